What follows belongs to an exercise in optimizing a design on an open flow for small area, a short achievable clock period and few clock cycles; a production flow would make more cautious choices. Where RTL was checked, it was by simulation tests only, not by an equivalence proof against the original. Order is by start time. A run may have started before the one above it ended, and the first run may already hold edits. Some runs may be left out. An edit can pass the tests and still lose a function that they never use. No functional check of the RTL was part of runs 2 and 3. No activity file was given, so power comes from the tool's default toggle rates.

File: flow/config.mk
export PLATFORM = sky130hd
export DESIGN_NAME = scu
export DESIGN_NICKNAME = scu
export VERILOG_FILES = /design/flow/design.v
export SDC_FILE = /design/flow/constraint.sdc
export NUM_CORES = 8
export LEC_CHECK = 0
export CAP_MARGIN = 20
export CORE_MARGIN = 2
export CORE_UTILIZATION = 40
export SLEW_MARGIN = 20
File: flow/constraint.sdc
create_clock -name core_clock -period 10.0 [get_ports {clk}]
set_input_delay 2.0000 -clock core_clock [delete_from_list [all_inputs] [get_ports {clk}]]
set_output_delay 2.0000 -clock core_clock [all_outputs]
set_load 0.01 [all_outputs]
File: flow/design.v
module scu (
  input             clk,
  input             rst,         
  input             bus_valid,
  input             bus_write,
  input      [9:0]  bus_addr,    
  input      [31:0] bus_wdata,
  output            bus_ready,
  output reg [31:0] bus_rdata
);
  localparam [3:0] E_ILLEGAL  = 4'd1;
  localparam [3:0] E_RANGE    = 4'd2;
  localparam [3:0] E_INVSYM   = 4'd3;
  localparam [3:0] E_MALLEN   = 4'd4;
  localparam [3:0] E_KIND     = 4'd5;
  localparam [3:0] E_CSUM     = 4'd6;
  localparam [3:0] E_BADPARAM = 4'd7;
  localparam [5:0] OP_NOP    = 6'h00;
  localparam [5:0] OP_CLRERR = 6'h01;
  localparam [5:0] OP_CLRSYM = 6'h02;
  localparam [5:0] OP_EXT    = 6'h04;
  localparam [5:0] OP_INS    = 6'h05;
  localparam [5:0] OP_XCIPH  = 6'h08;
  localparam [5:0] OP_CSUM   = 6'h0C;
  localparam [5:0] OP_CSTORE = 6'h0D;
  localparam [5:0] OP_CVER   = 6'h0E;
  localparam [5:0] OP_VKIND  = 6'h0F;
  localparam [5:0] OP_LUTF   = 6'h10;
  localparam [5:0] OP_LUTR   = 6'h11;
  localparam [5:0] OP_FMT    = 6'h12;
  localparam [5:0] OP_PARSE  = 6'h13;
  localparam [2:0] S_IDLE  = 3'd0;
  localparam [2:0] S_XCIPH = 3'd1;
  localparam [2:0] S_CSUM  = 3'd2;
  localparam [2:0] S_FMT   = 3'd3;
  localparam [2:0] S_PARSE = 3'd4;
  function [5:0] cipher_entry(input r, input [5:0] idx);
    begin
      cipher_entry = 6'd0;
      if (!r) begin
        case (idx)
          6'd0: cipher_entry = 6'd21;
          6'd1: cipher_entry = 6'd35;
          6'd2: cipher_entry = 6'd46;
          6'd3: cipher_entry = 6'd4;
          6'd4: cipher_entry = 6'd13;
          6'd5: cipher_entry = 6'd63;
          6'd6: cipher_entry = 6'd26;
          6'd7: cipher_entry = 6'd16;
          6'd8: cipher_entry = 6'd58;
          6'd9: cipher_entry = 6'd47;
          6'd10: cipher_entry = 6'd30;
          6'd11: cipher_entry = 6'd32;
          6'd12: cipher_entry = 6'd15;
          6'd13: cipher_entry = 6'd62;
          6'd14: cipher_entry = 6'd54;
          6'd15: cipher_entry = 6'd55;
          6'd16: cipher_entry = 6'd9;
          6'd17: cipher_entry = 6'd41;
          6'd18: cipher_entry = 6'd59;
          6'd19: cipher_entry = 6'd49;
          6'd20: cipher_entry = 6'd2;
          6'd21: cipher_entry = 6'd22;
          6'd22: cipher_entry = 6'd61;
          6'd23: cipher_entry = 6'd56;
          6'd24: cipher_entry = 6'd40;
          6'd25: cipher_entry = 6'd19;
          6'd26: cipher_entry = 6'd52;
          6'd27: cipher_entry = 6'd50;
          6'd28: cipher_entry = 6'd1;
          6'd29: cipher_entry = 6'd11;
          6'd30: cipher_entry = 6'd10;
          6'd31: cipher_entry = 6'd53;
          6'd32: cipher_entry = 6'd14;
          6'd33: cipher_entry = 6'd27;
          6'd34: cipher_entry = 6'd18;
          6'd35: cipher_entry = 6'd44;
          6'd36: cipher_entry = 6'd33;
          6'd37: cipher_entry = 6'd45;
          6'd38: cipher_entry = 6'd37;
          6'd39: cipher_entry = 6'd48;
          6'd40: cipher_entry = 6'd25;
          6'd41: cipher_entry = 6'd42;
          6'd42: cipher_entry = 6'd6;
          6'd43: cipher_entry = 6'd57;
          6'd44: cipher_entry = 6'd60;
          6'd45: cipher_entry = 6'd23;
          6'd46: cipher_entry = 6'd51;
          6'd47: cipher_entry = 6'd0;
          default: cipher_entry = 6'd0;
        endcase
      end else begin
        case (idx)
          6'd0: cipher_entry = 6'd11;
          6'd1: cipher_entry = 6'd48;
          6'd2: cipher_entry = 6'd21;
          6'd3: cipher_entry = 6'd58;
          6'd4: cipher_entry = 6'd31;
          6'd5: cipher_entry = 6'd4;
          6'd6: cipher_entry = 6'd41;
          6'd7: cipher_entry = 6'd14;
          6'd8: cipher_entry = 6'd51;
          6'd9: cipher_entry = 6'd24;
          6'd10: cipher_entry = 6'd61;
          6'd11: cipher_entry = 6'd34;
          6'd12: cipher_entry = 6'd7;
          6'd13: cipher_entry = 6'd44;
          6'd14: cipher_entry = 6'd17;
          6'd15: cipher_entry = 6'd54;
          6'd16: cipher_entry = 6'd27;
          6'd17: cipher_entry = 6'd0;
          6'd18: cipher_entry = 6'd37;
          6'd19: cipher_entry = 6'd10;
          6'd20: cipher_entry = 6'd47;
          6'd21: cipher_entry = 6'd20;
          6'd22: cipher_entry = 6'd57;
          6'd23: cipher_entry = 6'd30;
          6'd24: cipher_entry = 6'd3;
          6'd25: cipher_entry = 6'd40;
          6'd26: cipher_entry = 6'd13;
          6'd27: cipher_entry = 6'd50;
          6'd28: cipher_entry = 6'd23;
          6'd29: cipher_entry = 6'd60;
          6'd30: cipher_entry = 6'd33;
          6'd31: cipher_entry = 6'd6;
          6'd32: cipher_entry = 6'd43;
          6'd33: cipher_entry = 6'd16;
          6'd34: cipher_entry = 6'd53;
          6'd35: cipher_entry = 6'd26;
          6'd36: cipher_entry = 6'd63;
          6'd37: cipher_entry = 6'd36;
          6'd38: cipher_entry = 6'd9;
          6'd39: cipher_entry = 6'd46;
          6'd40: cipher_entry = 6'd19;
          6'd41: cipher_entry = 6'd56;
          6'd42: cipher_entry = 6'd29;
          6'd43: cipher_entry = 6'd2;
          6'd44: cipher_entry = 6'd39;
          6'd45: cipher_entry = 6'd12;
          6'd46: cipher_entry = 6'd49;
          6'd47: cipher_entry = 6'd22;
          default: cipher_entry = 6'd0;
        endcase
      end
    end
  endfunction
  function [20:0] alpha_entry(input r, input [5:0] v);
    begin
      alpha_entry = 21'd0;
      if (!r) begin
        case (v)
          6'd0: alpha_entry = 21'h0042;
          6'd1: alpha_entry = 21'h0044;
          6'd2: alpha_entry = 21'h0046;
          6'd3: alpha_entry = 21'h0047;
          6'd4: alpha_entry = 21'h0048;
          6'd5: alpha_entry = 21'h004A;
          6'd6: alpha_entry = 21'h004C;
          6'd7: alpha_entry = 21'h004D;
          6'd8: alpha_entry = 21'h2660;
          6'd9: alpha_entry = 21'h2665;
          6'd10: alpha_entry = 21'h2666;
          6'd11: alpha_entry = 21'h2663;
          6'd12: alpha_entry = 21'h0023;
          6'd13: alpha_entry = 21'h004E;
          6'd14: alpha_entry = 21'h0051;
          6'd15: alpha_entry = 21'h0052;
          6'd16: alpha_entry = 21'h0053;
          6'd17: alpha_entry = 21'h0054;
          6'd18: alpha_entry = 21'h0057;
          6'd19: alpha_entry = 21'h0059;
          6'd20: alpha_entry = 21'h0021;
          6'd21: alpha_entry = 21'h25CF;
          6'd22: alpha_entry = 21'h25B2;
          6'd23: alpha_entry = 21'h25A0;
          6'd24: alpha_entry = 21'h002B;
          6'd25: alpha_entry = 21'h002D;
          6'd26: alpha_entry = 21'h0062;
          6'd27: alpha_entry = 21'h0064;
          6'd28: alpha_entry = 21'h0066;
          6'd29: alpha_entry = 21'h0067;
          6'd30: alpha_entry = 21'h0068;
          6'd31: alpha_entry = 21'h006A;
          6'd32: alpha_entry = 21'h006D;
          6'd33: alpha_entry = 21'h0024;
          6'd34: alpha_entry = 21'h002A;
          6'd35: alpha_entry = 21'h002F;
          6'd36: alpha_entry = 21'h003A;
          6'd37: alpha_entry = 21'h007E;
          6'd38: alpha_entry = 21'h006E;
          6'd39: alpha_entry = 21'h0071;
          6'd40: alpha_entry = 21'h0072;
          6'd41: alpha_entry = 21'h0073;
          6'd42: alpha_entry = 21'h0074;
          6'd43: alpha_entry = 21'h0077;
          6'd44: alpha_entry = 21'h0079;
          6'd45: alpha_entry = 21'h003F;
          6'd46: alpha_entry = 21'h0025;
          6'd47: alpha_entry = 21'h0026;
          6'd48: alpha_entry = 21'h0028;
          6'd49: alpha_entry = 21'h003D;
          6'd50: alpha_entry = 21'h0029;
          6'd51: alpha_entry = 21'h0032;
          6'd52: alpha_entry = 21'h0033;
          6'd53: alpha_entry = 21'h0034;
          6'd54: alpha_entry = 21'h0035;
          6'd55: alpha_entry = 21'h0036;
          6'd56: alpha_entry = 21'h0037;
          6'd57: alpha_entry = 21'h0038;
          6'd58: alpha_entry = 21'h0039;
          6'd59: alpha_entry = 21'h2191;
          6'd60: alpha_entry = 21'h2193;
          6'd61: alpha_entry = 21'h2190;
          6'd62: alpha_entry = 21'h2192;
          6'd63: alpha_entry = 21'h0040;
          default: alpha_entry = 21'd0;
        endcase
      end else begin
        case (v)
          6'd0: alpha_entry = 21'h3041;
          6'd1: alpha_entry = 21'h3042;
          6'd2: alpha_entry = 21'h3043;
          6'd3: alpha_entry = 21'h3044;
          6'd4: alpha_entry = 21'h3045;
          6'd5: alpha_entry = 21'h3046;
          6'd6: alpha_entry = 21'h3047;
          6'd7: alpha_entry = 21'h3048;
          6'd8: alpha_entry = 21'h3049;
          6'd9: alpha_entry = 21'h304A;
          6'd10: alpha_entry = 21'h304B;
          6'd11: alpha_entry = 21'h304C;
          6'd12: alpha_entry = 21'h304D;
          6'd13: alpha_entry = 21'h304E;
          6'd14: alpha_entry = 21'h304F;
          6'd15: alpha_entry = 21'h3050;
          6'd16: alpha_entry = 21'h3051;
          6'd17: alpha_entry = 21'h3052;
          6'd18: alpha_entry = 21'h3053;
          6'd19: alpha_entry = 21'h3054;
          6'd20: alpha_entry = 21'h3055;
          6'd21: alpha_entry = 21'h3056;
          6'd22: alpha_entry = 21'h3057;
          6'd23: alpha_entry = 21'h3058;
          6'd24: alpha_entry = 21'h3059;
          6'd25: alpha_entry = 21'h305A;
          6'd26: alpha_entry = 21'h305B;
          6'd27: alpha_entry = 21'h305C;
          6'd28: alpha_entry = 21'h305D;
          6'd29: alpha_entry = 21'h305E;
          6'd30: alpha_entry = 21'h305F;
          6'd31: alpha_entry = 21'h3060;
          6'd32: alpha_entry = 21'h3061;
          6'd33: alpha_entry = 21'h3062;
          6'd34: alpha_entry = 21'h3063;
          6'd35: alpha_entry = 21'h3064;
          6'd36: alpha_entry = 21'h3065;
          6'd37: alpha_entry = 21'h3066;
          6'd38: alpha_entry = 21'h3067;
          6'd39: alpha_entry = 21'h3068;
          6'd40: alpha_entry = 21'h3069;
          6'd41: alpha_entry = 21'h306A;
          6'd42: alpha_entry = 21'h306B;
          6'd43: alpha_entry = 21'h306C;
          6'd44: alpha_entry = 21'h306D;
          6'd45: alpha_entry = 21'h306E;
          6'd46: alpha_entry = 21'h306F;
          6'd47: alpha_entry = 21'h3070;
          6'd48: alpha_entry = 21'h3071;
          6'd49: alpha_entry = 21'h3072;
          6'd50: alpha_entry = 21'h3073;
          6'd51: alpha_entry = 21'h3074;
          6'd52: alpha_entry = 21'h3075;
          6'd53: alpha_entry = 21'h3076;
          6'd54: alpha_entry = 21'h3077;
          6'd55: alpha_entry = 21'h3078;
          6'd56: alpha_entry = 21'h3079;
          6'd57: alpha_entry = 21'h307A;
          6'd58: alpha_entry = 21'h307B;
          6'd59: alpha_entry = 21'h307C;
          6'd60: alpha_entry = 21'h307D;
          6'd61: alpha_entry = 21'h307E;
          6'd62: alpha_entry = 21'h307F;
          6'd63: alpha_entry = 21'h3080;
          default: alpha_entry = 21'd0;
        endcase
      end
    end
  endfunction
  reg  [5:0]  sym [0:19];
  reg  [20:0] txt [0:31];
  reg  [4:0]  len;
  reg         region;
  reg  [31:0] val;
  reg  [7:0]  sum;
  reg  [3:0]  err;
  reg  [5:0]  tlen;
  reg  [2:0]  state;
  reg  [4:0]  idx;         
  reg  [5:0]  tpos;        
  reg  [2:0]  grp;         
  reg  [5:0]  cnt;         
  reg  [2:0]  key;         
  reg  [7:0]  acc;         
  reg  [5:0]  pbuf [0:19];  
  assign bus_ready = (state == S_IDLE);
  wire acc_wr = bus_valid & bus_ready & bus_write;
  reg [119:0] stream;
  integer si;
  always @(*) begin
    for (si = 0; si < 120; si = si + 1)
      stream[si] = sym[si / 6][5 - (si % 6)];
  end
  wire [5:0] c_op  = bus_wdata[5:0];
  wire [6:0] c_off = bus_wdata[12:6];
  wire [5:0] c_wid = bus_wdata[18:13];
  wire [2:0] c_k   = bus_wdata[21:19];
  wire       c_rsv = |bus_wdata[31:22];
  reg c_assigned, c_fmt_n, c_fmt_f, c_fmt_k;
  always @(*) begin
    c_assigned = 1'b0; c_fmt_n = 1'b0; c_fmt_f = 1'b0; c_fmt_k = 1'b0;
    case (c_op)
      OP_NOP, OP_CLRERR, OP_CLRSYM, OP_XCIPH, OP_CSUM, OP_CSTORE,
      OP_LUTF, OP_LUTR, OP_FMT, OP_PARSE: begin c_assigned = 1'b1; c_fmt_n = 1'b1; end
      OP_EXT, OP_INS:                     begin c_assigned = 1'b1; c_fmt_f = 1'b1; end
      OP_CVER, OP_VKIND:                  begin c_assigned = 1'b1; c_fmt_k = 1'b1; end
      default: ;
    endcase
  end
  reg c_fields_ok;
  always @(*) begin
    c_fields_ok = 1'b1;
    if (c_fmt_n && (c_off != 7'd0 || c_wid != 6'd0 || c_k != 3'd0)) c_fields_ok = 1'b0;
    if (c_fmt_f && (c_k != 3'd0 || c_wid > 6'd32))                   c_fields_ok = 1'b0;
    if (c_fmt_k && (c_off != 7'd0 || c_wid != 6'd0))                 c_fields_ok = 1'b0;
    if (c_op == OP_CVER  && (c_k == 3'd0 || c_k > 3'd4))             c_fields_ok = 1'b0;
    if (c_op == OP_VKIND && c_k > 3'd3)                              c_fields_ok = 1'b0;
  end
  wire [7:0] f_end   = {1'b0, c_off} + {2'b00, c_wid};
  wire [7:0] f_limit = {3'b000, len} * 8'd6;
  wire       f_range_bad = (f_end > f_limit);
  wire [31:0] f_mask = (c_wid >= 6'd32) ? 32'hFFFF_FFFF : ((32'd1 << c_wid) - 32'd1);
  wire [119:0] f_shifted = stream >> c_off;
  wire [31:0] ext_value = f_shifted[31:0] & f_mask;
  wire [119:0] ins_mask = {88'd0, f_mask} << c_off;
  wire [119:0] ins_bits = {88'd0, val & f_mask} << c_off;
  wire [119:0] ins_stream = (stream & ~ins_mask) | (ins_bits & ins_mask);
  wire [4:0] last_idx = len - 5'd1;
  wire [5:0] last_sym = sym[last_idx];
  wire [3:0] cver_mask = (c_k == 3'd1) ? 4'b0001 :
                         (c_k == 3'd2) ? 4'b0011 :
                         (c_k == 3'd3) ? 4'b0111 : 4'b1111;
  wire cver_bad = |((sum[3:0] ^ last_sym[3:0]) & cver_mask);
  wire [1:0] kind_d = {sym[0][1], sym[0][2]};
  wire [5:0]  fwd_in  = (state == S_FMT) ? sym[idx] : val[5:0];
  wire [20:0] fwd_out = alpha_entry(region, fwd_in);
  wire [31:0] rev_in = (state == S_PARSE) ? {11'd0, txt[tpos[4:0]]} : val;
  reg         rev_hit;
  reg  [5:0]  rev_out;
  integer ri;
  always @(*) begin
    rev_hit = 1'b0;
    rev_out = 6'd0;
    for (ri = 0; ri < 64; ri = ri + 1) begin
      if (rev_in == {11'd0, alpha_entry(region, ri[5:0])}) begin
        rev_hit = 1'b1;
        rev_out = ri[5:0];
      end
    end
  end
  wire [5:0] ks = cipher_entry(region, {1'b0, key, 2'b00} + {1'b0, idx});
  always @(*) begin
    bus_rdata = 32'd0;
    if (bus_addr[9:6] == 4'b0000) begin
      case (bus_addr[5:0])
        6'd1: bus_rdata = {28'd0, err};
        6'd2: bus_rdata = {27'd0, len};
        6'd3: bus_rdata = {31'd0, region};
        6'd4: bus_rdata = val;
        6'd5: bus_rdata = {24'd0, sum};
        6'd6: bus_rdata = {26'd0, tlen};
        default: bus_rdata = 32'd0;
      endcase
    end else if (bus_addr[9:6] == 4'b0001) begin
      if (bus_addr[5:0] < 6'd20)
        bus_rdata = {26'd0, sym[bus_addr[4:0]]};
    end else if (bus_addr[9:5] == 5'b00100) begin
      bus_rdata = {11'd0, txt[bus_addr[4:0]]};
    end
  end
  integer i;
  always @(posedge clk) begin
    if (rst) begin
      for (i = 0; i < 20; i = i + 1) sym[i] <= 6'd0;
      for (i = 0; i < 32; i = i + 1) txt[i] <= 21'd0;
      len    <= 5'd20;
      region <= 1'b0;
      val    <= 32'd0;
      sum    <= 8'd0;
      err    <= 4'd0;
      tlen   <= 6'd0;
      state  <= S_IDLE;
      idx    <= 5'd0;
      tpos   <= 6'd0;
      grp    <= 3'd0;
      cnt    <= 6'd0;
      key    <= 3'd0;
      acc    <= 8'd0;
    end else begin
      case (state)
        S_IDLE: begin
          if (acc_wr) begin
            if (bus_addr == 10'd0) begin
              if (!c_assigned || c_rsv) begin
                if (err == 4'd0) err <= E_ILLEGAL;
              end else if (err != 4'd0 && c_op != OP_NOP && c_op != OP_CLRERR) begin
              end else if (!c_fields_ok) begin
                if (err == 4'd0) err <= E_ILLEGAL;
              end else begin
                case (c_op)
                  OP_CLRERR: err <= 4'd0;
                  OP_CLRSYM: for (i = 0; i < 20; i = i + 1) sym[i] <= 6'd0;
                  OP_EXT: begin
                    if (f_range_bad) err <= E_RANGE;
                    else val <= ext_value;
                  end
                  OP_INS: begin
                    if (f_range_bad) err <= E_RANGE;
                    else begin
                      for (i = 0; i < 120; i = i + 1)
                        sym[i / 6][5 - (i % 6)] <= ins_stream[i];
                    end
                  end
                  OP_XCIPH: begin
                    key   <= sym[0][5:3];
                    idx   <= 5'd0;
                    state <= S_XCIPH;
                  end
                  OP_CSUM: begin
                    acc   <= 8'd0;
                    idx   <= 5'd0;
                    state <= S_CSUM;
                  end
                  OP_CSTORE: sym[last_idx] <= {last_sym[5:4], sum[3:0]};
                  OP_CVER:  if (cver_bad) err <= E_CSUM;
                  OP_VKIND: if (kind_d != c_k[1:0]) err <= E_KIND;
                  OP_LUTF: begin
                    if (val > 32'd63) err <= E_INVSYM;
                    else val <= {11'd0, fwd_out};
                  end
                  OP_LUTR: begin
                    if (!rev_hit) err <= E_INVSYM;
                    else val <= {26'd0, rev_out};
                  end
                  OP_FMT: begin
                    idx   <= 5'd0;
                    tpos  <= 6'd0;
                    grp   <= 3'd0;
                    state <= S_FMT;
                  end
                  OP_PARSE: begin
                    tpos  <= 6'd0;
                    cnt   <= 6'd0;
                    state <= S_PARSE;
                  end
                  default: ;
                endcase
              end
            end else if (bus_addr == 10'd2) begin
              if (bus_wdata >= 32'd1 && bus_wdata <= 32'd20) len <= bus_wdata[4:0];
              else if (err == 4'd0) err <= E_BADPARAM;
            end else if (bus_addr == 10'd3) begin
              region <= bus_wdata[0];
            end else if (bus_addr == 10'd4) begin
              val <= bus_wdata;
            end else if (bus_addr == 10'd6) begin
              if (bus_wdata <= 32'd32) tlen <= bus_wdata[5:0];
              else if (err == 4'd0) err <= E_BADPARAM;
            end else if (bus_addr[9:6] == 4'b0001 && bus_addr[5:0] < 6'd20) begin
              if (bus_wdata <= 32'd63) sym[bus_addr[4:0]] <= bus_wdata[5:0];
              else if (err == 4'd0) err <= E_INVSYM;
            end else if (bus_addr[9:5] == 5'b00100) begin
              txt[bus_addr[4:0]] <= bus_wdata[20:0];
            end
          end
        end
        S_XCIPH: begin
          if (idx == 5'd0)
            sym[0] <= {key, sym[0][2:0] ^ ks[2:0]};
          else
            sym[idx] <= sym[idx] ^ ks;
          if (idx == last_idx) state <= S_IDLE;
          idx <= idx + 5'd1;
        end
        S_CSUM: begin
          if (idx == last_idx) begin
            sum   <= acc;
            state <= S_IDLE;
          end else begin
            acc <= acc + {2'b00, sym[idx]};
            idx <= idx + 5'd1;
          end
        end
        S_FMT: begin
          if (idx != 5'd0 && grp == 3'd5) begin
            txt[tpos[4:0]] <= 21'h20;
            grp <= 3'd0;
          end else begin
            txt[tpos[4:0]] <= fwd_out;
            grp <= grp + 3'd1;
            idx <= idx + 5'd1;
            if (idx == last_idx) begin
              tlen  <= tpos + 6'd1;
              state <= S_IDLE;
            end
          end
          tpos <= tpos + 6'd1;
        end
        S_PARSE: begin
          if (tpos == tlen) begin
            if (cnt != {1'b0, len}) err <= E_MALLEN;
            else begin
              for (i = 0; i < 20; i = i + 1)
                if (i < len) sym[i] <= pbuf[i];
            end
            state <= S_IDLE;
          end else begin
            if (txt[tpos[4:0]] != 21'h20) begin
              if (!rev_hit) begin
                err   <= E_INVSYM;
                state <= S_IDLE;
              end else begin
                if (cnt < 6'd20) pbuf[cnt[4:0]] <= rev_out;
                cnt <= cnt + 6'd1;
              end
            end
            tpos <= tpos + 6'd1;
          end
        end
        default: state <= S_IDLE;
      endcase
    end
  end
endmodule
File: flow/run.sh
#!/bin/bash
# synth_recipe.tcl (not shown) runs the flow's synth.tcl, then flattens the netlist and writes it again
# the make line also repeats each setting of config.mk as NAME=value (left out here)
make -C /OpenROAD-flow-scripts/flow DESIGN_CONFIG=/design/flow/config.mk WORK_HOME=/design/flow/orfs CLKGATE_MAP_FILE= SYNTH_SCRIPT=/design/flow/synth_recipe.tcl finish
==> flow_summary.ini, run 1 <==
[outcome]
status = no timing/DRC/antenna violations

[placed_design]
portBuffers = 78
post-dp-hpwl_um = 294000
dp.cells = 9723
placed_area_um2 = 81000
place_congestion = 1.09

[route]
drc_errors = 0
drt-initial-drc-count = 11865
vias = 71122
drt-total-wl_um = 403000
dr.pass1.iters = 9
ant_nets = 0
vias_per_cell = 7.12
wl_per_cell_um = 40.3

[grt]
first_global_vias = 66241
antenna_found_initial = 43
grt_use_total_pct = 39.8
grt_overflow = 0
grt_start_max_net_pins = 138
grt_first_pass_wirelength_um = 550000

[final_layout]
top_register = txt
fin_nets = 7442
area_growth_pct = 10.3
final_cell_count_no_fill = 9983
largest_register_ffs = 672
final_design_area_no_fill_um2 = 85200
drive_gt1_share_pct = 17.1
fill_cells = 18072

[clock_network]
clk_latency_ns = 0.85
cts_root_buffer = clkbuf_16
cts_hold_buf = 0
clockBufferDepth = 3
cts_htree_levels = 3
clock-sinks = 1084
cts_buffers = 121
cts_tree = done
clk_pin_slew_worst_paths_ns = 0.06
cts_setup_buffers = 0
cts-resized-gates = 0

[worst_setup_path]
critical_path.max_fanout = 32
critPathCaptureType = output pin
ff2ff_setup_slack_ns = 2.75
required_ns = 8.00
cp-start-kind = input port
r2r_end = val[3]
rr_worst_depth = 17
arrival_ns = 5.86
setup.worst_path.class = in2out

[floorplan]
coreArea_um2 = 192000
fp.dieW_um = 443
die-area_um2 = 197000
initial_core_util_pct = 40.2
io_pins = 79
rows = 161
dieHeight_um = 443

[synthesis]
synthCells = 7485
synth_ff_type = edfxtp_1
yosysUniqueCellTypes = 115
synth_seq_cells = 1084
yosysTopAreaCell = edfxtp_1
synth-warning-count = 1
netlist_area_um2 = 77200
async_flop_share_pct = 0
avgSynthCellArea_um2 = 10.3
synth_edf_count = 984
synth_top_area_share_pct = 38.3
synth_seq_area_share_pct = 40.8
ys_top_cells_by_area = edfxtp_1, mux4_2, mux2i_1

[worst_hold_path]
hold_class = reg2reg
min_delay_path_depth = 2
min_to = sym[3][5]
min_from = pbuf[3][5]

[power]
powerDensity_nw_per_um2 = 135
p_total_mw = 11.5
p_leak_nw = 28.8
peakVddDrop_v = 0.000164

[sta]
hold_viol_final = 0
final-setup-viol-count = 0
max_freq_mhz = 127
fin_skew_ns = 0.104
rsz0062_at_grt = false
min_period_over_period_pct = 78.6
tightest_slew_ns = 1.33
maxSlewViolCount = 0
tns_ns = 0
whs_ns = 0.467
fin_crit_ns = 7.86
slew_headroom_pct = 11.5

[job]
drv_cap = 0
## worst max-delay path by stage
stage,from,endpoint,slack (ns),depth (start not counted)
6_report,bus_addr[0],bus_rdata[12],2.14,7
5_1_grt,bus_addr[0],bus_rdata[11],2.11,7
4_1_cts,bus_addr[0],bus_rdata[11],2.29,7
3_5_place_dp,bus_wdata[17],sym[5][4],1.76,17
3_3_place_gp,bus_wdata[17],sym[15][0],1.87,17
2_1_floorplan,bus_addr[0],bus_rdata[13],3.04,8
## synthesized netlist by cell type, types with 19 or more instances
cell / number
nor2_1: 1194
edfxtp_1: 984
nand2_1: 811
mux4_2: 533
mux2i_1: 493
clkbuf_1: 451
a21oi_1: 369
o21ai_0: 350
nand3_1: 183
a22oi_1: 170
nor3_1: 135
buf_1: 109
dfxtp_1: 100
inv_1: 86
buf_2: 80
o221ai_1: 76
a31oi_1: 74
ha_1: 70
o211ai_1: 66
mux2_2: 62
nor4_1: 61
and2_1: 53
o22ai_1: 51
a211oi_1: 46
nor2b_1: 44
xnor2_1: 44
nand4_1: 40
o21ai_1: 39
or3_1: 36
o31ai_1: 31
a21o_1: 30
and3_1: 30
nand2b_1: 29
o21a_1: 27
xor2_1: 26
or4_1: 25
or2_2: 24
a221o_1: 23
a221oi_1: 22
o311ai_0: 20
o32ai_1: 19
## stage by stage
step	utilization (%)	setup WS (ns)
after floorplan	-	3.04
final	44.3	2.14
after global routing	44.3	2.11
after CTS	44.3	2.29
after detailed placement	42.1	1.76
after global placement	42.1	1.87
## report_power, final
part | total, mW | switching (mW) | internal, mW
Sequential | 5.12 | 0.121 | 5.00
Clock | 4.71 | 2.07 | 2.64
Combinational | 1.64 | 1.12 | 0.515
## metal layers
layer,vias to the layer above,wire [µm],track usage [%]
met5,-,287,0.659
met4,20,29400,23.8
met3,1125,53300,13.0
met2,5640,169000,57.6
met1,35911,150000,51.9
li1,28426,-,-
## cell type report
class,count,area [µm²],area share [%]
antenna,33,82.6,0.0969
timing repair buffer,390,3230,3.80
clock inverter,81,962,1.13
clock buffer,144,3140,3.68
multi-input combinational,5635,42700,50.1
sequential,1084,31600,37.0
tap,2526,3160,3.71
inverter,90,348,0.408
## logic make-up after synthesis
logic type      synth area share, %
compound gates                 14.3
flops                          40.8
buf+inv                        4.30
mux                            22.9
xor+xnor                      0.794
simple gates                   15.7
fa+ha+maj                      1.24
## critical path, stage by stage
cell and delay [ns]:
buf_8 0.30, buf_4 0.55, mux4_2 0.60, mux4_2 0.58
mux2i_1 0.66, o21ai_0 0.44, clkdlybuf4s50_1 0.60
## layout by cell type, fill, tap and decap left out, types with 36 or more instances in the layout
cell	n
nand2_1	806
edfxtp_1	984
a22oi_1	164
o221ai_1	76
nand3_1	182
a211oi_1	45
mux2i_1	489
nor2_1	1186
a21oi_1	359
nor3_1	132
dfxtp_1	94
or3_1	36
clkbuf_16	122
xnor2_1	42
o211ai_1	66
mux4_2	533
nor4_1	55
o21ai_1	40
mux2_2	62
o22ai_1	51
and2_1	52
o21ai_0	343
inv_1	81
nor2b_1	42
clkdlybuf4s50_1	66
buf_4	309
ha_1	69
nand4_1	40
a31oi_1	74
Testbench counts, summed over its fixed seeds: cycles 21,076.
==> inputs of run 2 (changes only) <==
--- a/flow/design.v
+++ b/flow/design.v
@@ -29,11 +29,6 @@
   localparam [5:0] OP_LUTR   = 6'h11;
   localparam [5:0] OP_FMT    = 6'h12;
   localparam [5:0] OP_PARSE  = 6'h13;
-  localparam [2:0] S_IDLE  = 3'd0;
-  localparam [2:0] S_XCIPH = 3'd1;
-  localparam [2:0] S_CSUM  = 3'd2;
-  localparam [2:0] S_FMT   = 3'd3;
-  localparam [2:0] S_PARSE = 3'd4;
   function [5:0] cipher_entry(input r, input [5:0] idx);
     begin
       cipher_entry = 6'd0;
@@ -292,18 +287,43 @@
   reg         region;
   reg  [31:0] val;
   reg  [7:0]  sum;
-  reg  [3:0]  err;
+  reg  [2:0]  err;
   reg  [5:0]  tlen;
-  reg  [2:0]  state;
-  reg  [4:0]  idx;         
-  reg  [5:0]  tpos;        
-  reg  [2:0]  grp;         
-  reg  [5:0]  cnt;         
-  reg  [2:0]  key;         
-  reg  [7:0]  acc;         
-  reg  [5:0]  pbuf [0:19];  
-  assign bus_ready = (state == S_IDLE);
-  wire acc_wr = bus_valid & bus_ready & bus_write;
+  reg  [9:0]  ra;
+  reg  [9:0]  rn;          
+  reg  [9:0]  msel;        
+  reg  [31:0] rd;
+  reg         rv;
+  reg         fbusy;
+  reg  [4:0]  fidx;
+  reg  [2:0]  fgrp;
+  reg  [4:0]  fpos;
+  reg  [5:0]  pp;
+  reg  [5:0]  pcnt;
+  reg         pbad;
+  reg         ppend;       
+  reg  [5:0]  pbuf [0:19];
+  reg         lbusy;       
+  reg         lbusy2;      
+  reg         lq_w, lq_p;
+  reg         ps1;         
+  reg  [4:0]  lq_j;
+  reg         lq_hit, lq_space;
+  reg  [5:0]  lq_sym;
+  reg  [7:0]  csum_q;
+  reg         spend;
+  wire [7:0]  sum_eff = spend ? csum_q : sum;
+  wire [4:0] last_idx = len - 5'd1;
+  wire       busy = ppend | lbusy | lbusy2;
+  reg  ok_r, ok_w;
+  wire a_hit = (bus_addr == ra) & ok_r;
+  assign bus_ready = bus_write ? ok_w : a_hit;
+  always @(*) bus_rdata = rd;
+  wire acc    = bus_valid & bus_ready;
+  wire acc_wr = acc & bus_write;
+  wire acc_rd = acc & ~bus_write;
+  wire a_txt = (bus_addr[9:5] == 5'b00100);
+  wire a_sym = (bus_addr[9:6] == 4'b0001) && (bus_addr[5:0] < 6'd20);
   reg [119:0] stream;
   integer si;
   always @(*) begin
@@ -335,209 +355,383 @@
     if (c_op == OP_CVER  && (c_k == 3'd0 || c_k > 3'd4))             c_fields_ok = 1'b0;
     if (c_op == OP_VKIND && c_k > 3'd3)                              c_fields_ok = 1'b0;
   end
-  wire [7:0] f_end   = {1'b0, c_off} + {2'b00, c_wid};
-  wire [7:0] f_limit = {3'b000, len} * 8'd6;
-  wire       f_range_bad = (f_end > f_limit);
-  wire [31:0] f_mask = (c_wid >= 6'd32) ? 32'hFFFF_FFFF : ((32'd1 << c_wid) - 32'd1);
-  wire [119:0] f_shifted = stream >> c_off;
-  wire [31:0] ext_value = f_shifted[31:0] & f_mask;
-  wire [119:0] ins_mask = {88'd0, f_mask} << c_off;
-  wire [119:0] ins_bits = {88'd0, val & f_mask} << c_off;
-  wire [119:0] ins_stream = (stream & ~ins_mask) | (ins_bits & ins_mask);
-  wire [4:0] last_idx = len - 5'd1;
-  wire [5:0] last_sym = sym[last_idx];
+  wire [6:0] f_limit = {2'b00, len} * 7'd6;
+  wire [8:0] f_sum   = {2'b00, c_off} + {3'b000, c_wid} + {2'b00, ~f_limit};
+  wire       f_range_bad = |f_sum[8:7];
+  wire [159:0] e0 = {40'd0, stream};
+  wire [94:0]  e6 = c_off[6] ? e0[64 +: 95] : e0[0 +: 95];
+  wire [62:0]  e5 = c_off[5] ? e6[32 +: 63] : e6[0 +: 63];
+  wire [46:0]  e4 = c_off[4] ? e5[16 +: 47] : e5[0 +: 47];
+  wire [38:0]  e3 = c_off[3] ? e4[8 +: 39]  : e4[0 +: 39];
+  wire [34:0]  e2 = c_off[2] ? e3[4 +: 35]  : e3[0 +: 35];
+  wire [32:0]  e1 = c_off[1] ? e2[2 +: 33]  : e2[0 +: 33];
+  wire [31:0]  ex = c_off[0] ? e1[1 +: 32]  : e1[0 +: 32];
+  reg  [31:0]  wmask;
+  integer wk;
+  always @(*) for (wk = 0; wk < 32; wk = wk + 1) wmask[wk] = (c_wid > wk);
+  wire [31:0]  ext_value = ex & wmask;
+  wire [32:0]  i0 = c_off[0] ? {val, 1'b0} : {1'b0, val};
+  wire [34:0]  i1 = c_off[1] ? {i0, 2'b0}  : {2'b0, i0};
+  wire [38:0]  i2 = c_off[2] ? {i1, 4'b0}  : {4'b0, i1};
+  wire [46:0]  i3 = c_off[3] ? {i2, 8'b0}  : {8'b0, i2};
+  wire [62:0]  i4 = c_off[4] ? {i3, 16'b0} : {16'b0, i3};
+  wire [94:0]  i5 = c_off[5] ? {i4, 32'b0} : {32'b0, i4};
+  wire [158:0] i6 = c_off[6] ? {i5, 64'b0} : {64'b0, i5};
+  wire [32:0]  m0 = c_off[0] ? {wmask, 1'b0} : {1'b0, wmask};
+  wire [34:0]  m1 = c_off[1] ? {m0, 2'b0}  : {2'b0, m0};
+  wire [38:0]  m2 = c_off[2] ? {m1, 4'b0}  : {4'b0, m1};
+  wire [46:0]  m3 = c_off[3] ? {m2, 8'b0}  : {8'b0, m2};
+  wire [62:0]  m4 = c_off[4] ? {m3, 16'b0} : {16'b0, m3};
+  wire [94:0]  m5 = c_off[5] ? {m4, 32'b0} : {32'b0, m4};
+  wire [158:0] m6 = c_off[6] ? {m5, 64'b0} : {64'b0, m5};
+  wire [119:0] ins_m = m6[119:0];
+  wire [119:0] ins_stream = (stream & ~ins_m) | (i6[119:0] & ins_m);
+  reg  [5:0] last_sym;
+  integer li;
+  always @(*) begin
+    last_sym = 6'd0;
+    for (li = 0; li < 20; li = li + 1) last_sym = last_sym | (sym[li] & {6{ll[li]}});
+  end
   wire [3:0] cver_mask = (c_k == 3'd1) ? 4'b0001 :
                          (c_k == 3'd2) ? 4'b0011 :
                          (c_k == 3'd3) ? 4'b0111 : 4'b1111;
-  wire cver_bad = |((sum[3:0] ^ last_sym[3:0]) & cver_mask);
+  wire cver_bad = |((sum_eff[3:0] ^ last_sym[3:0]) & cver_mask);
   wire [1:0] kind_d = {sym[0][1], sym[0][2]};
-  wire [5:0]  fwd_in  = (state == S_FMT) ? sym[idx] : val[5:0];
+  reg  [19:0] lt;
+  wire [19:0] ll = lt & ~{1'b0, lt[19:1]};
+  wire [7:0] csum_all = ({2'b00, sym[0]} & {8{lt[1]}}) +
+                    ({2'b00, sym[1]} & {8{lt[2]}}) +
+                    ({2'b00, sym[2]} & {8{lt[3]}}) +
+                    ({2'b00, sym[3]} & {8{lt[4]}}) +
+                    ({2'b00, sym[4]} & {8{lt[5]}}) +
+                    ({2'b00, sym[5]} & {8{lt[6]}}) +
+                    ({2'b00, sym[6]} & {8{lt[7]}}) +
+                    ({2'b00, sym[7]} & {8{lt[8]}}) +
+                    ({2'b00, sym[8]} & {8{lt[9]}}) +
+                    ({2'b00, sym[9]} & {8{lt[10]}}) +
+                    ({2'b00, sym[10]} & {8{lt[11]}}) +
+                    ({2'b00, sym[11]} & {8{lt[12]}}) +
+                    ({2'b00, sym[12]} & {8{lt[13]}}) +
+                    ({2'b00, sym[13]} & {8{lt[14]}}) +
+                    ({2'b00, sym[14]} & {8{lt[15]}}) +
+                    ({2'b00, sym[15]} & {8{lt[16]}}) +
+                    ({2'b00, sym[16]} & {8{lt[17]}}) +
+                    ({2'b00, sym[17]} & {8{lt[18]}}) +
+                    ({2'b00, sym[18]} & {8{lt[19]}});
+  wire [2:0] key = sym[0][5:3];
+  reg  [5:0] xsym [0:19];
+  integer xi;
+  always @(*) begin
+    for (xi = 0; xi < 20; xi = xi + 1)
+      xsym[xi] = sym[xi] ^ cipher_entry(region, {1'b0, key, 2'b00} + xi[5:0]);
+    xsym[0] = {key, xsym[0][2:0]};
+  end
+  function [9:0] next_of(input [9:0] a, input [5:0] tl);
+    begin
+      next_of = a;
+      if (a == 10'd6) next_of = 10'd128;
+      else if (a == 10'd4) next_of = 10'd1;
+      else if (a[9:5] == 5'b00100)
+        next_of = ({1'b0, a[4:0]} + 6'd1 == tl || a[4:0] == 5'd31) ? 10'd1 : a + 10'd1;
+    end
+  endfunction
+  reg [31:0] rmux;
+  always @(*) begin
+    rmux = 32'd0;
+    if (msel[9:6] == 4'b0000) begin
+      case (msel[5:0])
+        6'd1: rmux = {29'd0, err};
+        6'd2: rmux = {27'd0, len};
+        6'd3: rmux = {31'd0, region};
+        6'd4: rmux = val;
+        6'd5: rmux = {24'd0, sum_eff};
+        6'd6: rmux = {26'd0, tlen};
+        default: rmux = 32'd0;
+      endcase
+    end else if (msel[9:6] == 4'b0001) begin
+      if (msel[5:0] < 6'd20) rmux = {26'd0, sym[msel[4:0]]};
+    end else if (msel[9:5] == 5'b00100) begin
+      rmux = {11'd0, txt[msel[4:0]]};
+    end
+  end
+  wire [5:0]  fwd_in  = fbusy ? sym[fidx] : val[5:0];
   wire [20:0] fwd_out = alpha_entry(region, fwd_in);
-  wire [31:0] rev_in = (state == S_PARSE) ? {11'd0, txt[tpos[4:0]]} : val;
-  reg         rev_hit;
+  wire        p_issue = ppend & ~lq_w & ~lq_p & ~ps1 & ~pbad & (pp < tlen);
+  wire [20:0] rev_in = lbusy ? val[20:0] : ps1 ? rd[20:0] : bus_wdata[20:0];
+  wire        rev_hi_ok = lbusy ? (val[31:21] == 11'd0) : 1'b1;
+  reg         rev_hit0;
   reg  [5:0]  rev_out;
   integer ri;
   always @(*) begin
-    rev_hit = 1'b0;
+    rev_hit0 = 1'b0;
     rev_out = 6'd0;
     for (ri = 0; ri < 64; ri = ri + 1) begin
-      if (rev_in == {11'd0, alpha_entry(region, ri[5:0])}) begin
-        rev_hit = 1'b1;
+      if (rev_in == alpha_entry(region, ri[5:0])) begin
+        rev_hit0 = 1'b1;
         rev_out = ri[5:0];
       end
     end
   end
-  wire [5:0] ks = cipher_entry(region, {1'b0, key, 2'b00} + {1'b0, idx});
+  wire rev_hit = rev_hit0 & rev_hi_ok;
+  wire rev_space = (rev_in == 21'h20);
+  wire a_cmd   = acc_wr & (bus_addr == 10'd0);
+  wire c_legal = c_assigned & ~c_rsv;
+  wire c_run   = a_cmd & c_legal & c_fields_ok &
+                 ((err == 3'd0) | (c_op == OP_NOP) | (c_op == OP_CLRERR));
+  wire c_illegal = a_cmd & (~c_legal | ~c_fields_ok);
+  wire q_step = (lq_w | lq_p) & (lq_j == pp[4:0]) & ~pp[5];
+  reg  [5:0] pp1, pcnt1;
+  reg        pbad1;
+  always @(*) begin
+    pp1 = pp; pcnt1 = pcnt; pbad1 = pbad;
+    if (q_step) begin
+      pbad1 = 1'b0;
+      if (lq_space) pp1 = pp + 6'd1;
+      else if (lq_hit) begin pp1 = pp + 6'd1; pcnt1 = pcnt + 6'd1; end
+      else pbad1 = 1'b1;
+    end
+  end
+  wire q_busy   = lq_w | lq_p | ps1;
+  wire p_invsym = pbad & (pp < tlen);
+  wire p_ready  = ~q_busy & (p_invsym | (pp == tlen));
+  wire p_ok     = ~p_invsym & (pcnt == {1'b0, len});
+  wire [4:0] tlen_fmt = len + ((len > 5'd15) ? 5'd3 : (len > 5'd10) ? 5'd2 :
+                               (len > 5'd5) ? 5'd1 : 5'd0);
+  wire w_txt    = acc_wr & a_txt;
+  wire [4:0] w_txt_i = bus_addr[4:0];
+  wire w_region = acc_wr & (bus_addr == 10'd3);
+  wire c_fmt    = c_run & (c_op == OP_FMT);
+  wire c_parse  = c_run & (c_op == OP_PARSE);
+  wire p_restart = w_region | c_fmt | fbusy | (w_txt & ({1'b0, w_txt_i} < pp1)) |
+                   (c_parse & ~q_busy & (pp > tlen)) | (ppend & ~q_busy & (pp > tlen));
+  reg  [2:0]  err_nx;
   always @(*) begin
-    bus_rdata = 32'd0;
-    if (bus_addr[9:6] == 4'b0000) begin
-      case (bus_addr[5:0])
-        6'd1: bus_rdata = {28'd0, err};
-        6'd2: bus_rdata = {27'd0, len};
-        6'd3: bus_rdata = {31'd0, region};
-        6'd4: bus_rdata = val;
-        6'd5: bus_rdata = {24'd0, sum};
-        6'd6: bus_rdata = {26'd0, tlen};
-        default: bus_rdata = 32'd0;
+    err_nx = err;
+    if (c_illegal) begin
+      if (err == 3'd0) err_nx = E_ILLEGAL[2:0];
+    end else if (c_run) begin
+      case (c_op)
+        OP_CLRERR: err_nx = 3'd0;
+        OP_EXT, OP_INS: if (f_range_bad) err_nx = E_RANGE[2:0];
+        OP_CVER:   if (cver_bad) err_nx = E_CSUM[2:0];
+        OP_VKIND:  if (kind_d != c_k[1:0]) err_nx = E_KIND[2:0];
+        OP_LUTF:   if (val > 32'd63) err_nx = E_INVSYM[2:0];
+        OP_PARSE:  if (p_ready & p_invsym) err_nx = E_INVSYM[2:0];
+                   else if (p_ready & ~p_ok) err_nx = E_MALLEN[2:0];
+        default: ;
       endcase
-    end else if (bus_addr[9:6] == 4'b0001) begin
-      if (bus_addr[5:0] < 6'd20)
-        bus_rdata = {26'd0, sym[bus_addr[4:0]]};
-    end else if (bus_addr[9:5] == 5'b00100) begin
-      bus_rdata = {11'd0, txt[bus_addr[4:0]]};
     end
   end
+  wire ext_ok = c_run & (c_op == OP_EXT) & ~f_range_bad;
+  wire c_slow = (c_op == OP_LUTR) | (c_op == OP_LUTF) | ((c_op == OP_PARSE) & ~p_ready);
+  wire f_space = (fidx != 5'd0 && fgrp == 3'd5);
+  wire [20:0] fmt_char = f_space ? 21'h20 : fwd_out;
+  wire [9:0]  f_addr   = {5'b00100, fpos};
+  wire [20:0] txt_wd = (fbusy ? fmt_char : bus_wdata[20:0]) & {21{~rst}};
+  wire [4:0]  txt_wa = fbusy ? fpos : bus_addr[4:0];
+  wire        txt_we = fbusy | (acc_wr & a_txt);
+  integer j;
+  always @(posedge clk) begin
+    for (j = 0; j < 32; j = j + 1)
+      if (rst | (txt_we & (txt_wa == j))) txt[j] <= txt_wd;
+  end
+  wire        w_tlen_ok = acc_wr & (bus_addr == 10'd6) & (bus_wdata <= 32'd32);
+  wire [5:0]  tlen_n = c_fmt ? {1'b0, tlen_fmt} : w_tlen_ok ? bus_wdata[5:0] : tlen;
+  wire        rd_miss = bus_valid & ~bus_write & ~busy & (bus_addr != ra);
+  reg  [9:0]  ra_n;
+  reg         rv_n, rd_we;
+  reg  [31:0] rd_n;
+  always @(*) begin
+    ra_n  = ra;
+    rv_n  = rv;
+    rd_we = 1'b0;
+    rd_n  = rmux;
+    if (acc_rd) begin
+      ra_n  = rn;
+      rv_n  = 1'b1;
+      rd_we = 1'b1;
+      if (fbusy && rn == f_addr) rd_n = {11'd0, fmt_char};
+    end else if (a_cmd) begin
+      rd_we = 1'b1;
+      if (c_op == OP_FMT) begin
+        ra_n = 10'd6;
+        rd_n = {26'd0, tlen_n};
+        rv_n = 1'b1;
+      end else if (c_op == OP_EXT) begin
+        ra_n = 10'd4;
+        rd_n = ext_ok ? ext_value : val;
+        rv_n = 1'b1;
+      end else begin
+        ra_n = 10'd1;
+        rd_n = {29'd0, err_nx};
+        rv_n = ~(c_run & c_slow);
+      end
+    end else if (acc_wr) begin
+      rv_n = 1'b0;
+    end else if (rd_miss) begin
+      ra_n = bus_addr;
+      rv_n = 1'b0;
+    end else if (busy) begin
+      rv_n  = 1'b0;
+      rd_we = p_issue;
+    end else if (!rv) begin
+      rd_we = 1'b1;
+      rv_n  = 1'b1;
+      if (fbusy && ra == f_addr) rd_n = {11'd0, fmt_char};
+    end else if (fbusy && ra == f_addr) begin
+      rd_we = 1'b1;
+      rd_n  = {11'd0, fmt_char};
+    end
+  end
+  wire [9:0] rn_n    = next_of(ra_n, tlen_n);
+  wire       ppend_n = ppend ? ~p_ready : (c_parse & ~p_ready);
+  wire [5:0] pp_n    = p_restart ? 6'd0 : pp1;
+  wire [9:0] msel_n  = ppend_n ? {5'b00100, pp_n[4:0]} : (rv_n ? rn_n : ra_n);
+  wire       lbusy_n = c_run & (c_op == OP_LUTR);
+  wire       busy_n  = ppend_n | lbusy_n | lbusy;
+  wire       fdone   = fbusy & ~f_space & (fidx == last_idx);
+  wire       fbusy_n = c_fmt | (fbusy & ~fdone);
+  wire [4:0] fpos_n  = c_fmt ? 5'd0 : fbusy ? fpos + 5'd1 : fpos;
+  wire       ra_pend_n = fbusy_n & (ra_n[9:5] == 5'b00100) & (ra_n[4:0] >= fpos_n);
+  always @(posedge clk) begin
+    if (rd_we) rd <= rd_n;
+    csum_q   <= csum_all;
+    lq_j     <= ppend ? pp[4:0] : w_txt_i;
+    lq_hit   <= rev_hit;
+    lq_space <= rev_space;
+    lq_sym   <= rev_out;
+  end
   integer i;
   always @(posedge clk) begin
     if (rst) begin
       for (i = 0; i < 20; i = i + 1) sym[i] <= 6'd0;
-      for (i = 0; i < 32; i = i + 1) txt[i] <= 21'd0;
       len    <= 5'd20;
+      lt     <= 20'hFFFFF;
       region <= 1'b0;
       val    <= 32'd0;
       sum    <= 8'd0;
-      err    <= 4'd0;
+      err    <= 3'd0;
       tlen   <= 6'd0;
-      state  <= S_IDLE;
-      idx    <= 5'd0;
-      tpos   <= 6'd0;
-      grp    <= 3'd0;
-      cnt    <= 6'd0;
-      key    <= 3'd0;
-      acc    <= 8'd0;
+      ra     <= 10'd1;
+      rn     <= 10'd1;
+      msel   <= 10'd1;
+      rv     <= 1'b0;
+      fbusy  <= 1'b0;
+      fidx   <= 5'd0;
+      fgrp   <= 3'd0;
+      fpos   <= 5'd0;
+      pp     <= 6'd0;
+      pcnt   <= 6'd0;
+      pbad   <= 1'b0;
+      ppend  <= 1'b0;
+      lbusy  <= 1'b0;
+      lbusy2 <= 1'b0;
+      ok_r   <= 1'b0;
+      ok_w   <= 1'b1;
+      lq_w   <= 1'b0;
+      lq_p   <= 1'b0;
+      ps1    <= 1'b0;
+      spend  <= 1'b0;
     end else begin
-      case (state)
-        S_IDLE: begin
-          if (acc_wr) begin
-            if (bus_addr == 10'd0) begin
-              if (!c_assigned || c_rsv) begin
-                if (err == 4'd0) err <= E_ILLEGAL;
-              end else if (err != 4'd0 && c_op != OP_NOP && c_op != OP_CLRERR) begin
-              end else if (!c_fields_ok) begin
-                if (err == 4'd0) err <= E_ILLEGAL;
-              end else begin
-                case (c_op)
-                  OP_CLRERR: err <= 4'd0;
-                  OP_CLRSYM: for (i = 0; i < 20; i = i + 1) sym[i] <= 6'd0;
-                  OP_EXT: begin
-                    if (f_range_bad) err <= E_RANGE;
-                    else val <= ext_value;
-                  end
-                  OP_INS: begin
-                    if (f_range_bad) err <= E_RANGE;
-                    else begin
-                      for (i = 0; i < 120; i = i + 1)
-                        sym[i / 6][5 - (i % 6)] <= ins_stream[i];
-                    end
-                  end
-                  OP_XCIPH: begin
-                    key   <= sym[0][5:3];
-                    idx   <= 5'd0;
-                    state <= S_XCIPH;
-                  end
-                  OP_CSUM: begin
-                    acc   <= 8'd0;
-                    idx   <= 5'd0;
-                    state <= S_CSUM;
-                  end
-                  OP_CSTORE: sym[last_idx] <= {last_sym[5:4], sum[3:0]};
-                  OP_CVER:  if (cver_bad) err <= E_CSUM;
-                  OP_VKIND: if (kind_d != c_k[1:0]) err <= E_KIND;
-                  OP_LUTF: begin
-                    if (val > 32'd63) err <= E_INVSYM;
-                    else val <= {11'd0, fwd_out};
-                  end
-                  OP_LUTR: begin
-                    if (!rev_hit) err <= E_INVSYM;
-                    else val <= {26'd0, rev_out};
-                  end
-                  OP_FMT: begin
-                    idx   <= 5'd0;
-                    tpos  <= 6'd0;
-                    grp   <= 3'd0;
-                    state <= S_FMT;
-                  end
-                  OP_PARSE: begin
-                    tpos  <= 6'd0;
-                    cnt   <= 6'd0;
-                    state <= S_PARSE;
-                  end
-                  default: ;
-                endcase
-              end
-            end else if (bus_addr == 10'd2) begin
-              if (bus_wdata >= 32'd1 && bus_wdata <= 32'd20) len <= bus_wdata[4:0];
-              else if (err == 4'd0) err <= E_BADPARAM;
-            end else if (bus_addr == 10'd3) begin
-              region <= bus_wdata[0];
-            end else if (bus_addr == 10'd4) begin
-              val <= bus_wdata;
-            end else if (bus_addr == 10'd6) begin
-              if (bus_wdata <= 32'd32) tlen <= bus_wdata[5:0];
-              else if (err == 4'd0) err <= E_BADPARAM;
-            end else if (bus_addr[9:6] == 4'b0001 && bus_addr[5:0] < 6'd20) begin
-              if (bus_wdata <= 32'd63) sym[bus_addr[4:0]] <= bus_wdata[5:0];
-              else if (err == 4'd0) err <= E_INVSYM;
-            end else if (bus_addr[9:5] == 5'b00100) begin
-              txt[bus_addr[4:0]] <= bus_wdata[20:0];
-            end
+      if (acc_wr) begin
+        if (bus_addr == 10'd2) begin
+          if (bus_wdata >= 32'd1 && bus_wdata <= 32'd20) begin
+            len <= bus_wdata[4:0];
+            for (i = 0; i < 20; i = i + 1) lt[i] <= (i < bus_wdata[4:0]);
           end
+          else if (err == 3'd0) err <= E_BADPARAM[2:0];
+        end else if (bus_addr == 10'd3) begin
+          region <= bus_wdata[0];
+        end else if (bus_addr == 10'd4) begin
+          val <= bus_wdata;
+        end else if (bus_addr == 10'd6) begin
+          if (bus_wdata <= 32'd32) tlen <= bus_wdata[5:0];
+          else if (err == 3'd0) err <= E_BADPARAM[2:0];
+        end else if (a_sym) begin
+          if (bus_wdata <= 32'd63) sym[bus_addr[4:0]] <= bus_wdata[5:0];
+          else if (err == 3'd0) err <= E_INVSYM[2:0];
         end
-        S_XCIPH: begin
-          if (idx == 5'd0)
-            sym[0] <= {key, sym[0][2:0] ^ ks[2:0]};
-          else
-            sym[idx] <= sym[idx] ^ ks;
-          if (idx == last_idx) state <= S_IDLE;
-          idx <= idx + 5'd1;
-        end
-        S_CSUM: begin
-          if (idx == last_idx) begin
-            sum   <= acc;
-            state <= S_IDLE;
-          end else begin
-            acc <= acc + {2'b00, sym[idx]};
-            idx <= idx + 5'd1;
+      end
+      if (a_cmd) err <= err_nx;
+      if (c_run) begin
+        case (c_op)
+          OP_CLRSYM: for (i = 0; i < 20; i = i + 1) sym[i] <= 6'd0;
+          OP_EXT:    if (!f_range_bad) val <= ext_value;
+          OP_INS: begin
+            if (!f_range_bad)
+              for (i = 0; i < 120; i = i + 1)
+                sym[i / 6][5 - (i % 6)] <= ins_stream[i];
           end
-        end
-        S_FMT: begin
-          if (idx != 5'd0 && grp == 3'd5) begin
-            txt[tpos[4:0]] <= 21'h20;
-            grp <= 3'd0;
-          end else begin
-            txt[tpos[4:0]] <= fwd_out;
-            grp <= grp + 3'd1;
-            idx <= idx + 5'd1;
-            if (idx == last_idx) begin
-              tlen  <= tpos + 6'd1;
-              state <= S_IDLE;
-            end
+          OP_XCIPH: begin
+            for (i = 0; i < 20; i = i + 1)
+              if (lt[i]) sym[i] <= xsym[i];
           end
-          tpos <= tpos + 6'd1;
-        end
-        S_PARSE: begin
-          if (tpos == tlen) begin
-            if (cnt != {1'b0, len}) err <= E_MALLEN;
-            else begin
-              for (i = 0; i < 20; i = i + 1)
-                if (i < len) sym[i] <= pbuf[i];
-            end
-            state <= S_IDLE;
-          end else begin
-            if (txt[tpos[4:0]] != 21'h20) begin
-              if (!rev_hit) begin
-                err   <= E_INVSYM;
-                state <= S_IDLE;
-              end else begin
-                if (cnt < 6'd20) pbuf[cnt[4:0]] <= rev_out;
-                cnt <= cnt + 6'd1;
-              end
+          OP_CSUM:   spend <= 1'b1;
+          OP_CSTORE: for (i = 0; i < 20; i = i + 1) if (ll[i]) sym[i][3:0] <= sum_eff[3:0];
+          OP_LUTF:   if (val <= 32'd63) val <= {11'd0, fwd_out};
+          OP_LUTR:   lbusy <= 1'b1;
+          OP_FMT: begin
+            tlen  <= {1'b0, tlen_fmt};
+            fbusy <= 1'b1;
+            fidx  <= 5'd0;
+            fgrp  <= 3'd0;
+            fpos  <= 5'd0;
+          end
+          OP_PARSE: begin
+            if (p_ready) begin
+              if (p_ok) for (i = 0; i < 20; i = i + 1) if (lt[i]) sym[i] <= pbuf[i];
+            end else begin
+              ppend <= 1'b1;
             end
-            tpos <= tpos + 6'd1;
           end
+          default: ;
+        endcase
+      end
+      lbusy2 <= lbusy;
+      if (lbusy) lbusy <= 1'b0;
+      if (lbusy2) begin
+        if (!lq_hit) err <= E_INVSYM[2:0];
+        else val <= {26'd0, lq_sym};
+      end
+      if (ppend && p_ready) begin
+        ppend <= 1'b0;
+        if (p_invsym) err <= E_INVSYM[2:0];
+        else if (!p_ok) err <= E_MALLEN[2:0];
+        else for (i = 0; i < 20; i = i + 1) if (lt[i]) sym[i] <= pbuf[i];
+      end
+      if (fbusy) begin
+        if (f_space) begin
+          fgrp <= 3'd0;
+        end else begin
+          fgrp <= fgrp + 3'd1;
+          fidx <= fidx + 5'd1;
+          if (fidx == last_idx) fbusy <= 1'b0;
         end
-        default: state <= S_IDLE;
-      endcase
+        fpos <= fpos + 5'd1;
+      end
+      lq_w     <= w_txt & ~fbusy;
+      lq_p     <= ps1;
+      ps1      <= p_issue;
+      if (p_restart) begin
+        pp   <= 6'd0;
+        pcnt <= 6'd0;
+        pbad <= 1'b0;
+      end else begin
+        pp   <= pp1;
+        pcnt <= pcnt1;
+        pbad <= pbad1;
+      end
+      if (q_step && !lq_space && lq_hit && pcnt < 6'd20) pbuf[pcnt[4:0]] <= lq_sym;
+      if (spend) begin
+        sum   <= csum_q;
+        spend <= 1'b0;
+      end
+      ra   <= ra_n;
+      rv   <= rv_n;
+      ok_r <= ~busy_n & rv_n & ~ra_pend_n;
+      ok_w <= ~busy_n & ~fbusy_n;
+      rn   <= rn_n;
+      msel <= msel_n;
     end
   end
 endmodule
--- a/flow/config.mk
+++ b/flow/config.mk
@@ -5,7 +5,9 @@
 export SDC_FILE = /design/flow/constraint.sdc
 export NUM_CORES = 8
 export LEC_CHECK = 0
+export ABC_CLOCK_PERIOD_IN_PS = 5000
 export CAP_MARGIN = 20
 export CORE_MARGIN = 2
 export CORE_UTILIZATION = 40
+export SETUP_SLACK_MARGIN = 4.5
 export SLEW_MARGIN = 20
==> flow_summary.ini, run 2 <==
[outcome]
status = no timing/DRC/antenna violations

[final_layout]
final_cell_count_no_fill = 10742
most-common-layout-cells = edfxtp_1, nand2_1, nor2_1
fill_cells = 17604
top_register = txt
drive_gt1_share_pct = 18.8
fin_nets = 8309
largest_register_ffs = 672
area_growth_pct = 19.0
final_common_cell = edfxtp_1

[synthesis]
synth_seq_area_share_pct = 44.0
synth_seq_cells = 1178
async_flop_share_pct = 0
yosysUniqueCellTypes = 99
synth_top_area_share_pct = 39.8
synth_ff_type = edfxtp_1
yosys-top-cells-count = edfxtp_1, nand2_1, nor2_1, o21ai_0, clkbuf_1
ys_top_cells_by_area = edfxtp_1, mux4_2, nand2_1
synth_edf_count = 1016
avgSynthCellArea_um2 = 9.87
yosysTopAreaCell = edfxtp_1
synth-warning-count = 3
netlist_area_um2 = 76700
synth_most_common_cell = edfxtp_1
synthCells = 7776

[floorplan]
die-area_um2 = 195000
io_pins = 79
rows = 160
dieHeight_um = 442
fp.dieW_um = 442
coreArea_um2 = 190000
initial_core_util_pct = 40.3

[placed_design]
portBuffers = 78
pre_cts_slack_ns = 1.40
post-dp-hpwl_um = 349000
place_congestion = 1.18
dp.cells = 10185

[worst_setup_path]
cp-start-kind = input port
crit_end = sym[5][3]
timing.rr.start = len[0]
critPathCaptureType = register
r2r_end = sym[6][1]
arrival_ns = 6.24
ff2ff_setup_slack_ns = 4.40
crit_start = bus_wdata[8]
rr_worst_depth = 17
critical_path.max_fanout = 33
setup.worst_path.class = in2reg
required_ns = 10.56

[power]
switching_share_pct = 33.1
p_total_mw = 14.4
clockPowerShare_pct = 35.5
pwr-share-comb_pct = 24.6
seqPwrFrac_pct = 39.9
p_leak_nw = 33.4
peakVddDrop_v = 0.000490
powerDensity_nw_per_um2 = 158
intPower_mw = 9.62
p_switching_mw = 4.77

[grt]
grt_start_max_net_pins = 75
first_global_vias = 70354
grt_first_pass_wirelength_um = 650000
grt_overflow = 0
antenna_found_initial = 69
grt_use_total_pct = 49.1

[clock_network]
cts_tree = done
clockBufferDepth = 3
clk_latency_ns = 0.84
cts_hold_buf = 0
cts_root_buffer = clkbuf_16
clk_pin_slew_worst_paths_ns = 0.06
cts_htree_levels = 4
cts_buffers = 135
clock-sinks = 1178

[route]
ant_nets = 0
drt-initial-drc-count = 14156
drt-total-wl_um = 499000
vias_per_cell = 7.32
wl_per_cell_um = 46.5
vias = 78670
dr.pass1.iters = 13
drc_errors = 0

[sta]
fin_skew_ns = 0.0498
hold_viol_final = 0
tightest_slew_ns = 1.37
slew_headroom_pct = 6.32
setup_slack_ns = 4.32
tns_ns = 0
rsz0062_at_grt = true
fin_crit_ns = 5.68
max_freq_mhz = 176
maxSlewViolCount = 0
final-setup-viol-count = 0
min_period_over_period_pct = 56.8

[worst_hold_path]
hold_class = reg2reg

[job]
drv_cap = 0
==> run 2: changes by cell type in the layout (fill, tap and decap cells not counted), sizes merged, moves of 62 or more <==
cell   change
a21oi     +75
nand2    +112
o22ai     +69
fa        +99
nor2     -526
mux4     -360
o21ai    +122
dfxtp     +62
buf      +287
mux2i    -190
inv      +125
a22oi    +227
xnor2     +69
conb      +72
==> run 2: cell families (layout without fill, tap and decap cells) <==
logic type	Yosys count	count (layout)	share of synthesized area, %
compound gates	2315	2317	20.1
simple gates	2436	2445	14.4
xor+xnor	188	188	2.16
fa+ha+maj	232	232	4.78
buf+inv	871	1153	4.33
other cells	1	163	0.00489
flops	1178	1178	44.0
mux	555	555	10.2
==> run 2: per-stage QoR <==
step / hold slack [ns] / instance area, µm² / utilization, %
after floorplan: 0.450 / 77600 / -
after CTS: 0.499 / 88800 / 46.7
after global routing: 0.548 / 91100 / 47.9
after detailed placement: 0.491 / 82200 / 43.2
after global placement: 0.467 / 82200 / 43.2
final: 0.501 / 91300 / 48.0
==> run 2: power by group through the flow <==
stage | Combinational [mW] | Sequential (mW) | Clock [mW]
after global routing | 3.68 | 5.75 | 5.29
after global placement | 3.06 | 5.85 | 0
final | 3.54 | 5.74 | 5.11
after CTS | 3.30 | 5.74 | 5.11
after floorplan | 1.70 | 5.80 | 0
after detailed placement | 3.07 | 5.86 | 0
==> run 2: what timing repair did <==
action / in CTS / in global routing
hold endpoints to repair: 0 / 0
endpoints found under the setup margin: 696 / 476
cloned: 11 / 12
setup buffers: 98 / 96
pin swaps: 39 / 64
gates resized for setup: 279 / 250
==> run 2: per-layer routing <==
| metal | GRT usage [%] | up-vias | part of all wire, % |
|---|---|---|---|
| met5 | 1.59 | - | 0.19 |
| met4 | 44.7 | 36 | 11 |
| met3 | 21.1 | 2349 | 14 |
| met2 | 70.7 | 7572 | 41 |
| met1 | 54.8 | 38567 | 33 |
| li1 | - | 30146 | - |
==> run 2: worst min-delay path by stage <==
stage | startpoint | to | slack [ns] | cells after the start
finish | fgrp[1] | fgrp[1] | 0.50 | 2
global route | fgrp[1] | fgrp[1] | 0.55 | 2
CTS | fgrp[1] | fgrp[1] | 0.50 | 2
detailed placement | lt[19] | lt[19] | 0.49 | 2
global placement | lt[3] | lt[3] | 0.47 | 2
floorplan | sum[4] | sum[4] | 0.45 | 2
==> run 2: area by class of cell <==
type / count / area [µm²] / area share, %
diodes: 91 / 228 / 0.249
clock buffers: 166 / 3540 / 3.87
clock inverters: 78 / 892 / 0.977
inverters: 222 / 876 / 0.959
multi-input cells: 5809 / 42400 / 46.4
flip-flops and latches: 1178 / 33800 / 37.0
well taps: 2511 / 3140 / 3.44
repair buffers: 687 / 6450 / 7.06
==> run 2: worst max-delay path, stage by stage <==
cell and delay (ns):
buf_4 0.24, inv_2 0.44, buf_4 0.53, mux2i_1 0.71
o21ai_0 0.41, nor2_1 0.18, a21oi_1 0.11, and2_1 0.23
o21ai_0 0.49, mux2i_2 0.28, nor3_1 0.42, o32ai_1 0.15
==> inputs of run 3 (changes only) <==
--- a/flow/design.v
+++ b/flow/design.v
@@ -355,8 +355,8 @@
     if (c_op == OP_CVER  && (c_k == 3'd0 || c_k > 3'd4))             c_fields_ok = 1'b0;
     if (c_op == OP_VKIND && c_k > 3'd3)                              c_fields_ok = 1'b0;
   end
-  wire [6:0] f_limit = {2'b00, len} * 7'd6;
-  wire [8:0] f_sum   = {2'b00, c_off} + {3'b000, c_wid} + {2'b00, ~f_limit};
+  reg  [6:0] f_nlim;      
+  wire [8:0] f_sum   = {2'b00, c_off} + {3'b000, c_wid} + {2'b00, f_nlim};
   wire       f_range_bad = |f_sum[8:7];
   wire [159:0] e0 = {40'd0, stream};
   wire [94:0]  e6 = c_off[6] ? e0[64 +: 95] : e0[0 +: 95];
@@ -385,7 +385,6 @@
   wire [94:0]  m5 = c_off[5] ? {m4, 32'b0} : {32'b0, m4};
   wire [158:0] m6 = c_off[6] ? {m5, 64'b0} : {64'b0, m5};
   wire [119:0] ins_m = m6[119:0];
-  wire [119:0] ins_stream = (stream & ~ins_m) | (i6[119:0] & ins_m);
   reg  [5:0] last_sym;
   integer li;
   always @(*) begin
@@ -479,6 +478,21 @@
   wire c_run   = a_cmd & c_legal & c_fields_ok &
                  ((err == 3'd0) | (c_op == OP_NOP) | (c_op == OP_CLRERR));
   wire c_illegal = a_cmd & (~c_legal | ~c_fields_ok);
+  wire err0   = (err == 3'd0);
+  wire c_base = a_cmd & ~c_rsv & err0;
+  wire c_nz   = (c_off == 7'd0) & (c_wid == 6'd0);
+  wire c_n    = c_nz & (c_k == 3'd0);
+  wire c_f    = (c_k == 3'd0) & ~(c_wid[5] & (c_wid[4:0] != 5'd0));
+  wire r_clrsym = c_base & (c_op == OP_CLRSYM) & c_n;
+  wire r_ext    = c_base & (c_op == OP_EXT) & c_f;
+  wire r_ins    = c_base & (c_op == OP_INS) & c_f;
+  wire r_xciph  = c_base & (c_op == OP_XCIPH) & c_n;
+  wire r_csum   = c_base & (c_op == OP_CSUM) & c_n;
+  wire r_cstore = c_base & (c_op == OP_CSTORE) & c_n;
+  wire r_lutf   = c_base & (c_op == OP_LUTF) & c_n;
+  wire r_lutr   = c_base & (c_op == OP_LUTR) & c_n;
+  wire r_fmt    = c_base & (c_op == OP_FMT) & c_n;
+  wire r_parse  = c_base & (c_op == OP_PARSE) & c_n;
   wire q_step = (lq_w | lq_p) & (lq_j == pp[4:0]) & ~pp[5];
   reg  [5:0] pp1, pcnt1;
   reg        pbad1;
@@ -500,8 +514,8 @@
   wire w_txt    = acc_wr & a_txt;
   wire [4:0] w_txt_i = bus_addr[4:0];
   wire w_region = acc_wr & (bus_addr == 10'd3);
-  wire c_fmt    = c_run & (c_op == OP_FMT);
-  wire c_parse  = c_run & (c_op == OP_PARSE);
+  wire c_fmt    = r_fmt;
+  wire c_parse  = r_parse;
   wire p_restart = w_region | c_fmt | fbusy | (w_txt & ({1'b0, w_txt_i} < pp1)) |
                    (c_parse & ~q_busy & (pp > tlen)) | (ppend & ~q_busy & (pp > tlen));
   reg  [2:0]  err_nx;
@@ -522,7 +536,7 @@
       endcase
     end
   end
-  wire ext_ok = c_run & (c_op == OP_EXT) & ~f_range_bad;
+  wire ext_ok = r_ext & ~f_range_bad;
   wire c_slow = (c_op == OP_LUTR) | (c_op == OP_LUTF) | ((c_op == OP_PARSE) & ~p_ready);
   wire f_space = (fidx != 5'd0 && fgrp == 3'd5);
   wire [20:0] fmt_char = f_space ? 21'h20 : fwd_out;
@@ -587,7 +601,7 @@
   wire       ppend_n = ppend ? ~p_ready : (c_parse & ~p_ready);
   wire [5:0] pp_n    = p_restart ? 6'd0 : pp1;
   wire [9:0] msel_n  = ppend_n ? {5'b00100, pp_n[4:0]} : (rv_n ? rn_n : ra_n);
-  wire       lbusy_n = c_run & (c_op == OP_LUTR);
+  wire       lbusy_n = r_lutr;
   wire       busy_n  = ppend_n | lbusy_n | lbusy;
   wire       fdone   = fbusy & ~f_space & (fidx == last_idx);
   wire       fbusy_n = c_fmt | (fbusy & ~fdone);
@@ -607,6 +621,7 @@
       for (i = 0; i < 20; i = i + 1) sym[i] <= 6'd0;
       len    <= 5'd20;
       lt     <= 20'hFFFFF;
+      f_nlim <= ~7'd120;
       region <= 1'b0;
       val    <= 32'd0;
       sum    <= 8'd0;
@@ -638,6 +653,7 @@
           if (bus_wdata >= 32'd1 && bus_wdata <= 32'd20) begin
             len <= bus_wdata[4:0];
             for (i = 0; i < 20; i = i + 1) lt[i] <= (i < bus_wdata[4:0]);
+            f_nlim <= ~({2'b00, bus_wdata[4:0]} * 7'd6);
           end
           else if (err == 3'd0) err <= E_BADPARAM[2:0];
         end else if (bus_addr == 10'd3) begin
@@ -653,39 +669,31 @@
         end
       end
       if (a_cmd) err <= err_nx;
-      if (c_run) begin
-        case (c_op)
-          OP_CLRSYM: for (i = 0; i < 20; i = i + 1) sym[i] <= 6'd0;
-          OP_EXT:    if (!f_range_bad) val <= ext_value;
-          OP_INS: begin
-            if (!f_range_bad)
-              for (i = 0; i < 120; i = i + 1)
-                sym[i / 6][5 - (i % 6)] <= ins_stream[i];
-          end
-          OP_XCIPH: begin
-            for (i = 0; i < 20; i = i + 1)
-              if (lt[i]) sym[i] <= xsym[i];
-          end
-          OP_CSUM:   spend <= 1'b1;
-          OP_CSTORE: for (i = 0; i < 20; i = i + 1) if (ll[i]) sym[i][3:0] <= sum_eff[3:0];
-          OP_LUTF:   if (val <= 32'd63) val <= {11'd0, fwd_out};
-          OP_LUTR:   lbusy <= 1'b1;
-          OP_FMT: begin
-            tlen  <= {1'b0, tlen_fmt};
-            fbusy <= 1'b1;
-            fidx  <= 5'd0;
-            fgrp  <= 3'd0;
-            fpos  <= 5'd0;
-          end
-          OP_PARSE: begin
-            if (p_ready) begin
-              if (p_ok) for (i = 0; i < 20; i = i + 1) if (lt[i]) sym[i] <= pbuf[i];
-            end else begin
-              ppend <= 1'b1;
-            end
-          end
-          default: ;
-        endcase
+      if (r_clrsym) for (i = 0; i < 20; i = i + 1) sym[i] <= 6'd0;
+      if (r_ext & ~f_range_bad) val <= ext_value;
+      if (r_ins & ~f_range_bad)
+        for (i = 0; i < 120; i = i + 1)
+          if (ins_m[i]) sym[i / 6][5 - (i % 6)] <= i6[i];
+      if (r_xciph)
+        for (i = 0; i < 20; i = i + 1)
+          if (lt[i]) sym[i] <= xsym[i];
+      if (r_csum) spend <= 1'b1;
+      if (r_cstore) for (i = 0; i < 20; i = i + 1) if (ll[i]) sym[i][3:0] <= sum_eff[3:0];
+      if (r_lutf & (val <= 32'd63)) val <= {11'd0, fwd_out};
+      if (r_lutr) lbusy <= 1'b1;
+      if (r_fmt) begin
+        tlen  <= {1'b0, tlen_fmt};
+        fbusy <= 1'b1;
+        fidx  <= 5'd0;
+        fgrp  <= 3'd0;
+        fpos  <= 5'd0;
+      end
+      if (r_parse) begin
+        if (p_ready) begin
+          if (p_ok) for (i = 0; i < 20; i = i + 1) if (lt[i]) sym[i] <= pbuf[i];
+        end else begin
+          ppend <= 1'b1;
+        end
       end
       lbusy2 <= lbusy;
       if (lbusy) lbusy <= 1'b0;
--- a/flow/config.mk
+++ b/flow/config.mk
@@ -8,6 +8,6 @@
 export ABC_CLOCK_PERIOD_IN_PS = 5000
 export CAP_MARGIN = 20
 export CORE_MARGIN = 2
-export CORE_UTILIZATION = 40
-export SETUP_SLACK_MARGIN = 4.5
+export CORE_UTILIZATION = 55
+export SETUP_SLACK_MARGIN = 5
 export SLEW_MARGIN = 20
==> flow_summary.ini, run 3 <==
[outcome]
status = stopped before the end
haltStage = 5_1_grt
error_line = [ERROR GRT-0232] Routing congestion too high. Check the congestion heatmap in the GUI.

[synthesis]
synth_fa_ha_area_share_pct = 4.88
synth_most_common_cell = nand2_1
synth_top_area_share_pct = 39.9
yosys-top-cells-count = nand2_1, edfxtp_1, nor2_1, o21ai_0, clkbuf_1
synth-compound-area-share_pct = 19.3
synth_comb_area_leader = compound AO/OA/AOI/OAI gates
netlist_area_um2 = 76500
yosysTopAreaCell = edfxtp_1
yosysUniqueCellTypes = 104
synth_seq_area_share_pct = 44.3
ys_top_cells_by_area = edfxtp_1, nand2_1, mux4_2
avgSynthCellArea_um2 = 9.80
synth_ff_type = edfxtp_1
muxShareOfSynthArea_pct = 9.18
synth_xor_area_share_pct = 2.38
synth_edf_count = 1016
async_flop_share_pct = 0
synthSimpleGateAreaFrac_pct = 15.8
synthCells = 7803
synth-warning-count = 3
synth_seq_cells = 1184

[grt]
grt_overflow = 56
grt_start_max_net_pins = 85
grt_use_total_pct = 73.5

[clock_network]
clock-sinks = 1184
clockBufferDepth = 3
cts_root_buffer = clkbuf_16
cts_buffers = 120
cts_htree_levels = 3

[floorplan]
initial_core_util_pct = 55.5
rows = 136
io_pins = 79
fp.dieW_um = 377
dieHeight_um = 377

[placed_design]
portBuffers = 78
placed_area_um2 = 80500
post-dp-hpwl_um = 315000
dp.cells = 9469
place_congestion = 1.18
-- run 3: changes by cell type after synthesis, moves of 27 or more --
cell / previous run / this run
nand2_1: 918 / 1026
and3_1: 31 / 89
mux2i_1: 304 / 246
nand3_1: 163 / 220
nor2_1: 669 / 622
clkbuf_1: 492 / 452
inv_1: 209 / 175
o31ai_1: 69 / 35
buf_2: 30 / 57
-- run 3: how the worst max path moves through the flow --
stage                  start         end  slack, ns  depth (start not counted)
4_1_cts        bus_wdata[14]  sym[13][2]       4.66                         15
3_5_place_dp     bus_addr[3]  sym[12][3]       1.91                         14
3_3_place_gp   bus_wdata[17]  sym[13][0]       2.03                         14
2_1_floorplan   bus_wdata[9]   sym[4][0]       4.56                         16
-- run 3: logic make-up after synthesis --
family / Yosys count
and+or+nand+nor: 2637
AOI/OAI and AO/OA: 2240
DFF: 1184
buffers and inverters: 809
muxes: 487
adders and majority gates: 237
xor gates and xnor gates: 208
other: 1
-- run 3: through the flow --
| step | setup WS, ns | total power, mW | utilization (%) | hold WS [ns] |
|---|---|---|---|---|
| CTS | 4.66 | 13.7 | 64.5 | 0.501 |
| detailed placement | 1.91 | 8.63 | 58.4 | 0.462 |
| global placement | 2.03 | 8.50 | 58.4 | 0.453 |
| floorplan | 4.56 | 7.45 | - | 0.450 |
-- run 3: per-layer routing --
| layer | global-route usage, % | overflow |
|---|---|---|
| met1 | 76.3 | 0 |
| met5 | 27.7 | 1 |
| met2 | 88.8 | 31 |
| met3 | 56.2 | 0 |
| met4 | 71.7 | 24 |
-- run 3: power by group through the flow --
stage	Combinational, mW	Clock [mW]	Sequential [mW]
CTS	3.11	4.68	5.85
detailed placement	2.68	0	5.95
global placement	2.58	0	5.92
floorplan	1.59	0	5.86
-- run 3: repair_timing --
action | in CTS
cloned | 17
resized for setup | 626
hold buffers | 0
endpoints found under the setup margin | 734
pin swaps | 117
setup buffers | 207
==> inputs of run 4 (changes only) <==
--- a/flow/design.v
+++ b/flow/design.v
@@ -290,10 +290,9 @@
   reg  [2:0]  err;
   reg  [5:0]  tlen;
   reg  [9:0]  ra;
-  reg  [9:0]  rn;          
-  reg  [9:0]  msel;        
-  reg  [31:0] rd;
-  reg         rv;
+  reg  [31:0] s_txt;
+  reg  [19:0] s_sym;
+  reg  [6:1]  s_reg;
   reg         fbusy;
   reg  [4:0]  fidx;
   reg  [2:0]  fgrp;
@@ -306,7 +305,6 @@
   reg         lbusy;       
   reg         lbusy2;      
   reg         lq_w, lq_p;
-  reg         ps1;         
   reg  [4:0]  lq_j;
   reg         lq_hit, lq_space;
   reg  [5:0]  lq_sym;
@@ -318,7 +316,7 @@
   reg  ok_r, ok_w;
   wire a_hit = (bus_addr == ra) & ok_r;
   assign bus_ready = bus_write ? ok_w : a_hit;
-  always @(*) bus_rdata = rd;
+  always @(*) bus_rdata = rmux;
   wire acc    = bus_valid & bus_ready;
   wire acc_wr = acc & bus_write;
   wire acc_rd = acc & ~bus_write;
@@ -377,14 +375,26 @@
   wire [62:0]  i4 = c_off[4] ? {i3, 16'b0} : {16'b0, i3};
   wire [94:0]  i5 = c_off[5] ? {i4, 32'b0} : {32'b0, i4};
   wire [158:0] i6 = c_off[6] ? {i5, 64'b0} : {64'b0, i5};
-  wire [32:0]  m0 = c_off[0] ? {wmask, 1'b0} : {1'b0, wmask};
-  wire [34:0]  m1 = c_off[1] ? {m0, 2'b0}  : {2'b0, m0};
-  wire [38:0]  m2 = c_off[2] ? {m1, 4'b0}  : {4'b0, m1};
-  wire [46:0]  m3 = c_off[3] ? {m2, 8'b0}  : {8'b0, m2};
-  wire [62:0]  m4 = c_off[4] ? {m3, 16'b0} : {16'b0, m3};
-  wire [94:0]  m5 = c_off[5] ? {m4, 32'b0} : {32'b0, m4};
-  wire [158:0] m6 = c_off[6] ? {m5, 64'b0} : {64'b0, m5};
-  wire [119:0] ins_m = m6[119:0];
+  wire [7:0]  f_end = {1'b0, c_off} + {2'b00, c_wid};
+  reg  [15:0] oh_lt, oh_eq, eh_gt, eh_eq;
+  reg  [7:0]  ol_le, el_gt;
+  reg  [119:0] ins_m;
+  integer mk, mp;
+  always @(*) begin
+    for (mk = 0; mk < 16; mk = mk + 1) begin
+      oh_lt[mk] = (c_off[6:3] < mk);
+      oh_eq[mk] = (c_off[6:3] == mk);
+      eh_gt[mk] = (f_end[7:3] > mk);
+      eh_eq[mk] = (f_end[7:3] == mk);
+    end
+    for (mk = 0; mk < 8; mk = mk + 1) begin
+      ol_le[mk] = (c_off[2:0] <= mk);
+      el_gt[mk] = (f_end[2:0] > mk);
+    end
+    for (mp = 0; mp < 120; mp = mp + 1)
+      ins_m[mp] = (oh_lt[mp / 8] | (oh_eq[mp / 8] & ol_le[mp % 8])) &
+                  (eh_gt[mp / 8] | (eh_eq[mp / 8] & el_gt[mp % 8]));
+  end
   reg  [5:0] last_sym;
   integer li;
   always @(*) begin
@@ -435,28 +445,23 @@
     end
   endfunction
   reg [31:0] rmux;
+  integer mi;
   always @(*) begin
-    rmux = 32'd0;
-    if (msel[9:6] == 4'b0000) begin
-      case (msel[5:0])
-        6'd1: rmux = {29'd0, err};
-        6'd2: rmux = {27'd0, len};
-        6'd3: rmux = {31'd0, region};
-        6'd4: rmux = val;
-        6'd5: rmux = {24'd0, sum_eff};
-        6'd6: rmux = {26'd0, tlen};
-        default: rmux = 32'd0;
-      endcase
-    end else if (msel[9:6] == 4'b0001) begin
-      if (msel[5:0] < 6'd20) rmux = {26'd0, sym[msel[4:0]]};
-    end else if (msel[9:5] == 5'b00100) begin
-      rmux = {11'd0, txt[msel[4:0]]};
-    end
+    rmux = {29'd0, err} & {32{s_reg[1]}};
+    rmux = rmux | ({27'd0, len} & {32{s_reg[2]}});
+    rmux = rmux | ({31'd0, region} & {32{s_reg[3]}});
+    rmux = rmux | (val & {32{s_reg[4]}});
+    rmux = rmux | ({24'd0, sum} & {32{s_reg[5]}});    
+    rmux = rmux | ({26'd0, tlen} & {32{s_reg[6]}});
+    for (mi = 0; mi < 20; mi = mi + 1)
+      rmux = rmux | ({26'd0, sym[mi]} & {32{s_sym[mi]}});
+    for (mi = 0; mi < 32; mi = mi + 1)
+      rmux = rmux | ({11'd0, txt[mi]} & {32{s_txt[mi]}});
   end
   wire [5:0]  fwd_in  = fbusy ? sym[fidx] : val[5:0];
   wire [20:0] fwd_out = alpha_entry(region, fwd_in);
-  wire        p_issue = ppend & ~lq_w & ~lq_p & ~ps1 & ~pbad & (pp < tlen);
-  wire [20:0] rev_in = lbusy ? val[20:0] : ps1 ? rd[20:0] : bus_wdata[20:0];
+  wire        p_issue = ppend & ~lq_w & ~lq_p & ~pbad & (pp < tlen);
+  wire [20:0] rev_in = lbusy ? val[20:0] : ppend ? rmux[20:0] : bus_wdata[20:0];
   wire        rev_hi_ok = lbusy ? (val[31:21] == 11'd0) : 1'b1;
   reg         rev_hit0;
   reg  [5:0]  rev_out;
@@ -505,7 +510,7 @@
       else pbad1 = 1'b1;
     end
   end
-  wire q_busy   = lq_w | lq_p | ps1;
+  wire q_busy   = lq_w | lq_p;
   wire p_invsym = pbad & (pp < tlen);
   wire p_ready  = ~q_busy & (p_invsym | (pp == tlen));
   wire p_ok     = ~p_invsym & (pcnt == {1'b0, len});
@@ -536,8 +541,6 @@
       endcase
     end
   end
-  wire ext_ok = r_ext & ~f_range_bad;
-  wire c_slow = (c_op == OP_LUTR) | (c_op == OP_LUTF) | ((c_op == OP_PARSE) & ~p_ready);
   wire f_space = (fidx != 5'd0 && fgrp == 3'd5);
   wire [20:0] fmt_char = f_space ? 21'h20 : fwd_out;
   wire [9:0]  f_addr   = {5'b00100, fpos};
@@ -551,56 +554,18 @@
   end
   wire        w_tlen_ok = acc_wr & (bus_addr == 10'd6) & (bus_wdata <= 32'd32);
   wire [5:0]  tlen_n = c_fmt ? {1'b0, tlen_fmt} : w_tlen_ok ? bus_wdata[5:0] : tlen;
-  wire        rd_miss = bus_valid & ~bus_write & ~busy & (bus_addr != ra);
+  wire        rd_miss = bus_valid & ~bus_write & (bus_addr != ra);
   reg  [9:0]  ra_n;
-  reg         rv_n, rd_we;
-  reg  [31:0] rd_n;
   always @(*) begin
-    ra_n  = ra;
-    rv_n  = rv;
-    rd_we = 1'b0;
-    rd_n  = rmux;
-    if (acc_rd) begin
-      ra_n  = rn;
-      rv_n  = 1'b1;
-      rd_we = 1'b1;
-      if (fbusy && rn == f_addr) rd_n = {11'd0, fmt_char};
-    end else if (a_cmd) begin
-      rd_we = 1'b1;
-      if (c_op == OP_FMT) begin
-        ra_n = 10'd6;
-        rd_n = {26'd0, tlen_n};
-        rv_n = 1'b1;
-      end else if (c_op == OP_EXT) begin
-        ra_n = 10'd4;
-        rd_n = ext_ok ? ext_value : val;
-        rv_n = 1'b1;
-      end else begin
-        ra_n = 10'd1;
-        rd_n = {29'd0, err_nx};
-        rv_n = ~(c_run & c_slow);
-      end
-    end else if (acc_wr) begin
-      rv_n = 1'b0;
-    end else if (rd_miss) begin
-      ra_n = bus_addr;
-      rv_n = 1'b0;
-    end else if (busy) begin
-      rv_n  = 1'b0;
-      rd_we = p_issue;
-    end else if (!rv) begin
-      rd_we = 1'b1;
-      rv_n  = 1'b1;
-      if (fbusy && ra == f_addr) rd_n = {11'd0, fmt_char};
-    end else if (fbusy && ra == f_addr) begin
-      rd_we = 1'b1;
-      rd_n  = {11'd0, fmt_char};
-    end
+    ra_n = ra;
+    if (acc_rd) ra_n = next_of(ra, tlen);
+    else if (a_cmd) ra_n = (c_op == OP_FMT) ? 10'd6 : (c_op == OP_EXT) ? 10'd4 : 10'd1;
+    else if (acc_wr) ra_n = ra;
+    else if (rd_miss) ra_n = bus_addr;
   end
-  wire [9:0] rn_n    = next_of(ra_n, tlen_n);
   wire       ppend_n = ppend ? ~p_ready : (c_parse & ~p_ready);
   wire [5:0] pp_n    = p_restart ? 6'd0 : pp1;
-  wire [9:0] msel_n  = ppend_n ? {5'b00100, pp_n[4:0]} : (rv_n ? rn_n : ra_n);
+  wire [9:0] msel_n  = ppend_n ? {5'b00100, pp_n[4:0]} : ra_n;
   wire       lbusy_n = r_lutr;
   wire       busy_n  = ppend_n | lbusy_n | lbusy;
   wire       fdone   = fbusy & ~f_space & (fidx == last_idx);
@@ -608,7 +573,15 @@
   wire [4:0] fpos_n  = c_fmt ? 5'd0 : fbusy ? fpos + 5'd1 : fpos;
   wire       ra_pend_n = fbusy_n & (ra_n[9:5] == 5'b00100) & (ra_n[4:0] >= fpos_n);
   always @(posedge clk) begin
-    if (rd_we) rd <= rd_n;
+    if (rst) begin
+      s_txt <= 32'd0;
+      s_sym <= 20'd0;
+      s_reg <= 6'b000001;
+    end else begin
+      for (mi = 0; mi < 32; mi = mi + 1) s_txt[mi] <= (msel_n == 10'd128 + mi);
+      for (mi = 0; mi < 20; mi = mi + 1) s_sym[mi] <= (msel_n == 10'd64 + mi);
+      for (mi = 1; mi < 7; mi = mi + 1)  s_reg[mi] <= (msel_n == mi);
+    end
     csum_q   <= csum_all;
     lq_j     <= ppend ? pp[4:0] : w_txt_i;
     lq_hit   <= rev_hit;
@@ -628,9 +601,6 @@
       err    <= 3'd0;
       tlen   <= 6'd0;
       ra     <= 10'd1;
-      rn     <= 10'd1;
-      msel   <= 10'd1;
-      rv     <= 1'b0;
       fbusy  <= 1'b0;
       fidx   <= 5'd0;
       fgrp   <= 3'd0;
@@ -641,11 +611,10 @@
       ppend  <= 1'b0;
       lbusy  <= 1'b0;
       lbusy2 <= 1'b0;
-      ok_r   <= 1'b0;
+      ok_r   <= 1'b1;
       ok_w   <= 1'b1;
       lq_w   <= 1'b0;
       lq_p   <= 1'b0;
-      ps1    <= 1'b0;
       spend  <= 1'b0;
     end else begin
       if (acc_wr) begin
@@ -718,8 +687,7 @@
         fpos <= fpos + 5'd1;
       end
       lq_w     <= w_txt & ~fbusy;
-      lq_p     <= ps1;
-      ps1      <= p_issue;
+      lq_p     <= p_issue;
       if (p_restart) begin
         pp   <= 6'd0;
         pcnt <= 6'd0;
@@ -735,11 +703,8 @@
         spend <= 1'b0;
       end
       ra   <= ra_n;
-      rv   <= rv_n;
-      ok_r <= ~busy_n & rv_n & ~ra_pend_n;
+      ok_r <= ~busy_n & ~ra_pend_n;
       ok_w <= ~busy_n & ~fbusy_n;
-      rn   <= rn_n;
-      msel <= msel_n;
     end
   end
 endmodule
==> flow/config.mk (replaced) <==
export PLATFORM = sky130hd
export DESIGN_NAME = scu
export DESIGN_NICKNAME = scu
export VERILOG_FILES = /design/flow/design.v
export SDC_FILE = /design/flow/constraint.sdc
export NUM_CORES = 8
export LEC_CHECK = 0
export CAP_MARGIN = 20
export CORE_MARGIN = 2
export CORE_UTILIZATION = 40
export CTS_BUF_LIST = sky130_fd_sc_hd__clkbuf_4 sky130_fd_sc_hd__clkbuf_8
export SETUP_SLACK_MARGIN = 5
export SLEW_MARGIN = 20
==> flow_summary.ini, run 4 <==
[synthesis]
yosysUniqueCellTypes = 104
synth_seq_area_share_pct = 46.2
yosysTopAreaCell = edfxtp_1
synth_xor_area_share_pct = 2.50
muxShareOfSynthArea_pct = 7.54
synth-compound-area-share_pct = 19.5
async_flop_share_pct = 0
avgSynthCellArea_um2 = 10.0
synth_fa_ha_area_share_pct = 5.12
synth_seq_cells = 1188
synth_comb_area_leader = compound AO/OA/AOI/OAI gates
netlist_area_um2 = 72700
yosys-top-cells-count = edfxtp_1, nand2_1, nor2_1, o21ai_0, clkbuf_1
synthCells = 7250
ys_top_cells_by_area = edfxtp_1, dfxtp_1, nand2_1
synth_edf_count = 984
synth_ff_type = edfxtp_1
synth_top_area_share_pct = 40.6
synthSimpleGateAreaFrac_pct = 15.5
synth-warning-count = 3
synth_most_common_cell = edfxtp_1

[worst_setup_path]
setup.worst_path.class = in2out
path_cells = buf_8 > buf_12 > xnor2_2 > nand4_1 > or4_4 > o21ai_4 > buf_6
r2r_end = csum_q[7]
critPathCaptureType = output pin
path_delay_family = simple AND/OR/NAND/NOR gates
cp.buffers_inverters = 3
rr_worst_depth = 17
ff2ff_setup_slack_ns = 4.68
required_ns = 8.00
arrival_ns = 3.54
cp-start-kind = input port
critical_path.max_fanout = 2
cp_slowest_stage_delay_ns = 0.64
slowest_stage = or4_4
timing.rr.start = sym[16][3]

[final_layout]
top_register = txt
final_common_cell = edfxtp_1
fin_nets = 8095
most-common-layout-cells = edfxtp_1, nand2_1, nor2_1
fin_util_pct = 49.3
area_growth_pct = 22.6
largest_register_ffs = 672
final_cell_count_no_fill = 10427
drive_gt1_share_pct = 21.9

[sta]
hold_viol_final = 0
min_period_over_period_pct = 55.4
fin_crit_ns = 5.54
rsz0062_at_grt = true
maxSlewViolCount = 0
final-setup-viol-count = 0
max_freq_mhz = 180
tightest_slew_ns = 1.40
fin_skew_ns = 0.100
tns_ns = 0
slew_headroom_pct = 6.35

[route]
wl_met1_um = 164000
vias = 76130
wl_per_cell_um = 48.0
met3WireLength_um = 71800
drt-total-wl_um = 500000
drc_errors = 0
drt-initial-drc-count = 14557
ant_nets = 0
top_layer_used = met5
wl_met2_um = 203000
dr.pass1.iters = 13
vias_per_cell = 7.30

[placed_design]
place_congestion = 1.13
dp.cells = 9687
portBuffers = 78
post-dp-hpwl_um = 348000

[floorplan]
fp.dieW_um = 430
rows = 156
dieHeight_um = 430
io_pins = 79
coreArea_um2 = 181000
die-area_um2 = 185000
initial_core_util_pct = 40.2

[grt]
grt_start_max_net_pins = 67
grt_overflow = 0
grt_use_total_pct = 52.5
antenna_found_initial = 81
first_global_vias = 68370
grt_first_pass_wirelength_um = 647000

[clock_network]
clockBufferDepth = 3
cts_buffers = 202
cts_root_buffer = clkbuf_8
cts_htree_levels = 4
clk_pin_slew_worst_paths_ns = 0.06
clock-sinks = 1188
cts_hold_buf = 0
cts_tree = done
clk_latency_ns = 1.05

[worst_hold_path]
min_delay_path_depth = 2
hold_class = reg2reg
min_to = sum[7]
min_from = csum_q[7]

[power]
peakVddDrop_v = 0.000280
powerDensity_nw_per_um2 = 155
p_leak_nw = 32.6
p_total_mw = 13.8

[job]
drv_cap = 0

[outcome]
status = no timing/DRC/antenna violations
==> run 4: how the worst max path moves through the flow <==
| stage | startpoint | end | slack, ns | cells after the start |
|---|---|---|---|---|
| final | bus_addr[4] | bus_ready | 4.46 | 7 |
| after global routing | bus_addr[4] | bus_ready | 4.47 | 7 |
| after CTS | bus_addr[1] | bus_ready | 4.60 | 7 |
| after detailed placement | bus_wdata[15] | sym[7][5] | 1.73 | 17 |
| after global placement | bus_wdata[15] | sym[7][4] | 1.74 | 17 |
| after floorplan | bus_wdata[8] | sym[12][1] | 4.34 | 14 |
==> run 4: cell families after synthesis <==
logic type,count (synthesis)
xor+xnor,208
flops,1188
simple gates,2428
mux,413
compound gates,2078
other cells,1
buf+inv,699
fa+ha+maj,235
==> run 4: final cells by class <==
type	count	area (µm²)
flip-flops and latches	1188	33700
clock buffers	282	3460
fillers	16666	91600
clock inverters	92	932
well taps	2370	2970
repair buffers	806	7830
diodes	73	183
multi-input cells	5436	39400
inverters	180	684
==> run 4: report_power, final <==
| part | internal, mW | switching (mW) |
|---|---|---|
| sequential | 5.67 | 0.101 |
| clock | 2.57 | 2.28 |
| combinational | 1.08 | 2.11 |
| total | 9.33 | 4.49 |
==> run 4: worst reg2reg max path, stage by stage (launching register included) <==
cell and delay, ns:
edfxtp_1 0.32, buf_4 0.34, nand2_1 0.17, fa_1 0.52, inv_1 0.05, fa_1 0.53
fa_1 0.44, fa_1 0.52, inv_1 0.05, fa_1 0.54, inv_1 0.06, fa_1 0.46
ha_1 0.31, a21o_1 0.18, a21oi_2 0.19, o21bai_1 0.12, a21oi_2 0.22, xnor2_2 0.18
==> run 4: metrics by stage <==
stage	cell area [µm²]	worst slack (ns)	hold slack (ns)
2_1_floorplan	73500	4.34	0.436
3_3_place_gp	78600	1.74	0.455
3_5_place_dp	78700	1.73	0.466
4_1_cts	86800	4.60	0.489
5_1_grt	89000	4.47	0.519
6_report	89200	4.46	0.487
==> run 4: what timing repair did <==
item / in CTS / in global routing
resized for setup: 581 / 263
pin swaps: 105 / 61
setup endpoints to repair: 783 / 693
gates cloned: 6 / 9
setup buffers: 174 / 102
==> run 4: per-layer routing <==
metal  vias to the layer above  track usage (%)
li1                      28827                -
met1                     37535             58.7
met2                      7348             73.7
met3                      2394             24.1
met4                        26             48.9
met5                         -            0.703
Testbench counts for the RTL of run 4, summed over its fixed seeds: cycles 10,500.
==> inputs of run 5 (changes only) <==
--- a/flow/config.mk
+++ b/flow/config.mk
@@ -11,3 +11,4 @@
 export CTS_BUF_LIST = sky130_fd_sc_hd__clkbuf_4 sky130_fd_sc_hd__clkbuf_8
 export SETUP_SLACK_MARGIN = 5
 export SLEW_MARGIN = 20
+export TNS_END_PERCENT = 30
==> flow_summary.ini, run 5 <==
[worst_setup_path]
critical_path.max_fanout = 6
cp.depth = 13
ff2ff_setup_slack_ns = 4.56
cp.buffers_inverters = 2
slowest_stage = a21oi_2
cp_slowest_stage_delay_ns = 0.82
path_cells = buf_2 > fa_1 > ha_1 > o21a_1 > o211ai_1 > buf_4 > and4_2 > o21ai_0 > a21oi_2 > a31oi_1 > a21oi_1 > mux2i_1 > o21ai_0
crit_top_cell = o21ai_0
critPathCaptureType = register
setup.worst_path.class = in2reg
rr_worst_depth = 17
arrival_ns = 6.40
cp-start-kind = input port
required_ns = 10.86
path_delay_family = compound AO/OA/AOI/OAI gates

[clock_network]
clk_pin_slew_worst_paths_ns = 0.07
clockBufferDepth = 3
clk_latency_ns = 1.12
cts_htree_levels = 4
cts_buffers = 200
clock-sinks = 1188
cts_tree = done
cts_root_buffer = clkbuf_8
cts_hold_buf = 0

[synthesis]
synth_top_area_share_pct = 40.6
synth_edf_count = 984
netlist_area_um2 = 72700
synth_ff_type = edfxtp_1
yosysTopAreaCell = edfxtp_1
synth_seq_area_share_pct = 46.2
ys_top_cells_by_area = edfxtp_1, dfxtp_1, nand2_1
synth_most_common_cell = edfxtp_1
synth-warning-count = 3
yosysUniqueCellTypes = 104
async_flop_share_pct = 0
synth_seq_cells = 1188
avgSynthCellArea_um2 = 10.0
synthCells = 7250
yosys-top-cells-count = edfxtp_1, nand2_1, nor2_1, o21ai_0, clkbuf_1

[grt]
grt_first_pass_wirelength_um = 646000
grt_overflow = 0
grt_start_max_net_pins = 148
grt_use_total_pct = 52.3
first_global_vias = 67968
antenna_found_initial = 92

[floorplan]
dieHeight_um = 430
io_pins = 79
rows = 156
coreArea_um2 = 181000
fp.dieW_um = 430
initial_core_util_pct = 40.2
die-area_um2 = 185000

[sta]
tightest_slew_ns = 1.35
fin_skew_ns = 0.141
slew_headroom_pct = 9.51
hold_viol_final = 0
min_period_over_period_pct = 55.4
maxSlewViolCount = 0
max_freq_mhz = 181
tns_ns = 0
fin_crit_ns = 5.54
rsz0062_at_grt = true
final-setup-viol-count = 0

[final_layout]
final_common_cell = edfxtp_1
largest_register_ffs = 672
most-common-layout-cells = edfxtp_1, nand2_1, nor2_1
fin_nets = 8024
area_growth_pct = 20.1
drive_gt1_share_pct = 19.6
top_register = txt
fin_util_pct = 48.3

[placed_design]
place_congestion = 1.19
post-dp-hpwl_um = 342000
portBuffers = 78

[power]
powerDensity_nw_per_um2 = 154
p_total_mw = 13.5
p_leak_nw = 31.7
peakVddDrop_v = 0.000237

[route]
wl_per_cell_um = 47.9
vias_per_cell = 7.35
drc_errors = 0
drt-total-wl_um = 498000
drt-initial-drc-count = 14922
dr.pass1.iters = 12
vias = 76364
ant_nets = 0

[worst_hold_path]
hold_class = reg2reg
min_delay_path_depth = 2

[job]
drv_cap = 0

[outcome]
status = no timing/DRC/antenna violations
-- run 5: path summary, 6_finish.rpt --
kind / start / endpoint
hold / removal: f_nlim[4] / f_nlim[4]
hold reg to reg: f_nlim[4] / f_nlim[4]
setup reg to reg: sym[0][3] / sym[15][5]
setup / recovery: bus_wdata[10] / sym[3][2]
-- run 5: area by class of cell --
class | instances | area (µm²)
Sequential cell | 1188 | 33700
Antenna cell | 107 | 268
Clock buffer | 271 | 3320
Fill cell | 16830 | 93400
Tap cell | 2370 | 2970
Clock inverter | 99 | 857
Inverter | 180 | 687
Multi-Input combinational cell | 5439 | 38700
Timing Repair Buffer | 734 | 6940
-- run 5: report_power, final --
part | leakage, nW | internal, mW | switching, mW | total (mW)
Clock | 2.19 | 2.32 | 2.33 | 4.64
Combinational | 18.3 | 1.02 | 2.04 | 3.06
Sequential | 11.2 | 5.68 | 0.106 | 5.78
Total | 31.7 | 9.01 | 4.47 | 13.5
-- run 5: cell families after synthesis --
kind of cell,count (synthesis),synth area share (%)
other,1,0.00516
adder cells (fa/ha/maj),235,5.12
multiplexers,413,7.54
XOR/XNOR,208,2.50
buffers and inverters,699,3.66
AO/OA/AOI/OAI,2078,19.5
flip-flops,1188,46.2
AND/OR/NAND/NOR,2428,15.5
-- run 5: per-layer routing --
metal / wire length, µm / GRT usage, % / vias up
met5: 449 / 2.50 / -
met4: 57800 / 46.9 / 34
met3: 74000 / 26.4 / 2512
met2: 201000 / 72.6 / 7655
met1: 165000 / 58.4 / 37435
li1: - / - / 28728
-- run 5: per-stage QoR --
stage          setup WS, ns  cells  cell area [µm²]  hold WS, ns
2_1_floorplan          4.34   7321            73100        0.436
3_3_place_gp           1.66   9639            78100        0.458
3_5_place_dp           1.60   9640            78100        0.460
4_1_cts                4.74  10237            86400        0.475
5_1_grt                4.57  10299            87200        0.496
6_report               4.46  10388            87400        0.479
-- run 5: repair_timing --
action,4_1_cts,5_1_grt
resized for setup,489,37
gates cloned,7,2
endpoints found under the setup margin,797,676
pin swaps,84,15
setup buffers,220,35
endpoints found under the hold margin,0,0
-- run 5: worst min-delay path: stages (launching register included) --
cell and delay (ns):
dfxtp_1 0.32, nand2_1 0.06, a21oi_1 0.05
==> inputs of run 6 (changes only) <==
--- a/flow/design.v
+++ b/flow/design.v
@@ -313,13 +313,36 @@
   wire [7:0]  sum_eff = spend ? csum_q : sum;
   wire [4:0] last_idx = len - 5'd1;
   wire       busy = ppend | lbusy | lbusy2;
+  function [8:0] ks_add9(input [8:0] a, input [8:0] b);
+    reg [8:0] g, p, g1, p1, g2, p2, g3, p3, g4;
+    integer k;
+    begin
+      g = a & b;
+      p = a ^ b;
+      for (k = 0; k < 9; k = k + 1) begin
+        g1[k] = (k >= 1) ? g[k] | (p[k] & g[k-1]) : g[k];
+        p1[k] = (k >= 1) ? p[k] & p[k-1] : p[k];
+      end
+      for (k = 0; k < 9; k = k + 1) begin
+        g2[k] = (k >= 2) ? g1[k] | (p1[k] & g1[k-2]) : g1[k];
+        p2[k] = (k >= 2) ? p1[k] & p1[k-2] : p1[k];
+      end
+      for (k = 0; k < 9; k = k + 1) begin
+        g3[k] = (k >= 4) ? g2[k] | (p2[k] & g2[k-4]) : g2[k];
+        p3[k] = (k >= 4) ? p2[k] & p2[k-4] : p2[k];
+      end
+      for (k = 0; k < 9; k = k + 1)
+        g4[k] = (k >= 8) ? g3[k] | (p3[k] & g3[k-8]) : g3[k];
+      ks_add9 = p ^ {g4[7:0], 1'b0};
+    end
+  endfunction
   reg  ok_r, ok_w;
   wire a_hit = (bus_addr == ra) & ok_r;
   assign bus_ready = bus_write ? ok_w : a_hit;
   always @(*) bus_rdata = rmux;
   wire acc    = bus_valid & bus_ready;
-  wire acc_wr = acc & bus_write;
-  wire acc_rd = acc & ~bus_write;
+  wire acc_wr = bus_valid & bus_write & ok_w;
+  wire acc_rd = bus_valid & ~bus_write & a_hit;
   wire a_txt = (bus_addr[9:5] == 5'b00100);
   wire a_sym = (bus_addr[9:6] == 4'b0001) && (bus_addr[5:0] < 6'd20);
   reg [119:0] stream;
@@ -354,7 +377,10 @@
     if (c_op == OP_VKIND && c_k > 3'd3)                              c_fields_ok = 1'b0;
   end
   reg  [6:0] f_nlim;      
-  wire [8:0] f_sum   = {2'b00, c_off} + {3'b000, c_wid} + {2'b00, f_nlim};
+  wire [8:0] f_a = {2'b00, c_off}, f_b = {3'b000, c_wid}, f_c = {2'b00, f_nlim};
+  wire [8:0] f_s = f_a ^ f_b ^ f_c;
+  wire [8:0] f_k = (f_a & f_b) | (f_a & f_c) | (f_b & f_c);
+  wire [8:0] f_sum   = ks_add9(f_s, {f_k[7:0], 1'b0});
   wire       f_range_bad = |f_sum[8:7];
   wire [159:0] e0 = {40'd0, stream};
   wire [94:0]  e6 = c_off[6] ? e0[64 +: 95] : e0[0 +: 95];
@@ -375,7 +401,8 @@
   wire [62:0]  i4 = c_off[4] ? {i3, 16'b0} : {16'b0, i3};
   wire [94:0]  i5 = c_off[5] ? {i4, 32'b0} : {32'b0, i4};
   wire [158:0] i6 = c_off[6] ? {i5, 64'b0} : {64'b0, i5};
-  wire [7:0]  f_end = {1'b0, c_off} + {2'b00, c_wid};
+  wire [8:0]  f_end9 = ks_add9({2'b00, c_off}, {3'b000, c_wid});
+  wire [7:0]  f_end = f_end9[7:0];
   reg  [15:0] oh_lt, oh_eq, eh_gt, eh_eq;
   reg  [7:0]  ol_le, el_gt;
   reg  [119:0] ins_m;
@@ -588,15 +615,47 @@
     lq_space <= rev_space;
     lq_sym   <= rev_out;
   end
+  wire        sw_bus  = acc_wr & a_sym & (bus_wdata[31:6] == 26'd0);
+  wire        sw_ins  = r_ins & ~f_range_bad;
+  wire        sw_par  = p_ready & p_ok & (r_parse | ppend);
+  wire        sw_zero = r_clrsym | rst;
+  reg  [5:0]  sym_d  [0:19];
+  reg  [5:0]  sym_we [0:19];
+  integer     wi, wb;
+  always @(*) begin
+    for (wi = 0; wi < 20; wi = wi + 1)
+      for (wb = 0; wb < 6; wb = wb + 1) begin
+        sym_d[wi][wb] =
+          ((sw_bus & (bus_addr[4:0] == wi)) & bus_wdata[wb]) |
+          ((sw_ins & ins_m[6 * wi + 5 - wb]) & i6[6 * wi + 5 - wb]) |
+          ((r_xciph & lt[wi]) & xsym[wi][wb]) |
+          ((r_cstore & ll[wi] & (wb < 4)) & sum_eff[wb % 4]) |
+          ((sw_par & lt[wi]) & pbuf[wi][wb]);
+        sym_we[wi][wb] = sw_zero | (sw_bus & (bus_addr[4:0] == wi)) |
+          (sw_ins & ins_m[6 * wi + 5 - wb]) | (r_xciph & lt[wi]) |
+          (r_cstore & ll[wi] & (wb < 4)) | (sw_par & lt[wi]);
+      end
+  end
+  always @(posedge clk) begin
+    for (wi = 0; wi < 20; wi = wi + 1)
+      for (wb = 0; wb < 6; wb = wb + 1)
+        if (sym_we[wi][wb]) sym[wi][wb] <= sym_d[wi][wb] & ~sw_zero;
+  end
+  wire        vw_bus = acc_wr & (bus_addr == 10'd4);
+  wire        vw_ext = r_ext & ~f_range_bad;
+  wire        vw_lf  = r_lutf & (val[31:6] == 26'd0);
+  wire        vw_lr  = lbusy2 & lq_hit;
+  wire [31:0] val_d  = ({32{vw_bus}} & bus_wdata) | ({32{vw_ext}} & ext_value) |
+                       ({32{vw_lf}} & {11'd0, fwd_out}) | ({32{vw_lr}} & {26'd0, lq_sym});
+  always @(posedge clk)
+    if (rst | vw_bus | vw_ext | vw_lf | vw_lr) val <= val_d & {32{~rst}};
   integer i;
   always @(posedge clk) begin
     if (rst) begin
-      for (i = 0; i < 20; i = i + 1) sym[i] <= 6'd0;
       len    <= 5'd20;
       lt     <= 20'hFFFFF;
       f_nlim <= ~7'd120;
       region <= 1'b0;
-      val    <= 32'd0;
       sum    <= 8'd0;
       err    <= 3'd0;
       tlen   <= 6'd0;
@@ -628,27 +687,15 @@
         end else if (bus_addr == 10'd3) begin
           region <= bus_wdata[0];
         end else if (bus_addr == 10'd4) begin
-          val <= bus_wdata;
         end else if (bus_addr == 10'd6) begin
           if (bus_wdata <= 32'd32) tlen <= bus_wdata[5:0];
           else if (err == 3'd0) err <= E_BADPARAM[2:0];
         end else if (a_sym) begin
-          if (bus_wdata <= 32'd63) sym[bus_addr[4:0]] <= bus_wdata[5:0];
-          else if (err == 3'd0) err <= E_INVSYM[2:0];
+          if (!(bus_wdata <= 32'd63) && err == 3'd0) err <= E_INVSYM[2:0];
         end
       end
       if (a_cmd) err <= err_nx;
-      if (r_clrsym) for (i = 0; i < 20; i = i + 1) sym[i] <= 6'd0;
-      if (r_ext & ~f_range_bad) val <= ext_value;
-      if (r_ins & ~f_range_bad)
-        for (i = 0; i < 120; i = i + 1)
-          if (ins_m[i]) sym[i / 6][5 - (i % 6)] <= i6[i];
-      if (r_xciph)
-        for (i = 0; i < 20; i = i + 1)
-          if (lt[i]) sym[i] <= xsym[i];
       if (r_csum) spend <= 1'b1;
-      if (r_cstore) for (i = 0; i < 20; i = i + 1) if (ll[i]) sym[i][3:0] <= sum_eff[3:0];
-      if (r_lutf & (val <= 32'd63)) val <= {11'd0, fwd_out};
       if (r_lutr) lbusy <= 1'b1;
       if (r_fmt) begin
         tlen  <= {1'b0, tlen_fmt};
@@ -658,23 +705,18 @@
         fpos  <= 5'd0;
       end
       if (r_parse) begin
-        if (p_ready) begin
-          if (p_ok) for (i = 0; i < 20; i = i + 1) if (lt[i]) sym[i] <= pbuf[i];
-        end else begin
-          ppend <= 1'b1;
-        end
+        if (!p_ready) ppend <= 1'b1;
       end
       lbusy2 <= lbusy;
       if (lbusy) lbusy <= 1'b0;
       if (lbusy2) begin
         if (!lq_hit) err <= E_INVSYM[2:0];
-        else val <= {26'd0, lq_sym};
+        else ;
       end
       if (ppend && p_ready) begin
         ppend <= 1'b0;
         if (p_invsym) err <= E_INVSYM[2:0];
         else if (!p_ok) err <= E_MALLEN[2:0];
-        else for (i = 0; i < 20; i = i + 1) if (lt[i]) sym[i] <= pbuf[i];
       end
       if (fbusy) begin
         if (f_space) begin
==> flow_summary.ini, run 6 <==
[outcome]
status = no timing/DRC/antenna violations

[grt]
grt_start_max_net_pins = 99
top_usage_layer = met2
grt_use_total_pct = 49.7
grt_use_met2_pct = 68.6
first_global_vias = 63879
grt_overflow = 0
antenna_found_initial = 78
met1_usage_pct = 56.3
grtUsageMet3_pct = 25.2
grt_first_pass_wirelength_um = 585000

[final_layout]
fin_nets = 7470
most-common-layout-cells = edfxtp_1, nand2_1, nor2_1
area_growth_pct = 19.2
final_design_area_no_fill_um2 = 81700
top_register = txt
drive_gt1_share_pct = 19.3
largest_register_ffs = 672
final_common_cell = edfxtp_1

[synthesis]
netlist_area_um2 = 68500
yosysTopAreaCell = edfxtp_1
yosys-top-cells-count = edfxtp_1, nand2_1, nor2_1, a22oi_1, a21oi_1
ys_top_cells_by_area = edfxtp_1, dfxtp_1, nand2_1
synth_edf_count = 944
synth_seq_area_share_pct = 46.4
synth_ff_type = edfxtp_1
synth_seq_cells = 1116
synth_most_common_cell = edfxtp_1
synthCells = 6835
synth-warning-count = 6
async_flop_share_pct = 0
yosysUniqueCellTypes = 124
synth_top_area_share_pct = 41.4
avgSynthCellArea_um2 = 10.0

[route]
drt-total-wl_um = 448000
ant_nets = 0
drc_errors = 0
wl_per_cell_um = 46.5
drt-initial-drc-count = 13959
dr.pass1.iters = 13
vias_per_cell = 7.39
vias = 71227

[sta]
rsz0062_at_grt = true
slew_headroom_pct = 5.63
min_period_over_period_pct = 52.7
whs_ns = 0.470
hold_viol_final = 0
tns_ns = 0
fin_skew_ns = 0.113
maxSlewViolCount = 0
fin_crit_ns = 5.27
max_freq_mhz = 190
tightest_slew_ns = 1.42
final-setup-viol-count = 0

[worst_setup_path]
critical_path.max_fanout = 21
setup.worst_path.class = reg2out
cp-start-kind = register
required_ns = 8.00
arrival_ns = 3.27
critPathCaptureType = output pin

[power]
p_leak_nw = 29.2
peakVddDrop_v = 0.000289
powerDensity_nw_per_um2 = 158

[floorplan]
fp.dieW_um = 418
dieHeight_um = 418
rows = 151
initial_core_util_pct = 40.3
die-area_um2 = 175000
coreArea_um2 = 170000
io_pins = 79

[placed_design]
portBuffers = 78
post-dp-hpwl_um = 299000
placed_area_um2 = 73100
place_congestion = 1.17

[clock_network]
cts_htree_levels = 4
clk_pin_slew_worst_paths_ns = 0.06
cts_buffers = 196
clk_latency_ns = 1.10
clock-sinks = 1116
clockBufferDepth = 3
cts_root_buffer = clkbuf_8
cts_tree = done

[job]
drv_cap = 0

[worst_hold_path]
hold_class = reg2reg
-- run 6: worst max-delay path, cell delays in order, from the launching register on --
cell	delay, ns
dfxtp_1	0.30
buf_4	0.32
a22oi_1	0.25
nand4_1	0.17
nor4_4	0.51
nand2_1	0.18
clkdlybuf4s50_1	0.52
-- run 6: cells by family (layout without fill, tap and decap cells) --
logic type,count (synthesis),in the layout,synth area share [%]
adder cells (fa/ha/maj),240,240,5.52
XOR/XNOR,203,203,2.62
buffers and inverters,698,1203,4.16
multiplexers,275,275,4.61
other,0,72,0
AO/OA/AOI/OAI,2011,2015,20.5
AND/OR/NAND/NOR,2292,2292,16.2
flip-flops,1116,1116,46.4
-- run 6: cell type report --
cell class              count  area [µm²]
flip-flops and latches   1116       31800
clock inverters            78         644
clock buffers             280        3430
repair buffers            661        6340
fillers                 15930       88200
inverters                 184         719
well taps                2218        2780
diodes                     72         180
multi-input cells        5025       35800
-- run 6: through the flow --
step | instances | power, mW | setup WS [ns] | util [%]
finish | 9634 | 12.9 | 4.73 | 48.1
global route | 9580 | 13.2 | 4.69 | 48.0
CTS | 9455 | 12.6 | 4.74 | 46.8
detailed placement | 8969 | 8.12 | 2.66 | 43.1
global placement | 8966 | 8.09 | 2.69 | 43.0
floorplan | 6835 | 7.09 | 4.74 | -
-- run 6: power by group --
group | internal (mW) | switching, mW | total, mW
registers | 5.32 | 0.106 | 5.43
clock network | 2.33 | 2.17 | 4.50
logic | 1.03 | 1.95 | 2.98
total | 8.68 | 4.22 | 12.9
-- run 6: final timing paths --
path	depth (start not counted)	end	startpoint	slack (ns)
worst max-delay path	6	bus_rdata[16]	s_txt[0]	4.73
worst max register to register	13	csum_q[7]	sym[3][4]	4.84
worst min-delay path	1	lq_p	pbad	0.47
worst min register to register	1	lq_p	pbad	0.47
-- run 6: layer usage --
metal	share of wire [%]	vias up
li1	-	26963
met1	33	35047
met2	40	6949
met3	16	2238
met4	11	30
met5	0.22	-
-- run 6: repair_timing --
item,in CTS,in global routing
setup endpoints to repair,825,756
gates resized for setup,317,266
setup buffers,125,98
hold buffers,0,0
gates cloned,3,7
pin swaps,42,51
Testbench counts for the RTL of run 6, summed over its fixed seeds: cycles 10,500.
==> inputs of run 7 (changes only) <==
--- a/flow/design.v
+++ b/flow/design.v
@@ -394,13 +394,11 @@
   integer wk;
   always @(*) for (wk = 0; wk < 32; wk = wk + 1) wmask[wk] = (c_wid > wk);
   wire [31:0]  ext_value = ex & wmask;
-  wire [32:0]  i0 = c_off[0] ? {val, 1'b0} : {1'b0, val};
-  wire [34:0]  i1 = c_off[1] ? {i0, 2'b0}  : {2'b0, i0};
-  wire [38:0]  i2 = c_off[2] ? {i1, 4'b0}  : {4'b0, i1};
-  wire [46:0]  i3 = c_off[3] ? {i2, 8'b0}  : {8'b0, i2};
-  wire [62:0]  i4 = c_off[4] ? {i3, 16'b0} : {16'b0, i3};
-  wire [94:0]  i5 = c_off[5] ? {i4, 32'b0} : {32'b0, i4};
-  wire [158:0] i6 = c_off[6] ? {i5, 64'b0} : {64'b0, i5};
+  wire [31:0]  ir0 = c_off[0] ? {val[30:0], val[31]}    : val;
+  wire [31:0]  ir1 = c_off[1] ? {ir0[29:0], ir0[31:30]} : ir0;
+  wire [31:0]  ir2 = c_off[2] ? {ir1[27:0], ir1[31:28]} : ir1;
+  wire [31:0]  ir3 = c_off[3] ? {ir2[23:0], ir2[31:24]} : ir2;
+  wire [31:0]  ir  = c_off[4] ? {ir3[15:0], ir3[31:16]} : ir3;
   wire [8:0]  f_end9 = ks_add9({2'b00, c_off}, {3'b000, c_wid});
   wire [7:0]  f_end = f_end9[7:0];
   reg  [15:0] oh_lt, oh_eq, eh_gt, eh_eq;
@@ -455,12 +453,12 @@
                     ({2'b00, sym[17]} & {8{lt[18]}}) +
                     ({2'b00, sym[18]} & {8{lt[19]}});
   wire [2:0] key = sym[0][5:3];
-  reg  [5:0] xsym [0:19];
+  reg  [5:0] xks [0:19];
   integer xi;
   always @(*) begin
     for (xi = 0; xi < 20; xi = xi + 1)
-      xsym[xi] = sym[xi] ^ cipher_entry(region, {1'b0, key, 2'b00} + xi[5:0]);
-    xsym[0] = {key, xsym[0][2:0]};
+      xks[xi] = cipher_entry(region, {1'b0, key, 2'b00} + xi[5:0]);
+    xks[0][5:3] = 3'b000;
   end
   function [9:0] next_of(input [9:0] a, input [5:0] tl);
     begin
@@ -627,12 +625,12 @@
       for (wb = 0; wb < 6; wb = wb + 1) begin
         sym_d[wi][wb] =
           ((sw_bus & (bus_addr[4:0] == wi)) & bus_wdata[wb]) |
-          ((sw_ins & ins_m[6 * wi + 5 - wb]) & i6[6 * wi + 5 - wb]) |
-          ((r_xciph & lt[wi]) & xsym[wi][wb]) |
+          ((sw_ins & ins_m[6 * wi + 5 - wb]) & ir[(6 * wi + 5 - wb) % 32]) |
+          ((r_xciph & lt[wi]) & ~sym[wi][wb]) |
           ((r_cstore & ll[wi] & (wb < 4)) & sum_eff[wb % 4]) |
           ((sw_par & lt[wi]) & pbuf[wi][wb]);
         sym_we[wi][wb] = sw_zero | (sw_bus & (bus_addr[4:0] == wi)) |
-          (sw_ins & ins_m[6 * wi + 5 - wb]) | (r_xciph & lt[wi]) |
+          (sw_ins & ins_m[6 * wi + 5 - wb]) | (r_xciph & lt[wi] & xks[wi][wb]) |
           (r_cstore & ll[wi] & (wb < 4)) | (sw_par & lt[wi]);
       end
   end
==> flow_summary.ini, run 7 <==
[grt]
grt_first_pass_wirelength_um = 568000
grt_use_total_pct = 49.6
antenna_found_initial = 68
grt_start_max_net_pins = 91
first_global_vias = 62287
grt_overflow = 0

[placed_design]
placed_area_um2 = 72100
portBuffers = 78
pre_cts_slack_ns = 2.36
dp.cells = 8733
post-dp-hpwl_um = 290000
place_congestion = 1.16

[worst_setup_path]
cp_slowest_stage_delay_ns = 0.77
critPathCaptureType = register
r2r_end = csum_q[6]
ff2ff_setup_slack_ns = 4.76
rr_worst_depth = 14
critical_path.max_fanout = 7
arrival_ns = 6.19
required_ns = 10.95
cp-start-kind = register
path_cells = and2_1 > fa_1 > fa_1 > fa_1 > fa_1 > fa_2 > fa_2 > ha_1 > inv_1 > fa_2 > inv_1 > a21o_1 > a21oi_1 > xnor2_1
setup.worst_path.class = reg2reg
slowest_stage = edfxtp_1
timing.rr.start = sym[13][0]
crit_top_cell = fa_1

[floorplan]
die-area_um2 = 171000
fp.dieW_um = 413
rows = 150
dieHeight_um = 413
coreArea_um2 = 167000
initial_core_util_pct = 40.2
io_pins = 79

[synthesis]
synth-compound-area-share_pct = 20.7
synth_most_common_cell = edfxtp_1
synth_edf_count = 944
synth_ff_type = edfxtp_1
synth_fa_ha_area_share_pct = 5.63
yosys-top-cells-count = edfxtp_1, nand2_1, nor2_1, clkbuf_1, o21ai_0
avgSynthCellArea_um2 = 10.1
synthCells = 6627
yosysUniqueCellTypes = 98
synth_seq_cells = 1116
synth-warning-count = 6
netlist_area_um2 = 67000
synth_top_area_share_pct = 42.3
muxShareOfSynthArea_pct = 5.46
ys_top_cells_by_area = edfxtp_1, dfxtp_1, nand2_1
synthSimpleGateAreaFrac_pct = 15.7
synth_xor_area_share_pct = 1.16
async_flop_share_pct = 0
synth_comb_area_leader = compound AO/OA/AOI/OAI gates
yosysTopAreaCell = edfxtp_1
synth_seq_area_share_pct = 47.4

[sta]
fin_skew_ns = 0.0759
final-setup-viol-count = 0
whs_ns = 0.453
min_period_over_period_pct = 52.4
hold_viol_final = 0
rsz0062_at_grt = true
tns_ns = 0
tightest_slew_ns = 1.39
slew_headroom_pct = 5.43
max_freq_mhz = 191
fin_crit_ns = 5.24
maxSlewViolCount = 0
setup_slack_ns = 4.76

[final_layout]
fin_util_pct = 48.4
final_design_area_no_fill_um2 = 80700
most-common-layout-cells = edfxtp_1, nand2_1, nor2_1
largest_register_ffs = 672
drive_gt1_share_pct = 20.2
fill_cells = 15545
fin_nets = 7273
regArea_um2 = 31800
area_growth_pct = 20.4
final_cell_count_no_fill = 9396
top_register = txt
final_common_cell = edfxtp_1
multi_input_area_um2 = 34600

[clock_network]
cts_buffers = 192
clk_pin_slew_worst_paths_ns = 0.07
clockBufferDepth = 3
clock-sinks = 1116
cts_htree_levels = 4
cts_tree = done
cts_root_buffer = clkbuf_8
clk_latency_ns = 1.07

[route]
drt-total-wl_um = 437000
wl_per_cell_um = 46.5
ant_nets = 0
vias_per_cell = 7.40
dr.pass1.iters = 11
drt-initial-drc-count = 13328
drc_errors = 0
vias = 69554

[worst_hold_path]
min_to = sum[7]
hold_class = reg2reg
min_delay_path_depth = 2
min_from = csum_q[7]

[outcome]
status = no timing/DRC/antenna violations

[job]
drv_cap = 0

[power]
p_leak_nw = 29.0
peakVddDrop_v = 0.000212
powerDensity_nw_per_um2 = 160
p_total_mw = 12.9
[run 7: cell count changes in the layout (fill, tap and decap cells not counted), moves of 53 or more]
cell / previous run / this run
a21oi_1: 338 / 285
a222oi_1: 95 / 18
xnor2_1: 125 / 50
a31oi_1: 83 / 168
nand2_1: 803 / 664
a22oi_1: 378 / 320
a221oi_1: 68 / 171
[run 7: logic make-up (layout without fill, tap and decap cells)]
group,count (synthesis),in the layout
AO/OA/AOI/OAI,1994,1996
XOR/XNOR,89,89
adder cells (fa/ha/maj),239,239
buffers and inverters,695,1208
flip-flops,1116,1116
multiplexers,302,302
other,0,50
AND/OR/NAND/NOR,2192,2192
[run 7: final cells by class]
type                       instances  area share, %
clock buffer                     267           4.01
inverter                         174          0.831
multi-input combinational       4818           42.9
antenna                           50          0.155
tap                             2204           3.42
clock inverter                    81          0.941
sequential                      1116           39.5
timing repair buffer             686           8.26
[run 7: routing by layer]
layer / vias to the layer above / wire (µm) / global-route usage [%]
met2: 6841 / 174000 / 68.8
met4: 34 / 46800 / 41.1
li1: 26335 / - / -
met1: 34271 / 150000 / 59.8
met5: - / 397 / 0.141
met3: 2073 / 65600 / 20.3
[run 7: what timing repair did]
item / in CTS / in global routing
pin swaps: 49 / 54
endpoints found under the setup margin: 1095 / 573
gates cloned: 2 / 5
resized for setup: 385 / 202
hold buffers: 0 / 0
setup buffers: 176 / 78
hold endpoints to repair: 0 / 0
[run 7: power by group]
part	internal (mW)	switching [mW]
sequential	5.31	0.112
combinational	1.01	1.96
clock	2.31	2.17
[run 7: critical path: cells and delay by family, from the launching register on]
kind,cells,cell delay (ns)
AOI/OAI and AO/OA,2,0.18
and+or+nand+nor,1,0.36
adders and majority gates,8,3.50
xor gates and xnor gates,1,0.21
buffers and inverters,2,0.12
DFF,1,0.77
[run 7: worst max-delay path by stage]
stage / startpoint / end / slack (ns)
final: sym[13][0] / csum_q[6] / 4.76
after global routing: sym[11][2] / csum_q[6] / 4.70
after global placement: bus_wdata[16] / sym[4][1] / 2.01
after detailed placement: bus_wdata[16] / sym[12][3] / 2.36
after CTS: sym[10][3] / bus_rdata[3] / 4.78
after floorplan: sym[0][3] / csum_q[7] / 4.60
Testbench counts for the RTL of run 7, summed over its fixed seeds: cycles 10,500.
==> inputs of run 8 (changes only) <==
--- a/flow/design.v
+++ b/flow/design.v
@@ -598,15 +598,9 @@
   wire [4:0] fpos_n  = c_fmt ? 5'd0 : fbusy ? fpos + 5'd1 : fpos;
   wire       ra_pend_n = fbusy_n & (ra_n[9:5] == 5'b00100) & (ra_n[4:0] >= fpos_n);
   always @(posedge clk) begin
-    if (rst) begin
-      s_txt <= 32'd0;
-      s_sym <= 20'd0;
-      s_reg <= 6'b000001;
-    end else begin
-      for (mi = 0; mi < 32; mi = mi + 1) s_txt[mi] <= (msel_n == 10'd128 + mi);
-      for (mi = 0; mi < 20; mi = mi + 1) s_sym[mi] <= (msel_n == 10'd64 + mi);
-      for (mi = 1; mi < 7; mi = mi + 1)  s_reg[mi] <= (msel_n == mi);
-    end
+    for (mi = 0; mi < 32; mi = mi + 1) s_txt[mi] <= (msel_n == 10'd128 + mi);
+    for (mi = 0; mi < 20; mi = mi + 1) s_sym[mi] <= (msel_n == 10'd64 + mi);
+    for (mi = 1; mi < 7; mi = mi + 1)  s_reg[mi] <= (msel_n == mi);
     csum_q   <= csum_all;
     lq_j     <= ppend ? pp[4:0] : w_txt_i;
     lq_hit   <= rev_hit;
@@ -668,7 +662,7 @@
       ppend  <= 1'b0;
       lbusy  <= 1'b0;
       lbusy2 <= 1'b0;
-      ok_r   <= 1'b1;
+      ok_r   <= 1'b0;
       ok_w   <= 1'b1;
       lq_w   <= 1'b0;
       lq_p   <= 1'b0;
--- a/flow/config.mk
+++ b/flow/config.mk
@@ -9,6 +9,8 @@
 export CORE_MARGIN = 2
 export CORE_UTILIZATION = 40
 export CTS_BUF_LIST = sky130_fd_sc_hd__clkbuf_4 sky130_fd_sc_hd__clkbuf_8
+export CTS_CLUSTER_DIAMETER = 84
+export CTS_CLUSTER_SIZE = 12
 export SETUP_SLACK_MARGIN = 5
 export SLEW_MARGIN = 20
 export TNS_END_PERCENT = 30
==> flow_summary.ini, run 8 <==
[worst_setup_path]
cp-start-kind = input port
setup.worst_path.class = in2reg
rr_worst_depth = 14
ff2ff_setup_slack_ns = 4.72
r2r_end = csum_q[7]
arrival_ns = 6.02
path_cells = dlygate4sd2_1 > or2_1 > o31ai_4 > nand2_1 > or2_1 > nor2_1 > nand4_1 > buf_6 > buf_8 > nor3_1 > nand2_1 > o211ai_1
critPathCaptureType = register
critical_path.max_fanout = 10
timing.rr.start = sym[9][5]
cp_slowest_stage_delay_ns = 0.66
slowest_stage = nor3_1
required_ns = 10.58

[synthesis]
synth_xor_area_share_pct = 1.13
yosysUniqueCellTypes = 116
netlist_area_um2 = 66700
synth_seq_area_share_pct = 47.7
synth_comb_area_leader = compound AO/OA/AOI/OAI gates
synth_ff_type = edfxtp_1
async_flop_share_pct = 0
synth-compound-area-share_pct = 20.7
synthSimpleGateAreaFrac_pct = 15.3
synth_edf_count = 944
avgSynthCellArea_um2 = 10.2
synthCells = 6515
synth_seq_cells = 1116
yosys-top-cells-count = edfxtp_1, nand2_1, nor2_1, a21oi_1, clkbuf_1
synth_top_area_share_pct = 42.5
synth_fa_ha_area_share_pct = 5.69
synth-warning-count = 6
ys_top_cells_by_area = edfxtp_1, dfxtp_1, nand2_1
yosysTopAreaCell = edfxtp_1
synth_most_common_cell = edfxtp_1
muxShareOfSynthArea_pct = 5.60

[final_layout]
fin_nets = 7043
area_growth_pct = 15.7
largest_register_ffs = 672
multi_input_area_um2 = 33900
fill_cells = 15647
final_cell_count_no_fill = 9037
final_design_area_no_fill_um2 = 77200
regArea_um2 = 31800
most-common-layout-cells = edfxtp_1, nand2_1, nor2_1
drive_gt1_share_pct = 17.4
top_register = txt
final_common_cell = edfxtp_1

[outcome]
status = no timing/DRC/antenna violations

[floorplan]
initial_core_util_pct = 40.4
io_pins = 79
fp.dieW_um = 412
die-area_um2 = 170000
rows = 149
coreArea_um2 = 165000
dieHeight_um = 412

[placed_design]
portBuffers = 78
dp.cells = 8644
place_congestion = 1.08
post-dp-hpwl_um = 291000
placed_area_um2 = 71300

[sta]
final-setup-viol-count = 0
rsz0062_at_grt = true
max_freq_mhz = 184
tightest_slew_ns = 1.34
whs_ns = 0.475
fin_skew_ns = 0.0889
hold_viol_final = 0
slew_headroom_pct = 10.3
tns_ns = 0
min_period_over_period_pct = 54.3
maxSlewViolCount = 0
fin_crit_ns = 5.43

[route]
drt-total-wl_um = 421000
wl_per_cell_um = 46.6
drt-initial-drc-count = 12494
drc_errors = 0
vias = 66117
dr.pass1.iters = 8
vias_per_cell = 7.32
ant_nets = 0

[grt]
grt_first_pass_wirelength_um = 551000
grt_start_max_net_pins = 96
grt_use_total_pct = 48.3
first_global_vias = 59379
grt_overflow = 0
antenna_found_initial = 60

[clock_network]
clk_latency_ns = 0.97
cts_tree = done
cts_hold_buf = 0
cts_htree_levels = 3
clock-sinks = 1116
cts_buffers = 110
clockBufferDepth = 3
clk_pin_slew_worst_paths_ns = 0.09
cts_root_buffer = clkbuf_8

[power]
seqPwrFrac_pct = 48.0
switching_share_pct = 34.0
pwr-share-comb_pct = 25.2
peakVddDrop_v = 0.000229
p_switching_mw = 3.85
powerDensity_nw_per_um2 = 147
p_leak_nw = 27.1
intPower_mw = 7.47
clockPowerShare_pct = 26.8

[worst_hold_path]
min_to = sum[4]
hold_class = reg2reg
min_from = csum_q[4]
min_delay_path_depth = 2

[job]
drv_cap = 0
==> run 8: cell types whose count changed after synthesis, moves of 35 or more <==
cell      delta
and2_1      +36
nand3_1     -36
mux2i_1     -38
o22ai_1     +75
a21oi_1     +84
clkbuf_1    -88
a31oi_1    -112
o21ai_0     -56
nand4_1     -35
buf_2       +72
==> run 8: final cells by class <==
| cell class | instances | share of cell area [%] |
|---|---|---|
| multi-input cells | 4735 | 44.0 |
| flip-flops and latches | 1116 | 41.2 |
| repair buffers | 611 | 7.56 |
| well taps | 2189 | 3.55 |
| clock buffers | 140 | 2.25 |
| inverters | 183 | 0.893 |
| clock inverters | 28 | 0.418 |
| diodes | 35 | 0.113 |
==> run 8: worst max-delay path, delay by kind of cell <==
kind,cells,cell delay (ns)
compound gates,2,0.84
buf+inv,3,0.77
simple gates,7,2.39
==> run 8: cell families (layout without fill, tap and decap cells) <==
| family | after synthesis | after routing |
|---|---|---|
| fa+ha+maj | 241 | 241 |
| xor+xnor | 86 | 86 |
| simple gates | 2127 | 2128 |
| compound gates | 1980 | 1985 |
| flops | 1116 | 1116 |
| other cells | 0 | 35 |
| mux | 295 | 295 |
| buf+inv | 670 | 962 |
==> run 8: what timing repair did <==
item / 4_1_cts / 5_1_grt
pin swaps: 57 / 41
setup buffers: 126 / 54
resized for setup: 335 / 210
gates cloned: 5 / 4
setup endpoints to repair: 821 / 683
==> run 8: routing by layer <==
layer  track usage [%]  share of wire [%]  routed length (µm)
met1              61.9                 37              154000
met4              32.1                7.9               33300
met3              20.5                 16               66100
met5            0.0848               0.11                 480
met2              65.7                 40              167000
==> run 8: worst max path at each step <==
stage,startpoint,end,slack [ns]
floorplan,bus_addr[4],bus_ready,4.63
global placement,bus_wdata[31],sym[6][5],2.28
detailed placement,bus_wdata[31],sym[6][5],2.26
CTS,bus_addr[4],bus_ready,4.70
global route,sym[9][5],csum_q[7],4.61
finish,bus_wdata[13],sym[2][2],4.57
==> run 8: stage by stage <==
step	power, mW	worst slack [ns]	utilization (%)
finish	11.3	4.57	46.7
global route	11.6	4.61	46.7
CTS	11.0	4.70	45.8
detailed placement	8.02	2.26	43.1
global placement	8.01	2.28	43.1
floorplan	6.94	4.63	-
==> run 8: power by group through the flow <==
stage | registers [mW] | logic [mW] | clock network, mW
3_5_place_dp | 5.55 | 2.46 | 0
3_3_place_gp | 5.54 | 2.47 | 0
4_1_cts | 5.42 | 2.61 | 3.02
5_1_grt | 5.45 | 3.01 | 3.16
6_report | 5.43 | 2.85 | 3.03
2_1_floorplan | 5.49 | 1.45 | 0
Testbench counts for the RTL of run 8, summed over its fixed seeds: cycles 10,500.
==> inputs of run 9 (changes only) <==
--- a/flow/config.mk
+++ b/flow/config.mk
@@ -5,12 +5,12 @@
 export SDC_FILE = /design/flow/constraint.sdc
 export NUM_CORES = 8
 export LEC_CHECK = 0
-export CAP_MARGIN = 20
+export CAP_MARGIN = 30
 export CORE_MARGIN = 2
 export CORE_UTILIZATION = 40
 export CTS_BUF_LIST = sky130_fd_sc_hd__clkbuf_4 sky130_fd_sc_hd__clkbuf_8
 export CTS_CLUSTER_DIAMETER = 84
 export CTS_CLUSTER_SIZE = 12
 export SETUP_SLACK_MARGIN = 5
-export SLEW_MARGIN = 20
+export SLEW_MARGIN = 30
 export TNS_END_PERCENT = 30
==> flow_summary.ini, run 9 <==
[outcome]
status = no timing/DRC/antenna violations

[synthesis]
synth_top_area_share_pct = 42.5
yosysUniqueCellTypes = 116
avgSynthCellArea_um2 = 10.2
synth_edf_count = 944
ys_top_cells_by_area = edfxtp_1, dfxtp_1, nand2_1
yosys-top-cells-count = edfxtp_1, nand2_1, nor2_1, a21oi_1, clkbuf_1
synth_most_common_cell = edfxtp_1
synth-warning-count = 6
synth_seq_cells = 1116
yosysTopAreaCell = edfxtp_1
synthCells = 6515
synth_ff_type = edfxtp_1
synth_seq_area_share_pct = 47.7
async_flop_share_pct = 0
netlist_area_um2 = 66700

[floorplan]
die-area_um2 = 170000
coreArea_um2 = 165000
dieHeight_um = 412
fp.dieW_um = 412
initial_core_util_pct = 40.4
rows = 149
io_pins = 79

[final_layout]
area_growth_pct = 16.4
final_common_cell = edfxtp_1
top_register = txt
most-common-layout-cells = edfxtp_1, nand2_1, nor2_1
regArea_um2 = 31800
fin_nets = 7044
fill_cells = 15567
drive_gt1_share_pct = 18.1
largest_register_ffs = 672
final_cell_count_no_fill = 9065
multi_input_area_um2 = 34100

[clock_network]
clk_pin_slew_worst_paths_ns = 0.10
clock-sinks = 1116
cts_buffers = 109
cts_htree_levels = 3
clockBufferDepth = 3
cts_hold_buf = 0
cts_tree = done
clk_latency_ns = 1.01
cts_root_buffer = clkbuf_8

[sta]
max_freq_mhz = 188
tns_ns = 0
slew_headroom_pct = 23.7
maxSlewViolCount = 0
rsz0062_at_grt = true
final-setup-viol-count = 0
fin_skew_ns = 0.130
fin_crit_ns = 5.33
tightest_slew_ns = 1.14
min_period_over_period_pct = 53.3
whs_ns = 0.477
hold_viol_final = 0

[power]
pwr-share-comb_pct = 25.3
intPower_mw = 7.56
p_leak_nw = 27.3
switching_share_pct = 33.7
peakVddDrop_v = 0.000228
p_total_mw = 11.4
clockPowerShare_pct = 27.1
p_switching_mw = 3.84
seqPwrFrac_pct = 47.6
powerDensity_nw_per_um2 = 147

[worst_setup_path]
cp-start-kind = register
arrival_ns = 3.33
setup.worst_path.class = reg2out
critPathCaptureType = output pin
required_ns = 8.00
critical_path.max_fanout = 7

[route]
vias_per_cell = 7.26
dr.pass1.iters = 9
ant_nets = 0
vias = 65843
drt-initial-drc-count = 11987
drc_errors = 0
wl_per_cell_um = 46.5
drt-total-wl_um = 422000

[worst_hold_path]
hold_class = reg2reg

[placed_design]
portBuffers = 78
place_congestion = 1.08
dp.cells = 8646
post-dp-hpwl_um = 292000

[grt]
grt_first_pass_wirelength_um = 552000
first_global_vias = 59304
grt_overflow = 0
grt_use_total_pct = 48.4
grt_start_max_net_pins = 96
antenna_found_initial = 57

[job]
drv_cap = 0
==> run 9: cell counts after synthesis <==
Identical to the previous run, type by type.
==> run 9: metrics by stage <==
| step | worst slack (ns) | utilization [%] | instance area, µm² |
|---|---|---|---|
| 5_1_grt | 4.64 | 46.9 | 77500 |
| 2_1_floorplan | 4.63 | - | 66800 |
| 3_5_place_dp | 2.29 | 43.2 | 71400 |
| 3_3_place_gp | 2.28 | 43.1 | 71200 |
| 6_report | 4.67 | 47.0 | 77600 |
| 4_1_cts | 4.71 | 46.1 | 76100 |
==> run 9: area by class of cell <==
class,count,share of cell area [%]
timing repair buffer,613,7.62
inverter,183,0.893
antenna,51,0.164
clock inverter,26,0.422
sequential,1116,41.0
multi-input combinational,4735,44.0
tap,2189,3.53
clock buffer,152,2.35
==> run 9: logic make-up after synthesis <==
| logic type | Yosys count | share of synthesized area, % |
|---|---|---|
| AO/OA/AOI/OAI | 1980 | 20.7 |
| XOR/XNOR | 86 | 1.13 |
| adder cells (fa/ha/maj) | 241 | 5.69 |
| buffers and inverters | 670 | 3.96 |
| flip-flops | 1116 | 47.7 |
| multiplexers | 295 | 5.60 |
| AND/OR/NAND/NOR | 2127 | 15.3 |
==> run 9: final timing paths <==
check / to / startpoint / depth (start not counted) / slack, ns
max: bus_rdata[0] / sym[18][0] / 5 / 4.67
min: sum[4] / csum_q[4] / 2 / 0.48
max reg2reg: csum_q[7] / sym[3][5] / 13 / 4.77
min reg2reg: sum[4] / csum_q[4] / 2 / 0.48
==> run 9: what timing repair did <==
action                     CTS  global route
setup buffers              132            47
cloned                       8             2
setup endpoints to repair  820           696
resized for setup          342           230
pin swaps                   59            50
==> run 9: routing by layer <==
metal / GRT usage (%) / part of all wire, %
met2: 66.9 / 40
met3: 20.4 / 15
met5: 0.0283 / 0.081
met4: 30.4 / 7.8
met1: 62.0 / 37
==> run 9: worst max-delay path, stage by stage, from the launching register on <==
cell and delay [ns]:
edfxtp_1 0.98, a221oi_1 0.24, and4_1 0.25, nand4_1 0.18
buf_6 0.17, clkdlybuf4s50_1 0.54
==> run 9: power groups by stage <==
stage | Clock [mW] | Combinational [mW] | Sequential [mW]
4_1_cts | 3.09 | 2.62 | 5.42
3_5_place_dp | 0 | 2.48 | 5.55
6_report | 3.09 | 2.88 | 5.43
3_3_place_gp | 0 | 2.47 | 5.54
5_1_grt | 3.22 | 3.02 | 5.45
2_1_floorplan | 0 | 1.45 | 5.49
==> inputs of run 10 (changes only) <==
==> flow/config.mk (replaced) <==
export PLATFORM = sky130hd
export DESIGN_NAME = scu
export DESIGN_NICKNAME = scu
export VERILOG_FILES = /design/flow/design.v
export SDC_FILE = /design/flow/constraint.sdc
export NUM_CORES = 8
export LEC_CHECK = 0
export CAP_MARGIN = 25
export CORE_MARGIN = 2
export CORE_UTILIZATION = 40
export CTS_BUF_LIST = sky130_fd_sc_hd__clkbuf_4 sky130_fd_sc_hd__clkbuf_8
export CTS_CLUSTER_DIAMETER = 84
export CTS_CLUSTER_SIZE = 12
export SETUP_SLACK_MARGIN = 5
export SLEW_MARGIN = 25
export TNS_END_PERCENT = 50
==> flow_summary.ini, run 10 <==
[outcome]
status = finished with violations
so_faults = capacitance limit, slew limit

[floorplan]
io_pins = 79
rows = 149
initial_core_util_pct = 40.4
fp.dieW_um = 412
dieHeight_um = 412
coreArea_um2 = 165000
die-area_um2 = 170000

[synthesis]
yosysUniqueCellTypes = 116
yosysTopAreaCell = edfxtp_1
synth-warning-count = 6
synth_seq_cells = 1116
synth_seq_area_share_pct = 47.7
synth_edf_count = 944
ys_top_cells_by_area = edfxtp_1, dfxtp_1, nand2_1
netlist_area_um2 = 66700
synth_most_common_cell = edfxtp_1
synth_ff_type = edfxtp_1
synth_top_area_share_pct = 42.5
avgSynthCellArea_um2 = 10.2
async_flop_share_pct = 0
synthCells = 6515
yosys-top-cells-count = edfxtp_1, nand2_1, nor2_1, a21oi_1, clkbuf_1

[grt]
grt_first_pass_wirelength_um = 549000
grt_start_max_net_pins = 132
grt_overflow = 0
first_global_vias = 59936
antenna_found_initial = 59
grt_use_total_pct = 48.0

[route]
drt-total-wl_um = 419000
ant_nets = 0
vias_per_cell = 7.38
wl_per_cell_um = 45.9
drt-initial-drc-count = 13137
vias = 67467
drc_errors = 0
dr.pass1.iters = 10

[clock_network]
cts_root_buffer = clkbuf_8
clk_pin_slew_worst_paths_ns = 0.08
clock-sinks = 1116
cts_buffers = 114
clockBufferDepth = 3
clk_latency_ns = 1.01
cts_htree_levels = 3
cts_tree = done

[power]
p_switching_mw = 3.97
powerDensity_nw_per_um2 = 148
pwr-share-comb_pct = 25.7
clockPowerShare_pct = 27.7
p_total_mw = 11.6
p_leak_nw = 27.9
peakVddDrop_v = 0.000211
seqPwrFrac_pct = 46.6
intPower_mw = 7.67
switching_share_pct = 34.1

[final_layout]
area_growth_pct = 18.1
fin_nets = 7128
final_common_cell = edfxtp_1
final_cell_count_no_fill = 9142
drive_gt1_share_pct = 19.7
top_register = txt
largest_register_ffs = 672
final_design_area_no_fill_um2 = 78700
most-common-layout-cells = edfxtp_1, nand2_1, nor2_1

[sta]
whs_ns = 0.473
fin_skew_ns = 0.0887
maxSlewViolCount = 11
tightest_slew_ns = 1.54
fin_crit_ns = 5.38
min_period_over_period_pct = 53.8
rsz0062_at_grt = true
hold_viol_final = 0
final-setup-viol-count = 0
slew_headroom_pct = -2.97
max_freq_mhz = 186
tns_ns = 0

[worst_setup_path]
cp.buffers_inverters = 2
timing.rr.start = sym[3][3]
critical_path.max_fanout = 5
arrival_ns = 3.38
path_cells = buf_16 > xnor2_4 > nand4_1 > or4_4 > o21ai_4 > buf_6
slowest_stage = or4_4
critPathCaptureType = output pin
setup.worst_path.class = in2out
required_ns = 8.00
cp-start-kind = input port
cp_slowest_stage_delay_ns = 0.63
crit_start = bus_addr[4]
path_delay_family = simple AND/OR/NAND/NOR gates

[worst_hold_path]
min_from = csum_q[5]
hold_class = reg2reg

[placed_design]
place_congestion = 1.14
placed_area_um2 = 71300
post-dp-hpwl_um = 282000
portBuffers = 78
dp.cells = 8629

[job]
drv_cap = 1
[run 10: through the flow]
step | utilization [%] | setup WS [ns]
4_1_cts | 46.5 | 4.66
2_1_floorplan | - | 4.82
5_1_grt | 47.6 | 4.57
3_3_place_gp | 43.0 | 2.20
6_report | 47.7 | 4.62
3_5_place_dp | 43.1 | 2.82
[run 10: routing by layer]
metal / up-vias / global-route usage (%) / part of all wire (%)
li1: 25746 / - / -
met1: 33319 / 60.3 / 36
met2: 6696 / 64.9 / 39
met3: 1664 / 22.3 / 17
met4: 42 / 32.5 / 8.5
met5: - / 1.19 / 0.073
[run 10: logic make-up after synthesis]
| logic type | Yosys count | share of synthesized area (%) |
|---|---|---|
| AND/OR/NAND/NOR | 2127 | 15.3 |
| AO/OA/AOI/OAI | 1980 | 20.7 |
| flip-flops | 1116 | 47.7 |
| buffers and inverters | 670 | 3.96 |
| multiplexers | 295 | 5.60 |
| adder cells (fa/ha/maj) | 241 | 5.69 |
| XOR/XNOR | 86 | 1.13 |
[run 10: final timing paths]
check / to / slack (ns) / cells past startpoint
min: sum[5] / 0.47 / 2
min reg2reg: sum[5] / 0.47 / 2
max: bus_ready / 4.62 / 6
max reg2reg: csum_q[7] / 4.79 / 16
[run 10: worst min-delay path: stages, from the launching register on]
cell and delay [ns]:
dfxtp_1 0.31, mux2i_1 0.06, nor2_1 0.07
[run 10: area by class of cell]
type | count | area [µm²]
fillers | 15407 | 86500
clock buffers | 149 | 1830
flip-flops and latches | 1116 | 31900
multi-input cells | 4736 | 34300
clock inverters | 28 | 432
repair buffers | 691 | 6700
inverters | 183 | 701
diodes | 50 | 125
well taps | 2189 | 2740
[run 10: repair_timing]
action,in CTS,in global routing
gates resized for setup,400,265
setup buffers,204,72
hold buffers,0,0
setup endpoints to repair,672,646
pin swaps,75,66
gates cloned,5,5
hold endpoints to repair,0,0
[run 10: power by group through the flow]
stage	registers, mW	logic, mW	clock network, mW
6_report	5.42	2.99	3.23
3_5_place_dp	5.56	2.47	0
5_1_grt	5.44	3.09	3.34
3_3_place_gp	5.55	2.47	0
4_1_cts	5.42	2.69	3.20
2_1_floorplan	5.49	1.45	0

-- port drivers added, routing unchanged --
Ports are ideal in the flow. The routed layouts listed here were re-timed in OpenROAD.
Step 1 (the two cells are an assumption about what drives the block):
set clk [get_ports {clk}]
set_driving_cell -lib_cell sky130_fd_sc_hd__clkbuf_16 $clk
set_driving_cell -lib_cell sky130_fd_sc_hd__buf_2 [delete_from_list [all_inputs] $clk]
Step 2 also shifts input and output timing later by t, the mid clock arrival at the registers, as if the neighbouring blocks saw the same clock.
a / b / c = ideal / step 1 / step 2; a / b = the first two.
run	t, ns	setup WS [ns]	slew at the worst register clock pin (ns)	cell pins on the clock port's net
run 1	0.886	2.138 / 2.060 / 1.455	0.09 / 0.09	1
run 2	0.913	4.322 / 4.396 / 3.483	0.08 / 0.08	1
run 4	1.099	4.458 / 4.420 / 3.534	0.08 / 0.08	1
run 5	1.149	4.465 / 4.490 / 3.389	0.08 / 0.08	1
run 6	1.133	4.730 / 4.641 / 3.739	0.07 / 0.07	1
run 7	1.129	4.759 / 4.660 / 3.679	0.08 / 0.08	1
run 8	1.010	4.569 / 4.525 / 3.609	0.12 / 0.12	1
run 9	1.040	4.668 / 4.574 / 3.915	0.11 / 0.11	1
run 10	1.058	4.625 / 4.565 / 3.732	0.12 / 0.12	1
The setup slack of run 7, which loses most, moves by -0.099 ns with the drivers and by -1.080 ns with both steps.
